Source: an optimization exercise on an open RTL-to-GDS flow (aim: small area, a short achievable clock period and few clock cycles per item). Production flows keep margins and buffers that such runs may drop. Function was checked by simulation only, so behaviour that the tests miss may differ from the original. The runs stand in the order in which they began. Some may have run side by side, so a run need not build on the results above it, and the first need not be the original design. Not every run is shown, and edits may drop behaviour that the tests do not exercise.

`flow/config.mk`:
```
export PLATFORM = sky130hd
export DESIGN_NAME = nbhd_filter
export DESIGN_NICKNAME = nbhd_filter
export VERILOG_FILES = /design/flow/design.v
export SDC_FILE = /design/flow/constraint.sdc
export NUM_CORES = 4
export LEC_CHECK = 0
export CAP_MARGIN = 20
export CORE_MARGIN = 2
export CORE_UTILIZATION = 40
export SLEW_MARGIN = 20
```
`flow/constraint.sdc`:
```
create_clock -name core_clock -period 35.0 [get_ports {clk}]
set_input_delay 7.0000 -clock core_clock [delete_from_list [all_inputs] [get_ports {clk}]]
set_output_delay 7.0000 -clock core_clock [all_outputs]
set_load 0.01 [all_outputs]
```
`flow/design.v`:
```
module nbhd_sharpen (
    input  wire [71:0] win,
    output reg  [7:0]  pix
);
    wire signed [12:0] t = $signed({5'd0, win[39:32]}) * 13'sd6
                         - $signed({5'd0, win[15:8]})
                         - $signed({5'd0, win[31:24]})
                         - $signed({5'd0, win[47:40]})
                         - $signed({5'd0, win[63:56]});
    wire signed [12:0] t1 = t + 13'sd1;
    always @* begin
        if (t <= 13'sd0)
            pix = 8'd0;
        else if (t >= 13'sd510)
            pix = 8'd255;
        else
            pix = t1[8:1];   
    end
endmodule
module nbhd_sobel (
    input  wire [71:0] win,
    output reg  [7:0]  pix
);
    wire [11:0] n0 = {4'd0, win[7:0]};
    wire [11:0] n1 = {4'd0, win[15:8]};
    wire [11:0] n2 = {4'd0, win[23:16]};
    wire [11:0] n3 = {4'd0, win[31:24]};
    wire [11:0] n5 = {4'd0, win[47:40]};
    wire [11:0] n6 = {4'd0, win[55:48]};
    wire [11:0] n7 = {4'd0, win[63:56]};
    wire [11:0] n8 = {4'd0, win[71:64]};
    wire signed [11:0] sx = $signed((n2 + (n5 << 1) + n8) - (n0 + (n3 << 1) + n6));
    wire signed [11:0] sy = $signed((n6 + (n7 << 1) + n8) - (n0 + (n1 << 1) + n2));
    wire [21:0] m = sx * sx + sy * sy;
    reg [11:0] root;
    reg [23:0] rem;
    reg [23:0] trial;
    reg [11:0] q;
    integer i;
    always @* begin
        root = 12'd0;
        rem  = 24'd0;
        for (i = 10; i >= 0; i = i - 1) begin
            rem   = {rem[21:0], m[2*i+1 -: 2]};
            trial = {10'd0, root, 2'b01};
            if (rem >= trial) begin
                rem  = rem - trial;
                root = {root[10:0], 1'b1};
            end else begin
                root = {root[10:0], 1'b0};
            end
        end
        q = (rem > {12'd0, root}) ? root + 12'd1 : root;
        pix = (q > 12'd255) ? 8'd255 : q[7:0];
    end
endmodule
module nbhd_median (
    input  wire [71:0] win,
    output wire [7:0]  pix
);
    reg [71:0] v;
    reg [7:0]  a, b;
    integer r, j;
    always @* begin
        v = win;
        for (r = 0; r < 9; r = r + 1) begin
            for (j = r % 2; j < 8; j = j + 2) begin
                a = v[8*j +: 8];
                b = v[8*(j+1) +: 8];
                if (a > b) begin
                    v[8*j +: 8]     = b;
                    v[8*(j+1) +: 8] = a;
                end
            end
        end
    end
    assign pix = v[39:32];
endmodule
module nbhd_filter (
    input  wire        clk,
    input  wire        rst,         
    input  wire        in_valid,
    output wire        in_ready,
    input  wire [1:0]  in_op,       
    input  wire [71:0] in_win,
    output wire        out_valid,
    output wire [7:0]  out_pix
);
    localparam OP_SHARPEN = 2'd0;
    localparam OP_SOBEL   = 2'd1;
    localparam OP_MEDIAN  = 2'd2;
    localparam OP_COPY    = 2'd3;
    reg        s1_valid;
    reg [1:0]  s1_op;
    reg [71:0] s1_win;
    reg        s2_valid;
    reg [7:0]  s2_pix;
    assign in_ready = 1'b1;
    always @(posedge clk) begin
        if (rst)
            s1_valid <= 1'b0;
        else
            s1_valid <= in_valid;
    end
    always @(posedge clk) begin
        if (in_valid) begin
            s1_op  <= in_op;
            s1_win <= in_win;
        end
    end
    wire [7:0] sharpen_pix, sobel_pix, median_pix;
    nbhd_sharpen u_sharpen (.win(s1_win), .pix(sharpen_pix));
    nbhd_sobel   u_sobel   (.win(s1_win), .pix(sobel_pix));
    nbhd_median  u_median  (.win(s1_win), .pix(median_pix));
    reg [7:0] result;
    always @* begin
        case (s1_op)
            OP_SHARPEN: result = sharpen_pix;
            OP_SOBEL:   result = sobel_pix;
            OP_MEDIAN:  result = median_pix;
            default:    result = s1_win[39:32];
        endcase
    end
    always @(posedge clk) begin
        if (rst)
            s2_valid <= 1'b0;
        else
            s2_valid <= s1_valid;
    end
    always @(posedge clk) begin
        if (s1_valid)
            s2_pix <= result;
    end
    assign out_valid = s2_valid;
    assign out_pix   = s2_pix;
endmodule
```
`flow/run.sh`:
```
#!/bin/bash
# synth_recipe.tcl (not shown) runs the flow's synth.tcl, then flattens the netlist and writes it again
# the make line also repeats each setting of config.mk as NAME=value (left out here)
make -C /OpenROAD-flow-scripts/flow DESIGN_CONFIG=/design/flow/config.mk WORK_HOME=/design/flow/orfs CLKGATE_MAP_FILE= SYNTH_SCRIPT=/design/flow/synth_recipe.tcl finish
```
==> results.sh, run 1 <==
export IMPL_ys_ff_latch=84
export IMPL_synthAdderAreaFrac_pct=36.26
export IMPL_core_area_mm2=0.08528
export IMPL_worst_setup_path_end_kind="flip-flop"
export IMPL_htree_levels=3
export IMPL_antenna_found_initial=1
export IMPL_cp_common_cell="a21oi_2"
export IMPL_dr_pass1_iters=5
export IMPL_grt_max_degree=66
export IMPL_final_cell_mix="inv_1, ha_1, fa_1"
export IMPL_synth_async_reset_ratio_pct=0
export IMPL_fin_tns_setup_ns=0
export IMPL_slowest_stage="fa_1"
export IMPL_finalNonFillerCells=5589
export IMPL_synth_area_mm2=0.03451
export IMPL_cts_made_buffers=9
export IMPL_synth_seq_area_share_pct=7.251
export IMPL_grt_pass1_vias=30800
export IMPL_critPathArrivalTime_ns=33.44
export IMPL_cp_start_kind="flip-flop"
export IMPL_clkTransAtPathRegs_ns=0.08
export IMPL_start_util_pct=40.47
export IMPL_required_ns=35.12
export IMPL_synth_edff_count=82
export IMPL_area_growth_pct=14.15
export IMPL_hpwl_um=89200
export IMPL_max_cap_violations=0
export IMPL_die_w_um=297.7
export IMPL_cts_tree="built"
export IMPL_final_antenna_net_count=0
export IMPL_place_inst=5500
export IMPL_ys_warn_count=4
export IMPL_postCtsHoldBufs=0
export IMPL_wirelength_um=104400
export IMPL_synth_xor_area_share_pct=5.554
export IMPL_via_per_inst=5.460
export IMPL_clock_fmax_mhz=30.01
export IMPL_syn_instance_count=4189
export IMPL_grt_overflow_total=0
export IMPL_finalHoldViolations=0
export IMPL_die_h_um=297.7
export IMPL_drtIter0Drc=1826
export IMPL_post_route_min_period_ns=33.32
export IMPL_relSlewSlack_pct=26.25
export IMPL_port_buffers=85
export IMPL_critPathKind="flip-flop to flip-flop"
export IMPL_clock_skew_ns=0.01325
export IMPL_min_path_type="flip-flop to flip-flop"
export IMPL_vias=30520
export IMPL_track_usage_pct=23.24
export IMPL_die_area_mm2=0.08865
export IMPL_synth_area_per_cell_um2=8.239
export IMPL_worst_pin_slew_ns=1.092
export IMPL_drive_gt1_share_pct=11.83
export IMPL_post_drt_wl_per_cell_um=18.67
export IMPL_rows=107
export IMPL_final_common_cell="inv_1"
export IMPL_synth_mux_area_share_pct=9.669
export IMPL_clock_path_buffers=2
export IMPL_maxSlewViolCount=0
export IMPL_status="no timing/DRC/antenna violations"
export IMPL_setup_violations=0
export IMPL_yosysUniqueCellTypes=119
export IMPL_drcViolationCount=0
export IMPL_worstSkewPairLatency_ns=0.38
export IMPL_root_buffer="clkbuf_16"
export IMPL_synth_compound_area_share_pct=18.39
export IMPL_synth_comb_area_leader="adder cells"
export IMPL_cp_max_fo=28
export IMPL_finalCritPeriodShare_pct=95.20
export IMPL_critical_path_max_stage_delay_ns=0.59
export IMPL_ios=87
export IMPL_nNetsFinal=5325
export IMPL_ys_flop_type="edfxtp_1"
export IMPL_synth_simple_area_share_pct=14.04
export IMPL_globalplace_congestion=0.9505
export IMPL_grt_pass1_wl_um=165700
export IMPL_diodes=0
export IMPL_clock_sinks=84
-- path summary, 6_finish.rpt --
check,startpoint,to,slack (ns),depth (start not counted)
hold / removal,s1_valid,s2_pix[6],0.66,0
setup / recovery,s1_win[49],s2_pix[3],1.68,163
setup reg to reg,s1_win[49],s2_pix[3],1.68,163
hold reg to reg,s1_valid,s2_pix[6],0.66,0
-- Yosys cell counts, types with 69 or more instances --
library cell | count | area [um^2]
a21o_1 | 89 | 668.1
nand2_1 | 245 | 919.6
inv_1 | 696 | 2613
xor2_1 | 69 | 604.3
nand3_1 | 100 | 500.5
a21oi_1 | 268 | 1341
ha_1 | 489 | 6118
mux2i_1 | 272 | 2723
nor2_1 | 286 | 1074
edfxtp_1 | 82 | 2462
o21ai_0 | 243 | 1216
fa_1 | 319 | 6386
xnor2_1 | 139 | 1217
-- routing by layer --
metal / up-vias / GRT usage, % / routed length [um]
met5: - / 0 / 13
met4: 2 / 6.566 / 3395
met3: 152 / 1.626 / 3735
met2: 715 / 43.07 / 52960
met1: 14660 / 28.75 / 44250
li1: 14990 / - / -
-- what timing repair did --
action / in CTS / in global routing
setup buffers: 7 / 62
gates resized for setup: 8 / 130
pin swaps: 4 / 63
endpoints found under the setup margin: 8 / 8
cloned: 0 / 3
-- stage by stage --
stage	utilization, %	setup slack (ns)	hold WS, ns	instance area, um^2
5_1_grt	46.20	-0.2558	0.6748	39400
3_5_place_dp	44.43	-0.8279	0.6383	37890
2_1_floorplan	-	0.02998	0.5668	34740
6_report	46.20	1.679	0.6596	39400
3_3_place_gp	44.42	0.04463	0.6579	37890
4_1_cts	44.94	0.02859	0.6607	38330
-- critical path, delay by kind of cell (launching register included) --
kind / cells / cell delay, ns
compound gates: 67 / 11.08
fa+ha+maj: 23 / 8.45
simple gates: 44 / 8.13
mux: 8 / 2.13
buf+inv: 17 / 1.63
xor+xnor: 4 / 1.18
flops: 1 / 0.40
-- cells by family (layout without fill, tap and decap cells) --
group / count (synthesis) / count (layout)
buf+inv: 797 / 1049
fa+ha+maj: 809 / 809
mux: 326 / 326
compound gates: 978 / 978
flops: 84 / 84
xor+xnor: 213 / 213
simple gates: 981 / 983
other cells: 1 / 3
-- flip-flops by register name, summed over array words and instances (netlist names) --
signal and flops:
s2_valid 1, s1_win 72, s1_op 2, s2_pix 8, s1_valid 1
-- cell type report --
cell class                      count  area [um^2]
Fill cell                        8471        45880
Multi-Input combinational cell   3312        29750
Inverter                          710         2690
Timing Repair Buffer              322         2688
Sequential cell                    84         2502
Tap cell                         1144         1431
Clock buffer                       10        229.0
Clock inverter                      6        96.34
Timing Repair inverter              1        8.758
Testbench counts, summed over its fixed seeds: cycles 24,008, items 24,000.
Power of run 1 is left out: the tool's default activity adds up to more than one toggle a clock period on the data nets, which glitch-free logic cannot reach.
==> inputs of run 2 (changes only) <==
==> flow/design.v (replaced) <==
module nbhd_sharpen (
    input  wire [71:0] win,
    output wire [7:0]  pix
);
    wire [7:0] n1 = win[15:8], n3 = win[31:24], n4 = win[39:32], n5 = win[47:40], n7 = win[63:56];
    wire signed [11:0] u = $signed({2'b0, n4, 2'b0}) + $signed({3'b0, n4, 1'b0}) + 12'sd1
                         - $signed({4'b0, n1}) - $signed({4'b0, n3}) - $signed({4'b0, n5}) - $signed({4'b0, n7});
    wire le1 = u[11] | (u[10:1] == 10'd0);
    wire ge511 = ~u[11] & (u[10:9] != 2'b00 | u[8:0] == 9'h1ff);
    assign pix = le1 ? 8'd0 : ge511 ? 8'd255 : u[8:1];
endmodule
module nbhd_sobel_sq (
    input  wire [71:0] win,
    output wire [15:0] mc
);
    wire [7:0] n0 = win[7:0],   n1 = win[15:8],  n2 = win[23:16];
    wire [7:0] n3 = win[31:24], n5 = win[47:40];
    wire [7:0] n6 = win[55:48], n7 = win[63:56], n8 = win[71:64];
    wire signed [10:0] a = $signed({3'b0, n8}) - $signed({3'b0, n0});
    wire signed [10:0] b = $signed({3'b0, n2}) - $signed({3'b0, n6});
    wire signed [10:0] c = $signed({3'b0, n5}) - $signed({3'b0, n3});
    wire signed [10:0] d = $signed({3'b0, n7}) - $signed({3'b0, n1});
    wire signed [10:0] sx = a + b + (c <<< 1);
    wire signed [10:0] sy = a - b + (d <<< 1);
    wire xs = sx[10], ys = sy[10];
    wire [10:0] cx = sx ^ {11{xs}};
    wire [10:0] cy = sy ^ {11{ys}};
    wire bigx = (cx[10:8] != 3'd0) | ((cx[7:1] == 7'h7f) & (cx[0] | xs));
    wire bigy = (cy[10:8] != 3'd0) | ((cy[7:1] == 7'h7f) & (cy[0] | ys));
    wire [7:0] ax = cx[7:0], ay = cy[7:0];
    wire [16:0] m = ax * ax + ay * ay + (xs ? {8'd0, ax, 1'b1} : 17'd0) + (ys ? {8'd0, ay, 1'b1} : 17'd0);
    wire sat = bigx | bigy | m[16] | (m[15:0] >= 16'd65025);
    assign mc = sat ? 16'hfe00 : m[15:0];
endmodule
module nbhd_sqrt (
    input  wire [15:0] m,
    output wire [7:0]  pix
);
    wire [17:0] x = {m, 2'b00};
    reg [11:0] rem;
    reg [8:0]  root;
    reg [11:0] trial;
    integer i;
    always @* begin
        rem  = 12'd0;
        root = 9'd0;
        for (i = 8; i >= 0; i = i - 1) begin
            rem   = {rem[9:0], x[2*i+1 -: 2]};
            trial = {1'b0, root, 2'b01};
            if (rem >= trial) begin
                rem  = rem - trial;
                root = {root[7:0], 1'b1};
            end else begin
                root = {root[7:0], 1'b0};
            end
        end
    end
    assign pix = root[8:1] + {7'd0, root[0]};
endmodule
module nbhd_median (
    input  wire [71:0] win,
    output wire [7:0]  pix
);
    function [23:0] sort3(input [7:0] a, input [7:0] b, input [7:0] c);
        reg [7:0] t;
        begin
            if (a > b) begin t = a; a = b; b = t; end
            if (b > c) begin t = b; b = c; c = t; end
            if (a > b) begin t = a; a = b; b = t; end
            sort3 = {c, b, a};
        end
    endfunction
    function [7:0] max3(input [7:0] a, input [7:0] b, input [7:0] c);
        reg [7:0] t;
        begin t = (a > b) ? a : b; max3 = (t > c) ? t : c; end
    endfunction
    function [7:0] min3(input [7:0] a, input [7:0] b, input [7:0] c);
        reg [7:0] t;
        begin t = (a < b) ? a : b; min3 = (t < c) ? t : c; end
    endfunction
    function [7:0] med3(input [7:0] a, input [7:0] b, input [7:0] c);
        reg [7:0] lo, hi, m;
        begin
            lo = (a < b) ? a : b; hi = (a < b) ? b : a;
            m = (hi < c) ? hi : c;
            med3 = (lo > m) ? lo : m;
        end
    endfunction
    wire [23:0] r0 = sort3(win[7:0],   win[15:8],  win[23:16]);
    wire [23:0] r1 = sort3(win[31:24], win[39:32], win[47:40]);
    wire [23:0] r2 = sort3(win[55:48], win[63:56], win[71:64]);
    wire [7:0] lo = max3(r0[7:0],   r1[7:0],   r2[7:0]);
    wire [7:0] md = med3(r0[15:8],  r1[15:8],  r2[15:8]);
    wire [7:0] hi = min3(r0[23:16], r1[23:16], r2[23:16]);
    assign pix = med3(lo, md, hi);
endmodule
module nbhd_filter (
    input  wire        clk,
    input  wire        rst,         
    input  wire        in_valid,
    output wire        in_ready,
    input  wire [1:0]  in_op,       
    input  wire [71:0] in_win,
    output wire        out_valid,
    output wire [7:0]  out_pix
);
    assign in_ready = 1'b1;
    reg        s1_valid;
    reg [1:0]  s1_op;
    reg [71:0] s1_win;
    always @(posedge clk) begin
        s1_valid <= in_valid & ~rst;
        s1_op    <= in_op;
        s1_win   <= in_win;
    end
    wire [7:0]  sharpen_pix, median_pix;
    wire [15:0] sobel_m;
    nbhd_sharpen  u_sharpen (.win(s1_win), .pix(sharpen_pix));
    nbhd_sobel_sq u_sobel   (.win(s1_win), .mc(sobel_m));
    nbhd_median   u_median  (.win(s1_win), .pix(median_pix));
    reg [15:0] s1_res;
    always @* begin
        case (s1_op)
            2'd0:    s1_res = {8'd0, sharpen_pix};
            2'd1:    s1_res = sobel_m;
            2'd2:    s1_res = {8'd0, median_pix};
            default: s1_res = {8'd0, s1_win[39:32]};
        endcase
    end
    reg        s2_valid;
    reg        s2_sobel;
    reg [15:0] s2_res;
    always @(posedge clk) begin
        s2_valid <= s1_valid & ~rst;
        s2_sobel <= (s1_op == 2'd1);
        s2_res   <= s1_res;
    end
    wire [7:0] sobel_pix;
    nbhd_sqrt u_sqrt (.m(s2_res), .pix(sobel_pix));
    reg       s3_valid;
    reg [7:0] s3_pix;
    always @(posedge clk) begin
        s3_valid <= s2_valid & ~rst;
        s3_pix   <= s2_sobel ? sobel_pix : s2_res[7:0];
    end
    assign out_valid = s3_valid;
    assign out_pix   = s3_pix;
endmodule
==> run 2 against run 1 <==
  * Highest routed layer is now met4
  * Final area decreased by 42%
  * Non-clock buffer count decreased by 225
  * Count of clock-buffer cells in the layout decreased by 1
  * Still clean on timing, DRC and antenna
  * First-iteration DRC count decreased by 30%
  * Die area decreased by 39%
  * Largest cell class unchanged
  * Wire length decreased by 41%
  * Clock skew increased by 0.0041 ns
==> results.sh, run 2 <==
export IMPL_dr_pass1_iters=5
export IMPL_worstSkewPairLatency_ns=0.40
export IMPL_max_cap_violations=0
export IMPL_grt_pass1_wl_um=98900
export IMPL_post_drt_wl_per_cell_um=18.24
export IMPL_cts_setup_buffers=0
export IMPL_drtIter0Drc=1270
export IMPL_synth_most_common_cell="inv_1"
export IMPL_synthTopCellsByArea="ha_1, fa_1, dfxtp_1"
export IMPL_regMostFlops="s1_win"
export IMPL_synth_async_reset_ratio_pct=0
export IMPL_clock_sinks=102
export IMPL_multi_input_area_mm2=0.01715
export IMPL_worst_pin_slew_ns=0.9356
export IMPL_synth_area_per_cell_um2=7.790
export IMPL_maxSlewViolCount=0
export IMPL_clock_skew_ns=0.01737
export IMPL_via_per_inst=5.564
export IMPL_cp_max_fo=30
export IMPL_track_usage_pct=23.26
export IMPL_worst_setup_path_end_kind="flip-flop"
export IMPL_synth_top_cell_area_share_pct=21.97
export IMPL_clock_fmax_mhz=49.95
export IMPL_post_cts_resized=0
export IMPL_yosysTopAreaCell="ha_1"
export IMPL_die_area_mm2=0.05396
export IMPL_register_area_mm2=0.002042
export IMPL_synth_seq_area_share_pct=9.795
export IMPL_finalCritPeriodShare_pct=57.20
export IMPL_grt_pass1_vias=18530
export IMPL_setup_violations=0
export IMPL_critPathKind="flip-flop to flip-flop"
export IMPL_nNetsFinal=3274
export IMPL_fin_tns_setup_ns=0
export IMPL_hpwl_um=53370
export IMPL_ys_ff_latch=102
export IMPL_core_area_mm2=0.05141
export IMPL_reg_top3="s1_win: 72 flops, s2_res: 16 flops, s3_pix: 8 flops"
export IMPL_cts_made_buffers=9
export IMPL_critPathBufInv=5
export IMPL_drive_gt1_share_pct=4.370
export IMPL_grt_setup_unrepaired="no"
export IMPL_status="no timing/DRC/antenna violations"
export IMPL_postCtsHoldBufs=0
export IMPL_htree_levels=3
export IMPL_vias=18940
export IMPL_relSlewSlack_pct=37.63
export IMPL_area_growth_pct=8.871
export IMPL_slowest_stage="o21ai_1"
export IMPL_cp_top_family="compound AO/OA/AOI/OAI gates"
export IMPL_antenna_found_initial=0
export IMPL_yosysUniqueCellTypes=102
export IMPL_drcViolationCount=0
export IMPL_ios=87
export IMPL_fillCellCount=5130
export IMPL_die_w_um=232.3
export IMPL_wirelength_um=62080
export IMPL_ys_warn_count=3
export IMPL_final_common_cell="inv_1"
export IMPL_cp_start_kind="flip-flop"
export IMPL_synthTopCellsByCount="inv_1, ha_1, a21oi_1, nor2_1, nand2_1"
export IMPL_diodes=0
export IMPL_synth_area_mm2=0.02085
export IMPL_finalHoldViolations=0
export IMPL_ys_flop_type="dfxtp_1"
export IMPL_root_buffer="clkbuf_16"
export IMPL_required_ns=35.35
export IMPL_grt_overflow_total=0
export IMPL_critPathArrivalTime_ns=20.37
export IMPL_globalplace_congestion=0.9762
export IMPL_min_path_type="flip-flop to flip-flop"
export IMPL_post_route_min_period_ns=20.02
export IMPL_rows=83
export IMPL_die_h_um=232.3
export IMPL_synth_edff_count=0
export IMPL_clkTransAtPathRegs_ns=0.08
export IMPL_syn_instance_count=2676
export IMPL_grt_max_degree=36
export IMPL_clock_path_buffers=2
export IMPL_cts_tree="built"
export IMPL_final_antenna_net_count=0
export IMPL_largest_reg_flops=72
export IMPL_final_cell_mix="inv_1, ha_1, a21oi_1"
export IMPL_start_util_pct=40.55
export IMPL_cp_common_cell="a21oi_1"
export IMPL_port_buffers=85
export IMPL_critical_path_max_stage_delay_ns=0.75
[run 2: through the flow]
| step | cell area [um^2] | setup slack, ns | util (%) | hold slack, ns | std cells |
|---|---|---|---|---|---|
| 2_1_floorplan | 20850 | 17.57 | - | 0.4138 | 2676 |
| 3_3_place_gp | 22370 | 15.86 | 43.52 | 0.4308 | 3387 |
| 3_5_place_dp | 22380 | 15.32 | 43.53 | 0.4331 | 3387 |
| 4_1_cts | 22700 | 15.27 | 44.15 | 0.4579 | 3403 |
| 5_1_grt | 22700 | 13.01 | 44.15 | 0.4676 | 3403 |
| 6_report | 22700 | 14.98 | 44.15 | 0.4485 | 3403 |
[run 2: final timing paths]
check | to | slack [ns] | start | depth (start not counted)
max | s2_res[0] | 14.98 | s1_win[33] | 84
min reg2reg | s3_valid | 0.45 | s2_valid | 1
min | s3_valid | 0.45 | s2_valid | 1
max reg2reg | s2_res[0] | 14.98 | s1_win[33] | 84
[run 2: metal layers]
layer / part of all wire (%) / track usage, %
met5: 0 / 0
met4: 3.0 / 7.372
met3: 4.6 / 2.529
met2: 45 / 38.50
met1: 47 / 31.53
[run 2: logic make-up (layout without fill, tap and decap cells)]
family                   after synthesis  in the layout  synth area share (%)
other                                  1              1               0.01799
AND/OR/NAND/NOR                      696            696                 15.92
multiplexers                          89             89                 4.556
flip-flops                           102            102                 9.795
buffers and inverters                437            484                 8.067
XOR/XNOR                             149            149                 6.260
adder cells (fa/ha/maj)              481            481                 32.92
AO/OA/AOI/OAI                        721            721                 22.47
[run 2: layout make-up]
cell class	count	area share [%]
tap	680	3.749
multi-input combinational	2137	75.58
clock buffer	9	0.9923
inverter	371	6.136
clock inverter	7	0.4024
timing repair buffer	97	4.146
sequential	102	8.997
Testbench counts for the RTL of run 2, summed over its fixed seeds: cycles 24,016, items 24,000.
Power of run 2 is left out for the same reason.
==> inputs of run 3 (changes only) <==
==> flow/design.v (replaced) <==
module nbhd_sharpen (
    input  wire [71:0] win,
    output wire [7:0]  pix
);
    wire [7:0] n1 = win[15:8], n3 = win[31:24], n4 = win[39:32];
    wire [7:0] n5 = win[47:40], n7 = win[63:56];
    wire sh_0 = n4[0] ^ n4[1];
    wire sh_1 = n4[0] & n4[1];
    wire sh_2 = n4[1] ^ n4[2];
    wire sh_3 = n4[1] & n4[2];
    wire sh_4 = n4[2] ^ n4[3];
    wire sh_5 = n4[2] & n4[3];
    wire sh_6 = n4[3] ^ n4[4];
    wire sh_7 = n4[3] & n4[4];
    wire sh_8 = n4[4] ^ n4[5];
    wire sh_9 = n4[4] & n4[5];
    wire sh_10 = n4[5] ^ n4[6];
    wire sh_11 = n4[5] & n4[6];
    wire sh_12 = ~n1[0] ^ ~n3[0];
    wire sh_13 = ~n1[0] & ~n3[0];
    wire sh_14 = n4[0] ^ ~n1[1] ^ ~n3[1];
    wire sh_15 = (n4[0] & ~n1[1]) | (~n3[1] & (n4[0] ^ ~n1[1]));
    wire sh_16 = ~n1[2] ^ ~n3[2] ^ ~n5[2];
    wire sh_17 = (~n1[2] & ~n3[2]) | (~n5[2] & (~n1[2] ^ ~n3[2]));
    wire sh_18 = ~n7[2] ^ 1'b1;
    wire sh_19 = ~n7[2] & 1'b1;
    wire sh_20 = ~n1[3] ^ ~n3[3] ^ ~n5[3];
    wire sh_21 = (~n1[3] & ~n3[3]) | (~n5[3] & (~n1[3] ^ ~n3[3]));
    wire sh_22 = ~n7[3] ^ sh_2 ^ sh_1;
    wire sh_23 = (~n7[3] & sh_2) | (sh_1 & (~n7[3] ^ sh_2));
    wire sh_24 = ~n1[4] ^ ~n3[4] ^ ~n5[4];
    wire sh_25 = (~n1[4] & ~n3[4]) | (~n5[4] & (~n1[4] ^ ~n3[4]));
    wire sh_26 = ~n7[4] ^ sh_4 ^ sh_3;
    wire sh_27 = (~n7[4] & sh_4) | (sh_3 & (~n7[4] ^ sh_4));
    wire sh_28 = ~n1[5] ^ ~n3[5] ^ ~n5[5];
    wire sh_29 = (~n1[5] & ~n3[5]) | (~n5[5] & (~n1[5] ^ ~n3[5]));
    wire sh_30 = ~n7[5] ^ sh_6 ^ sh_5;
    wire sh_31 = (~n7[5] & sh_6) | (sh_5 & (~n7[5] ^ sh_6));
    wire sh_32 = ~n1[6] ^ ~n3[6] ^ ~n5[6];
    wire sh_33 = (~n1[6] & ~n3[6]) | (~n5[6] & (~n1[6] ^ ~n3[6]));
    wire sh_34 = ~n7[6] ^ sh_8 ^ sh_7;
    wire sh_35 = (~n7[6] & sh_8) | (sh_7 & (~n7[6] ^ sh_8));
    wire sh_36 = ~n1[7] ^ ~n3[7] ^ ~n5[7];
    wire sh_37 = (~n1[7] & ~n3[7]) | (~n5[7] & (~n1[7] ^ ~n3[7]));
    wire sh_38 = ~n7[7] ^ sh_10 ^ sh_9;
    wire sh_39 = (~n7[7] & sh_10) | (sh_9 & (~n7[7] ^ sh_10));
    wire sh_40 = n4[6] ^ n4[7];
    wire sh_41 = n4[6] & n4[7];
    wire sh_42 = ~n5[0] ^ ~n7[0];
    wire sh_43 = ~n5[0] & ~n7[0];
    wire sh_44 = ~n5[1] ^ ~n7[1] ^ sh_14;
    wire sh_45 = (~n5[1] & ~n7[1]) | (sh_14 & (~n5[1] ^ ~n7[1]));
    wire sh_46 = sh_0 ^ sh_16 ^ sh_18;
    wire sh_47 = (sh_0 & sh_16) | (sh_18 & (sh_0 ^ sh_16));
    wire sh_48 = sh_20 ^ sh_22 ^ sh_17;
    wire sh_49 = (sh_20 & sh_22) | (sh_17 & (sh_20 ^ sh_22));
    wire sh_50 = sh_24 ^ sh_26 ^ sh_21;
    wire sh_51 = (sh_24 & sh_26) | (sh_21 & (sh_24 ^ sh_26));
    wire sh_52 = sh_28 ^ sh_30 ^ sh_25;
    wire sh_53 = (sh_28 & sh_30) | (sh_25 & (sh_28 ^ sh_30));
    wire sh_54 = sh_32 ^ sh_34 ^ sh_29;
    wire sh_55 = (sh_32 & sh_34) | (sh_29 & (sh_32 ^ sh_34));
    wire sh_56 = sh_36 ^ sh_38 ^ sh_33;
    wire sh_57 = (sh_36 & sh_38) | (sh_33 & (sh_36 ^ sh_38));
    wire sh_58 = sh_11 ^ sh_40 ^ sh_37;
    wire sh_59 = (sh_11 & sh_40) | (sh_37 & (sh_11 ^ sh_40));
    wire sh_60 = 1'b1 ^ sh_12;
    wire sh_61 = 1'b1 & sh_12;
    wire sh_62 = sh_13 ^ sh_44 ^ sh_43;
    wire sh_63 = (sh_13 & sh_44) | (sh_43 & (sh_13 ^ sh_44));
    wire sh_64 = sh_15 ^ sh_46 ^ sh_45;
    wire sh_65 = (sh_15 & sh_46) | (sh_45 & (sh_15 ^ sh_46));
    wire sh_66 = sh_19 ^ sh_48 ^ sh_47;
    wire sh_67 = (sh_19 & sh_48) | (sh_47 & (sh_19 ^ sh_48));
    wire sh_68 = sh_23 ^ sh_50 ^ sh_49;
    wire sh_69 = (sh_23 & sh_50) | (sh_49 & (sh_23 ^ sh_50));
    wire sh_70 = sh_27 ^ sh_52 ^ sh_51;
    wire sh_71 = (sh_27 & sh_52) | (sh_51 & (sh_27 ^ sh_52));
    wire sh_72 = sh_31 ^ sh_54 ^ sh_53;
    wire sh_73 = (sh_31 & sh_54) | (sh_53 & (sh_31 ^ sh_54));
    wire sh_74 = sh_35 ^ sh_56 ^ sh_55;
    wire sh_75 = (sh_35 & sh_56) | (sh_55 & (sh_35 ^ sh_56));
    wire sh_76 = sh_39 ^ sh_58 ^ sh_57;
    wire sh_77 = (sh_39 & sh_58) | (sh_57 & (sh_39 ^ sh_58));
    wire sh_78 = n4[7] ^ sh_41 ^ sh_59;
    wire sh_79 = (n4[7] & sh_41) | (sh_59 & (n4[7] ^ sh_41));
    wire [11:0] u = {1'b1, 1'b1, sh_78, sh_76, sh_74, sh_72, sh_70, sh_68, sh_66, sh_64, sh_62, sh_42} + {1'b0, sh_79, sh_77, sh_75, sh_73, sh_71, sh_69, sh_67, sh_65, sh_63, sh_61, sh_60};
    wire le1   = u[11] | (u[10:1] == 10'd0);
    wire ge511 = ~u[11] & ((u[10:9] != 2'b00) | (u[8:0] == 9'h1ff));
    assign pix = le1 ? 8'd0 : ge511 ? 8'd255 : u[8:1];
endmodule
module nbhd_sobel_grad (
    input  wire [71:0] win,
    output wire [10:0] sx,
    output wire [10:0] sy
);
    wire [7:0] n0 = win[7:0],   n1 = win[15:8],  n2 = win[23:16];
    wire [7:0] n3 = win[31:24], n5 = win[47:40];
    wire [7:0] n6 = win[55:48], n7 = win[63:56], n8 = win[71:64];
    wire gx_0 = n2[2] ^ n5[1];
    wire gx_1 = n2[2] & n5[1];
    wire gx_2 = n2[3] ^ n5[2];
    wire gx_3 = n2[3] & n5[2];
    wire gx_4 = n2[4] ^ n5[3];
    wire gx_5 = n2[4] & n5[3];
    wire gx_6 = n2[5] ^ n5[4];
    wire gx_7 = n2[5] & n5[4];
    wire gx_8 = n2[6] ^ n5[5];
    wire gx_9 = n2[6] & n5[5];
    wire gx_10 = n2[7] ^ n5[6];
    wire gx_11 = n2[7] & n5[6];
    wire gx_12 = n2[1] ^ n5[0] ^ n8[1];
    wire gx_13 = (n2[1] & n5[0]) | (n8[1] & (n2[1] ^ n5[0]));
    wire gx_14 = n8[2] ^ ~n0[2] ^ ~n3[1];
    wire gx_15 = (n8[2] & ~n0[2]) | (~n3[1] & (n8[2] ^ ~n0[2]));
    wire gx_16 = ~n6[2] ^ 1'b1;
    wire gx_17 = ~n6[2] & 1'b1;
    wire gx_18 = n8[3] ^ ~n0[3] ^ ~n3[2];
    wire gx_19 = (n8[3] & ~n0[3]) | (~n3[2] & (n8[3] ^ ~n0[3]));
    wire gx_20 = ~n6[3] ^ gx_2 ^ gx_1;
    wire gx_21 = (~n6[3] & gx_2) | (gx_1 & (~n6[3] ^ gx_2));
    wire gx_22 = n8[4] ^ ~n0[4] ^ ~n3[3];
    wire gx_23 = (n8[4] & ~n0[4]) | (~n3[3] & (n8[4] ^ ~n0[4]));
    wire gx_24 = ~n6[4] ^ gx_4 ^ gx_3;
    wire gx_25 = (~n6[4] & gx_4) | (gx_3 & (~n6[4] ^ gx_4));
    wire gx_26 = n8[5] ^ ~n0[5] ^ ~n3[4];
    wire gx_27 = (n8[5] & ~n0[5]) | (~n3[4] & (n8[5] ^ ~n0[5]));
    wire gx_28 = ~n6[5] ^ gx_6 ^ gx_5;
    wire gx_29 = (~n6[5] & gx_6) | (gx_5 & (~n6[5] ^ gx_6));
    wire gx_30 = n8[6] ^ ~n0[6] ^ ~n3[5];
    wire gx_31 = (n8[6] & ~n0[6]) | (~n3[5] & (n8[6] ^ ~n0[6]));
    wire gx_32 = ~n6[6] ^ gx_8 ^ gx_7;
    wire gx_33 = (~n6[6] & gx_8) | (gx_7 & (~n6[6] ^ gx_8));
    wire gx_34 = n8[7] ^ ~n0[7] ^ ~n3[6];
    wire gx_35 = (n8[7] & ~n0[7]) | (~n3[6] & (n8[7] ^ ~n0[7]));
    wire gx_36 = ~n6[7] ^ gx_10 ^ gx_9;
    wire gx_37 = (~n6[7] & gx_10) | (gx_9 & (~n6[7] ^ gx_10));
    wire gx_38 = n5[7] ^ ~n3[7];
    wire gx_39 = n5[7] & ~n3[7];
    wire gx_40 = n2[0] ^ n8[0];
    wire gx_41 = n2[0] & n8[0];
    wire gx_42 = ~n0[1] ^ ~n3[0] ^ ~n6[1];
    wire gx_43 = (~n0[1] & ~n3[0]) | (~n6[1] & (~n0[1] ^ ~n3[0]));
    wire gx_44 = gx_0 ^ gx_14 ^ gx_16;
    wire gx_45 = (gx_0 & gx_14) | (gx_16 & (gx_0 ^ gx_14));
    wire gx_46 = gx_18 ^ gx_20 ^ gx_15;
    wire gx_47 = (gx_18 & gx_20) | (gx_15 & (gx_18 ^ gx_20));
    wire gx_48 = gx_22 ^ gx_24 ^ gx_19;
    wire gx_49 = (gx_22 & gx_24) | (gx_19 & (gx_22 ^ gx_24));
    wire gx_50 = gx_26 ^ gx_28 ^ gx_23;
    wire gx_51 = (gx_26 & gx_28) | (gx_23 & (gx_26 ^ gx_28));
    wire gx_52 = gx_30 ^ gx_32 ^ gx_27;
    wire gx_53 = (gx_30 & gx_32) | (gx_27 & (gx_30 ^ gx_32));
    wire gx_54 = gx_34 ^ gx_36 ^ gx_31;
    wire gx_55 = (gx_34 & gx_36) | (gx_31 & (gx_34 ^ gx_36));
    wire gx_56 = gx_11 ^ gx_38 ^ gx_35;
    wire gx_57 = (gx_11 & gx_38) | (gx_35 & (gx_11 ^ gx_38));
    wire gx_58 = ~n0[0] ^ ~n6[0];
    wire gx_59 = ~n0[0] & ~n6[0];
    wire gx_60 = gx_12 ^ gx_42 ^ gx_41;
    wire gx_61 = (gx_12 & gx_42) | (gx_41 & (gx_12 ^ gx_42));
    wire gx_62 = gx_13 ^ gx_44 ^ gx_43;
    wire gx_63 = (gx_13 & gx_44) | (gx_43 & (gx_13 ^ gx_44));
    wire gx_64 = gx_17 ^ gx_46 ^ gx_45;
    wire gx_65 = (gx_17 & gx_46) | (gx_45 & (gx_17 ^ gx_46));
    wire gx_66 = gx_21 ^ gx_48 ^ gx_47;
    wire gx_67 = (gx_21 & gx_48) | (gx_47 & (gx_21 ^ gx_48));
    wire gx_68 = gx_25 ^ gx_50 ^ gx_49;
    wire gx_69 = (gx_25 & gx_50) | (gx_49 & (gx_25 ^ gx_50));
    wire gx_70 = gx_29 ^ gx_52 ^ gx_51;
    wire gx_71 = (gx_29 & gx_52) | (gx_51 & (gx_29 ^ gx_52));
    wire gx_72 = gx_33 ^ gx_54 ^ gx_53;
    wire gx_73 = (gx_33 & gx_54) | (gx_53 & (gx_33 ^ gx_54));
    wire gx_74 = gx_37 ^ gx_56 ^ gx_55;
    wire gx_75 = (gx_37 & gx_56) | (gx_55 & (gx_37 ^ gx_56));
    wire gx_76 = gx_39 ^ gx_57;
    wire gx_77 = gx_39 & gx_57;
    wire [10:0] sx_w = {1'b1, gx_76, gx_74, gx_72, gx_70, gx_68, gx_66, gx_64, gx_62, gx_60, gx_40} + {gx_77, gx_75, gx_73, gx_71, gx_69, gx_67, gx_65, gx_63, gx_61, gx_59, gx_58};
    wire gy_0 = n6[2] ^ n7[1];
    wire gy_1 = n6[2] & n7[1];
    wire gy_2 = n6[3] ^ n7[2];
    wire gy_3 = n6[3] & n7[2];
    wire gy_4 = n6[4] ^ n7[3];
    wire gy_5 = n6[4] & n7[3];
    wire gy_6 = n6[5] ^ n7[4];
    wire gy_7 = n6[5] & n7[4];
    wire gy_8 = n6[6] ^ n7[5];
    wire gy_9 = n6[6] & n7[5];
    wire gy_10 = n6[7] ^ n7[6];
    wire gy_11 = n6[7] & n7[6];
    wire gy_12 = n6[1] ^ n7[0] ^ n8[1];
    wire gy_13 = (n6[1] & n7[0]) | (n8[1] & (n6[1] ^ n7[0]));
    wire gy_14 = n8[2] ^ ~n0[2] ^ ~n1[1];
    wire gy_15 = (n8[2] & ~n0[2]) | (~n1[1] & (n8[2] ^ ~n0[2]));
    wire gy_16 = ~n2[2] ^ 1'b1;
    wire gy_17 = ~n2[2] & 1'b1;
    wire gy_18 = n8[3] ^ ~n0[3] ^ ~n1[2];
    wire gy_19 = (n8[3] & ~n0[3]) | (~n1[2] & (n8[3] ^ ~n0[3]));
    wire gy_20 = ~n2[3] ^ gy_2 ^ gy_1;
    wire gy_21 = (~n2[3] & gy_2) | (gy_1 & (~n2[3] ^ gy_2));
    wire gy_22 = n8[4] ^ ~n0[4] ^ ~n1[3];
    wire gy_23 = (n8[4] & ~n0[4]) | (~n1[3] & (n8[4] ^ ~n0[4]));
    wire gy_24 = ~n2[4] ^ gy_4 ^ gy_3;
    wire gy_25 = (~n2[4] & gy_4) | (gy_3 & (~n2[4] ^ gy_4));
    wire gy_26 = n8[5] ^ ~n0[5] ^ ~n1[4];
    wire gy_27 = (n8[5] & ~n0[5]) | (~n1[4] & (n8[5] ^ ~n0[5]));
    wire gy_28 = ~n2[5] ^ gy_6 ^ gy_5;
    wire gy_29 = (~n2[5] & gy_6) | (gy_5 & (~n2[5] ^ gy_6));
    wire gy_30 = n8[6] ^ ~n0[6] ^ ~n1[5];
    wire gy_31 = (n8[6] & ~n0[6]) | (~n1[5] & (n8[6] ^ ~n0[6]));
    wire gy_32 = ~n2[6] ^ gy_8 ^ gy_7;
    wire gy_33 = (~n2[6] & gy_8) | (gy_7 & (~n2[6] ^ gy_8));
    wire gy_34 = n8[7] ^ ~n0[7] ^ ~n1[6];
    wire gy_35 = (n8[7] & ~n0[7]) | (~n1[6] & (n8[7] ^ ~n0[7]));
    wire gy_36 = ~n2[7] ^ gy_10 ^ gy_9;
    wire gy_37 = (~n2[7] & gy_10) | (gy_9 & (~n2[7] ^ gy_10));
    wire gy_38 = n7[7] ^ ~n1[7];
    wire gy_39 = n7[7] & ~n1[7];
    wire gy_40 = n6[0] ^ n8[0];
    wire gy_41 = n6[0] & n8[0];
    wire gy_42 = ~n0[1] ^ ~n1[0] ^ ~n2[1];
    wire gy_43 = (~n0[1] & ~n1[0]) | (~n2[1] & (~n0[1] ^ ~n1[0]));
    wire gy_44 = gy_0 ^ gy_14 ^ gy_16;
    wire gy_45 = (gy_0 & gy_14) | (gy_16 & (gy_0 ^ gy_14));
    wire gy_46 = gy_18 ^ gy_20 ^ gy_15;
    wire gy_47 = (gy_18 & gy_20) | (gy_15 & (gy_18 ^ gy_20));
    wire gy_48 = gy_22 ^ gy_24 ^ gy_19;
    wire gy_49 = (gy_22 & gy_24) | (gy_19 & (gy_22 ^ gy_24));
    wire gy_50 = gy_26 ^ gy_28 ^ gy_23;
    wire gy_51 = (gy_26 & gy_28) | (gy_23 & (gy_26 ^ gy_28));
    wire gy_52 = gy_30 ^ gy_32 ^ gy_27;
    wire gy_53 = (gy_30 & gy_32) | (gy_27 & (gy_30 ^ gy_32));
    wire gy_54 = gy_34 ^ gy_36 ^ gy_31;
    wire gy_55 = (gy_34 & gy_36) | (gy_31 & (gy_34 ^ gy_36));
    wire gy_56 = gy_11 ^ gy_38 ^ gy_35;
    wire gy_57 = (gy_11 & gy_38) | (gy_35 & (gy_11 ^ gy_38));
    wire gy_58 = ~n0[0] ^ ~n2[0];
    wire gy_59 = ~n0[0] & ~n2[0];
    wire gy_60 = gy_12 ^ gy_42 ^ gy_41;
    wire gy_61 = (gy_12 & gy_42) | (gy_41 & (gy_12 ^ gy_42));
    wire gy_62 = gy_13 ^ gy_44 ^ gy_43;
    wire gy_63 = (gy_13 & gy_44) | (gy_43 & (gy_13 ^ gy_44));
    wire gy_64 = gy_17 ^ gy_46 ^ gy_45;
    wire gy_65 = (gy_17 & gy_46) | (gy_45 & (gy_17 ^ gy_46));
    wire gy_66 = gy_21 ^ gy_48 ^ gy_47;
    wire gy_67 = (gy_21 & gy_48) | (gy_47 & (gy_21 ^ gy_48));
    wire gy_68 = gy_25 ^ gy_50 ^ gy_49;
    wire gy_69 = (gy_25 & gy_50) | (gy_49 & (gy_25 ^ gy_50));
    wire gy_70 = gy_29 ^ gy_52 ^ gy_51;
    wire gy_71 = (gy_29 & gy_52) | (gy_51 & (gy_29 ^ gy_52));
    wire gy_72 = gy_33 ^ gy_54 ^ gy_53;
    wire gy_73 = (gy_33 & gy_54) | (gy_53 & (gy_33 ^ gy_54));
    wire gy_74 = gy_37 ^ gy_56 ^ gy_55;
    wire gy_75 = (gy_37 & gy_56) | (gy_55 & (gy_37 ^ gy_56));
    wire gy_76 = gy_39 ^ gy_57;
    wire gy_77 = gy_39 & gy_57;
    wire [10:0] sy_w = {1'b1, gy_76, gy_74, gy_72, gy_70, gy_68, gy_66, gy_64, gy_62, gy_60, gy_40} + {gy_77, gy_75, gy_73, gy_71, gy_69, gy_67, gy_65, gy_63, gy_61, gy_59, gy_58};
    assign sx = sx_w;
    assign sy = sy_w;
endmodule
module nbhd_sobel_sq (
    input  wire [10:0] sx,
    input  wire [10:0] sy,
    output wire [15:0] mc
);
    wire xs = sx[10], ys = sy[10];
    wire [10:0] cx = sx ^ {11{xs}};
    wire [10:0] cy = sy ^ {11{ys}};
    wire bigx = (cx[10:8] != 3'd0) | ((cx[7:1] == 7'h7f) & (cx[0] | xs));
    wire bigy = (cy[10:8] != 3'd0) | ((cy[7:1] == 7'h7f) & (cy[0] | ys));
    wire [7:0] a = cx[7:0], b = cy[7:0];
    wire sq_0 = (a[0] & a[5]) ^ (a[1] & a[4]);
    wire sq_1 = (a[0] & a[5]) & (a[1] & a[4]);
    wire sq_2 = (a[0] & a[7]) ^ (a[1] & a[6]) ^ (a[2] & a[5]);
    wire sq_3 = ((a[0] & a[7]) & (a[1] & a[6])) | ((a[2] & a[5]) & ((a[0] & a[7]) ^ (a[1] & a[6])));
    wire sq_4 = (a[3] & a[4]) ^ a[4];
    wire sq_5 = (a[3] & a[4]) & a[4];
    wire sq_6 = (a[0] & a[3]) ^ (a[1] & a[2]) ^ a[2];
    wire sq_7 = ((a[0] & a[3]) & (a[1] & a[2])) | (a[2] & ((a[0] & a[3]) ^ (a[1] & a[2])));
    wire sq_8 = (a[0] & a[4]) ^ (a[1] & a[3]);
    wire sq_9 = (a[0] & a[4]) & (a[1] & a[3]);
    wire sq_10 = (a[2] & a[3]) ^ a[3] ^ (xs & a[5]);
    wire sq_11 = ((a[2] & a[3]) & a[3]) | ((xs & a[5]) & ((a[2] & a[3]) ^ a[3]));
    wire sq_12 = (b[0] & b[5]) ^ (b[1] & b[4]) ^ (b[2] & b[3]);
    wire sq_13 = ((b[0] & b[5]) & (b[1] & b[4])) | ((b[2] & b[3]) & ((b[0] & b[5]) ^ (b[1] & b[4])));
    wire sq_14 = (a[0] & a[6]) ^ (a[1] & a[5]) ^ (a[2] & a[4]);
    wire sq_15 = ((a[0] & a[6]) & (a[1] & a[5])) | ((a[2] & a[4]) & ((a[0] & a[6]) ^ (a[1] & a[5])));
    wire sq_16 = (xs & a[6]) ^ (b[0] & b[6]) ^ (b[1] & b[5]);
    wire sq_17 = ((xs & a[6]) & (b[0] & b[6])) | ((b[1] & b[5]) & ((xs & a[6]) ^ (b[0] & b[6])));
    wire sq_18 = (b[2] & b[4]) ^ (ys & b[6]);
    wire sq_19 = (b[2] & b[4]) & (ys & b[6]);
    wire sq_20 = (xs & a[7]) ^ (b[0] & b[7]) ^ (b[1] & b[6]);
    wire sq_21 = ((xs & a[7]) & (b[0] & b[7])) | ((b[1] & b[6]) & ((xs & a[7]) ^ (b[0] & b[7])));
    wire sq_22 = (b[2] & b[5]) ^ (b[3] & b[4]) ^ b[4];
    wire sq_23 = ((b[2] & b[5]) & (b[3] & b[4])) | (b[4] & ((b[2] & b[5]) ^ (b[3] & b[4])));
    wire sq_24 = (ys & b[7]) ^ sq_2 ^ sq_4;
    wire sq_25 = ((ys & b[7]) & sq_2) | (sq_4 & ((ys & b[7]) ^ sq_2));
    wire sq_26 = (a[1] & a[7]) ^ (a[2] & a[6]) ^ (a[3] & a[5]);
    wire sq_27 = ((a[1] & a[7]) & (a[2] & a[6])) | ((a[3] & a[5]) & ((a[1] & a[7]) ^ (a[2] & a[6])));
    wire sq_28 = (b[1] & b[7]) ^ (b[2] & b[6]) ^ (b[3] & b[5]);
    wire sq_29 = ((b[1] & b[7]) & (b[2] & b[6])) | ((b[3] & b[5]) & ((b[1] & b[7]) ^ (b[2] & b[6])));
    wire sq_30 = sq_3 ^ sq_5;
    wire sq_31 = sq_3 & sq_5;
    wire sq_32 = (a[2] & a[7]) ^ (a[3] & a[6]) ^ (a[4] & a[5]);
    wire sq_33 = ((a[2] & a[7]) & (a[3] & a[6])) | ((a[4] & a[5]) & ((a[2] & a[7]) ^ (a[3] & a[6])));
    wire sq_34 = a[5] ^ (b[2] & b[7]) ^ (b[3] & b[6]);
    wire sq_35 = (a[5] & (b[2] & b[7])) | ((b[3] & b[6]) & (a[5] ^ (b[2] & b[7])));
    wire sq_36 = (b[4] & b[5]) ^ b[5];
    wire sq_37 = (b[4] & b[5]) & b[5];
    wire sq_38 = (a[3] & a[7]) ^ (a[4] & a[6]);
    wire sq_39 = (a[3] & a[7]) & (a[4] & a[6]);
    wire sq_40 = (a[4] & a[7]) ^ (a[5] & a[6]);
    wire sq_41 = (a[4] & a[7]) & (a[5] & a[6]);
    wire sq_42 = (a[0] & a[1]) ^ a[1] ^ (xs & a[1]);
    wire sq_43 = ((a[0] & a[1]) & a[1]) | ((xs & a[1]) & ((a[0] & a[1]) ^ a[1]));
    wire sq_44 = (a[0] & a[2]) ^ (xs & a[2]);
    wire sq_45 = (a[0] & a[2]) & (xs & a[2]);
    wire sq_46 = (xs & a[3]) ^ (b[0] & b[3]) ^ (b[1] & b[2]);
    wire sq_47 = ((xs & a[3]) & (b[0] & b[3])) | ((b[1] & b[2]) & ((xs & a[3]) ^ (b[0] & b[3])));
    wire sq_48 = b[2] ^ (ys & b[3]);
    wire sq_49 = b[2] & (ys & b[3]);
    wire sq_50 = (xs & a[4]) ^ (b[0] & b[4]) ^ (b[1] & b[3]);
    wire sq_51 = ((xs & a[4]) & (b[0] & b[4])) | ((b[1] & b[3]) & ((xs & a[4]) ^ (b[0] & b[4])));
    wire sq_52 = (ys & b[4]) ^ sq_8 ^ sq_7;
    wire sq_53 = ((ys & b[4]) & sq_8) | (sq_7 & ((ys & b[4]) ^ sq_8));
    wire sq_54 = b[3] ^ (ys & b[5]) ^ sq_0;
    wire sq_55 = (b[3] & (ys & b[5])) | (sq_0 & (b[3] ^ (ys & b[5])));
    wire sq_56 = sq_10 ^ sq_12 ^ sq_9;
    wire sq_57 = (sq_10 & sq_12) | (sq_9 & (sq_10 ^ sq_12));
    wire sq_58 = sq_1 ^ sq_14 ^ sq_16;
    wire sq_59 = (sq_1 & sq_14) | (sq_16 & (sq_1 ^ sq_14));
    wire sq_60 = sq_18 ^ sq_11 ^ sq_13;
    wire sq_61 = (sq_18 & sq_11) | (sq_13 & (sq_18 ^ sq_11));
    wire sq_62 = sq_20 ^ sq_22 ^ sq_24;
    wire sq_63 = (sq_20 & sq_22) | (sq_24 & (sq_20 ^ sq_22));
    wire sq_64 = sq_15 ^ sq_17 ^ sq_19;
    wire sq_65 = (sq_15 & sq_17) | (sq_19 & (sq_15 ^ sq_17));
    wire sq_66 = sq_26 ^ sq_28 ^ sq_30;
    wire sq_67 = (sq_26 & sq_28) | (sq_30 & (sq_26 ^ sq_28));
    wire sq_68 = sq_21 ^ sq_23 ^ sq_25;
    wire sq_69 = (sq_21 & sq_23) | (sq_25 & (sq_21 ^ sq_23));
    wire sq_70 = sq_32 ^ sq_34 ^ sq_36;
    wire sq_71 = (sq_32 & sq_34) | (sq_36 & (sq_32 ^ sq_34));
    wire sq_72 = sq_27 ^ sq_29 ^ sq_31;
    wire sq_73 = (sq_27 & sq_29) | (sq_31 & (sq_27 ^ sq_29));
    wire sq_74 = (b[3] & b[7]) ^ (b[4] & b[6]) ^ sq_38;
    wire sq_75 = ((b[3] & b[7]) & (b[4] & b[6])) | (sq_38 & ((b[3] & b[7]) ^ (b[4] & b[6])));
    wire sq_76 = sq_33 ^ sq_35 ^ sq_37;
    wire sq_77 = (sq_33 & sq_35) | (sq_37 & (sq_33 ^ sq_35));
    wire sq_78 = a[6] ^ (b[4] & b[7]) ^ (b[5] & b[6]);
    wire sq_79 = (a[6] & (b[4] & b[7])) | ((b[5] & b[6]) & (a[6] ^ (b[4] & b[7])));
    wire sq_80 = b[6] ^ sq_40 ^ sq_39;
    wire sq_81 = (b[6] & sq_40) | (sq_39 & (b[6] ^ sq_40));
    wire sq_82 = (a[5] & a[7]) ^ (b[5] & b[7]);
    wire sq_83 = (a[5] & a[7]) & (b[5] & b[7]);
    wire sq_84 = (a[6] & a[7]) ^ a[7];
    wire sq_85 = (a[6] & a[7]) & a[7];
    wire sq_86 = a[0] ^ xs;
    wire sq_87 = a[0] & xs;
    wire sq_88 = (b[0] & b[1]) ^ b[1];
    wire sq_89 = (b[0] & b[1]) & b[1];
    wire sq_90 = (b[0] & b[2]) ^ (ys & b[2]) ^ sq_44;
    wire sq_91 = ((b[0] & b[2]) & (ys & b[2])) | (sq_44 & ((b[0] & b[2]) ^ (ys & b[2])));
    wire sq_92 = sq_6 ^ sq_46 ^ sq_48;
    wire sq_93 = (sq_6 & sq_46) | (sq_48 & (sq_6 ^ sq_46));
    wire sq_94 = sq_50 ^ sq_52 ^ sq_47;
    wire sq_95 = (sq_50 & sq_52) | (sq_47 & (sq_50 ^ sq_52));
    wire sq_96 = sq_54 ^ sq_56 ^ sq_51;
    wire sq_97 = (sq_54 & sq_56) | (sq_51 & (sq_54 ^ sq_56));
    wire sq_98 = sq_58 ^ sq_60 ^ sq_55;
    wire sq_99 = (sq_58 & sq_60) | (sq_55 & (sq_58 ^ sq_60));
    wire sq_100 = sq_62 ^ sq_64 ^ sq_59;
    wire sq_101 = (sq_62 & sq_64) | (sq_59 & (sq_62 ^ sq_64));
    wire sq_102 = sq_66 ^ sq_68 ^ sq_63;
    wire sq_103 = (sq_66 & sq_68) | (sq_63 & (sq_66 ^ sq_68));
    wire sq_104 = sq_70 ^ sq_72 ^ sq_67;
    wire sq_105 = (sq_70 & sq_72) | (sq_67 & (sq_70 ^ sq_72));
    wire sq_106 = sq_74 ^ sq_76 ^ sq_71;
    wire sq_107 = (sq_74 & sq_76) | (sq_71 & (sq_74 ^ sq_76));
    wire sq_108 = sq_78 ^ sq_80 ^ sq_75;
    wire sq_109 = (sq_78 & sq_80) | (sq_75 & (sq_78 ^ sq_80));
    wire sq_110 = sq_41 ^ sq_82 ^ sq_79;
    wire sq_111 = (sq_41 & sq_82) | (sq_79 & (sq_41 ^ sq_82));
    wire sq_112 = (b[6] & b[7]) ^ b[7] ^ sq_84;
    wire sq_113 = ((b[6] & b[7]) & b[7]) | (sq_84 & ((b[6] & b[7]) ^ b[7]));
    wire sq_114 = b[0] ^ ys;
    wire sq_115 = b[0] & ys;
    wire sq_116 = (xs & a[0]) ^ (ys & b[0]) ^ sq_87;
    wire sq_117 = ((xs & a[0]) & (ys & b[0])) | (sq_87 & ((xs & a[0]) ^ (ys & b[0])));
    wire sq_118 = (ys & b[1]) ^ sq_42 ^ sq_88;
    wire sq_119 = ((ys & b[1]) & sq_42) | (sq_88 & ((ys & b[1]) ^ sq_42));
    wire sq_120 = sq_43 ^ sq_90 ^ sq_89;
    wire sq_121 = (sq_43 & sq_90) | (sq_89 & (sq_43 ^ sq_90));
    wire sq_122 = sq_45 ^ sq_92 ^ sq_91;
    wire sq_123 = (sq_45 & sq_92) | (sq_91 & (sq_45 ^ sq_92));
    wire sq_124 = sq_49 ^ sq_94 ^ sq_93;
    wire sq_125 = (sq_49 & sq_94) | (sq_93 & (sq_49 ^ sq_94));
    wire sq_126 = sq_53 ^ sq_96 ^ sq_95;
    wire sq_127 = (sq_53 & sq_96) | (sq_95 & (sq_53 ^ sq_96));
    wire sq_128 = sq_57 ^ sq_98 ^ sq_97;
    wire sq_129 = (sq_57 & sq_98) | (sq_97 & (sq_57 ^ sq_98));
    wire sq_130 = sq_61 ^ sq_100 ^ sq_99;
    wire sq_131 = (sq_61 & sq_100) | (sq_99 & (sq_61 ^ sq_100));
    wire sq_132 = sq_65 ^ sq_102 ^ sq_101;
    wire sq_133 = (sq_65 & sq_102) | (sq_101 & (sq_65 ^ sq_102));
    wire sq_134 = sq_69 ^ sq_104 ^ sq_103;
    wire sq_135 = (sq_69 & sq_104) | (sq_103 & (sq_69 ^ sq_104));
    wire sq_136 = sq_73 ^ sq_106 ^ sq_105;
    wire sq_137 = (sq_73 & sq_106) | (sq_105 & (sq_73 ^ sq_106));
    wire sq_138 = sq_77 ^ sq_108 ^ sq_107;
    wire sq_139 = (sq_77 & sq_108) | (sq_107 & (sq_77 ^ sq_108));
    wire sq_140 = sq_81 ^ sq_110 ^ sq_109;
    wire sq_141 = (sq_81 & sq_110) | (sq_109 & (sq_81 ^ sq_110));
    wire sq_142 = sq_83 ^ sq_112 ^ sq_111;
    wire sq_143 = (sq_83 & sq_112) | (sq_111 & (sq_83 ^ sq_112));
    wire sq_144 = sq_85 ^ sq_113;
    wire sq_145 = sq_85 & sq_113;
    wire [16:0] m = {sq_145, sq_144, sq_142, sq_140, sq_138, sq_136, sq_134, sq_132, sq_130, sq_128, sq_126, sq_124, sq_122, sq_120, sq_118, sq_116, sq_86} + {1'b0, sq_143, sq_141, sq_139, sq_137, sq_135, sq_133, sq_131, sq_129, sq_127, sq_125, sq_123, sq_121, sq_119, sq_117, sq_115, sq_114};
    wire sat = bigx | bigy | m[16] | (m[15:0] >= 16'd65025);
    assign mc = sat ? 16'hfe00 : m[15:0];
endmodule
module nbhd_sqrt_a (
    input  wire [15:0] m,
    output wire [6:0] rem,
    output wire [5:0] root
);
    wire [17:0] x = {m, 2'b00};
    wire [2:0] ri0 = {1'b0, x[17:16]};
    wire [1:0] tr0 = 2'b01;
    wire [3:0] df0 = {1'b0, ri0} - {2'b0, tr0};
    wire ge0 = ~df0[3];
    wire [1:0] rm0 = ge0 ? df0[1:0] : ri0[1:0];
    wire [0:0] rt0 = ge0;
    wire [3:0] ri1 = {rm0, x[15:14]};
    wire [2:0] tr1 = {rt0, 2'b01};
    wire [4:0] df1 = {1'b0, ri1} - {2'b0, tr1};
    wire ge1 = ~df1[4];
    wire [2:0] rm1 = ge1 ? df1[2:0] : ri1[2:0];
    wire [1:0] rt1 = {rt0, ge1};
    wire [4:0] ri2 = {rm1, x[13:12]};
    wire [3:0] tr2 = {rt1, 2'b01};
    wire [5:0] df2 = {1'b0, ri2} - {2'b0, tr2};
    wire ge2 = ~df2[5];
    wire [3:0] rm2 = ge2 ? df2[3:0] : ri2[3:0];
    wire [2:0] rt2 = {rt1, ge2};
    wire [5:0] ri3 = {rm2, x[11:10]};
    wire [4:0] tr3 = {rt2, 2'b01};
    wire [6:0] df3 = {1'b0, ri3} - {2'b0, tr3};
    wire ge3 = ~df3[6];
    wire [4:0] rm3 = ge3 ? df3[4:0] : ri3[4:0];
    wire [3:0] rt3 = {rt2, ge3};
    wire [6:0] ri4 = {rm3, x[9:8]};
    wire [5:0] tr4 = {rt3, 2'b01};
    wire [7:0] df4 = {1'b0, ri4} - {2'b0, tr4};
    wire ge4 = ~df4[7];
    wire [5:0] rm4 = ge4 ? df4[5:0] : ri4[5:0];
    wire [4:0] rt4 = {rt3, ge4};
    wire [7:0] ri5 = {rm4, x[7:6]};
    wire [6:0] tr5 = {rt4, 2'b01};
    wire [8:0] df5 = {1'b0, ri5} - {2'b0, tr5};
    wire ge5 = ~df5[8];
    wire [6:0] rm5 = ge5 ? df5[6:0] : ri5[6:0];
    wire [5:0] rt5 = {rt4, ge5};
    assign rem = rm5;
    assign root = rt5;
endmodule
module nbhd_sqrt_b (
    input  wire [15:0] m,
    input  wire [6:0] rem,
    input  wire [5:0] root,
    output wire [7:0]  pix
);
    wire [17:0] x = {m, 2'b00};
    wire [6:0] rm5 = rem;
    wire [5:0] rt5 = root;
    wire [8:0] ri6 = {rm5, x[5:4]};
    wire [7:0] tr6 = {rt5, 2'b01};
    wire [9:0] df6 = {1'b0, ri6} - {2'b0, tr6};
    wire ge6 = ~df6[9];
    wire [7:0] rm6 = ge6 ? df6[7:0] : ri6[7:0];
    wire [6:0] rt6 = {rt5, ge6};
    wire [9:0] ri7 = {rm6, x[3:2]};
    wire [8:0] tr7 = {rt6, 2'b01};
    wire [10:0] df7 = {1'b0, ri7} - {2'b0, tr7};
    wire ge7 = ~df7[10];
    wire [8:0] rm7 = ge7 ? df7[8:0] : ri7[8:0];
    wire [7:0] rt7 = {rt6, ge7};
    wire [10:0] ri8 = {rm7, x[1:0]};
    wire [9:0] tr8 = {rt7, 2'b01};
    wire [11:0] df8 = {1'b0, ri8} - {2'b0, tr8};
    wire ge8 = ~df8[11];
    wire [8:0] rt8 = {rt7, ge8};
    assign pix = rt8[8:1] + {7'd0, rt8[0]};
endmodule
module nbhd_median (
    input  wire [71:0] win,
    output wire [7:0]  pix
);
    function lt8(input [7:0] a, input [7:0] b);
        reg c; integer i;
        begin
            c = 1'b0;
            for (i = 0; i < 8; i = i + 1) c = (~a[i] & b[i]) | (~a[i] & c) | (b[i] & c);
            lt8 = c;
        end
    endfunction
    function [23:0] sort3(input [7:0] a, input [7:0] b, input [7:0] c);
        reg ba, cb, ca;
        reg [7:0] lo, md, hi;
        begin
            ba = lt8(b, a); cb = lt8(c, b); ca = lt8(c, a);
            lo = (~ba & ~ca) ? a : (ba & ~cb) ? b : c;
            hi = (ba & ca) ? a : (~ba & cb) ? b : c;
            md = (ba ^ ca) ? a : (ba ^ ~cb) ? b : c;
            sort3 = {hi, md, lo};
        end
    endfunction
    wire [23:0] r0 = sort3(win[7:0],   win[15:8],  win[23:16]);
    wire [23:0] r1 = sort3(win[31:24], win[39:32], win[47:40]);
    wire [23:0] r2 = sort3(win[55:48], win[63:56], win[71:64]);
    wire [23:0] c0 = sort3(r0[7:0],   r1[7:0],   r2[7:0]);
    wire [23:0] c1 = sort3(r0[15:8],  r1[15:8],  r2[15:8]);
    wire [23:0] c2 = sort3(r0[23:16], r1[23:16], r2[23:16]);
    wire [23:0] f  = sort3(c0[23:16], c1[15:8], c2[7:0]);
    assign pix = f[15:8];
endmodule
module nbhd_filter (
    input  wire        clk,
    input  wire        rst,         
    input  wire        in_valid,
    output wire        in_ready,
    input  wire [1:0]  in_op,       
    input  wire [71:0] in_win,
    output wire        out_valid,
    output wire [7:0]  out_pix
);
    assign in_ready = 1'b1;
    reg        s1_valid;
    reg [1:0]  s1_op;
    reg [71:0] s1_win;
    always @(posedge clk) begin
        s1_valid <= in_valid & ~rst;
        s1_op    <= in_op;
        s1_win   <= in_win;
    end
    wire [7:0]  sharpen_pix, median_pix;
    wire [10:0] sx, sy;
    nbhd_sharpen    u_sharpen (.win(s1_win), .pix(sharpen_pix));
    nbhd_median     u_median  (.win(s1_win), .pix(median_pix));
    nbhd_sobel_grad u_grad    (.win(s1_win), .sx(sx), .sy(sy));
    reg [7:0] s1_pix;
    always @* begin
        case (s1_op)
            2'd0:    s1_pix = sharpen_pix;
            2'd2:    s1_pix = median_pix;
            default: s1_pix = s1_win[39:32];
        endcase
    end
    reg        s2_valid, s2_sobel;
    reg [7:0]  s2_pix;
    reg [10:0] s2_sx, s2_sy;
    always @(posedge clk) begin
        s2_valid <= s1_valid & ~rst;
        s2_sobel <= (s1_op == 2'd1);
        s2_pix   <= s1_pix;
        s2_sx    <= sx;
        s2_sy    <= sy;
    end
    wire [15:0] mc;
    nbhd_sobel_sq u_sq (.sx(s2_sx), .sy(s2_sy), .mc(mc));
    reg        s3_valid, s3_sobel;
    reg [7:0]  s3_pix;
    reg [15:0] s3_m;
    always @(posedge clk) begin
        s3_valid <= s2_valid & ~rst;
        s3_sobel <= s2_sobel;
        s3_pix   <= s2_pix;
        s3_m     <= mc;
    end
    wire [6:0] rem_a;
    wire [5:0] root_a;
    nbhd_sqrt_a u_sqa (.m(s3_m), .rem(rem_a), .root(root_a));
    reg        s4_valid, s4_sobel;
    reg [7:0]  s4_pix;
    reg [15:0] s4_m;
    reg [6:0] s4_rem;
    reg [5:0] s4_root;
    always @(posedge clk) begin
        s4_valid <= s3_valid & ~rst;
        s4_sobel <= s3_sobel;
        s4_pix   <= s3_pix;
        s4_m     <= s3_m;
        s4_rem   <= rem_a;
        s4_root  <= root_a;
    end
    wire [7:0] sobel_pix;
    nbhd_sqrt_b u_sqb (.m(s4_m), .rem(s4_rem), .root(s4_root), .pix(sobel_pix));
    reg       s5_valid;
    reg [7:0] s5_pix;
    always @(posedge clk) begin
        s5_valid <= s4_valid & ~rst;
        s5_pix   <= s4_sobel ? sobel_pix : s4_pix;
    end
    assign out_valid = s5_valid;
    assign out_pix   = s5_pix;
endmodule
--- a/flow/config.mk
+++ b/flow/config.mk
@@ -6,6 +6,7 @@
 export NUM_CORES = 4
 export LEC_CHECK = 0
+export ABC_AREA = 1
 export CAP_MARGIN = 20
 export CORE_MARGIN = 2
-export CORE_UTILIZATION = 40
+export CORE_UTILIZATION = 60
 export SLEW_MARGIN = 20
==> run 3 against run 2 <==
  * Still clean on timing, DRC and antenna
  * Maximum frequency up 140%
  * Setup slack better by 12 ns
  * Synthesized cell count shrank 8.5%
  * Critical path type is now flip-flop to output port
  * Largest cell class unchanged
==> results.sh, run 3 <==
export IMPL_slowest_stage="clkdlybuf4s50_1"
export IMPL_syn_instance_count=2449
export IMPL_start_util_pct=61.02
export IMPL_final_common_cell="inv_1"
export IMPL_cts_made_buffers=17
export IMPL_register_area_mm2=0.003383
export IMPL_fin_tns_setup_ns=0
export IMPL_rows=62
export IMPL_post_cts_resized=0
export IMPL_synthTopCellsByArea="dfxtp_1, fa_1, inv_1"
export IMPL_status="no timing/DRC/antenna violations"
export IMPL_required_ns=28.00
export IMPL_ys_flop_type="dfxtp_1"
export IMPL_worst_pin_slew_ns=0.9228
export IMPL_relSlewSlack_pct=36.89
export IMPL_grt_pass1_wl_um=77800
export IMPL_globalplace_congestion=0.9964
export IMPL_cts_tree="built"
export IMPL_track_usage_pct=32.35
export IMPL_synth_area_per_cell_um2=7.171
export IMPL_clock_sinks=169
export IMPL_die_h_um=175.1
export IMPL_clock_skew_ns=0.01373
export IMPL_dr_pass1_iters=6
export IMPL_yosysTopAreaCell="dfxtp_1"
export IMPL_ios=87
export IMPL_area_growth_pct=10.02
export IMPL_drcViolationCount=0
export IMPL_synth_edff_count=0
export IMPL_highest_layer="met4"
export IMPL_finalCritPeriodShare_pct=23.67
export IMPL_largest_reg_flops=72
export IMPL_core_area_mm2=0.02878
export IMPL_synth_area_mm2=0.01756
export IMPL_critPathKind="flip-flop to output port"
export IMPL_nNetsFinal=2903
export IMPL_crit_chain="clkdlybuf4s50_1"
export IMPL_die_w_um=175.1
export IMPL_critPathArrivalTime_ns=1.29
export IMPL_postCtsHoldBufs=0
export IMPL_finalHoldViolations=0
export IMPL_via_per_inst=5.399
export IMPL_drive_gt1_share_pct=4.925
export IMPL_synthTopCellsByCount="inv_1, nand2_1, dfxtp_1, ha_1, a21oi_1"
export IMPL_clkTransAtPathRegs_ns=0.07
export IMPL_worstSkewPairLatency_ns=0.45
export IMPL_critPathBufInv=1
export IMPL_critical_path_max_stage_delay_ns=0.53
export IMPL_grt_setup_unrepaired="no"
export IMPL_fillCellCount=2547
export IMPL_diodes=0
export IMPL_regMostFlops="s1_win"
export IMPL_maxSlewViolCount=0
export IMPL_clock_fmax_mhz=120.7
export IMPL_clock_path_buffers=2
export IMPL_worst_setup_path_end_kind="output port"
export IMPL_max_cap_violations=0
export IMPL_reg_top3="s1_win: 72 flops, s3_m: 16 flops"
export IMPL_synth_top_cell_area_share_pct=19.27
export IMPL_min_delay_start="s2_pix[3]"
export IMPL_met3WireLength_um=3340
export IMPL_grt_pass1_vias=15620
export IMPL_setup_violations=0
export IMPL_cts_setup_buffers=0
export IMPL_drtIter0Drc=1391
export IMPL_final_antenna_net_count=0
export IMPL_yosysUniqueCellTypes=58
export IMPL_grt_max_degree=17
export IMPL_multi_input_area_mm2=0.01177
export IMPL_vias=15780
export IMPL_min_path_type="flip-flop to flip-flop"
export IMPL_grt_overflow_total=0
export IMPL_rr_startpoint="s1_win[64]"
export IMPL_startpoint="s5_pix[1]"
export IMPL_die_area_mm2=0.03065
export IMPL_post_drt_wl_per_cell_um=16.35
export IMPL_cp_start_kind="flip-flop"
export IMPL_synth_most_common_cell="inv_1"
export IMPL_cp_top_family="buffers and inverters"
export IMPL_synth_seq_area_share_pct=19.27
export IMPL_cp_max_fo=1
export IMPL_post_route_min_period_ns=8.285
export IMPL_htree_levels=4
export IMPL_synth_async_reset_ratio_pct=0
export IMPL_wl_met1_um=19920
export IMPL_wirelength_um=47760
export IMPL_port_buffers=85
export IMPL_dr_wl_met2_um=22180
export IMPL_final_cell_mix="inv_1, nand2_1, dfxtp_1"
export IMPL_ys_warn_count=2
export IMPL_ys_ff_latch=169
export IMPL_antenna_found_initial=1
export IMPL_hpwl_um=39210
export IMPL_root_buffer="clkbuf_16"
==> run 3: cell count changes after synthesis, sizes merged, moves of 31 or more <==
cell   change
a21o      -72
a21oi     -74
dfxtp     +67
ha       -205
inv      +219
mux2i     -60
nand2    +313
nand3     +64
nor2      -85
nor2b     -32
nor3      -31
o22ai     +35
xnor2     -92
==> run 3: path summary, 6_finish.rpt <==
kind           endpoint  slack, ns  cells past startpoint
max          out_pix[1]      26.71                      1
min           s3_pix[3]       0.33                      0
max reg2reg   s2_pix[4]      27.67                     50
min reg2reg   s3_pix[3]       0.33                      0
==> run 3: area by class of cell <==
class | count | share of cell area [%]
Clock inverter | 13 | 0.6994
Clock buffer | 19 | 2.292
Inverter | 597 | 11.60
Tap cell | 384 | 2.487
Multi-Input combinational cell | 1653 | 60.93
Sequential cell | 169 | 17.51
Timing Repair Buffer | 87 | 4.481
==> run 3: logic make-up after synthesis <==
group	synth area share (%)
other cells	0.02135
flops	19.27
mux	0.05700
xor+xnor	3.591
buf+inv	13.74
simple gates	20.07
compound gates	15.25
fa+ha+maj	28.00
==> run 3: metal layers <==
layer,vias up,GRT usage [%]
met5,-,0
met4,0,15.83
met3,148,5.352
met2,595,54.41
met1,7232,40.35
li1,7800,-
==> run 3: per-stage QoR <==
step / std cells / area (um^2) / setup WS [ns] / utilization [%] / hold slack, ns
detailed placement: 2890 / 18740 / 27.17 / 65.10 / 0.3121
CTS: 2922 / 19310 / 26.69 / 67.11 / 0.3292
finish: 2922 / 19320 / 26.71 / 67.13 / 0.3279
global placement: 2890 / 18740 / 27.19 / 65.10 / 0.3104
global route: 2922 / 19320 / 26.67 / 67.13 / 0.3358
floorplan: 2449 / 17560 / 27.67 / - / 0.3096
Testbench counts for the RTL of run 3, summed over its fixed seeds: cycles 24,032, items 24,000.
Power of run 3 is left out for the same reason.
==> inputs of run 4 (changes only) <==
--- a/flow/design.v
+++ b/flow/design.v
@@ -259,15 +259,31 @@
     assign sy = sy_w;
 endmodule
-module nbhd_sobel_sq (
+module nbhd_sobel_mag (
     input  wire [10:0] sx,
     input  wire [10:0] sy,
-    output wire [15:0] mc
+    output wire [7:0]  a,
+    output wire        xs,
+    output wire [7:0]  b,
+    output wire        ys,
+    output wire        big
 );
-    wire xs = sx[10], ys = sy[10];
+    assign xs = sx[10];
+    assign ys = sy[10];
     wire [10:0] cx = sx ^ {11{xs}};
     wire [10:0] cy = sy ^ {11{ys}};
     wire bigx = (cx[10:8] != 3'd0) | ((cx[7:1] == 7'h7f) & (cx[0] | xs));
     wire bigy = (cy[10:8] != 3'd0) | ((cy[7:1] == 7'h7f) & (cy[0] | ys));
-    wire [7:0] a = cx[7:0], b = cy[7:0];
+    assign a = cx[7:0];
+    assign b = cy[7:0];
+    assign big = bigx | bigy;
+endmodule
+module nbhd_sobel_sq (
+    input  wire [7:0]  a,
+    input  wire        xs,
+    input  wire [7:0]  b,
+    input  wire        ys,
+    input  wire        big,
+    output wire [15:0] mc
+);
     wire sq_0 = (a[0] & a[5]) ^ (a[1] & a[4]);
     wire sq_1 = (a[0] & a[5]) & (a[1] & a[4]);
@@ -417,5 +433,5 @@
     wire sq_145 = sq_85 & sq_113;
     wire [16:0] m = {sq_145, sq_144, sq_142, sq_140, sq_138, sq_136, sq_134, sq_132, sq_130, sq_128, sq_126, sq_124, sq_122, sq_120, sq_118, sq_116, sq_86} + {1'b0, sq_143, sq_141, sq_139, sq_137, sq_135, sq_133, sq_131, sq_129, sq_127, sq_125, sq_123, sq_121, sq_119, sq_117, sq_115, sq_114};
-    wire sat = bigx | bigy | m[16] | (m[15:0] >= 16'd65025);
+    wire sat = big | m[16] | (m[15:0] >= 16'd65025);
     assign mc = sat ? 16'hfe00 : m[15:0];
 endmodule
@@ -546,34 +562,37 @@
     wire [7:0]  sharpen_pix, median_pix;
     wire [10:0] sx, sy;
+    wire [7:0]  ga, gb;
+    wire        gxs, gys, gbig;
     nbhd_sharpen    u_sharpen (.win(s1_win), .pix(sharpen_pix));
     nbhd_median     u_median  (.win(s1_win), .pix(median_pix));
     nbhd_sobel_grad u_grad    (.win(s1_win), .sx(sx), .sy(sy));
-    reg [7:0] s1_pix;
+    nbhd_sobel_mag  u_mag     (.sx(sx), .sy(sy), .a(ga), .xs(gxs), .b(gb), .ys(gys), .big(gbig));
+    wire       sobel = (s1_op == 2'd1);
+    reg  [7:0] s1_a;
     always @* begin
         case (s1_op)
-            2'd0:    s1_pix = sharpen_pix;
-            2'd2:    s1_pix = median_pix;
-            default: s1_pix = s1_win[39:32];
+            2'd0:    s1_a = sharpen_pix;
+            2'd1:    s1_a = ga;
+            2'd2:    s1_a = median_pix;
+            default: s1_a = s1_win[39:32];
         endcase
     end
-    reg        s2_valid, s2_sobel;
-    reg [7:0]  s2_pix;
-    reg [10:0] s2_sx, s2_sy;
+    reg        s2_valid;
+    reg [7:0]  s2_a, s2_b;
+    reg        s2_xs, s2_ys, s2_big;
     always @(posedge clk) begin
         s2_valid <= s1_valid & ~rst;
-        s2_sobel <= (s1_op == 2'd1);
-        s2_pix   <= s1_pix;
-        s2_sx    <= sx;
-        s2_sy    <= sy;
+        s2_a     <= s1_a;
+        s2_b     <= gb & {8{sobel}};
+        s2_xs    <= gxs & sobel;
+        s2_ys    <= gys & sobel;
+        s2_big   <= gbig & sobel;
     end
     wire [15:0] mc;
-    nbhd_sobel_sq u_sq (.sx(s2_sx), .sy(s2_sy), .mc(mc));
-    reg        s3_valid, s3_sobel;
-    reg [7:0]  s3_pix;
+    nbhd_sobel_sq u_sq (.a(s2_a), .xs(s2_xs), .b(s2_b), .ys(s2_ys), .big(s2_big), .mc(mc));
+    reg        s3_valid;
     reg [15:0] s3_m;
     always @(posedge clk) begin
         s3_valid <= s2_valid & ~rst;
-        s3_sobel <= s2_sobel;
-        s3_pix   <= s2_pix;
         s3_m     <= mc;
     end
@@ -581,6 +600,5 @@
     wire [5:0] root_a;
     nbhd_sqrt_a u_sqa (.m(s3_m), .rem(rem_a), .root(root_a));
-    reg        s4_valid, s4_sobel;
-    reg [7:0]  s4_pix;
+    reg        s4_valid;
     reg [15:0] s4_m;
     reg [6:0] s4_rem;
@@ -588,17 +606,15 @@
     always @(posedge clk) begin
         s4_valid <= s3_valid & ~rst;
-        s4_sobel <= s3_sobel;
-        s4_pix   <= s3_pix;
         s4_m     <= s3_m;
         s4_rem   <= rem_a;
         s4_root  <= root_a;
     end
-    wire [7:0] sobel_pix;
-    nbhd_sqrt_b u_sqb (.m(s4_m), .rem(s4_rem), .root(s4_root), .pix(sobel_pix));
+    wire [7:0] root_pix;
+    nbhd_sqrt_b u_sqb (.m(s4_m), .rem(s4_rem), .root(s4_root), .pix(root_pix));
     reg       s5_valid;
     reg [7:0] s5_pix;
     always @(posedge clk) begin
         s5_valid <= s4_valid & ~rst;
-        s5_pix   <= s4_sobel ? sobel_pix : s4_pix;
+        s5_pix   <= root_pix;
     end
     assign out_valid = s5_valid;
==> run 4 against run 3 <==
  * Final cell count up 1.0%
  * Final area down 2.6%
  * Maximum frequency down 0.17%
  * Die area down 2.3%
  * Count of clock-buffer cells in the layout unchanged
==> results.sh, run 4 <==
export IMPL_critPathBufInv=1
export IMPL_synth_area_per_cell_um2=6.856
export IMPL_track_usage_pct=34.15
export IMPL_critPathKind="flip-flop to output port"
export IMPL_clock_fmax_mhz=120.5
export IMPL_die_area_mm2=0.02993
export IMPL_postCtsHoldBufs=0
export IMPL_htree_levels=4
export IMPL_grt_overflow_total=0
export IMPL_crit_chain="clkdlybuf4s50_1"
export IMPL_synth_async_reset_ratio_pct=0
export IMPL_ys_flop_type="dfxtp_1"
export IMPL_diodes=0
export IMPL_synthTopCellsByCount="inv_1, nand2_1, a21oi_1, ha_1, fa_1"
export IMPL_synth_simple_area_share_pct=21.46
export IMPL_fin_tns_setup_ns=0
export IMPL_required_ns=28.00
export IMPL_fillCellCount=2494
export IMPL_worst_setup_path_end_kind="output port"
export IMPL_ios=87
export IMPL_slowest_stage="clkdlybuf4s50_1"
export IMPL_synth_mux_area_share_pct=0.2409
export IMPL_port_buffers=85
export IMPL_synth_edff_count=0
export IMPL_synth_compound_area_share_pct=15.01
export IMPL_post_cts_resized=0
export IMPL_synth_area_mm2=0.01714
export IMPL_post_drt_wl_per_cell_um=16.88
export IMPL_cp_start_kind="flip-flop"
export IMPL_reg_top3="s1_win: 72 flops, s3_m: 16 flops"
export IMPL_ys_warn_count=2
export IMPL_via_per_inst=5.412
export IMPL_regMostFlops="s1_win"
export IMPL_post_route_min_period_ns=8.299
export IMPL_worstSkewPairLatency_ns=0.45
export IMPL_globalplace_congestion=0.9708
export IMPL_ys_ff_latch=139
export IMPL_root_buffer="clkbuf_16"
export IMPL_grt_max_degree=18
export IMPL_relSlewSlack_pct=28.83
export IMPL_setup_violations=0
export IMPL_clock_sinks=139
export IMPL_hpwl_um=41340
export IMPL_worst_pin_slew_ns=1.056
export IMPL_maxSlewViolCount=0
export IMPL_final_common_cell="inv_1"
export IMPL_critical_path_max_stage_delay_ns=0.54
export IMPL_synthAdderAreaFrac_pct=27.67
export IMPL_core_area_mm2=0.02793
export IMPL_grt_setup_unrepaired="no"
export IMPL_drive_gt1_share_pct=4.701
export IMPL_syn_instance_count=2500
export IMPL_wirelength_um=49830
export IMPL_finalCritPeriodShare_pct=23.71
export IMPL_final_antenna_net_count=0
export IMPL_cts_made_buffers=17
export IMPL_yosysUniqueCellTypes=60
export IMPL_grt_pass1_vias=15630
export IMPL_area_growth_pct=9.775
export IMPL_clock_skew_ns=0.01812
export IMPL_synth_xor_area_share_pct=4.395
export IMPL_rows=61
export IMPL_nNetsFinal=2925
export IMPL_clkTransAtPathRegs_ns=0.06
export IMPL_die_w_um=173.0
export IMPL_drtIter0Drc=1344
export IMPL_cp_max_fo=1
export IMPL_yosysTopAreaCell="fa_1"
export IMPL_die_h_um=173.0
export IMPL_synth_comb_area_leader="adder cells"
export IMPL_antenna_found_initial=0
export IMPL_critPathArrivalTime_ns=1.30
export IMPL_final_cell_mix="inv_1, nand2_1, a21oi_1"
export IMPL_drcViolationCount=0
export IMPL_vias=15980
export IMPL_finalHoldViolations=0
export IMPL_synth_seq_area_share_pct=16.24
export IMPL_cts_tree="built"
export IMPL_status="no timing/DRC/antenna violations"
export IMPL_cts_setup_buffers=0
export IMPL_synthTopCellsByArea="fa_1, dfxtp_1, inv_1"
export IMPL_cp_top_family="buffers and inverters"
export IMPL_dr_pass1_iters=9
export IMPL_min_path_type="flip-flop to flip-flop"
export IMPL_synth_most_common_cell="inv_1"
export IMPL_grt_pass1_wl_um=80740
export IMPL_clock_path_buffers=2
export IMPL_largest_reg_flops=72
export IMPL_max_cap_violations=0
export IMPL_synth_top_cell_area_share_pct=16.35
export IMPL_start_util_pct=61.35
-- run 4: cell type report --
type                    count  area (um^2)  share of cell area (%)
clock buffers              19        442.9                   2.354
well taps                 378        473.0                   2.514
repair buffers             89        880.8                   4.682
flip-flops and latches    139         2783                   14.79
clock inverters            13        116.4                  0.6185
inverters                 620         2327                   12.37
multi-input cells        1694        11790                   62.67
-- run 4: layer usage --
metal | vias up | share of wire (%) | GRT usage (%)
met4 | 0 | 5.1 | 17.41
met5 | - | 0 | 0
met2 | 604 | 48 | 59.18
met3 | 142 | 6.3 | 5.387
met1 | 7372 | 40 | 41.03
li1 | 7857 | - | -
-- run 4: cells by family after synthesis --
kind of cell             Yosys count
AO/OA/AOI/OAI                    444
XOR/XNOR                          86
adder cells (fa/ha/maj)          297
buffers and inverters            667
flip-flops                       139
multiplexers                       4
other                              1
AND/OR/NAND/NOR                  862
-- run 4: stage by stage --
step	hold WS, ns	util, %	area [um^2]	cells	setup WS [ns]
final	0.3271	67.35	18810	2952	26.70
after global routing	0.3312	67.35	18810	2952	26.64
after CTS	0.3304	67.35	18810	2952	26.66
after detailed placement	0.3161	65.35	18260	2920	27.15
after global placement	0.3148	65.35	18260	2920	27.19
after floorplan	0.3096	-	17140	2500	27.67
-- run 4: path summary, 6_finish.rpt --
kind	from	endpoint	slack, ns	cells past startpoint
max	s5_pix[5]	out_pix[5]	26.70	1
min	s3_m[1]	s4_m[1]	0.33	0
max reg2reg	s1_win[64]	s2_a[2]	27.39	43
min reg2reg	s3_m[1]	s4_m[1]	0.33	0
Testbench counts for the RTL of run 4, summed over its fixed seeds: cycles 24,032, items 24,000.
Power of run 4 is left out for the same reason.
==> inputs of run 5 (changes only) <==
==> flow/flow/run.sh (new file) <==
#!/bin/bash
# The standard layout (standard.sh), with every input and output port
# buffered by a plain buf_1 cell instead of the buffer_ports default.
set -euo pipefail
export BUFFER_PORTS_ARGS="-buffer_cell sky130_fd_sc_hd__buf_1"
bash standard.sh > standard.log 2>&1
==> flow/standard.sh (new file) <==
#!/bin/bash
# synth_recipe.tcl (not shown) runs the flow's synth.tcl, then flattens the netlist and writes it again
# the make line also repeats each setting of config.mk as NAME=value (left out here)
make -C /OpenROAD-flow-scripts/flow DESIGN_CONFIG=/design/flow/config.mk WORK_HOME=/design/flow/orfs CLKGATE_MAP_FILE= SYNTH_SCRIPT=/design/flow/synth_recipe.tcl "${@:-finish}"
removed: flow/run.sh
==> run 5 against run 4 <==
  * First-iteration DRC count fell by 7.2%
  * Worst hold slack better by 0.0010 ns
  * Critical endpoint is now out_pix[1]
  * Critical path depth unchanged
  * Utilization is 1.6 points lower
  * Largest cell class unchanged
  * Maximum frequency increased by 4.9%
  * Non-clock buffer count unchanged
  * Wire length is 1.3% lower
  * Via count down 0.44%
  * Flip-flop and latch count unchanged
==> results.sh, run 5 <==
export IMPL_max_cap_violations=0
export IMPL_clock_skew_ns=0.01273
export IMPL_rows=61
export IMPL_cp_max_fo=1
export IMPL_grt_pass1_vias=15450
export IMPL_via_per_inst=5.388
export IMPL_die_h_um=173.0
export IMPL_cp_top_family="flip-flops"
export IMPL_cts_setup_buffers=0
export IMPL_core_area_mm2=0.02793
export IMPL_clkTransAtPathRegs_ns=0.06
export IMPL_crit_chain="buf_1"
export IMPL_dr_wl_met2_um=23590
export IMPL_synth_most_common_cell="inv_1"
export IMPL_start_util_pct=61.35
export IMPL_grt_overflow_total=0
export IMPL_drcViolationCount=0
export IMPL_regMostFlops="s1_win"
export IMPL_grt_pass1_wl_um=78740
export IMPL_grt_max_degree=18
export IMPL_globalplace_congestion=0.9699
export IMPL_worst_pin_slew_ns=1.019
export IMPL_antenna_found_initial=1
export IMPL_synth_edff_count=0
export IMPL_holdPathStages=0
export IMPL_fin_tns_setup_ns=0
export IMPL_reg_top3="s1_win: 72 flops, s3_m: 16 flops"
export IMPL_min_delay_start="s3_m[1]"
export IMPL_synth_seq_area_share_pct=16.24
export IMPL_final_cell_mix="inv_1, nand2_1, a21oi_1"
export IMPL_required_ns=28.00
export IMPL_yosysUniqueCellTypes=60
export IMPL_final_common_cell="inv_1"
export IMPL_highest_layer="met5"
export IMPL_diodes=0
export IMPL_cp_start_kind="flip-flop"
export IMPL_setup_violations=0
export IMPL_hpwl_um=40560
export IMPL_wl_met1_um=19360
export IMPL_largest_reg_flops=72
export IMPL_clock_sinks=139
export IMPL_die_w_um=173.0
export IMPL_synth_area_per_cell_um2=6.856
export IMPL_area_growth_pct=7.140
export IMPL_drtIter0Drc=1247
export IMPL_post_cts_resized=0
export IMPL_synth_area_mm2=0.01714
export IMPL_relSlewSlack_pct=31.32
export IMPL_post_route_min_period_ns=7.908
export IMPL_hold_end="s4_m[1]"
export IMPL_htree_levels=4
export IMPL_vias=15900
export IMPL_critPathBufInv=1
export IMPL_r2r_cells=44
export IMPL_synth_top_cell_area_share_pct=16.35
export IMPL_rr_startpoint="s1_win[64]"
export IMPL_grt_setup_unrepaired="no"
export IMPL_startpoint="s5_pix[1]"
export IMPL_critPathKind="flip-flop to output port"
export IMPL_r2r_slack_ns=27.31
export IMPL_finalCritPeriodShare_pct=22.59
export IMPL_maxSlewViolCount=0
export IMPL_clock_path_buffers=2
export IMPL_final_antenna_net_count=0
export IMPL_ys_warn_count=2
export IMPL_r2r_end="s2_a[1]"
export IMPL_finalHoldViolations=0
export IMPL_critPathArrivalTime_ns=0.91
export IMPL_dr_pass1_iters=6
export IMPL_post_drt_wl_per_cell_um=16.65
export IMPL_port_buffers=85
export IMPL_met3WireLength_um=3369
export IMPL_critical_path_max_stage_delay_ns=0.32
export IMPL_postCtsHoldBufs=0
export IMPL_synthTopCellsByArea="fa_1, dfxtp_1, inv_1"
export IMPL_yosysTopAreaCell="fa_1"
export IMPL_track_usage_pct=33.36
export IMPL_ys_ff_latch=139
export IMPL_min_path_type="flip-flop to flip-flop"
export IMPL_ys_flop_type="dfxtp_1"
export IMPL_wirelength_um=49160
export IMPL_worst_setup_path_end_kind="output port"
export IMPL_syn_instance_count=2500
export IMPL_synthTopCellsByCount="inv_1, nand2_1, a21oi_1, ha_1, fa_1"
export IMPL_worstSkewPairLatency_ns=0.45
export IMPL_slowest_stage="dfxtp_1"
export IMPL_ios=87
export IMPL_drive_gt1_share_pct=4.701
export IMPL_status="no timing/DRC/antenna violations"
export IMPL_fillCellCount=2582
export IMPL_cts_made_buffers=17
export IMPL_nNetsFinal=2925
export IMPL_synth_async_reset_ratio_pct=0
export IMPL_clock_fmax_mhz=126.5
export IMPL_root_buffer="clkbuf_16"
export IMPL_die_area_mm2=0.02993
export IMPL_cts_tree="built"
## run 5: cell counts after synthesis
Identical to the previous run, type by type.
## run 5: layout make-up
type	count	area (um^2)	area share (%)
clock buffers	18	429.2	2.337
clock inverters	14	210.2	1.145
multi-input cells	1694	11790	64.21
repair buffers	89	349.1	1.901
flip-flops and latches	139	2783	15.15
well taps	378	473.0	2.576
inverters	620	2327	12.67
## run 5: cell families after synthesis
group                    synth area share, %
buffers and inverters                  14.97
adder cells (fa/ha/maj)                27.67
AO/OA/AOI/OAI                          15.01
AND/OR/NAND/NOR                        21.46
other                                0.02188
XOR/XNOR                               4.395
flip-flops                             16.24
multiplexers                          0.2409
## run 5: per-layer routing
layer,vias to the layer above,GRT usage [%]
met5,-,0
met4,2,18.54
met3,144,5.497
met2,610,57.33
met1,7289,39.74
li1,7859,-
## run 5: worst max path at each step
stage,cells past startpoint,endpoint,slack (ns)
finish,1,out_pix[1],27.09
CTS,1,out_pix[1],27.07
global placement,1,out_valid,27.57
floorplan,0,out_pix[0],27.67
detailed placement,1,out_pix[1],27.56
global route,44,s2_a[7],26.61
## run 5: metrics by stage
| step | cells | util, % | setup slack, ns | hold slack (ns) | area (um^2) |
|---|---|---|---|---|---|
| finish | 2952 | 65.74 | 27.09 | 0.3281 | 18360 |
| detailed placement | 2920 | 63.45 | 27.56 | 0.3150 | 17720 |
| global route | 2952 | 65.74 | 26.61 | 0.3418 | 18360 |
| global placement | 2920 | 63.45 | 27.57 | 0.3137 | 17720 |
| floorplan | 2500 | - | 27.67 | 0.3096 | 17140 |
| CTS | 2952 | 65.74 | 27.07 | 0.3292 | 18360 |
Power of run 5 is left out for the same reason.
==> inputs of run 6 (changes only) <==
--- a/flow/design.v
+++ b/flow/design.v
@@ -5,85 +5,85 @@
     wire [7:0] n1 = win[15:8], n3 = win[31:24], n4 = win[39:32];
     wire [7:0] n5 = win[47:40], n7 = win[63:56];
-    wire sh_0 = n4[0] ^ n4[1];
-    wire sh_1 = n4[0] & n4[1];
-    wire sh_2 = n4[1] ^ n4[2];
-    wire sh_3 = n4[1] & n4[2];
-    wire sh_4 = n4[2] ^ n4[3];
-    wire sh_5 = n4[2] & n4[3];
-    wire sh_6 = n4[3] ^ n4[4];
-    wire sh_7 = n4[3] & n4[4];
-    wire sh_8 = n4[4] ^ n4[5];
-    wire sh_9 = n4[4] & n4[5];
-    wire sh_10 = n4[5] ^ n4[6];
-    wire sh_11 = n4[5] & n4[6];
-    wire sh_12 = ~n1[0] ^ ~n3[0];
-    wire sh_13 = ~n1[0] & ~n3[0];
-    wire sh_14 = n4[0] ^ ~n1[1] ^ ~n3[1];
-    wire sh_15 = (n4[0] & ~n1[1]) | (~n3[1] & (n4[0] ^ ~n1[1]));
-    wire sh_16 = ~n1[2] ^ ~n3[2] ^ ~n5[2];
-    wire sh_17 = (~n1[2] & ~n3[2]) | (~n5[2] & (~n1[2] ^ ~n3[2]));
-    wire sh_18 = ~n7[2] ^ 1'b1;
-    wire sh_19 = ~n7[2] & 1'b1;
-    wire sh_20 = ~n1[3] ^ ~n3[3] ^ ~n5[3];
-    wire sh_21 = (~n1[3] & ~n3[3]) | (~n5[3] & (~n1[3] ^ ~n3[3]));
-    wire sh_22 = ~n7[3] ^ sh_2 ^ sh_1;
-    wire sh_23 = (~n7[3] & sh_2) | (sh_1 & (~n7[3] ^ sh_2));
-    wire sh_24 = ~n1[4] ^ ~n3[4] ^ ~n5[4];
-    wire sh_25 = (~n1[4] & ~n3[4]) | (~n5[4] & (~n1[4] ^ ~n3[4]));
-    wire sh_26 = ~n7[4] ^ sh_4 ^ sh_3;
-    wire sh_27 = (~n7[4] & sh_4) | (sh_3 & (~n7[4] ^ sh_4));
-    wire sh_28 = ~n1[5] ^ ~n3[5] ^ ~n5[5];
-    wire sh_29 = (~n1[5] & ~n3[5]) | (~n5[5] & (~n1[5] ^ ~n3[5]));
-    wire sh_30 = ~n7[5] ^ sh_6 ^ sh_5;
-    wire sh_31 = (~n7[5] & sh_6) | (sh_5 & (~n7[5] ^ sh_6));
-    wire sh_32 = ~n1[6] ^ ~n3[6] ^ ~n5[6];
-    wire sh_33 = (~n1[6] & ~n3[6]) | (~n5[6] & (~n1[6] ^ ~n3[6]));
-    wire sh_34 = ~n7[6] ^ sh_8 ^ sh_7;
-    wire sh_35 = (~n7[6] & sh_8) | (sh_7 & (~n7[6] ^ sh_8));
-    wire sh_36 = ~n1[7] ^ ~n3[7] ^ ~n5[7];
-    wire sh_37 = (~n1[7] & ~n3[7]) | (~n5[7] & (~n1[7] ^ ~n3[7]));
-    wire sh_38 = ~n7[7] ^ sh_10 ^ sh_9;
-    wire sh_39 = (~n7[7] & sh_10) | (sh_9 & (~n7[7] ^ sh_10));
+    wire sh_0 = n1[2] ^ n3[2];
+    wire sh_1 = ~(n1[2] | n3[2]);
+    wire sh_2 = n1[3] ^ n3[3];
+    wire sh_3 = ~(n1[3] | n3[3]);
+    wire sh_4 = n1[4] ^ n3[4];
+    wire sh_5 = ~(n1[4] | n3[4]);
+    wire sh_6 = n1[5] ^ n3[5];
+    wire sh_7 = ~(n1[5] | n3[5]);
+    wire sh_8 = n1[6] ^ n3[6];
+    wire sh_9 = ~(n1[6] | n3[6]);
+    wire sh_10 = n1[7] ^ n3[7];
+    wire sh_11 = ~(n1[7] | n3[7]);
+    wire sh_12 = n1[0] ^ n3[0];
+    wire sh_13 = ~(n1[0] | n3[0]);
+    wire sh_14 = n1[1] ^ n3[1] ^ n5[1];
+    wire sh_15 = (n1[1] & n3[1]) | (n5[1] & (n1[1] ^ n3[1]));
+    wire sh_16 = n4[0] ^ n4[1] ^ sh_0;
+    wire sh_17 = (n4[0] & n4[1]) | (sh_0 & (n4[0] ^ n4[1]));
+    wire sh_18 = n5[2] ^ n7[2];
+    wire sh_19 = ~(n5[2] | n7[2]);
+    wire sh_20 = n4[1] ^ n4[2] ^ sh_2;
+    wire sh_21 = (n4[1] & n4[2]) | (sh_2 & (n4[1] ^ n4[2]));
+    wire sh_22 = n5[3] ^ n7[3] ^ (~sh_1);
+    wire sh_23 = (n5[3] & n7[3]) | ((~sh_1) & (n5[3] ^ n7[3]));
+    wire sh_24 = n4[2] ^ n4[3] ^ sh_4;
+    wire sh_25 = (n4[2] & n4[3]) | (sh_4 & (n4[2] ^ n4[3]));
+    wire sh_26 = n5[4] ^ n7[4] ^ (~sh_3);
+    wire sh_27 = (n5[4] & n7[4]) | ((~sh_3) & (n5[4] ^ n7[4]));
+    wire sh_28 = n4[3] ^ n4[4] ^ sh_6;
+    wire sh_29 = (n4[3] & n4[4]) | (sh_6 & (n4[3] ^ n4[4]));
+    wire sh_30 = n5[5] ^ n7[5] ^ (~sh_5);
+    wire sh_31 = (n5[5] & n7[5]) | ((~sh_5) & (n5[5] ^ n7[5]));
+    wire sh_32 = n4[4] ^ n4[5] ^ sh_8;
+    wire sh_33 = (n4[4] & n4[5]) | (sh_8 & (n4[4] ^ n4[5]));
+    wire sh_34 = n5[6] ^ n7[6] ^ (~sh_7);
+    wire sh_35 = (n5[6] & n7[6]) | ((~sh_7) & (n5[6] ^ n7[6]));
+    wire sh_36 = n4[5] ^ n4[6] ^ sh_10;
+    wire sh_37 = (n4[5] & n4[6]) | (sh_10 & (n4[5] ^ n4[6]));
+    wire sh_38 = n5[7] ^ n7[7] ^ (~sh_9);
+    wire sh_39 = (n5[7] & n7[7]) | ((~sh_9) & (n5[7] ^ n7[7]));
     wire sh_40 = n4[6] ^ n4[7];
     wire sh_41 = n4[6] & n4[7];
-    wire sh_42 = ~n5[0] ^ ~n7[0];
-    wire sh_43 = ~n5[0] & ~n7[0];
-    wire sh_44 = ~n5[1] ^ ~n7[1] ^ sh_14;
-    wire sh_45 = (~n5[1] & ~n7[1]) | (sh_14 & (~n5[1] ^ ~n7[1]));
-    wire sh_46 = sh_0 ^ sh_16 ^ sh_18;
-    wire sh_47 = (sh_0 & sh_16) | (sh_18 & (sh_0 ^ sh_16));
-    wire sh_48 = sh_20 ^ sh_22 ^ sh_17;
-    wire sh_49 = (sh_20 & sh_22) | (sh_17 & (sh_20 ^ sh_22));
-    wire sh_50 = sh_24 ^ sh_26 ^ sh_21;
-    wire sh_51 = (sh_24 & sh_26) | (sh_21 & (sh_24 ^ sh_26));
-    wire sh_52 = sh_28 ^ sh_30 ^ sh_25;
-    wire sh_53 = (sh_28 & sh_30) | (sh_25 & (sh_28 ^ sh_30));
-    wire sh_54 = sh_32 ^ sh_34 ^ sh_29;
-    wire sh_55 = (sh_32 & sh_34) | (sh_29 & (sh_32 ^ sh_34));
-    wire sh_56 = sh_36 ^ sh_38 ^ sh_33;
-    wire sh_57 = (sh_36 & sh_38) | (sh_33 & (sh_36 ^ sh_38));
+    wire sh_42 = n5[0] ^ n7[0];
+    wire sh_43 = ~(n5[0] | n7[0]);
+    wire sh_44 = n4[0] ^ sh_13 ^ (~n7[1]);
+    wire sh_45 = (n4[0] & sh_13) | ((~n7[1]) & (n4[0] ^ sh_13));
+    wire sh_46 = sh_16 ^ sh_18 ^ 1'b1;
+    wire sh_47 = (sh_16 & sh_18) | (1'b1 & (sh_16 ^ sh_18));
+    wire sh_48 = sh_20 ^ sh_17 ^ sh_19;
+    wire sh_49 = (sh_20 & sh_17) | (sh_19 & (sh_20 ^ sh_17));
+    wire sh_50 = sh_24 ^ sh_21 ^ (~sh_26);
+    wire sh_51 = (sh_24 & sh_21) | ((~sh_26) & (sh_24 ^ sh_21));
+    wire sh_52 = sh_28 ^ sh_25 ^ (~sh_30);
+    wire sh_53 = (sh_28 & sh_25) | ((~sh_30) & (sh_28 ^ sh_25));
+    wire sh_54 = sh_32 ^ sh_29 ^ (~sh_34);
+    wire sh_55 = (sh_32 & sh_29) | ((~sh_34) & (sh_32 ^ sh_29));
+    wire sh_56 = sh_36 ^ sh_33 ^ (~sh_38);
+    wire sh_57 = (sh_36 & sh_33) | ((~sh_38) & (sh_36 ^ sh_33));
     wire sh_58 = sh_11 ^ sh_40 ^ sh_37;
     wire sh_59 = (sh_11 & sh_40) | (sh_37 & (sh_11 ^ sh_40));
-    wire sh_60 = 1'b1 ^ sh_12;
-    wire sh_61 = 1'b1 & sh_12;
-    wire sh_62 = sh_13 ^ sh_44 ^ sh_43;
-    wire sh_63 = (sh_13 & sh_44) | (sh_43 & (sh_13 ^ sh_44));
-    wire sh_64 = sh_15 ^ sh_46 ^ sh_45;
-    wire sh_65 = (sh_15 & sh_46) | (sh_45 & (sh_15 ^ sh_46));
-    wire sh_66 = sh_19 ^ sh_48 ^ sh_47;
-    wire sh_67 = (sh_19 & sh_48) | (sh_47 & (sh_19 ^ sh_48));
-    wire sh_68 = sh_23 ^ sh_50 ^ sh_49;
-    wire sh_69 = (sh_23 & sh_50) | (sh_49 & (sh_23 ^ sh_50));
-    wire sh_70 = sh_27 ^ sh_52 ^ sh_51;
-    wire sh_71 = (sh_27 & sh_52) | (sh_51 & (sh_27 ^ sh_52));
-    wire sh_72 = sh_31 ^ sh_54 ^ sh_53;
-    wire sh_73 = (sh_31 & sh_54) | (sh_53 & (sh_31 ^ sh_54));
-    wire sh_74 = sh_35 ^ sh_56 ^ sh_55;
-    wire sh_75 = (sh_35 & sh_56) | (sh_55 & (sh_35 ^ sh_56));
-    wire sh_76 = sh_39 ^ sh_58 ^ sh_57;
-    wire sh_77 = (sh_39 & sh_58) | (sh_57 & (sh_39 ^ sh_58));
+    wire sh_60 = sh_12 ^ sh_42;
+    wire sh_61 = sh_12 & sh_42;
+    wire sh_62 = sh_44 ^ sh_43 ^ (~sh_14);
+    wire sh_63 = (sh_44 & sh_43) | ((~sh_14) & (sh_44 ^ sh_43));
+    wire sh_64 = sh_46 ^ sh_45 ^ (~sh_15);
+    wire sh_65 = (sh_46 & sh_45) | ((~sh_15) & (sh_46 ^ sh_45));
+    wire sh_66 = sh_48 ^ sh_47 ^ (~sh_22);
+    wire sh_67 = (sh_48 & sh_47) | ((~sh_22) & (sh_48 ^ sh_47));
+    wire sh_68 = sh_50 ^ sh_49 ^ (~sh_23);
+    wire sh_69 = (sh_50 & sh_49) | ((~sh_23) & (sh_50 ^ sh_49));
+    wire sh_70 = sh_52 ^ sh_51 ^ (~sh_27);
+    wire sh_71 = (sh_52 & sh_51) | ((~sh_27) & (sh_52 ^ sh_51));
+    wire sh_72 = sh_54 ^ sh_53 ^ (~sh_31);
+    wire sh_73 = (sh_54 & sh_53) | ((~sh_31) & (sh_54 ^ sh_53));
+    wire sh_74 = sh_56 ^ sh_55 ^ (~sh_35);
+    wire sh_75 = (sh_56 & sh_55) | ((~sh_35) & (sh_56 ^ sh_55));
+    wire sh_76 = sh_58 ^ sh_57 ^ (~sh_39);
+    wire sh_77 = (sh_58 & sh_57) | ((~sh_39) & (sh_58 ^ sh_57));
     wire sh_78 = n4[7] ^ sh_41 ^ sh_59;
     wire sh_79 = (n4[7] & sh_41) | (sh_59 & (n4[7] ^ sh_41));
-    wire [11:0] u = {1'b1, 1'b1, sh_78, sh_76, sh_74, sh_72, sh_70, sh_68, sh_66, sh_64, sh_62, sh_42} + {1'b0, sh_79, sh_77, sh_75, sh_73, sh_71, sh_69, sh_67, sh_65, sh_63, sh_61, sh_60};
+    wire [11:0] u = {1'b1, 1'b1, sh_78, sh_76, sh_74, sh_72, sh_70, sh_68, sh_66, sh_64, sh_62, 1'b1} + {1'b0, sh_79, sh_77, sh_75, sh_73, sh_71, sh_69, sh_67, sh_65, sh_63, sh_61, sh_60};
     wire le1   = u[11] | (u[10:1] == 10'd0);
     wire ge511 = ~u[11] & ((u[10:9] != 2'b00) | (u[8:0] == 9'h1ff));
@@ -112,69 +112,69 @@
     wire gx_12 = n2[1] ^ n5[0] ^ n8[1];
     wire gx_13 = (n2[1] & n5[0]) | (n8[1] & (n2[1] ^ n5[0]));
-    wire gx_14 = n8[2] ^ ~n0[2] ^ ~n3[1];
-    wire gx_15 = (n8[2] & ~n0[2]) | (~n3[1] & (n8[2] ^ ~n0[2]));
-    wire gx_16 = ~n6[2] ^ 1'b1;
-    wire gx_17 = ~n6[2] & 1'b1;
-    wire gx_18 = n8[3] ^ ~n0[3] ^ ~n3[2];
-    wire gx_19 = (n8[3] & ~n0[3]) | (~n3[2] & (n8[3] ^ ~n0[3]));
-    wire gx_20 = ~n6[3] ^ gx_2 ^ gx_1;
-    wire gx_21 = (~n6[3] & gx_2) | (gx_1 & (~n6[3] ^ gx_2));
-    wire gx_22 = n8[4] ^ ~n0[4] ^ ~n3[3];
-    wire gx_23 = (n8[4] & ~n0[4]) | (~n3[3] & (n8[4] ^ ~n0[4]));
-    wire gx_24 = ~n6[4] ^ gx_4 ^ gx_3;
-    wire gx_25 = (~n6[4] & gx_4) | (gx_3 & (~n6[4] ^ gx_4));
-    wire gx_26 = n8[5] ^ ~n0[5] ^ ~n3[4];
-    wire gx_27 = (n8[5] & ~n0[5]) | (~n3[4] & (n8[5] ^ ~n0[5]));
-    wire gx_28 = ~n6[5] ^ gx_6 ^ gx_5;
-    wire gx_29 = (~n6[5] & gx_6) | (gx_5 & (~n6[5] ^ gx_6));
-    wire gx_30 = n8[6] ^ ~n0[6] ^ ~n3[5];
-    wire gx_31 = (n8[6] & ~n0[6]) | (~n3[5] & (n8[6] ^ ~n0[6]));
-    wire gx_32 = ~n6[6] ^ gx_8 ^ gx_7;
-    wire gx_33 = (~n6[6] & gx_8) | (gx_7 & (~n6[6] ^ gx_8));
-    wire gx_34 = n8[7] ^ ~n0[7] ^ ~n3[6];
-    wire gx_35 = (n8[7] & ~n0[7]) | (~n3[6] & (n8[7] ^ ~n0[7]));
-    wire gx_36 = ~n6[7] ^ gx_10 ^ gx_9;
-    wire gx_37 = (~n6[7] & gx_10) | (gx_9 & (~n6[7] ^ gx_10));
-    wire gx_38 = n5[7] ^ ~n3[7];
-    wire gx_39 = n5[7] & ~n3[7];
+    wire gx_14 = n0[2] ^ n3[1] ^ n6[2];
+    wire gx_15 = (n0[2] & n3[1]) | (n6[2] & (n0[2] ^ n3[1]));
+    wire gx_16 = n8[2] ^ gx_0;
+    wire gx_17 = n8[2] & gx_0;
+    wire gx_18 = n8[3] ^ gx_2 ^ gx_1;
+    wire gx_19 = (n8[3] & gx_2) | (gx_1 & (n8[3] ^ gx_2));
+    wire gx_20 = n0[3] ^ n3[2] ^ n6[3];
+    wire gx_21 = (n0[3] & n3[2]) | (n6[3] & (n0[3] ^ n3[2]));
+    wire gx_22 = n8[4] ^ gx_4 ^ gx_3;
+    wire gx_23 = (n8[4] & gx_4) | (gx_3 & (n8[4] ^ gx_4));
+    wire gx_24 = n0[4] ^ n3[3] ^ n6[4];
+    wire gx_25 = (n0[4] & n3[3]) | (n6[4] & (n0[4] ^ n3[3]));
+    wire gx_26 = n8[5] ^ gx_6 ^ gx_5;
+    wire gx_27 = (n8[5] & gx_6) | (gx_5 & (n8[5] ^ gx_6));
+    wire gx_28 = n0[5] ^ n3[4] ^ n6[5];
+    wire gx_29 = (n0[5] & n3[4]) | (n6[5] & (n0[5] ^ n3[4]));
+    wire gx_30 = n8[6] ^ gx_8 ^ gx_7;
+    wire gx_31 = (n8[6] & gx_8) | (gx_7 & (n8[6] ^ gx_8));
+    wire gx_32 = n0[6] ^ n3[5] ^ n6[6];
+    wire gx_33 = (n0[6] & n3[5]) | (n6[6] & (n0[6] ^ n3[5]));
+    wire gx_34 = n8[7] ^ gx_10 ^ gx_9;
+    wire gx_35 = (n8[7] & gx_10) | (gx_9 & (n8[7] ^ gx_10));
+    wire gx_36 = n0[7] ^ n3[6] ^ n6[7];
+    wire gx_37 = (n0[7] & n3[6]) | (n6[7] & (n0[7] ^ n3[6]));
+    wire gx_38 = n5[7] ^ gx_11;
+    wire gx_39 = n5[7] & gx_11;
     wire gx_40 = n2[0] ^ n8[0];
     wire gx_41 = n2[0] & n8[0];
-    wire gx_42 = ~n0[1] ^ ~n3[0] ^ ~n6[1];
-    wire gx_43 = (~n0[1] & ~n3[0]) | (~n6[1] & (~n0[1] ^ ~n3[0]));
-    wire gx_44 = gx_0 ^ gx_14 ^ gx_16;
-    wire gx_45 = (gx_0 & gx_14) | (gx_16 & (gx_0 ^ gx_14));
-    wire gx_46 = gx_18 ^ gx_20 ^ gx_15;
-    wire gx_47 = (gx_18 & gx_20) | (gx_15 & (gx_18 ^ gx_20));
-    wire gx_48 = gx_22 ^ gx_24 ^ gx_19;
-    wire gx_49 = (gx_22 & gx_24) | (gx_19 & (gx_22 ^ gx_24));
-    wire gx_50 = gx_26 ^ gx_28 ^ gx_23;
-    wire gx_51 = (gx_26 & gx_28) | (gx_23 & (gx_26 ^ gx_28));
-    wire gx_52 = gx_30 ^ gx_32 ^ gx_27;
-    wire gx_53 = (gx_30 & gx_32) | (gx_27 & (gx_30 ^ gx_32));
-    wire gx_54 = gx_34 ^ gx_36 ^ gx_31;
-    wire gx_55 = (gx_34 & gx_36) | (gx_31 & (gx_34 ^ gx_36));
-    wire gx_56 = gx_11 ^ gx_38 ^ gx_35;
-    wire gx_57 = (gx_11 & gx_38) | (gx_35 & (gx_11 ^ gx_38));
-    wire gx_58 = ~n0[0] ^ ~n6[0];
-    wire gx_59 = ~n0[0] & ~n6[0];
-    wire gx_60 = gx_12 ^ gx_42 ^ gx_41;
-    wire gx_61 = (gx_12 & gx_42) | (gx_41 & (gx_12 ^ gx_42));
-    wire gx_62 = gx_13 ^ gx_44 ^ gx_43;
-    wire gx_63 = (gx_13 & gx_44) | (gx_43 & (gx_13 ^ gx_44));
-    wire gx_64 = gx_17 ^ gx_46 ^ gx_45;
-    wire gx_65 = (gx_17 & gx_46) | (gx_45 & (gx_17 ^ gx_46));
-    wire gx_66 = gx_21 ^ gx_48 ^ gx_47;
-    wire gx_67 = (gx_21 & gx_48) | (gx_47 & (gx_21 ^ gx_48));
-    wire gx_68 = gx_25 ^ gx_50 ^ gx_49;
-    wire gx_69 = (gx_25 & gx_50) | (gx_49 & (gx_25 ^ gx_50));
-    wire gx_70 = gx_29 ^ gx_52 ^ gx_51;
-    wire gx_71 = (gx_29 & gx_52) | (gx_51 & (gx_29 ^ gx_52));
-    wire gx_72 = gx_33 ^ gx_54 ^ gx_53;
-    wire gx_73 = (gx_33 & gx_54) | (gx_53 & (gx_33 ^ gx_54));
-    wire gx_74 = gx_37 ^ gx_56 ^ gx_55;
-    wire gx_75 = (gx_37 & gx_56) | (gx_55 & (gx_37 ^ gx_56));
+    wire gx_42 = n0[1] ^ n3[0] ^ n6[1];
+    wire gx_43 = (n0[1] & n3[0]) | (n6[1] & (n0[1] ^ n3[0]));
+    wire gx_44 = gx_16 ^ gx_13 ^ 1'b1;
+    wire gx_45 = (gx_16 & gx_13) | (1'b1 & (gx_16 ^ gx_13));
+    wire gx_46 = gx_18 ^ gx_17 ^ (~gx_20);
+    wire gx_47 = (gx_18 & gx_17) | ((~gx_20) & (gx_18 ^ gx_17));
+    wire gx_48 = gx_22 ^ gx_19 ^ (~gx_24);
+    wire gx_49 = (gx_22 & gx_19) | ((~gx_24) & (gx_22 ^ gx_19));
+    wire gx_50 = gx_26 ^ gx_23 ^ (~gx_28);
+    wire gx_51 = (gx_26 & gx_23) | ((~gx_28) & (gx_26 ^ gx_23));
+    wire gx_52 = gx_30 ^ gx_27 ^ (~gx_32);
+    wire gx_53 = (gx_30 & gx_27) | ((~gx_32) & (gx_30 ^ gx_27));
+    wire gx_54 = gx_34 ^ gx_31 ^ (~gx_36);
+    wire gx_55 = (gx_34 & gx_31) | ((~gx_36) & (gx_34 ^ gx_31));
+    wire gx_56 = gx_38 ^ gx_35 ^ (~n3[7]);
+    wire gx_57 = (gx_38 & gx_35) | ((~n3[7]) & (gx_38 ^ gx_35));
+    wire gx_58 = n0[0] ^ n6[0];
+    wire gx_59 = ~(n0[0] | n6[0]);
+    wire gx_60 = gx_12 ^ gx_41 ^ (~gx_42);
+    wire gx_61 = (gx_12 & gx_41) | ((~gx_42) & (gx_12 ^ gx_41));
+    wire gx_62 = gx_14 ^ gx_43 ^ (~gx_44);
+    wire gx_63 = (gx_14 & gx_43) | ((~gx_44) & (gx_14 ^ gx_43));
+    wire gx_64 = gx_46 ^ gx_45 ^ (~gx_15);
+    wire gx_65 = (gx_46 & gx_45) | ((~gx_15) & (gx_46 ^ gx_45));
+    wire gx_66 = gx_48 ^ gx_47 ^ (~gx_21);
+    wire gx_67 = (gx_48 & gx_47) | ((~gx_21) & (gx_48 ^ gx_47));
+    wire gx_68 = gx_50 ^ gx_49 ^ (~gx_25);
+    wire gx_69 = (gx_50 & gx_49) | ((~gx_25) & (gx_50 ^ gx_49));
+    wire gx_70 = gx_52 ^ gx_51 ^ (~gx_29);
+    wire gx_71 = (gx_52 & gx_51) | ((~gx_29) & (gx_52 ^ gx_51));
+    wire gx_72 = gx_54 ^ gx_53 ^ (~gx_33);
+    wire gx_73 = (gx_54 & gx_53) | ((~gx_33) & (gx_54 ^ gx_53));
+    wire gx_74 = gx_56 ^ gx_55 ^ (~gx_37);
+    wire gx_75 = (gx_56 & gx_55) | ((~gx_37) & (gx_56 ^ gx_55));
     wire gx_76 = gx_39 ^ gx_57;
     wire gx_77 = gx_39 & gx_57;
-    wire [10:0] sx_w = {1'b1, gx_76, gx_74, gx_72, gx_70, gx_68, gx_66, gx_64, gx_62, gx_60, gx_40} + {gx_77, gx_75, gx_73, gx_71, gx_69, gx_67, gx_65, gx_63, gx_61, gx_59, gx_58};
+    wire [10:0] sx_w = {1'b1, gx_76, gx_74, gx_72, gx_70, gx_68, gx_66, gx_64, ~gx_62, gx_60, gx_40} + {gx_77, gx_75, gx_73, gx_71, gx_69, gx_67, gx_65, ~gx_63, gx_61, gx_59, gx_58};
     wire gy_0 = n6[2] ^ n7[1];
     wire gy_1 = n6[2] & n7[1];
@@ -191,69 +191,69 @@
     wire gy_12 = n6[1] ^ n7[0] ^ n8[1];
     wire gy_13 = (n6[1] & n7[0]) | (n8[1] & (n6[1] ^ n7[0]));
-    wire gy_14 = n8[2] ^ ~n0[2] ^ ~n1[1];
-    wire gy_15 = (n8[2] & ~n0[2]) | (~n1[1] & (n8[2] ^ ~n0[2]));
-    wire gy_16 = ~n2[2] ^ 1'b1;
-    wire gy_17 = ~n2[2] & 1'b1;
-    wire gy_18 = n8[3] ^ ~n0[3] ^ ~n1[2];
-    wire gy_19 = (n8[3] & ~n0[3]) | (~n1[2] & (n8[3] ^ ~n0[3]));
-    wire gy_20 = ~n2[3] ^ gy_2 ^ gy_1;
-    wire gy_21 = (~n2[3] & gy_2) | (gy_1 & (~n2[3] ^ gy_2));
-    wire gy_22 = n8[4] ^ ~n0[4] ^ ~n1[3];
-    wire gy_23 = (n8[4] & ~n0[4]) | (~n1[3] & (n8[4] ^ ~n0[4]));
-    wire gy_24 = ~n2[4] ^ gy_4 ^ gy_3;
-    wire gy_25 = (~n2[4] & gy_4) | (gy_3 & (~n2[4] ^ gy_4));
-    wire gy_26 = n8[5] ^ ~n0[5] ^ ~n1[4];
-    wire gy_27 = (n8[5] & ~n0[5]) | (~n1[4] & (n8[5] ^ ~n0[5]));
-    wire gy_28 = ~n2[5] ^ gy_6 ^ gy_5;
-    wire gy_29 = (~n2[5] & gy_6) | (gy_5 & (~n2[5] ^ gy_6));
-    wire gy_30 = n8[6] ^ ~n0[6] ^ ~n1[5];
-    wire gy_31 = (n8[6] & ~n0[6]) | (~n1[5] & (n8[6] ^ ~n0[6]));
-    wire gy_32 = ~n2[6] ^ gy_8 ^ gy_7;
-    wire gy_33 = (~n2[6] & gy_8) | (gy_7 & (~n2[6] ^ gy_8));
-    wire gy_34 = n8[7] ^ ~n0[7] ^ ~n1[6];
-    wire gy_35 = (n8[7] & ~n0[7]) | (~n1[6] & (n8[7] ^ ~n0[7]));
-    wire gy_36 = ~n2[7] ^ gy_10 ^ gy_9;
-    wire gy_37 = (~n2[7] & gy_10) | (gy_9 & (~n2[7] ^ gy_10));
-    wire gy_38 = n7[7] ^ ~n1[7];
-    wire gy_39 = n7[7] & ~n1[7];
+    wire gy_14 = n0[2] ^ n1[1] ^ n2[2];
+    wire gy_15 = (n0[2] & n1[1]) | (n2[2] & (n0[2] ^ n1[1]));
+    wire gy_16 = n8[2] ^ gy_0;
+    wire gy_17 = n8[2] & gy_0;
+    wire gy_18 = n8[3] ^ gy_2 ^ gy_1;
+    wire gy_19 = (n8[3] & gy_2) | (gy_1 & (n8[3] ^ gy_2));
+    wire gy_20 = n0[3] ^ n1[2] ^ n2[3];
+    wire gy_21 = (n0[3] & n1[2]) | (n2[3] & (n0[3] ^ n1[2]));
+    wire gy_22 = n8[4] ^ gy_4 ^ gy_3;
+    wire gy_23 = (n8[4] & gy_4) | (gy_3 & (n8[4] ^ gy_4));
+    wire gy_24 = n0[4] ^ n1[3] ^ n2[4];
+    wire gy_25 = (n0[4] & n1[3]) | (n2[4] & (n0[4] ^ n1[3]));
+    wire gy_26 = n8[5] ^ gy_6 ^ gy_5;
+    wire gy_27 = (n8[5] & gy_6) | (gy_5 & (n8[5] ^ gy_6));
+    wire gy_28 = n0[5] ^ n1[4] ^ n2[5];
+    wire gy_29 = (n0[5] & n1[4]) | (n2[5] & (n0[5] ^ n1[4]));
+    wire gy_30 = n8[6] ^ gy_8 ^ gy_7;
+    wire gy_31 = (n8[6] & gy_8) | (gy_7 & (n8[6] ^ gy_8));
+    wire gy_32 = n0[6] ^ n1[5] ^ n2[6];
+    wire gy_33 = (n0[6] & n1[5]) | (n2[6] & (n0[6] ^ n1[5]));
+    wire gy_34 = n8[7] ^ gy_10 ^ gy_9;
+    wire gy_35 = (n8[7] & gy_10) | (gy_9 & (n8[7] ^ gy_10));
+    wire gy_36 = n0[7] ^ n1[6] ^ n2[7];
+    wire gy_37 = (n0[7] & n1[6]) | (n2[7] & (n0[7] ^ n1[6]));
+    wire gy_38 = n7[7] ^ gy_11;
+    wire gy_39 = n7[7] & gy_11;
     wire gy_40 = n6[0] ^ n8[0];
     wire gy_41 = n6[0] & n8[0];
-    wire gy_42 = ~n0[1] ^ ~n1[0] ^ ~n2[1];
-    wire gy_43 = (~n0[1] & ~n1[0]) | (~n2[1] & (~n0[1] ^ ~n1[0]));
-    wire gy_44 = gy_0 ^ gy_14 ^ gy_16;
-    wire gy_45 = (gy_0 & gy_14) | (gy_16 & (gy_0 ^ gy_14));
-    wire gy_46 = gy_18 ^ gy_20 ^ gy_15;
-    wire gy_47 = (gy_18 & gy_20) | (gy_15 & (gy_18 ^ gy_20));
-    wire gy_48 = gy_22 ^ gy_24 ^ gy_19;
-    wire gy_49 = (gy_22 & gy_24) | (gy_19 & (gy_22 ^ gy_24));
-    wire gy_50 = gy_26 ^ gy_28 ^ gy_23;
-    wire gy_51 = (gy_26 & gy_28) | (gy_23 & (gy_26 ^ gy_28));
-    wire gy_52 = gy_30 ^ gy_32 ^ gy_27;
-    wire gy_53 = (gy_30 & gy_32) | (gy_27 & (gy_30 ^ gy_32));
-    wire gy_54 = gy_34 ^ gy_36 ^ gy_31;
-    wire gy_55 = (gy_34 & gy_36) | (gy_31 & (gy_34 ^ gy_36));
-    wire gy_56 = gy_11 ^ gy_38 ^ gy_35;
-    wire gy_57 = (gy_11 & gy_38) | (gy_35 & (gy_11 ^ gy_38));
-    wire gy_58 = ~n0[0] ^ ~n2[0];
-    wire gy_59 = ~n0[0] & ~n2[0];
-    wire gy_60 = gy_12 ^ gy_42 ^ gy_41;
-    wire gy_61 = (gy_12 & gy_42) | (gy_41 & (gy_12 ^ gy_42));
-    wire gy_62 = gy_13 ^ gy_44 ^ gy_43;
-    wire gy_63 = (gy_13 & gy_44) | (gy_43 & (gy_13 ^ gy_44));
-    wire gy_64 = gy_17 ^ gy_46 ^ gy_45;
-    wire gy_65 = (gy_17 & gy_46) | (gy_45 & (gy_17 ^ gy_46));
-    wire gy_66 = gy_21 ^ gy_48 ^ gy_47;
-    wire gy_67 = (gy_21 & gy_48) | (gy_47 & (gy_21 ^ gy_48));
-    wire gy_68 = gy_25 ^ gy_50 ^ gy_49;
-    wire gy_69 = (gy_25 & gy_50) | (gy_49 & (gy_25 ^ gy_50));
-    wire gy_70 = gy_29 ^ gy_52 ^ gy_51;
-    wire gy_71 = (gy_29 & gy_52) | (gy_51 & (gy_29 ^ gy_52));
-    wire gy_72 = gy_33 ^ gy_54 ^ gy_53;
-    wire gy_73 = (gy_33 & gy_54) | (gy_53 & (gy_33 ^ gy_54));
-    wire gy_74 = gy_37 ^ gy_56 ^ gy_55;
-    wire gy_75 = (gy_37 & gy_56) | (gy_55 & (gy_37 ^ gy_56));
+    wire gy_42 = n0[1] ^ n1[0] ^ n2[1];
+    wire gy_43 = (n0[1] & n1[0]) | (n2[1] & (n0[1] ^ n1[0]));
+    wire gy_44 = gy_16 ^ gy_13 ^ 1'b1;
+    wire gy_45 = (gy_16 & gy_13) | (1'b1 & (gy_16 ^ gy_13));
+    wire gy_46 = gy_18 ^ gy_17 ^ (~gy_20);
+    wire gy_47 = (gy_18 & gy_17) | ((~gy_20) & (gy_18 ^ gy_17));
+    wire gy_48 = gy_22 ^ gy_19 ^ (~gy_24);
+    wire gy_49 = (gy_22 & gy_19) | ((~gy_24) & (gy_22 ^ gy_19));
+    wire gy_50 = gy_26 ^ gy_23 ^ (~gy_28);
+    wire gy_51 = (gy_26 & gy_23) | ((~gy_28) & (gy_26 ^ gy_23));
+    wire gy_52 = gy_30 ^ gy_27 ^ (~gy_32);
+    wire gy_53 = (gy_30 & gy_27) | ((~gy_32) & (gy_30 ^ gy_27));
+    wire gy_54 = gy_34 ^ gy_31 ^ (~gy_36);
+    wire gy_55 = (gy_34 & gy_31) | ((~gy_36) & (gy_34 ^ gy_31));
+    wire gy_56 = gy_38 ^ gy_35 ^ (~n1[7]);
+    wire gy_57 = (gy_38 & gy_35) | ((~n1[7]) & (gy_38 ^ gy_35));
+    wire gy_58 = n0[0] ^ n2[0];
+    wire gy_59 = ~(n0[0] | n2[0]);
+    wire gy_60 = gy_12 ^ gy_41 ^ (~gy_42);
+    wire gy_61 = (gy_12 & gy_41) | ((~gy_42) & (gy_12 ^ gy_41));
+    wire gy_62 = gy_14 ^ gy_43 ^ (~gy_44);
+    wire gy_63 = (gy_14 & gy_43) | ((~gy_44) & (gy_14 ^ gy_43));
+    wire gy_64 = gy_46 ^ gy_45 ^ (~gy_15);
+    wire gy_65 = (gy_46 & gy_45) | ((~gy_15) & (gy_46 ^ gy_45));
+    wire gy_66 = gy_48 ^ gy_47 ^ (~gy_21);
+    wire gy_67 = (gy_48 & gy_47) | ((~gy_21) & (gy_48 ^ gy_47));
+    wire gy_68 = gy_50 ^ gy_49 ^ (~gy_25);
+    wire gy_69 = (gy_50 & gy_49) | ((~gy_25) & (gy_50 ^ gy_49));
+    wire gy_70 = gy_52 ^ gy_51 ^ (~gy_29);
+    wire gy_71 = (gy_52 & gy_51) | ((~gy_29) & (gy_52 ^ gy_51));
+    wire gy_72 = gy_54 ^ gy_53 ^ (~gy_33);
+    wire gy_73 = (gy_54 & gy_53) | ((~gy_33) & (gy_54 ^ gy_53));
+    wire gy_74 = gy_56 ^ gy_55 ^ (~gy_37);
+    wire gy_75 = (gy_56 & gy_55) | ((~gy_37) & (gy_56 ^ gy_55));
     wire gy_76 = gy_39 ^ gy_57;
     wire gy_77 = gy_39 & gy_57;
-    wire [10:0] sy_w = {1'b1, gy_76, gy_74, gy_72, gy_70, gy_68, gy_66, gy_64, gy_62, gy_60, gy_40} + {gy_77, gy_75, gy_73, gy_71, gy_69, gy_67, gy_65, gy_63, gy_61, gy_59, gy_58};
+    wire [10:0] sy_w = {1'b1, gy_76, gy_74, gy_72, gy_70, gy_68, gy_66, gy_64, ~gy_62, gy_60, gy_40} + {gy_77, gy_75, gy_73, gy_71, gy_69, gy_67, gy_65, ~gy_63, gy_61, gy_59, gy_58};
     assign sx = sx_w;
     assign sy = sy_w;
==> run 6 against run 5 <==
  * Still clean on timing, DRC and antenna
  * Non-clock buffer count fell by 1
  * Register-to-register slack improved by 0.28 ns
  * Sequential share of layout area grew 0.21 points
  * Worst hold slack about the same
  * Global-route usage up 0.98 points
  * Utilization fell by 0.70 points
  * Final cell count shrank 1.8%
  * Critical path type unchanged
==> results.sh, run 6 <==
export IMPL_clkTransAtPathRegs_ns=0.07
export IMPL_synth_most_common_cell="inv_1"
export IMPL_worst_setup_path_end_kind="output port"
export IMPL_antenna_found_initial=1
export IMPL_synthTopCellsByArea="dfxtp_1, fa_1, inv_1"
export IMPL_final_antenna_net_count=0
export IMPL_holdPathStages=0
export IMPL_post_drt_wl_per_cell_um=16.93
export IMPL_grt_setup_unrepaired="no"
export IMPL_vias=15850
export IMPL_nNetsFinal=2874
export IMPL_ios=87
export IMPL_ys_flop_type="dfxtp_1"
export IMPL_synth_area_per_cell_um2=6.952
export IMPL_cts_made_buffers=17
export IMPL_die_w_um=172.2
export IMPL_die_h_um=172.2
export IMPL_required_ns=28.00
export IMPL_area_growth_pct=6.683
export IMPL_crit_chain="buf_1"
export IMPL_critPathBufInv=1
export IMPL_port_buffers=85
export IMPL_finalCritPeriodShare_pct=22.67
export IMPL_synth_top_cell_area_share_pct=16.39
export IMPL_worst_pin_slew_ns=0.8562
export IMPL_yosysUniqueCellTypes=57
export IMPL_clock_skew_ns=0.01483
export IMPL_setup_violations=0
export IMPL_synth_edff_count=0
export IMPL_grt_overflow_total=0
export IMPL_synth_seq_area_share_pct=16.39
export IMPL_die_area_mm2=0.02967
export IMPL_postCtsHoldBufs=0
export IMPL_clock_sinks=139
export IMPL_status="no timing/DRC/antenna violations"
export IMPL_finalHoldViolations=0
export IMPL_regMostFlops="s1_win"
export IMPL_worstSetupPathDepth=1
export IMPL_cts_setup_buffers=0
export IMPL_relSlewSlack_pct=41.44
export IMPL_maxSlewViolCount=0
export IMPL_synth_async_reset_ratio_pct=0
export IMPL_r2r_slack_ns=27.59
export IMPL_finalNonFillerCells=2898
export IMPL_ys_ff_latch=139
export IMPL_post_cts_resized=0
export IMPL_drive_gt1_share_pct=4.167
export IMPL_grt_pass1_vias=14900
export IMPL_critical_path_max_stage_delay_ns=0.33
export IMPL_cp_max_fo=1
export IMPL_dr_pass1_iters=6
export IMPL_final_common_cell="inv_1"
export IMPL_fin_util_pct=65.03
export IMPL_wirelength_um=49070
export IMPL_critPathKind="flip-flop to output port"
export IMPL_via_per_inst=5.469
export IMPL_post_route_min_period_ns=7.935
export IMPL_core_area_mm2=0.02786
export IMPL_critPathArrivalTime_ns=0.93
export IMPL_slowest_stage="dfxtp_1"
export IMPL_place_inst=2866
export IMPL_cp_top_family="flip-flops"
export IMPL_clock_fmax_mhz=126.0
export IMPL_globalplace_congestion=1.047
export IMPL_htree_levels=4
export IMPL_r2r_cells=44
export IMPL_reg_top3="s1_win: 72 flops, s3_m: 16 flops"
export IMPL_grt_max_degree=18
export IMPL_min_path_type="flip-flop to flip-flop"
export IMPL_synthTopCellsByCount="inv_1, nand2_1, ha_1, a21oi_1, dfxtp_1"
export IMPL_worstSkewPairLatency_ns=0.45
export IMPL_clock_path_buffers=2
export IMPL_drtIter0Drc=1269
export IMPL_drcViolationCount=0
export IMPL_fin_tns_setup_ns=0
export IMPL_syn_instance_count=2443
export IMPL_final_cell_mix="inv_1, nand2_1, ha_1"
export IMPL_start_util_pct=60.96
export IMPL_yosysTopAreaCell="dfxtp_1"
export IMPL_largest_reg_flops=72
export IMPL_rows=61
export IMPL_diodes=0
export IMPL_track_usage_pct=34.35
export IMPL_cp_start_kind="flip-flop"
export IMPL_setup_ws_ns=27.07
export IMPL_ys_warn_count=2
export IMPL_hpwl_um=41140
export IMPL_max_cap_violations=0
export IMPL_preCtsSetupSlack_ns=27.54
export IMPL_cts_tree="built"
export IMPL_grt_pass1_wl_um=77410
export IMPL_synth_area_mm2=0.01698
export IMPL_root_buffer="clkbuf_16"
run 6: changes by cell type in the layout (fill, tap and decap cells not counted), sizes merged, moves of 5 or more:
cell / before / now
a21oi: 165 / 156
clkinv: 5 / 17
ha: 147 / 153
inv: 623 / 598
nand2: 554 / 513
nand3: 120 / 113
nor2: 118 / 113
o211ai: 29 / 39
o21ai: 150 / 162
o22ai: 33 / 40
xnor2: 16 / 22
run 6: final timing paths:
path          endpoint      start
min            s4_m[2]    s3_m[2]
min reg2reg    s4_m[2]    s3_m[2]
max          out_valid   s5_valid
max reg2reg    s2_a[6]  s1_win[9]
run 6: cell type report:
cell class                      count  area [um^2]
Multi-Input combinational cell   1657        11710
Fill cell                        2513         9741
Sequential cell                   139         2783
Inverter                          604         2267
Tap cell                          378        473.0
Clock buffer                       18        429.2
Timing Repair Buffer               88        341.6
Clock inverter                     14        111.4
run 6: routing by layer:
metal	GRT usage [%]	vias up	share of wire, %
li1	-	7755	-
met1	43.02	7396	42
met2	59.12	570	47
met3	4.646	126	6.2
met4	15.24	2	4.5
met5	0	-	0.024
run 6: through the flow:
| step | area [um^2] | hold slack (ns) |
|---|---|---|
| after floorplan | 16980 | 0.3096 |
| after global placement | 17560 | 0.3142 |
| after detailed placement | 17560 | 0.3200 |
| after CTS | 18100 | 0.3321 |
| after global routing | 18120 | 0.3344 |
| final | 18120 | 0.3283 |
run 6: logic make-up (layout without fill, tap and decap cells):
kind of cell | count (synthesis) | after routing | share of synthesized area [%]
simple gates | 807 | 807 | 20.08
buf+inv | 647 | 724 | 14.74
compound gates | 456 | 456 | 15.92
fa+ha+maj | 301 | 301 | 28.07
flops | 139 | 139 | 16.39
xor+xnor | 88 | 88 | 4.538
mux | 4 | 4 | 0.2431
other cells | 1 | 1 | 0.02208
Testbench counts for the RTL of run 6, summed over its fixed seeds: cycles 24,032, items 24,000.
Power of run 6 is left out for the same reason.
==> inputs of run 7 (changes only) <==
--- a/flow/config.mk
+++ b/flow/config.mk
@@ -9,4 +9,4 @@
 export CAP_MARGIN = 20
 export CORE_MARGIN = 2
-export CORE_UTILIZATION = 60
+export CORE_UTILIZATION = 68
 export SLEW_MARGIN = 20
==> run 7 against run 6 <==
  * Still clean on timing, DRC and antenna
  * Setup slack better by 0.041 ns
  * First-iteration DRC count up 11%
  * Maximum frequency grew 0.52%
  * Final area is essentially flat
  * Non-clock buffer count up 2
  * Synthesized cell count unchanged
  * Die area is 12% lower
  * Final cell count is 1.8% lower
  * Worst hold slack worse by 0.00051 ns
  * Area after synthesis unchanged
  * Critical path type unchanged
  * Largest cell class unchanged
  * Highest routed layer is now met4
==> results.sh, run 7 <==
export IMPL_finalCritPeriodShare_pct=22.55
export IMPL_fillCellCount=2018
export IMPL_track_usage_pct=40.03
export IMPL_post_route_min_period_ns=7.894
export IMPL_drcViolationCount=0
export IMPL_die_w_um=162.0
export IMPL_clock_fmax_mhz=126.7
export IMPL_min_path_type="flip-flop to flip-flop"
export IMPL_clock_path_buffers=2
export IMPL_crit_chain="buf_1"
export IMPL_relSlewSlack_pct=35.66
export IMPL_die_h_um=162.0
export IMPL_synth_most_common_cell="inv_1"
export IMPL_globalplace_congestion=1.074
export IMPL_syn_instance_count=2443
export IMPL_nNetsFinal=2876
export IMPL_status="no timing/DRC/antenna violations"
export IMPL_critical_path_max_stage_delay_ns=0.31
export IMPL_core_area_mm2=0.02439
export IMPL_reg_top3="s1_win: 72 flops, s3_m: 16 flops"
export IMPL_worstSkewPairLatency_ns=0.45
export IMPL_antenna_found_initial=0
export IMPL_worst_setup_path_end_kind="output port"
export IMPL_synthTopCellsByCount="inv_1, nand2_1, ha_1, a21oi_1, dfxtp_1"
export IMPL_worst_pin_slew_ns=0.9549
export IMPL_synth_top_cell_area_share_pct=16.39
export IMPL_final_common_cell="inv_1"
export IMPL_multi_input_area_mm2=0.01171
export IMPL_largest_reg_flops=72
export IMPL_slowest_stage="dfxtp_1"
export IMPL_port_buffers=85
export IMPL_cts_tree="built"
export IMPL_ys_flop_type="dfxtp_1"
export IMPL_r2r_slack_ns=27.41
export IMPL_htree_levels=4
export IMPL_rr_startpoint="s1_win[57]"
export IMPL_via_per_inst=5.729
export IMPL_post_cts_resized=0
export IMPL_clock_skew_ns=0.01741
export IMPL_final_antenna_net_count=0
export IMPL_yosysUniqueCellTypes=57
export IMPL_final_cell_mix="inv_1, nand2_1, ha_1"
export IMPL_post_drt_wl_per_cell_um=18.13
export IMPL_clkTransAtPathRegs_ns=0.07
export IMPL_rows=57
export IMPL_synthTopCellsByArea="dfxtp_1, fa_1, inv_1"
export IMPL_ys_ff_latch=139
export IMPL_cp_start_kind="flip-flop"
export IMPL_critPathArrivalTime_ns=0.89
export IMPL_ios=87
export IMPL_fin_tns_setup_ns=0
export IMPL_synth_edff_count=0
export IMPL_cts_setup_buffers=0
export IMPL_dr_pass1_iters=6
export IMPL_setup_violations=0
export IMPL_synth_area_per_cell_um2=6.952
export IMPL_r2r_end="s2_a[6]"
export IMPL_finalHoldViolations=0
export IMPL_regMostFlops="s1_win"
export IMPL_drtIter0Drc=1413
export IMPL_postCtsHoldBufs=0
export IMPL_synth_area_mm2=0.01698
export IMPL_startpoint="s5_pix[1]"
export IMPL_synth_seq_area_share_pct=16.39
export IMPL_grt_pass1_vias=16430
export IMPL_grt_max_degree=18
export IMPL_register_area_mm2=0.002783
export IMPL_root_buffer="clkbuf_16"
export IMPL_required_ns=28.00
export IMPL_cp_top_family="flip-flops"
export IMPL_cp_max_fo=1
export IMPL_cts_made_buffers=17
export IMPL_hpwl_um=41870
export IMPL_min_delay_start="s3_m[2]"
export IMPL_drive_gt1_share_pct=4.243
export IMPL_grt_setup_unrepaired="no"
export IMPL_yosysTopAreaCell="dfxtp_1"
export IMPL_wirelength_um=51590
export IMPL_holdPathStages=0
export IMPL_grt_pass1_wl_um=81450
export IMPL_diodes=0
export IMPL_max_cap_violations=0
export IMPL_hold_end="s4_m[2]"
export IMPL_synth_async_reset_ratio_pct=0
export IMPL_r2r_cells=44
export IMPL_vias=16300
export IMPL_critPathKind="flip-flop to output port"
export IMPL_ys_warn_count=2
export IMPL_grt_overflow_total=0
export IMPL_critPathBufInv=1
export IMPL_area_growth_pct=6.712
export IMPL_start_util_pct=69.63
export IMPL_die_area_mm2=0.02625
export IMPL_clock_sinks=139
export IMPL_maxSlewViolCount=0
## run 7: logic make-up after synthesis
group                      share of synthesized area, %
AOI/OAI and AO/OA                                 15.92
DFF                                               16.39
xor gates and xnor gates                          4.538
buffers and inverters                             14.74
other                                           0.02208
adders and majority gates                         28.07
muxes                                            0.2431
and+or+nand+nor                                   20.08
## run 7: how the worst max path moves through the flow
stage / to / slack [ns] / depth (start not counted)
global route: s2_a[3] / 26.77 / 44
detailed placement: out_pix[0] / 27.57 / 1
CTS: out_pix[1] / 27.10 / 1
global placement: out_pix[0] / 27.57 / 1
finish: out_pix[1] / 27.11 / 1
floorplan: out_pix[0] / 27.67 / 0
## run 7: layer usage
metal	global-route usage (%)	vias up	part of all wire (%)
li1	-	7743	-
met1	45.29	7548	37
met2	70.91	807	49
met3	5.286	206	7.6
met4	26.15	0	6.7
met5	0	-	0
## run 7: worst register-to-register path: cells and delay by family (launching register included)
family,cells,cell delay [ns]
AO/OA/AOI/OAI,20,3.27
AND/OR/NAND/NOR,17,1.97
adder cells (fa/ha/maj),3,1.26
flip-flops,1,0.50
buffers and inverters,4,0.49
## run 7: cell type report
type | instances | share of cell area (%)
multi-input combinational | 1657 | 64.60
sequential | 139 | 15.35
inverter | 604 | 12.51
clock buffer | 17 | 2.347
tap | 324 | 2.237
timing repair buffer | 90 | 1.968
clock inverter | 15 | 0.9873
## run 7: metrics by stage
stage	instances	utilization [%]	setup WS [ns]	hold WS (ns)	instance area [um^2]
CTS	2846	74.27	27.10	0.3272	18110
detailed placement	2814	71.79	27.57	0.3132	17510
global placement	2814	71.79	27.57	0.3126	17510
finish	2846	74.30	27.11	0.3278	18120
floorplan	2443	-	27.67	0.3096	16980
global route	2846	74.30	26.77	0.3391	18120
Power of run 7 is left out for the same reason.
==> inputs of run 8 (changes only) <==
--- a/flow/design.v
+++ b/flow/design.v
@@ -259,4 +259,208 @@
     assign sy = sy_w;
 endmodule
+module nbhd_lin (
+    input  wire [71:0] win,
+    input  wire        sh,
+    output wire [10:0] x,
+    output wire [10:0] sy
+);
+    wire [7:0] n0 = win[7:0],   n1 = win[15:8],  n2 = win[23:16];
+    wire [7:0] n3 = win[31:24], n4 = win[39:32], n5 = win[47:40];
+    wire [7:0] n6 = win[55:48], n7 = win[63:56], n8 = win[71:64];
+    wire ls_0 = (sh ? ~n1[1] : ~n0[0]) ^ (sh ? ~n3[1] : ~n6[0]);
+    wire ls_1 = (sh ? ~n1[1] : ~n0[0]) & (sh ? ~n3[1] : ~n6[0]);
+    wire ls_2 = (sh ? ~n1[2] : ~n0[1]) ^ (sh ? ~n3[2] : ~n6[1]) ^ (sh ? ~n5[2] : n2[1]);
+    wire ls_3 = ((sh ? ~n1[2] : ~n0[1]) & (sh ? ~n3[2] : ~n6[1])) | ((sh ? ~n5[2] : n2[1]) & ((sh ? ~n1[2] : ~n0[1]) ^ (sh ? ~n3[2] : ~n6[1])));
+    wire ls_4 = (sh ? ~n1[3] : ~n0[2]) ^ (sh ? ~n3[3] : ~n6[2]);
+    wire ls_5 = (sh ? ~n1[3] : ~n0[2]) & (sh ? ~n3[3] : ~n6[2]);
+    wire ls_6 = (sh ? ~n1[4] : ~n0[3]) ^ (sh ? ~n3[4] : ~n6[3]);
+    wire ls_7 = (sh ? ~n1[4] : ~n0[3]) & (sh ? ~n3[4] : ~n6[3]);
+    wire ls_8 = (sh ? ~n1[5] : ~n0[4]) ^ (sh ? ~n3[5] : ~n6[4]);
+    wire ls_9 = (sh ? ~n1[5] : ~n0[4]) & (sh ? ~n3[5] : ~n6[4]);
+    wire ls_10 = (sh ? ~n1[6] : ~n0[5]) ^ (sh ? ~n3[6] : ~n6[5]);
+    wire ls_11 = (sh ? ~n1[6] : ~n0[5]) & (sh ? ~n3[6] : ~n6[5]);
+    wire ls_12 = (sh ? ~n1[7] : ~n0[6]) ^ (sh ? ~n3[7] : ~n6[6]);
+    wire ls_13 = (sh ? ~n1[7] : ~n0[6]) & (sh ? ~n3[7] : ~n6[6]);
+    wire ls_14 = (sh ? 1'b1 : ~n0[7]) ^ (sh ? 1'b1 : ~n6[7]);
+    wire ls_15 = (sh ? 1'b1 : ~n0[7]) & (sh ? 1'b1 : ~n6[7]);
+    wire ls_16 = 1'b1 ^ 1'b1;
+    wire ls_17 = 1'b1 & 1'b1;
+    wire ls_18 = (sh ? ~n1[0] : 1'b1) ^ (sh ? ~n3[0] : 1'b1) ^ (sh & ~n5[0]);
+    wire ls_19 = ((sh ? ~n1[0] : 1'b1) & (sh ? ~n3[0] : 1'b1)) | ((sh & ~n5[0]) & ((sh ? ~n1[0] : 1'b1) ^ (sh ? ~n3[0] : 1'b1)));
+    wire ls_20 = (sh ? ~n5[1] : n2[0]) ^ (sh ? ~n7[1] : n8[0]) ^ (sh & n4[0]);
+    wire ls_21 = ((sh ? ~n5[1] : n2[0]) & (sh ? ~n7[1] : n8[0])) | ((sh & n4[0]) & ((sh ? ~n5[1] : n2[0]) ^ (sh ? ~n7[1] : n8[0])));
+    wire ls_22 = (~sh & 1'b1) ^ ~sh;
+    wire ls_23 = (~sh & 1'b1) & ~sh;
+    wire ls_24 = (sh ? ~n7[2] : n8[1]) ^ (sh ? n4[1] : n5[0]) ^ (sh ? n4[0] : ~n3[0]);
+    wire ls_25 = ((sh ? ~n7[2] : n8[1]) & (sh ? n4[1] : n5[0])) | ((sh ? n4[0] : ~n3[0]) & ((sh ? ~n7[2] : n8[1]) ^ (sh ? n4[1] : n5[0])));
+    wire ls_26 = sh ^ ls_2 ^ ls_1;
+    wire ls_27 = (sh & ls_2) | (ls_1 & (sh ^ ls_2));
+    wire ls_28 = (sh ? ~n5[3] : n2[2]) ^ (sh ? ~n7[3] : n8[2]) ^ (sh ? n4[2] : n5[1]);
+    wire ls_29 = ((sh ? ~n5[3] : n2[2]) & (sh ? ~n7[3] : n8[2])) | ((sh ? n4[2] : n5[1]) & ((sh ? ~n5[3] : n2[2]) ^ (sh ? ~n7[3] : n8[2])));
+    wire ls_30 = (sh ? n4[1] : ~n3[1]) ^ ls_4 ^ ls_3;
+    wire ls_31 = ((sh ? n4[1] : ~n3[1]) & ls_4) | (ls_3 & ((sh ? n4[1] : ~n3[1]) ^ ls_4));
+    wire ls_32 = (sh ? ~n5[4] : n2[3]) ^ (sh ? ~n7[4] : n8[3]) ^ (sh ? n4[3] : n5[2]);
+    wire ls_33 = ((sh ? ~n5[4] : n2[3]) & (sh ? ~n7[4] : n8[3])) | ((sh ? n4[3] : n5[2]) & ((sh ? ~n5[4] : n2[3]) ^ (sh ? ~n7[4] : n8[3])));
+    wire ls_34 = (sh ? n4[2] : ~n3[2]) ^ ls_6 ^ ls_5;
+    wire ls_35 = ((sh ? n4[2] : ~n3[2]) & ls_6) | (ls_5 & ((sh ? n4[2] : ~n3[2]) ^ ls_6));
+    wire ls_36 = (sh ? ~n5[5] : n2[4]) ^ (sh ? ~n7[5] : n8[4]) ^ (sh ? n4[4] : n5[3]);
+    wire ls_37 = ((sh ? ~n5[5] : n2[4]) & (sh ? ~n7[5] : n8[4])) | ((sh ? n4[4] : n5[3]) & ((sh ? ~n5[5] : n2[4]) ^ (sh ? ~n7[5] : n8[4])));
+    wire ls_38 = (sh ? n4[3] : ~n3[3]) ^ ls_8 ^ ls_7;
+    wire ls_39 = ((sh ? n4[3] : ~n3[3]) & ls_8) | (ls_7 & ((sh ? n4[3] : ~n3[3]) ^ ls_8));
+    wire ls_40 = (sh ? ~n5[6] : n2[5]) ^ (sh ? ~n7[6] : n8[5]) ^ (sh ? n4[5] : n5[4]);
+    wire ls_41 = ((sh ? ~n5[6] : n2[5]) & (sh ? ~n7[6] : n8[5])) | ((sh ? n4[5] : n5[4]) & ((sh ? ~n5[6] : n2[5]) ^ (sh ? ~n7[6] : n8[5])));
+    wire ls_42 = (sh ? n4[4] : ~n3[4]) ^ ls_10 ^ ls_9;
+    wire ls_43 = ((sh ? n4[4] : ~n3[4]) & ls_10) | (ls_9 & ((sh ? n4[4] : ~n3[4]) ^ ls_10));
+    wire ls_44 = (sh ? ~n5[7] : n2[6]) ^ (sh ? ~n7[7] : n8[6]) ^ (sh ? n4[6] : n5[5]);
+    wire ls_45 = ((sh ? ~n5[7] : n2[6]) & (sh ? ~n7[7] : n8[6])) | ((sh ? n4[6] : n5[5]) & ((sh ? ~n5[7] : n2[6]) ^ (sh ? ~n7[7] : n8[6])));
+    wire ls_46 = (sh ? n4[5] : ~n3[5]) ^ ls_12 ^ ls_11;
+    wire ls_47 = ((sh ? n4[5] : ~n3[5]) & ls_12) | (ls_11 & ((sh ? n4[5] : ~n3[5]) ^ ls_12));
+    wire ls_48 = (sh ? 1'b1 : n2[7]) ^ (sh ? 1'b1 : n8[7]) ^ (sh ? n4[7] : n5[6]);
+    wire ls_49 = ((sh ? 1'b1 : n2[7]) & (sh ? 1'b1 : n8[7])) | ((sh ? n4[7] : n5[6]) & ((sh ? 1'b1 : n2[7]) ^ (sh ? 1'b1 : n8[7])));
+    wire ls_50 = (sh ? n4[6] : ~n3[6]) ^ ls_14 ^ ls_13;
+    wire ls_51 = ((sh ? n4[6] : ~n3[6]) & ls_14) | (ls_13 & ((sh ? n4[6] : ~n3[6]) ^ ls_14));
+    wire ls_52 = (sh & 1'b1) ^ (sh & 1'b1) ^ (~sh & n5[7]);
+    wire ls_53 = ((sh & 1'b1) & (sh & 1'b1)) | ((~sh & n5[7]) & ((sh & 1'b1) ^ (sh & 1'b1)));
+    wire ls_54 = (sh ? n4[7] : ~n3[7]) ^ ls_16 ^ ls_15;
+    wire ls_55 = ((sh ? n4[7] : ~n3[7]) & ls_16) | (ls_15 & ((sh ? n4[7] : ~n3[7]) ^ ls_16));
+    wire ls_56 = 1'b1 ^ 1'b1 ^ (sh & 1'b1);
+    wire ls_57 = (1'b1 & 1'b1) | ((sh & 1'b1) & (1'b1 ^ 1'b1));
+    wire ls_58 = (sh & 1'b1) ^ (~sh & 1'b1) ^ ls_17;
+    wire ls_59 = ((sh & 1'b1) & (~sh & 1'b1)) | (ls_17 & ((sh & 1'b1) ^ (~sh & 1'b1)));
+    wire ls_60 = 1'b1 ^ 1'b1 ^ (sh & 1'b1);
+    wire ls_61 = (1'b1 & 1'b1) | ((sh & 1'b1) & (1'b1 ^ 1'b1));
+    wire ls_62 = (sh & 1'b1) ^ (~sh & 1'b1);
+    wire ls_63 = (sh & 1'b1) & (~sh & 1'b1);
+    wire ls_64 = (sh & ~n7[0]) ^ (~sh & 1'b1);
+    wire ls_65 = (sh & ~n7[0]) & (~sh & 1'b1);
+    wire ls_66 = ls_0 ^ ls_20 ^ ls_22;
+    wire ls_67 = (ls_0 & ls_20) | (ls_22 & (ls_0 ^ ls_20));
+    wire ls_68 = ls_24 ^ ls_26 ^ ls_21;
+    wire ls_69 = (ls_24 & ls_26) | (ls_21 & (ls_24 ^ ls_26));
+    wire ls_70 = ls_28 ^ ls_30 ^ ls_25;
+    wire ls_71 = (ls_28 & ls_30) | (ls_25 & (ls_28 ^ ls_30));
+    wire ls_72 = ls_32 ^ ls_34 ^ ls_29;
+    wire ls_73 = (ls_32 & ls_34) | (ls_29 & (ls_32 ^ ls_34));
+    wire ls_74 = ls_36 ^ ls_38 ^ ls_33;
+    wire ls_75 = (ls_36 & ls_38) | (ls_33 & (ls_36 ^ ls_38));
+    wire ls_76 = ls_40 ^ ls_42 ^ ls_37;
+    wire ls_77 = (ls_40 & ls_42) | (ls_37 & (ls_40 ^ ls_42));
+    wire ls_78 = ls_44 ^ ls_46 ^ ls_41;
+    wire ls_79 = (ls_44 & ls_46) | (ls_41 & (ls_44 ^ ls_46));
+    wire ls_80 = ls_48 ^ ls_50 ^ ls_45;
+    wire ls_81 = (ls_48 & ls_50) | (ls_45 & (ls_48 ^ ls_50));
+    wire ls_82 = ls_52 ^ ls_54 ^ ls_49;
+    wire ls_83 = (ls_52 & ls_54) | (ls_49 & (ls_52 ^ ls_54));
+    wire ls_84 = ls_56 ^ ls_58 ^ ls_53;
+    wire ls_85 = (ls_56 & ls_58) | (ls_53 & (ls_56 ^ ls_58));
+    wire ls_86 = ls_60 ^ ls_62 ^ ls_57;
+    wire ls_87 = (ls_60 & ls_62) | (ls_57 & (ls_60 ^ ls_62));
+    wire ls_88 = ls_18 ^ ls_64;
+    wire ls_89 = ls_18 & ls_64;
+    wire ls_90 = ls_19 ^ ls_66 ^ ls_65;
+    wire ls_91 = (ls_19 & ls_66) | (ls_65 & (ls_19 ^ ls_66));
+    wire ls_92 = ls_23 ^ ls_68 ^ ls_67;
+    wire ls_93 = (ls_23 & ls_68) | (ls_67 & (ls_23 ^ ls_68));
+    wire ls_94 = ls_27 ^ ls_70 ^ ls_69;
+    wire ls_95 = (ls_27 & ls_70) | (ls_69 & (ls_27 ^ ls_70));
+    wire ls_96 = ls_31 ^ ls_72 ^ ls_71;
+    wire ls_97 = (ls_31 & ls_72) | (ls_71 & (ls_31 ^ ls_72));
+    wire ls_98 = ls_35 ^ ls_74 ^ ls_73;
+    wire ls_99 = (ls_35 & ls_74) | (ls_73 & (ls_35 ^ ls_74));
+    wire ls_100 = ls_39 ^ ls_76 ^ ls_75;
+    wire ls_101 = (ls_39 & ls_76) | (ls_75 & (ls_39 ^ ls_76));
+    wire ls_102 = ls_43 ^ ls_78 ^ ls_77;
+    wire ls_103 = (ls_43 & ls_78) | (ls_77 & (ls_43 ^ ls_78));
+    wire ls_104 = ls_47 ^ ls_80 ^ ls_79;
+    wire ls_105 = (ls_47 & ls_80) | (ls_79 & (ls_47 ^ ls_80));
+    wire ls_106 = ls_51 ^ ls_82 ^ ls_81;
+    wire ls_107 = (ls_51 & ls_82) | (ls_81 & (ls_51 ^ ls_82));
+    wire ls_108 = ls_55 ^ ls_84 ^ ls_83;
+    wire ls_109 = (ls_55 & ls_84) | (ls_83 & (ls_55 ^ ls_84));
+    wire ls_110 = ls_59 ^ ls_86 ^ ls_85;
+    wire ls_111 = (ls_59 & ls_86) | (ls_85 & (ls_59 ^ ls_86));
+    wire [11:0] lx = {ls_110, ls_108, ls_106, ls_104, ls_102, ls_100, ls_98, ls_96, ls_94, ls_92, ls_90, 1'b1} + {ls_109, ls_107, ls_105, ls_103, ls_101, ls_99, ls_97, ls_95, ls_93, ls_91, ls_89, ls_88};
+    wire gy_0 = n6[2] ^ n7[1];
+    wire gy_1 = n6[2] & n7[1];
+    wire gy_2 = n6[3] ^ n7[2];
+    wire gy_3 = n6[3] & n7[2];
+    wire gy_4 = n6[4] ^ n7[3];
+    wire gy_5 = n6[4] & n7[3];
+    wire gy_6 = n6[5] ^ n7[4];
+    wire gy_7 = n6[5] & n7[4];
+    wire gy_8 = n6[6] ^ n7[5];
+    wire gy_9 = n6[6] & n7[5];
+    wire gy_10 = n6[7] ^ n7[6];
+    wire gy_11 = n6[7] & n7[6];
+    wire gy_12 = n6[1] ^ n7[0] ^ n8[1];
+    wire gy_13 = (n6[1] & n7[0]) | (n8[1] & (n6[1] ^ n7[0]));
+    wire gy_14 = n0[2] ^ n1[1] ^ n2[2];
+    wire gy_15 = (n0[2] & n1[1]) | (n2[2] & (n0[2] ^ n1[1]));
+    wire gy_16 = n8[2] ^ gy_0;
+    wire gy_17 = n8[2] & gy_0;
+    wire gy_18 = n8[3] ^ gy_2 ^ gy_1;
+    wire gy_19 = (n8[3] & gy_2) | (gy_1 & (n8[3] ^ gy_2));
+    wire gy_20 = n0[3] ^ n1[2] ^ n2[3];
+    wire gy_21 = (n0[3] & n1[2]) | (n2[3] & (n0[3] ^ n1[2]));
+    wire gy_22 = n8[4] ^ gy_4 ^ gy_3;
+    wire gy_23 = (n8[4] & gy_4) | (gy_3 & (n8[4] ^ gy_4));
+    wire gy_24 = n0[4] ^ n1[3] ^ n2[4];
+    wire gy_25 = (n0[4] & n1[3]) | (n2[4] & (n0[4] ^ n1[3]));
+    wire gy_26 = n8[5] ^ gy_6 ^ gy_5;
+    wire gy_27 = (n8[5] & gy_6) | (gy_5 & (n8[5] ^ gy_6));
+    wire gy_28 = n0[5] ^ n1[4] ^ n2[5];
+    wire gy_29 = (n0[5] & n1[4]) | (n2[5] & (n0[5] ^ n1[4]));
+    wire gy_30 = n8[6] ^ gy_8 ^ gy_7;
+    wire gy_31 = (n8[6] & gy_8) | (gy_7 & (n8[6] ^ gy_8));
+    wire gy_32 = n0[6] ^ n1[5] ^ n2[6];
+    wire gy_33 = (n0[6] & n1[5]) | (n2[6] & (n0[6] ^ n1[5]));
+    wire gy_34 = n8[7] ^ gy_10 ^ gy_9;
+    wire gy_35 = (n8[7] & gy_10) | (gy_9 & (n8[7] ^ gy_10));
+    wire gy_36 = n0[7] ^ n1[6] ^ n2[7];
+    wire gy_37 = (n0[7] & n1[6]) | (n2[7] & (n0[7] ^ n1[6]));
+    wire gy_38 = n7[7] ^ gy_11;
+    wire gy_39 = n7[7] & gy_11;
+    wire gy_40 = n6[0] ^ n8[0];
+    wire gy_41 = n6[0] & n8[0];
+    wire gy_42 = n0[1] ^ n1[0] ^ n2[1];
+    wire gy_43 = (n0[1] & n1[0]) | (n2[1] & (n0[1] ^ n1[0]));
+    wire gy_44 = gy_16 ^ gy_13 ^ 1'b1;
+    wire gy_45 = (gy_16 & gy_13) | (1'b1 & (gy_16 ^ gy_13));
+    wire gy_46 = gy_18 ^ gy_17 ^ (~gy_20);
+    wire gy_47 = (gy_18 & gy_17) | ((~gy_20) & (gy_18 ^ gy_17));
+    wire gy_48 = gy_22 ^ gy_19 ^ (~gy_24);
+    wire gy_49 = (gy_22 & gy_19) | ((~gy_24) & (gy_22 ^ gy_19));
+    wire gy_50 = gy_26 ^ gy_23 ^ (~gy_28);
+    wire gy_51 = (gy_26 & gy_23) | ((~gy_28) & (gy_26 ^ gy_23));
+    wire gy_52 = gy_30 ^ gy_27 ^ (~gy_32);
+    wire gy_53 = (gy_30 & gy_27) | ((~gy_32) & (gy_30 ^ gy_27));
+    wire gy_54 = gy_34 ^ gy_31 ^ (~gy_36);
+    wire gy_55 = (gy_34 & gy_31) | ((~gy_36) & (gy_34 ^ gy_31));
+    wire gy_56 = gy_38 ^ gy_35 ^ (~n1[7]);
+    wire gy_57 = (gy_38 & gy_35) | ((~n1[7]) & (gy_38 ^ gy_35));
+    wire gy_58 = n0[0] ^ n2[0];
+    wire gy_59 = ~(n0[0] | n2[0]);
+    wire gy_60 = gy_12 ^ gy_41 ^ (~gy_42);
+    wire gy_61 = (gy_12 & gy_41) | ((~gy_42) & (gy_12 ^ gy_41));
+    wire gy_62 = gy_14 ^ gy_43 ^ (~gy_44);
+    wire gy_63 = (gy_14 & gy_43) | ((~gy_44) & (gy_14 ^ gy_43));
+    wire gy_64 = gy_46 ^ gy_45 ^ (~gy_15);
+    wire gy_65 = (gy_46 & gy_45) | ((~gy_15) & (gy_46 ^ gy_45));
+    wire gy_66 = gy_48 ^ gy_47 ^ (~gy_21);
+    wire gy_67 = (gy_48 & gy_47) | ((~gy_21) & (gy_48 ^ gy_47));
+    wire gy_68 = gy_50 ^ gy_49 ^ (~gy_25);
+    wire gy_69 = (gy_50 & gy_49) | ((~gy_25) & (gy_50 ^ gy_49));
+    wire gy_70 = gy_52 ^ gy_51 ^ (~gy_29);
+    wire gy_71 = (gy_52 & gy_51) | ((~gy_29) & (gy_52 ^ gy_51));
+    wire gy_72 = gy_54 ^ gy_53 ^ (~gy_33);
+    wire gy_73 = (gy_54 & gy_53) | ((~gy_33) & (gy_54 ^ gy_53));
+    wire gy_74 = gy_56 ^ gy_55 ^ (~gy_37);
+    wire gy_75 = (gy_56 & gy_55) | ((~gy_37) & (gy_56 ^ gy_55));
+    wire gy_76 = gy_39 ^ gy_57;
+    wire gy_77 = gy_39 & gy_57;
+    wire [10:0] sy_w = {1'b1, gy_76, gy_74, gy_72, gy_70, gy_68, gy_66, gy_64, ~gy_62, gy_60, gy_40} + {gy_77, gy_75, gy_73, gy_71, gy_69, gy_67, gy_65, ~gy_63, gy_61, gy_59, gy_58};
+    assign x  = (sh & lx[11]) ? 11'd0 : lx[11:1];
+    assign sy = sy_w;
+endmodule
 module nbhd_sobel_mag (
     input  wire [10:0] sx,
@@ -284,5 +488,6 @@
     input  wire        ys,
     input  wire        big,
-    output wire [15:0] mc
+    output wire [15:0] mc,
+    output wire        ov
 );
     wire sq_0 = (a[0] & a[5]) ^ (a[1] & a[4]);
@@ -433,6 +638,6 @@
     wire sq_145 = sq_85 & sq_113;
     wire [16:0] m = {sq_145, sq_144, sq_142, sq_140, sq_138, sq_136, sq_134, sq_132, sq_130, sq_128, sq_126, sq_124, sq_122, sq_120, sq_118, sq_116, sq_86} + {1'b0, sq_143, sq_141, sq_139, sq_137, sq_135, sq_133, sq_131, sq_129, sq_127, sq_125, sq_123, sq_121, sq_119, sq_117, sq_115, sq_114};
-    wire sat = big | m[16] | (m[15:0] >= 16'd65025);
-    assign mc = sat ? 16'hfe00 : m[15:0];
+    assign ov = big | m[16];
+    assign mc = m[15:0];
 endmodule
 module nbhd_sqrt_a (
@@ -555,45 +760,46 @@
     reg [1:0]  s1_op;
     reg [71:0] s1_win;
+    reg        s1_sh;
     always @(posedge clk) begin
         s1_valid <= in_valid & ~rst;
         s1_op    <= in_op;
+        s1_sh    <= (in_op == 2'd0);    
         s1_win   <= in_win;
     end
     wire [7:0]  sharpen_pix, median_pix;
     wire [10:0] sx, sy;
-    wire [7:0]  ga, gb;
-    wire        gxs, gys, gbig;
-    nbhd_sharpen    u_sharpen (.win(s1_win), .pix(sharpen_pix));
-    nbhd_median     u_median  (.win(s1_win), .pix(median_pix));
-    nbhd_sobel_grad u_grad    (.win(s1_win), .sx(sx), .sy(sy));
-    nbhd_sobel_mag  u_mag     (.sx(sx), .sy(sy), .a(ga), .xs(gxs), .b(gb), .ys(gys), .big(gbig));
-    wire       sobel = (s1_op == 2'd1);
-    reg  [7:0] s1_a;
+    wire [10:0] lin_x;
+    nbhd_lin         u_lin     (.win(s1_win), .sh(s1_sh), .x(lin_x), .sy(sy));
+    nbhd_median      u_median  (.win(s1_win), .pix(median_pix));
+    wire        sobel = (s1_op == 2'd1);
+    reg  [10:0] s1_x;
     always @* begin
         case (s1_op)
-            2'd0:    s1_a = sharpen_pix;
-            2'd1:    s1_a = ga;
-            2'd2:    s1_a = median_pix;
-            default: s1_a = s1_win[39:32];
+            2'd0:    s1_x = lin_x;
+            2'd1:    s1_x = lin_x;
+            2'd2:    s1_x = {3'd0, median_pix};
+            default: s1_x = {3'd0, s1_win[39:32]};
         endcase
     end
     reg        s2_valid;
-    reg [7:0]  s2_a, s2_b;
-    reg        s2_xs, s2_ys, s2_big;
+    reg [10:0] s2_x, s2_y;
     always @(posedge clk) begin
         s2_valid <= s1_valid & ~rst;
-        s2_a     <= s1_a;
-        s2_b     <= gb & {8{sobel}};
-        s2_xs    <= gxs & sobel;
-        s2_ys    <= gys & sobel;
-        s2_big   <= gbig & sobel;
+        s2_x     <= s1_x;
+        s2_y     <= sy & {11{sobel}};
     end
+    wire [7:0]  ga, gb;
+    wire        gxs, gys, gbig;
+    nbhd_sobel_mag u_mag (.sx(s2_x), .sy(s2_y), .a(ga), .xs(gxs), .b(gb), .ys(gys), .big(gbig));
     wire [15:0] mc;
-    nbhd_sobel_sq u_sq (.a(s2_a), .xs(s2_xs), .b(s2_b), .ys(s2_ys), .big(s2_big), .mc(mc));
+    wire        ov;
+    nbhd_sobel_sq  u_sq  (.a(ga), .xs(gxs), .b(gb), .ys(gys), .big(gbig), .mc(mc), .ov(ov));
     reg        s3_valid;
     reg [15:0] s3_m;
+    reg        s3_ov;
     always @(posedge clk) begin
         s3_valid <= s2_valid & ~rst;
         s3_m     <= mc;
+        s3_ov    <= ov;
     end
     wire [6:0] rem_a;
@@ -604,4 +810,5 @@
     reg [6:0] s4_rem;
     reg [5:0] s4_root;
+    reg        s4_sat;
     always @(posedge clk) begin
         s4_valid <= s3_valid & ~rst;
@@ -609,4 +816,5 @@
         s4_rem   <= rem_a;
         s4_root  <= root_a;
+        s4_sat   <= s3_ov | (s3_m >= 16'd65025);    
     end
     wire [7:0] root_pix;
@@ -616,5 +824,5 @@
     always @(posedge clk) begin
         s5_valid <= s4_valid & ~rst;
-        s5_pix   <= root_pix;
+        s5_pix   <= root_pix | {8{s4_sat}};
     end
     assign out_valid = s5_valid;
--- a/flow/config.mk
+++ b/flow/config.mk
@@ -9,4 +9,4 @@
 export CAP_MARGIN = 20
 export CORE_MARGIN = 2
-export CORE_UTILIZATION = 68
+export CORE_UTILIZATION = 60
 export SLEW_MARGIN = 20
==> run 8 against run 7 <==
  * Still clean on timing, DRC and antenna
  * Sequential share of layout area grew 1.3 points
  * Die area grew 8.6%
  * Register-to-register slack gained 0.18 ns
  * Synthesized cell count shrank 2.7%
==> results.sh, run 8 <==
export IMPL_critPathKind="flip-flop to output port"
export IMPL_grt_max_degree=44
export IMPL_required_ns=28.00
export IMPL_regMostFlops="s1_win"
export IMPL_post_cts_resized=0
export IMPL_setup_violations=0
export IMPL_grt_pass1_wl_um=77950
export IMPL_clock_fmax_mhz=126.5
export IMPL_final_antenna_net_count=0
export IMPL_port_buffers=85
export IMPL_synth_async_reset_ratio_pct=0
export IMPL_max_cap_violations=0
export IMPL_area_growth_pct=7.031
export IMPL_grt_setup_unrepaired="no"
export IMPL_postCtsHoldBufs=0
export IMPL_die_area_mm2=0.02850
export IMPL_synth_top_cell_area_share_pct=17.81
export IMPL_die_h_um=168.8
export IMPL_cts_made_buffers=17
export IMPL_root_buffer="clkbuf_16"
export IMPL_wirelength_um=49150
export IMPL_worst_setup_path_end_kind="output port"
export IMPL_synth_seq_area_share_pct=17.81
export IMPL_rows=60
export IMPL_drive_gt1_share_pct=5.212
export IMPL_grt_overflow_total=0
export IMPL_globalplace_congestion=1.095
export IMPL_slowest_stage="dfxtp_1"
export IMPL_synthTopCellsByArea="dfxtp_1, fa_1, nand2_1"
export IMPL_diodes=0
export IMPL_final_common_cell="nand2_1"
export IMPL_synth_edff_count=0
export IMPL_ys_warn_count=2
export IMPL_ios=87
export IMPL_antenna_found_initial=0
export IMPL_min_path_type="flip-flop to flip-flop"
export IMPL_synth_area_per_cell_um2=6.855
export IMPL_synthTopCellsByCount="nand2_1, inv_1, o21ai_0, ha_1, dfxtp_1"
export IMPL_synth_area_mm2=0.01630
export IMPL_track_usage_pct=35.21
export IMPL_syn_instance_count=2378
export IMPL_rr_startpoint="s1_win[64]"
export IMPL_ys_ff_latch=145
export IMPL_critPathBufInv=1
export IMPL_startpoint="s5_valid"
export IMPL_critPathArrivalTime_ns=0.90
export IMPL_post_route_min_period_ns=7.905
export IMPL_post_drt_wl_per_cell_um=17.57
export IMPL_largest_reg_flops=72
export IMPL_relSlewSlack_pct=43.19
export IMPL_die_w_um=168.8
export IMPL_vias=15610
export IMPL_dr_pass1_iters=6
export IMPL_final_cell_mix="nand2_1, inv_1, o21ai_0"
export IMPL_clkTransAtPathRegs_ns=0.07
export IMPL_via_per_inst=5.581
export IMPL_cp_start_kind="flip-flop"
export IMPL_maxSlewViolCount=0
export IMPL_yosysUniqueCellTypes=59
export IMPL_yosysTopAreaCell="dfxtp_1"
export IMPL_min_delay_start="s3_m[0]"
export IMPL_grt_pass1_vias=15110
export IMPL_worstSkewPairLatency_ns=0.44
export IMPL_nNetsFinal=2783
export IMPL_htree_levels=4
export IMPL_drtIter0Drc=1198
export IMPL_finalHoldViolations=0
export IMPL_worst_pin_slew_ns=0.8432
export IMPL_drcViolationCount=0
export IMPL_core_area_mm2=0.02680
export IMPL_cts_tree="built"
export IMPL_reg_top3="s1_win: 72 flops, s3_m: 16 flops"
export IMPL_clock_skew_ns=0.01918
export IMPL_crit_chain="buf_1"
export IMPL_hpwl_um=39630
export IMPL_synth_most_common_cell="nand2_1"
export IMPL_ys_flop_type="dfxtp_1"
export IMPL_start_util_pct=60.83
export IMPL_finalCritPeriodShare_pct=22.59
export IMPL_cp_max_fo=1
export IMPL_cp_top_family="flip-flops"
export IMPL_clock_sinks=145
export IMPL_clock_path_buffers=2
export IMPL_fin_tns_setup_ns=0
export IMPL_critical_path_max_stage_delay_ns=0.32
export IMPL_status="no timing/DRC/antenna violations"
export IMPL_cts_setup_buffers=0
[run 8: cell count changes after synthesis, moves of 9 or more]
cell	previous run	this run
a21oi_2	13	3
fa_1	137	116
inv_1	577	494
inv_2	16	25
nand2_1	489	523
nor2_1	113	122
o21ai_0	123	157
xor2_1	66	33
[run 8: cell type report]
class | instances | area [um^2]
well taps | 341 | 426.7
clock inverters | 15 | 167.7
inverters | 523 | 1963
multi-input cells | 1668 | 11220
clock buffers | 17 | 425.4
flip-flops and latches | 145 | 2903
repair buffers | 88 | 341.6
fillers | 2531 | 9353
[run 8: cell families after synthesis]
group           count (synthesis)  share of synthesized area, %
other cells                     2                       0.04607
simple gates                  868                         23.07
mux                             1                       0.06140
buf+inv                       565                         13.36
fa+ha+maj                     272                         26.08
xor+xnor                       49                         2.633
flops                         145                         17.81
compound gates                476                         16.94
[run 8: through the flow]
stage / hold slack [ns] / std cells / worst slack (ns) / utilization [%] / cell area (um^2)
detailed placement: 0.3543 / 2765 / 27.55 / 62.89 / 16850
floorplan: 0.3311 / 2378 / 27.67 / - / 16300
finish: 0.3495 / 2797 / 27.10 / 65.10 / 17450
global route: 0.3574 / 2797 / 26.89 / 65.10 / 17450
CTS: 0.3522 / 2797 / 27.07 / 65.10 / 17450
global placement: 0.3582 / 2765 / 27.57 / 62.89 / 16850
[run 8: worst paths after layout]
path,to,slack [ns],cells after the start
worst max-delay path,out_valid,27.10,1
worst min-delay path,s4_m[0],0.35,0
worst max register to register,s2_x[6],27.59,47
worst min register to register,s4_m[0],0.35,0
[run 8: layer usage]
layer  routed length, um  global-route usage (%)  vias up  part of all wire (%)
met2               23870                   62.46      598                    49
met1               19300                   41.96     7237                    39
met3                3420                   4.957      140                   7.0
met4                2551                   17.02        0                   5.2
li1                    -                       -     7636                     -
met5                   0                       0        -                     0
Testbench counts for the RTL of run 8, summed over its fixed seeds: cycles 24,032, items 24,000.
Power of run 8 is left out for the same reason.
==> inputs of run 9 (changes only) <==
--- a/flow/config.mk
+++ b/flow/config.mk
@@ -10,3 +10,5 @@
 export CORE_MARGIN = 2
 export CORE_UTILIZATION = 60
+export CTS_CLUSTER_DIAMETER = 80
+export CTS_CLUSTER_SIZE = 30
 export SLEW_MARGIN = 20
==> run 9 against run 8 <==
  * Global-route usage did not move
  * First-iteration DRC count did not move
  * Area after synthesis did not move
  * Maximum frequency did not move
  * Critical path type unchanged
  * Count of clock-buffer cells in the layout did not move
  * Wire length did not move
  * Final area did not move
  * Critical path depth did not move
  * Setup slack did not move
==> results.sh, run 9 <==
export IMPL_synth_top_cell_area_share_pct=17.81
export IMPL_grt_max_degree=44
export IMPL_worst_pin_slew_ns=0.8432
export IMPL_vias=15610
export IMPL_antenna_found_initial=0
export IMPL_rows=60
export IMPL_critPathArrivalTime_ns=0.90
export IMPL_core_area_mm2=0.02680
export IMPL_die_h_um=168.8
export IMPL_die_w_um=168.8
export IMPL_drtIter0Drc=1198
export IMPL_fillCellCount=2531
export IMPL_globalplace_congestion=1.095
export IMPL_clock_skew_ns=0.01918
export IMPL_cp_top_family="flip-flops"
export IMPL_synthTopCellsByArea="dfxtp_1, fa_1, nand2_1"
export IMPL_synthTopCellsByCount="nand2_1, inv_1, o21ai_0, ha_1, dfxtp_1"
export IMPL_synth_area_mm2=0.01630
export IMPL_root_buffer="clkbuf_16"
export IMPL_holdPathStages=0
export IMPL_hpwl_um=39630
export IMPL_port_buffers=85
export IMPL_htree_levels=4
export IMPL_worst_setup_path_end_kind="output port"
export IMPL_start_util_pct=60.83
export IMPL_worstSkewPairLatency_ns=0.44
export IMPL_wirelength_um=49150
export IMPL_grt_pass1_wl_um=77950
export IMPL_reg_top3="s1_win: 72 flops, s3_m: 16 flops"
export IMPL_nNetsFinal=2783
export IMPL_final_cell_mix="nand2_1, inv_1, o21ai_0"
export IMPL_synth_area_per_cell_um2=6.855
export IMPL_max_cap_violations=0
export IMPL_synth_seq_area_share_pct=17.81
export IMPL_slowest_stage="dfxtp_1"
export IMPL_syn_instance_count=2378
export IMPL_ys_warn_count=2
export IMPL_cts_setup_buffers=0
export IMPL_r2r_cells=47
export IMPL_final_antenna_net_count=0
export IMPL_clkTransAtPathRegs_ns=0.07
export IMPL_ys_ff_latch=145
export IMPL_cts_made_buffers=17
export IMPL_synth_async_reset_ratio_pct=0
export IMPL_clock_fmax_mhz=126.5
export IMPL_post_cts_resized=0
export IMPL_cp_start_kind="flip-flop"
export IMPL_synth_edff_count=0
export IMPL_clock_sinks=145
export IMPL_critPathBufInv=1
export IMPL_die_area_mm2=0.02850
export IMPL_postCtsHoldBufs=0
export IMPL_finalCritPeriodShare_pct=22.59
export IMPL_track_usage_pct=35.21
export IMPL_drcViolationCount=0
export IMPL_r2r_end="s2_x[6]"
export IMPL_hold_end="s4_m[0]"
export IMPL_cp_max_fo=1
export IMPL_status="no timing/DRC/antenna violations"
export IMPL_required_ns=28.00
export IMPL_dr_pass1_iters=6
export IMPL_relSlewSlack_pct=43.19
export IMPL_setup_violations=0
export IMPL_place_inst=2765
export IMPL_post_drt_wl_per_cell_um=17.57
export IMPL_yosysUniqueCellTypes=59
export IMPL_rr_startpoint="s1_win[64]"
export IMPL_min_path_type="flip-flop to flip-flop"
export IMPL_critical_path_max_stage_delay_ns=0.32
export IMPL_regMostFlops="s1_win"
export IMPL_via_per_inst=5.581
export IMPL_area_growth_pct=7.031
export IMPL_final_common_cell="nand2_1"
export IMPL_post_route_min_period_ns=7.905
export IMPL_synth_most_common_cell="nand2_1"
export IMPL_largest_reg_flops=72
export IMPL_finalNonFillerCells=2797
export IMPL_min_delay_start="s3_m[0]"
export IMPL_maxSlewViolCount=0
export IMPL_yosysTopAreaCell="dfxtp_1"
export IMPL_grt_setup_unrepaired="no"
export IMPL_diodes=0
export IMPL_grt_pass1_vias=15110
export IMPL_critPathKind="flip-flop to output port"
export IMPL_r2r_slack_ns=27.59
export IMPL_drive_gt1_share_pct=5.212
export IMPL_fin_tns_setup_ns=0
export IMPL_finalHoldViolations=0
export IMPL_cts_tree="built"
export IMPL_grt_overflow_total=0
export IMPL_crit_chain="buf_1"
export IMPL_ys_flop_type="dfxtp_1"
export IMPL_clock_path_buffers=2
export IMPL_ios=87
## run 9: cell counts after synthesis
No cell type changed its count.
## run 9: worst max path at each step
| stage | start | end | slack, ns | cells after the start |
|---|---|---|---|---|
| final | s5_valid | out_valid | 27.10 | 1 |
| after global routing | s1_win[57] | s2_x[4] | 26.89 | 45 |
| after CTS | s5_valid | out_valid | 27.07 | 1 |
| after detailed placement | s5_valid | out_valid | 27.55 | 1 |
| after global placement | s5_valid | out_valid | 27.57 | 1 |
| after floorplan | s5_pix[0] | out_pix[0] | 27.67 | 0 |
## run 9: metal layers
| layer | GRT usage, % | wire length (um) |
|---|---|---|
| met5 | 0 | 0 |
| met4 | 17.02 | 2551 |
| met3 | 4.957 | 3420 |
| met2 | 62.46 | 23870 |
| met1 | 41.96 | 19300 |
## run 9: kinds of logic (layout without fill, tap and decap cells)
| kind of cell | after synthesis | after routing | synth area share [%] |
|---|---|---|---|
| other | 2 | 2 | 0.04607 |
| adders and majority gates | 272 | 272 | 26.08 |
| buffers and inverters | 565 | 643 | 13.36 |
| xor gates and xnor gates | 49 | 49 | 2.633 |
| DFF | 145 | 145 | 17.81 |
| AOI/OAI and AO/OA | 476 | 476 | 16.94 |
| muxes | 1 | 1 | 0.06140 |
| and+or+nand+nor | 868 | 868 | 23.07 |
## run 9: layout make-up
class / instances / area [um^2] / area share [%]
Timing Repair Buffer: 88 / 341.6 / 1.958
Clock inverter: 15 / 167.7 / 0.9609
Tap cell: 341 / 426.7 / 2.445
Multi-Input combinational cell: 1668 / 11220 / 64.31
Clock buffer: 17 / 425.4 / 2.438
Inverter: 523 / 1963 / 11.25
Sequential cell: 145 / 2903 / 16.64
## run 9: per-stage QoR
stage / area (um^2) / utilization (%) / hold WS [ns] / setup slack [ns]
2_1_floorplan: 16300 / - / 0.3311 / 27.67
3_3_place_gp: 16850 / 62.89 / 0.3582 / 27.57
3_5_place_dp: 16850 / 62.89 / 0.3543 / 27.55
4_1_cts: 17450 / 65.10 / 0.3522 / 27.07
5_1_grt: 17450 / 65.10 / 0.3574 / 26.89
6_report: 17450 / 65.10 / 0.3495 / 27.10
Power of run 9 is left out for the same reason.
==> inputs of run 10 (changes only) <==
--- a/flow/config.mk
+++ b/flow/config.mk
@@ -10,5 +10,4 @@
 export CORE_MARGIN = 2
 export CORE_UTILIZATION = 60
-export CTS_CLUSTER_DIAMETER = 80
-export CTS_CLUSTER_SIZE = 30
+export CTS_BUF_LIST = sky130_fd_sc_hd__clkbuf_8
 export SLEW_MARGIN = 20
==> run 10 against run 9 <==
  * First-iteration DRC count grew 4.2%
  * Maximum frequency shrank 0.61%
  * Final area shrank 1.1%
  * Area after synthesis is the same
  * Via count shrank 0.53%
  * Register-to-register slack lost 0.05 ns
  * Setup slack lost 0.049 ns
  * Count of clock-buffer cells in the layout is the same
  * Worst hold slack gained 0.0063 ns
  * Wire length shrank 0.41%
  * Die area is the same
  * Clock skew grew 0.011 ns
==> results.sh, run 10 <==
export IMPL_finalHoldViolations=0
export IMPL_rows=60
export IMPL_cts_tree="built"
export IMPL_clock_fmax_mhz=125.7
export IMPL_fin_util_pct=64.39
export IMPL_clock_sinks=145
export IMPL_largest_reg_flops=72
export IMPL_min_path_type="flip-flop to flip-flop"
export IMPL_fin_tns_setup_ns=0
export IMPL_required_ns=28.00
export IMPL_cp_max_fo=1
export IMPL_synth_area_mm2=0.01630
export IMPL_hold_end="s4_m[0]"
export IMPL_track_usage_pct=34.92
export IMPL_place_inst=2765
export IMPL_synth_top_cell_area_share_pct=17.81
export IMPL_reg_top3="s1_win: 72 flops, s3_m: 16 flops"
export IMPL_hpwl_um=39630
export IMPL_grt_max_degree=44
export IMPL_grt_pass1_vias=15100
export IMPL_maxSlewViolCount=0
export IMPL_grt_overflow_total=0
export IMPL_htree_levels=4
export IMPL_yosysTopAreaCell="dfxtp_1"
export IMPL_drtIter0Drc=1248
export IMPL_drcViolationCount=0
export IMPL_area_growth_pct=5.856
export IMPL_diodes=0
export IMPL_die_area_mm2=0.02850
export IMPL_max_cap_violations=0
export IMPL_dr_pass1_iters=6
export IMPL_r2r_end="s2_x[6]"
export IMPL_syn_instance_count=2378
export IMPL_rr_startpoint="s1_win[57]"
export IMPL_min_delay_start="s3_m[0]"
export IMPL_crit_chain="buf_1"
export IMPL_die_h_um=168.8
export IMPL_worst_pin_slew_ns=0.8970
export IMPL_globalplace_congestion=1.095
export IMPL_final_antenna_net_count=0
export IMPL_setup_violations=0
export IMPL_yosysUniqueCellTypes=59
export IMPL_critPathKind="flip-flop to output port"
export IMPL_slowest_stage="dfxtp_1"
export IMPL_clock_path_buffers=2
export IMPL_grt_setup_unrepaired="no"
export IMPL_synth_most_common_cell="nand2_1"
export IMPL_final_cell_mix="nand2_1, inv_1, o21ai_0"
export IMPL_post_route_min_period_ns=7.954
export IMPL_critPathBufInv=1
export IMPL_worstSkewPairLatency_ns=0.49
export IMPL_synthTopCellsByCount="nand2_1, inv_1, o21ai_0, ha_1, dfxtp_1"
export IMPL_clock_skew_ns=0.03060
export IMPL_postCtsHoldBufs=0
export IMPL_start_util_pct=60.83
export IMPL_relSlewSlack_pct=39.57
export IMPL_ys_ff_latch=145
export IMPL_synth_async_reset_ratio_pct=0
export IMPL_regMostFlops="s1_win"
export IMPL_antenna_found_initial=0
export IMPL_critPathArrivalTime_ns=0.95
export IMPL_post_cts_resized=0
export IMPL_grt_pass1_wl_um=77450
export IMPL_synth_edff_count=0
export IMPL_finalNonFillerCells=2797
export IMPL_port_buffers=85
export IMPL_ys_flop_type="dfxtp_1"
export IMPL_ys_warn_count=2
export IMPL_synthTopCellsByArea="dfxtp_1, fa_1, nand2_1"
export IMPL_cp_top_family="flip-flops"
export IMPL_critical_path_max_stage_delay_ns=0.33
export IMPL_synth_seq_area_share_pct=17.81
export IMPL_drive_gt1_share_pct=5.212
export IMPL_via_per_inst=5.552
export IMPL_r2r_slack_ns=27.54
export IMPL_cts_made_buffers=17
export IMPL_status="no timing/DRC/antenna violations"
export IMPL_die_w_um=168.8
export IMPL_vias=15530
export IMPL_cp_start_kind="flip-flop"
export IMPL_ios=87
export IMPL_core_area_mm2=0.02680
export IMPL_fillCellCount=2558
export IMPL_finalCritPeriodShare_pct=22.72
export IMPL_final_common_cell="nand2_1"
export IMPL_root_buffer="clkbuf_8"
export IMPL_holdPathStages=0
export IMPL_cts_setup_buffers=0
export IMPL_multi_input_area_mm2=0.01122
export IMPL_r2r_cells=45
export IMPL_worst_setup_path_end_kind="output port"
export IMPL_register_area_mm2=0.002903
export IMPL_post_drt_wl_per_cell_um=17.50
export IMPL_clkTransAtPathRegs_ns=0.11
export IMPL_wirelength_um=48940
export IMPL_hold_ws_ns=0.3558
export IMPL_nNetsFinal=2783
export IMPL_synth_area_per_cell_um2=6.855
==> run 10: cell counts after synthesis <==
No cell type changed its count.
==> run 10: per-layer routing <==
| layer | GRT usage [%] | vias to the layer above | wire (um) |
|---|---|---|---|
| met3 | 4.209 | 142 | 3104 |
| li1 | - | 7638 | - |
| met1 | 41.99 | 7170 | 19590 |
| met4 | 17.13 | 0 | 2640 |
| met5 | 0 | - | 0 |
| met2 | 61.92 | 579 | 23610 |
==> run 10: worst max-delay path by stage <==
| stage | depth (start not counted) | endpoint | start | slack, ns |
|---|---|---|---|---|
| 3_5_place_dp | 1 | out_valid | s5_valid | 27.55 |
| 4_1_cts | 1 | out_valid | s5_valid | 27.02 |
| 6_report | 1 | out_pix[0] | s5_pix[0] | 27.05 |
| 2_1_floorplan | 0 | out_pix[0] | s5_pix[0] | 27.67 |
| 5_1_grt | 45 | s2_x[4] | s1_win[57] | 26.89 |
| 3_3_place_gp | 1 | out_valid | s5_valid | 27.57 |
==> run 10: layout make-up <==
type,count,share of cell area (%)
multi-input combinational,1668,65.02
sequential,145,16.82
inverter,523,11.38
tap,341,2.472
timing repair buffer,88,1.979
clock buffer,17,1.356
clock inverter,15,0.9716
==> run 10: metrics by stage <==
step	setup WS, ns	area, um^2
after floorplan	27.67	16300
after global placement	27.57	16850
after detailed placement	27.55	16850
after CTS	27.02	17260
after global routing	26.89	17260
final	27.05	17260
==> run 10: cells by family (layout without fill, tap and decap cells) <==
logic type                 after synthesis  after routing  synth area share (%)
AOI/OAI and AO/OA                      476            476                 16.94
xor gates and xnor gates                49             49                 2.633
adders and majority gates              272            272                 26.08
buffers and inverters                  565            643                 13.36
DFF                                    145            145                 17.81
muxes                                    1              1               0.06140
other                                    2              2               0.04607
and+or+nand+nor                        868            868                 23.07
Power of run 10 is left out for the same reason.
==> inputs of run 11 (changes only) <==
--- a/flow/design.v
+++ b/flow/design.v
@@ -268,114 +268,114 @@
     wire [7:0] n3 = win[31:24], n4 = win[39:32], n5 = win[47:40];
     wire [7:0] n6 = win[55:48], n7 = win[63:56], n8 = win[71:64];
-    wire ls_0 = (sh ? ~n1[1] : ~n0[0]) ^ (sh ? ~n3[1] : ~n6[0]);
-    wire ls_1 = (sh ? ~n1[1] : ~n0[0]) & (sh ? ~n3[1] : ~n6[0]);
-    wire ls_2 = (sh ? ~n1[2] : ~n0[1]) ^ (sh ? ~n3[2] : ~n6[1]) ^ (sh ? ~n5[2] : n2[1]);
-    wire ls_3 = ((sh ? ~n1[2] : ~n0[1]) & (sh ? ~n3[2] : ~n6[1])) | ((sh ? ~n5[2] : n2[1]) & ((sh ? ~n1[2] : ~n0[1]) ^ (sh ? ~n3[2] : ~n6[1])));
-    wire ls_4 = (sh ? ~n1[3] : ~n0[2]) ^ (sh ? ~n3[3] : ~n6[2]);
-    wire ls_5 = (sh ? ~n1[3] : ~n0[2]) & (sh ? ~n3[3] : ~n6[2]);
-    wire ls_6 = (sh ? ~n1[4] : ~n0[3]) ^ (sh ? ~n3[4] : ~n6[3]);
-    wire ls_7 = (sh ? ~n1[4] : ~n0[3]) & (sh ? ~n3[4] : ~n6[3]);
-    wire ls_8 = (sh ? ~n1[5] : ~n0[4]) ^ (sh ? ~n3[5] : ~n6[4]);
-    wire ls_9 = (sh ? ~n1[5] : ~n0[4]) & (sh ? ~n3[5] : ~n6[4]);
-    wire ls_10 = (sh ? ~n1[6] : ~n0[5]) ^ (sh ? ~n3[6] : ~n6[5]);
-    wire ls_11 = (sh ? ~n1[6] : ~n0[5]) & (sh ? ~n3[6] : ~n6[5]);
-    wire ls_12 = (sh ? ~n1[7] : ~n0[6]) ^ (sh ? ~n3[7] : ~n6[6]);
-    wire ls_13 = (sh ? ~n1[7] : ~n0[6]) & (sh ? ~n3[7] : ~n6[6]);
-    wire ls_14 = (sh ? 1'b1 : ~n0[7]) ^ (sh ? 1'b1 : ~n6[7]);
-    wire ls_15 = (sh ? 1'b1 : ~n0[7]) & (sh ? 1'b1 : ~n6[7]);
-    wire ls_16 = 1'b1 ^ 1'b1;
-    wire ls_17 = 1'b1 & 1'b1;
-    wire ls_18 = (sh ? ~n1[0] : 1'b1) ^ (sh ? ~n3[0] : 1'b1) ^ (sh & ~n5[0]);
-    wire ls_19 = ((sh ? ~n1[0] : 1'b1) & (sh ? ~n3[0] : 1'b1)) | ((sh & ~n5[0]) & ((sh ? ~n1[0] : 1'b1) ^ (sh ? ~n3[0] : 1'b1)));
-    wire ls_20 = (sh ? ~n5[1] : n2[0]) ^ (sh ? ~n7[1] : n8[0]) ^ (sh & n4[0]);
-    wire ls_21 = ((sh ? ~n5[1] : n2[0]) & (sh ? ~n7[1] : n8[0])) | ((sh & n4[0]) & ((sh ? ~n5[1] : n2[0]) ^ (sh ? ~n7[1] : n8[0])));
-    wire ls_22 = (~sh & 1'b1) ^ ~sh;
-    wire ls_23 = (~sh & 1'b1) & ~sh;
-    wire ls_24 = (sh ? ~n7[2] : n8[1]) ^ (sh ? n4[1] : n5[0]) ^ (sh ? n4[0] : ~n3[0]);
-    wire ls_25 = ((sh ? ~n7[2] : n8[1]) & (sh ? n4[1] : n5[0])) | ((sh ? n4[0] : ~n3[0]) & ((sh ? ~n7[2] : n8[1]) ^ (sh ? n4[1] : n5[0])));
-    wire ls_26 = sh ^ ls_2 ^ ls_1;
-    wire ls_27 = (sh & ls_2) | (ls_1 & (sh ^ ls_2));
-    wire ls_28 = (sh ? ~n5[3] : n2[2]) ^ (sh ? ~n7[3] : n8[2]) ^ (sh ? n4[2] : n5[1]);
-    wire ls_29 = ((sh ? ~n5[3] : n2[2]) & (sh ? ~n7[3] : n8[2])) | ((sh ? n4[2] : n5[1]) & ((sh ? ~n5[3] : n2[2]) ^ (sh ? ~n7[3] : n8[2])));
-    wire ls_30 = (sh ? n4[1] : ~n3[1]) ^ ls_4 ^ ls_3;
-    wire ls_31 = ((sh ? n4[1] : ~n3[1]) & ls_4) | (ls_3 & ((sh ? n4[1] : ~n3[1]) ^ ls_4));
-    wire ls_32 = (sh ? ~n5[4] : n2[3]) ^ (sh ? ~n7[4] : n8[3]) ^ (sh ? n4[3] : n5[2]);
-    wire ls_33 = ((sh ? ~n5[4] : n2[3]) & (sh ? ~n7[4] : n8[3])) | ((sh ? n4[3] : n5[2]) & ((sh ? ~n5[4] : n2[3]) ^ (sh ? ~n7[4] : n8[3])));
-    wire ls_34 = (sh ? n4[2] : ~n3[2]) ^ ls_6 ^ ls_5;
-    wire ls_35 = ((sh ? n4[2] : ~n3[2]) & ls_6) | (ls_5 & ((sh ? n4[2] : ~n3[2]) ^ ls_6));
-    wire ls_36 = (sh ? ~n5[5] : n2[4]) ^ (sh ? ~n7[5] : n8[4]) ^ (sh ? n4[4] : n5[3]);
-    wire ls_37 = ((sh ? ~n5[5] : n2[4]) & (sh ? ~n7[5] : n8[4])) | ((sh ? n4[4] : n5[3]) & ((sh ? ~n5[5] : n2[4]) ^ (sh ? ~n7[5] : n8[4])));
-    wire ls_38 = (sh ? n4[3] : ~n3[3]) ^ ls_8 ^ ls_7;
-    wire ls_39 = ((sh ? n4[3] : ~n3[3]) & ls_8) | (ls_7 & ((sh ? n4[3] : ~n3[3]) ^ ls_8));
-    wire ls_40 = (sh ? ~n5[6] : n2[5]) ^ (sh ? ~n7[6] : n8[5]) ^ (sh ? n4[5] : n5[4]);
-    wire ls_41 = ((sh ? ~n5[6] : n2[5]) & (sh ? ~n7[6] : n8[5])) | ((sh ? n4[5] : n5[4]) & ((sh ? ~n5[6] : n2[5]) ^ (sh ? ~n7[6] : n8[5])));
-    wire ls_42 = (sh ? n4[4] : ~n3[4]) ^ ls_10 ^ ls_9;
-    wire ls_43 = ((sh ? n4[4] : ~n3[4]) & ls_10) | (ls_9 & ((sh ? n4[4] : ~n3[4]) ^ ls_10));
-    wire ls_44 = (sh ? ~n5[7] : n2[6]) ^ (sh ? ~n7[7] : n8[6]) ^ (sh ? n4[6] : n5[5]);
-    wire ls_45 = ((sh ? ~n5[7] : n2[6]) & (sh ? ~n7[7] : n8[6])) | ((sh ? n4[6] : n5[5]) & ((sh ? ~n5[7] : n2[6]) ^ (sh ? ~n7[7] : n8[6])));
-    wire ls_46 = (sh ? n4[5] : ~n3[5]) ^ ls_12 ^ ls_11;
-    wire ls_47 = ((sh ? n4[5] : ~n3[5]) & ls_12) | (ls_11 & ((sh ? n4[5] : ~n3[5]) ^ ls_12));
-    wire ls_48 = (sh ? 1'b1 : n2[7]) ^ (sh ? 1'b1 : n8[7]) ^ (sh ? n4[7] : n5[6]);
-    wire ls_49 = ((sh ? 1'b1 : n2[7]) & (sh ? 1'b1 : n8[7])) | ((sh ? n4[7] : n5[6]) & ((sh ? 1'b1 : n2[7]) ^ (sh ? 1'b1 : n8[7])));
-    wire ls_50 = (sh ? n4[6] : ~n3[6]) ^ ls_14 ^ ls_13;
-    wire ls_51 = ((sh ? n4[6] : ~n3[6]) & ls_14) | (ls_13 & ((sh ? n4[6] : ~n3[6]) ^ ls_14));
-    wire ls_52 = (sh & 1'b1) ^ (sh & 1'b1) ^ (~sh & n5[7]);
-    wire ls_53 = ((sh & 1'b1) & (sh & 1'b1)) | ((~sh & n5[7]) & ((sh & 1'b1) ^ (sh & 1'b1)));
-    wire ls_54 = (sh ? n4[7] : ~n3[7]) ^ ls_16 ^ ls_15;
-    wire ls_55 = ((sh ? n4[7] : ~n3[7]) & ls_16) | (ls_15 & ((sh ? n4[7] : ~n3[7]) ^ ls_16));
-    wire ls_56 = 1'b1 ^ 1'b1 ^ (sh & 1'b1);
-    wire ls_57 = (1'b1 & 1'b1) | ((sh & 1'b1) & (1'b1 ^ 1'b1));
-    wire ls_58 = (sh & 1'b1) ^ (~sh & 1'b1) ^ ls_17;
-    wire ls_59 = ((sh & 1'b1) & (~sh & 1'b1)) | (ls_17 & ((sh & 1'b1) ^ (~sh & 1'b1)));
-    wire ls_60 = 1'b1 ^ 1'b1 ^ (sh & 1'b1);
-    wire ls_61 = (1'b1 & 1'b1) | ((sh & 1'b1) & (1'b1 ^ 1'b1));
-    wire ls_62 = (sh & 1'b1) ^ (~sh & 1'b1);
-    wire ls_63 = (sh & 1'b1) & (~sh & 1'b1);
-    wire ls_64 = (sh & ~n7[0]) ^ (~sh & 1'b1);
-    wire ls_65 = (sh & ~n7[0]) & (~sh & 1'b1);
+    wire ls_0 = (sh ? ~n5[1] : n2[0]) ^ (sh ? ~n7[1] : n8[0]);
+    wire ls_1 = (sh ? ~n5[1] : n2[0]) & (sh ? ~n7[1] : n8[0]);
+    wire ls_2 = (sh ? ~n5[2] : n2[1]) ^ (sh ? ~n7[2] : n8[1]) ^ (sh ? n4[1] : n5[0]);
+    wire ls_3 = ((sh ? ~n5[2] : n2[1]) & (sh ? ~n7[2] : n8[1])) | ((sh ? n4[1] : n5[0]) & ((sh ? ~n5[2] : n2[1]) ^ (sh ? ~n7[2] : n8[1])));
+    wire ls_4 = (sh ? ~n5[3] : n2[2]) ^ (sh ? ~n7[3] : n8[2]);
+    wire ls_5 = (sh ? ~n5[3] : n2[2]) & (sh ? ~n7[3] : n8[2]);
+    wire ls_6 = (sh ? ~n5[4] : n2[3]) ^ (sh ? ~n7[4] : n8[3]);
+    wire ls_7 = (sh ? ~n5[4] : n2[3]) & (sh ? ~n7[4] : n8[3]);
+    wire ls_8 = (sh ? ~n5[5] : n2[4]) ^ (sh ? ~n7[5] : n8[4]);
+    wire ls_9 = (sh ? ~n5[5] : n2[4]) & (sh ? ~n7[5] : n8[4]);
+    wire ls_10 = (sh ? ~n5[6] : n2[5]) ^ (sh ? ~n7[6] : n8[5]);
+    wire ls_11 = (sh ? ~n5[6] : n2[5]) & (sh ? ~n7[6] : n8[5]);
+    wire ls_12 = (sh ? ~n5[7] : n2[6]) ^ (sh ? ~n7[7] : n8[6]);
+    wire ls_13 = (sh ? ~n5[7] : n2[6]) & (sh ? ~n7[7] : n8[6]);
+    wire ls_14 = (sh | n2[7]) ^ (sh | n8[7]);
+    wire ls_15 = (sh | n2[7]) & (sh | n8[7]);
+    wire ls_16 = sh ^ sh;
+    wire ls_17 = sh & sh;
+    wire ls_18 = (sh & n1[0]) ^ (sh & n3[0]) ^ (~sh | n5[0]);
+    wire ls_19 = ((sh & n1[0]) & (sh & n3[0])) | ((~sh | n5[0]) & ((sh & n1[0]) ^ (sh & n3[0])));
+    wire ls_20 = (sh & n4[0]) ^ ~sh ^ ~sh;
+    wire ls_21 = ((sh & n4[0]) & ~sh) | (~sh & ((sh & n4[0]) ^ ~sh));
+    wire ls_22 = (sh ? n1[1] : n0[0]) ^ (sh ? n3[1] : n6[0]);
+    wire ls_23 = ~((sh ? n1[1] : n0[0]) | (sh ? n3[1] : n6[0]));
+    wire ls_24 = sh ^ ls_2 ^ ls_1;
+    wire ls_25 = (sh & ls_2) | (ls_1 & (sh ^ ls_2));
+    wire ls_26 = (sh ? n1[2] : n0[1]) ^ (sh ? n3[2] : n6[1]) ^ (sh ? ~n4[0] : n3[0]);
+    wire ls_27 = ((sh ? n1[2] : n0[1]) & (sh ? n3[2] : n6[1])) | ((sh ? ~n4[0] : n3[0]) & ((sh ? n1[2] : n0[1]) ^ (sh ? n3[2] : n6[1])));
+    wire ls_28 = (sh ? n4[2] : n5[1]) ^ ls_4 ^ ls_3;
+    wire ls_29 = ((sh ? n4[2] : n5[1]) & ls_4) | (ls_3 & ((sh ? n4[2] : n5[1]) ^ ls_4));
+    wire ls_30 = (sh ? n1[3] : n0[2]) ^ (sh ? n3[3] : n6[2]) ^ (sh ? ~n4[1] : n3[1]);
+    wire ls_31 = ((sh ? n1[3] : n0[2]) & (sh ? n3[3] : n6[2])) | ((sh ? ~n4[1] : n3[1]) & ((sh ? n1[3] : n0[2]) ^ (sh ? n3[3] : n6[2])));
+    wire ls_32 = (sh ? n4[3] : n5[2]) ^ ls_6 ^ ls_5;
+    wire ls_33 = ((sh ? n4[3] : n5[2]) & ls_6) | (ls_5 & ((sh ? n4[3] : n5[2]) ^ ls_6));
+    wire ls_34 = (sh ? n1[4] : n0[3]) ^ (sh ? n3[4] : n6[3]) ^ (sh ? ~n4[2] : n3[2]);
+    wire ls_35 = ((sh ? n1[4] : n0[3]) & (sh ? n3[4] : n6[3])) | ((sh ? ~n4[2] : n3[2]) & ((sh ? n1[4] : n0[3]) ^ (sh ? n3[4] : n6[3])));
+    wire ls_36 = (sh ? n4[4] : n5[3]) ^ ls_8 ^ ls_7;
+    wire ls_37 = ((sh ? n4[4] : n5[3]) & ls_8) | (ls_7 & ((sh ? n4[4] : n5[3]) ^ ls_8));
+    wire ls_38 = (sh ? n1[5] : n0[4]) ^ (sh ? n3[5] : n6[4]) ^ (sh ? ~n4[3] : n3[3]);
+    wire ls_39 = ((sh ? n1[5] : n0[4]) & (sh ? n3[5] : n6[4])) | ((sh ? ~n4[3] : n3[3]) & ((sh ? n1[5] : n0[4]) ^ (sh ? n3[5] : n6[4])));
+    wire ls_40 = (sh ? n4[5] : n5[4]) ^ ls_10 ^ ls_9;
+    wire ls_41 = ((sh ? n4[5] : n5[4]) & ls_10) | (ls_9 & ((sh ? n4[5] : n5[4]) ^ ls_10));
+    wire ls_42 = (sh ? n1[6] : n0[5]) ^ (sh ? n3[6] : n6[5]) ^ (sh ? ~n4[4] : n3[4]);
+    wire ls_43 = ((sh ? n1[6] : n0[5]) & (sh ? n3[6] : n6[5])) | ((sh ? ~n4[4] : n3[4]) & ((sh ? n1[6] : n0[5]) ^ (sh ? n3[6] : n6[5])));
+    wire ls_44 = (sh ? n4[6] : n5[5]) ^ ls_12 ^ ls_11;
+    wire ls_45 = ((sh ? n4[6] : n5[5]) & ls_12) | (ls_11 & ((sh ? n4[6] : n5[5]) ^ ls_12));
+    wire ls_46 = (sh ? n1[7] : n0[6]) ^ (sh ? n3[7] : n6[6]) ^ (sh ? ~n4[5] : n3[5]);
+    wire ls_47 = ((sh ? n1[7] : n0[6]) & (sh ? n3[7] : n6[6])) | ((sh ? ~n4[5] : n3[5]) & ((sh ? n1[7] : n0[6]) ^ (sh ? n3[7] : n6[6])));
+    wire ls_48 = (sh ? n4[7] : n5[6]) ^ ls_14 ^ ls_13;
+    wire ls_49 = ((sh ? n4[7] : n5[6]) & ls_14) | (ls_13 & ((sh ? n4[7] : n5[6]) ^ ls_14));
+    wire ls_50 = (~sh & n0[7]) ^ (~sh & n6[7]) ^ (sh ? ~n4[6] : n3[6]);
+    wire ls_51 = ((~sh & n0[7]) & (~sh & n6[7])) | ((sh ? ~n4[6] : n3[6]) & ((~sh & n0[7]) ^ (~sh & n6[7])));
+    wire ls_52 = (~sh & n5[7]) ^ ls_16 ^ ls_15;
+    wire ls_53 = ((~sh & n5[7]) & ls_16) | (ls_15 & ((~sh & n5[7]) ^ ls_16));
+    wire ls_54 = (sh ? ~n4[7] : n3[7]) ^ 1'b0 ^ 1'b0;
+    wire ls_55 = ((sh ? ~n4[7] : n3[7]) & 1'b0) | (1'b0 & ((sh ? ~n4[7] : n3[7]) ^ 1'b0));
+    wire ls_56 = sh ^ sh ^ ~sh;
+    wire ls_57 = (sh & sh) | (~sh & (sh ^ sh));
+    wire ls_58 = ls_17 ^ 1'b1 ^ 1'b1;
+    wire ls_59 = (ls_17 & 1'b1) | (1'b1 & (ls_17 ^ 1'b1));
+    wire ls_60 = sh ^ sh ^ ~sh;
+    wire ls_61 = (sh & sh) | (~sh & (sh ^ sh));
+    wire ls_62 = 1'b1 ^ 1'b1;
+    wire ls_63 = 1'b1 & 1'b1;
+    wire ls_64 = (~sh | n7[0]) ^ ls_18;
+    wire ls_65 = ~((~sh | n7[0]) | ls_18);
     wire ls_66 = ls_0 ^ ls_20 ^ ls_22;
     wire ls_67 = (ls_0 & ls_20) | (ls_22 & (ls_0 ^ ls_20));
-    wire ls_68 = ls_24 ^ ls_26 ^ ls_21;
-    wire ls_69 = (ls_24 & ls_26) | (ls_21 & (ls_24 ^ ls_26));
-    wire ls_70 = ls_28 ^ ls_30 ^ ls_25;
-    wire ls_71 = (ls_28 & ls_30) | (ls_25 & (ls_28 ^ ls_30));
-    wire ls_72 = ls_32 ^ ls_34 ^ ls_29;
-    wire ls_73 = (ls_32 & ls_34) | (ls_29 & (ls_32 ^ ls_34));
-    wire ls_74 = ls_36 ^ ls_38 ^ ls_33;
-    wire ls_75 = (ls_36 & ls_38) | (ls_33 & (ls_36 ^ ls_38));
-    wire ls_76 = ls_40 ^ ls_42 ^ ls_37;
-    wire ls_77 = (ls_40 & ls_42) | (ls_37 & (ls_40 ^ ls_42));
-    wire ls_78 = ls_44 ^ ls_46 ^ ls_41;
-    wire ls_79 = (ls_44 & ls_46) | (ls_41 & (ls_44 ^ ls_46));
-    wire ls_80 = ls_48 ^ ls_50 ^ ls_45;
-    wire ls_81 = (ls_48 & ls_50) | (ls_45 & (ls_48 ^ ls_50));
-    wire ls_82 = ls_52 ^ ls_54 ^ ls_49;
-    wire ls_83 = (ls_52 & ls_54) | (ls_49 & (ls_52 ^ ls_54));
+    wire ls_68 = ls_24 ^ ls_21 ^ ls_23;
+    wire ls_69 = (ls_24 & ls_21) | (ls_23 & (ls_24 ^ ls_21));
+    wire ls_70 = ls_28 ^ ls_25 ^ (~ls_30);
+    wire ls_71 = (ls_28 & ls_25) | ((~ls_30) & (ls_28 ^ ls_25));
+    wire ls_72 = ls_32 ^ ls_29 ^ (~ls_34);
+    wire ls_73 = (ls_32 & ls_29) | ((~ls_34) & (ls_32 ^ ls_29));
+    wire ls_74 = ls_36 ^ ls_33 ^ (~ls_38);
+    wire ls_75 = (ls_36 & ls_33) | ((~ls_38) & (ls_36 ^ ls_33));
+    wire ls_76 = ls_40 ^ ls_37 ^ (~ls_42);
+    wire ls_77 = (ls_40 & ls_37) | ((~ls_42) & (ls_40 ^ ls_37));
+    wire ls_78 = ls_44 ^ ls_41 ^ (~ls_46);
+    wire ls_79 = (ls_44 & ls_41) | ((~ls_46) & (ls_44 ^ ls_41));
+    wire ls_80 = ls_48 ^ ls_45 ^ (~ls_50);
+    wire ls_81 = (ls_48 & ls_45) | ((~ls_50) & (ls_48 ^ ls_45));
+    wire ls_82 = ls_52 ^ ls_49 ^ (~ls_54);
+    wire ls_83 = (ls_52 & ls_49) | ((~ls_54) & (ls_52 ^ ls_49));
     wire ls_84 = ls_56 ^ ls_58 ^ ls_53;
     wire ls_85 = (ls_56 & ls_58) | (ls_53 & (ls_56 ^ ls_58));
     wire ls_86 = ls_60 ^ ls_62 ^ ls_57;
     wire ls_87 = (ls_60 & ls_62) | (ls_57 & (ls_60 ^ ls_62));
-    wire ls_88 = ls_18 ^ ls_64;
-    wire ls_89 = ls_18 & ls_64;
-    wire ls_90 = ls_19 ^ ls_66 ^ ls_65;
-    wire ls_91 = (ls_19 & ls_66) | (ls_65 & (ls_19 ^ ls_66));
-    wire ls_92 = ls_23 ^ ls_68 ^ ls_67;
-    wire ls_93 = (ls_23 & ls_68) | (ls_67 & (ls_23 ^ ls_68));
-    wire ls_94 = ls_27 ^ ls_70 ^ ls_69;
-    wire ls_95 = (ls_27 & ls_70) | (ls_69 & (ls_27 ^ ls_70));
-    wire ls_96 = ls_31 ^ ls_72 ^ ls_71;
-    wire ls_97 = (ls_31 & ls_72) | (ls_71 & (ls_31 ^ ls_72));
-    wire ls_98 = ls_35 ^ ls_74 ^ ls_73;
-    wire ls_99 = (ls_35 & ls_74) | (ls_73 & (ls_35 ^ ls_74));
-    wire ls_100 = ls_39 ^ ls_76 ^ ls_75;
-    wire ls_101 = (ls_39 & ls_76) | (ls_75 & (ls_39 ^ ls_76));
-    wire ls_102 = ls_43 ^ ls_78 ^ ls_77;
-    wire ls_103 = (ls_43 & ls_78) | (ls_77 & (ls_43 ^ ls_78));
-    wire ls_104 = ls_47 ^ ls_80 ^ ls_79;
-    wire ls_105 = (ls_47 & ls_80) | (ls_79 & (ls_47 ^ ls_80));
-    wire ls_106 = ls_51 ^ ls_82 ^ ls_81;
-    wire ls_107 = (ls_51 & ls_82) | (ls_81 & (ls_51 ^ ls_82));
-    wire ls_108 = ls_55 ^ ls_84 ^ ls_83;
-    wire ls_109 = (ls_55 & ls_84) | (ls_83 & (ls_55 ^ ls_84));
+    wire ls_88 = ~sh ^ ls_64;
+    wire ls_89 = ~sh & ls_64;
+    wire ls_90 = ls_66 ^ ls_65 ^ (~ls_19);
+    wire ls_91 = (ls_66 & ls_65) | ((~ls_19) & (ls_66 ^ ls_65));
+    wire ls_92 = ls_68 ^ ls_67 ^ (~ls_26);
+    wire ls_93 = (ls_68 & ls_67) | ((~ls_26) & (ls_68 ^ ls_67));
+    wire ls_94 = ls_70 ^ ls_69 ^ (~ls_27);
+    wire ls_95 = (ls_70 & ls_69) | ((~ls_27) & (ls_70 ^ ls_69));
+    wire ls_96 = ls_72 ^ ls_71 ^ (~ls_31);
+    wire ls_97 = (ls_72 & ls_71) | ((~ls_31) & (ls_72 ^ ls_71));
+    wire ls_98 = ls_74 ^ ls_73 ^ (~ls_35);
+    wire ls_99 = (ls_74 & ls_73) | ((~ls_35) & (ls_74 ^ ls_73));
+    wire ls_100 = ls_76 ^ ls_75 ^ (~ls_39);
+    wire ls_101 = (ls_76 & ls_75) | ((~ls_39) & (ls_76 ^ ls_75));
+    wire ls_102 = ls_78 ^ ls_77 ^ (~ls_43);
+    wire ls_103 = (ls_78 & ls_77) | ((~ls_43) & (ls_78 ^ ls_77));
+    wire ls_104 = ls_80 ^ ls_79 ^ (~ls_47);
+    wire ls_105 = (ls_80 & ls_79) | ((~ls_47) & (ls_80 ^ ls_79));
+    wire ls_106 = ls_82 ^ ls_81 ^ (~ls_51);
+    wire ls_107 = (ls_82 & ls_81) | ((~ls_51) & (ls_82 ^ ls_81));
+    wire ls_108 = ls_84 ^ ls_83 ^ (~ls_55);
+    wire ls_109 = (ls_84 & ls_83) | ((~ls_55) & (ls_84 ^ ls_83));
     wire ls_110 = ls_59 ^ ls_86 ^ ls_85;
     wire ls_111 = (ls_59 & ls_86) | (ls_85 & (ls_59 ^ ls_86));
@@ -728,10 +728,14 @@
     function [23:0] sort3(input [7:0] a, input [7:0] b, input [7:0] c);
         reg ba, cb, ca;
+        reg la, lb, lc, ha, hb, hc, ma, mb, mc;
         reg [7:0] lo, md, hi;
         begin
             ba = lt8(b, a); cb = lt8(c, b); ca = lt8(c, a);
-            lo = (~ba & ~ca) ? a : (ba & ~cb) ? b : c;
-            hi = (ba & ca) ? a : (~ba & cb) ? b : c;
-            md = (ba ^ ca) ? a : (ba ^ ~cb) ? b : c;
+            la = ~ba & ~ca; lb = ba & ~cb; lc = ~(la | lb);
+            ha = ba & ca;   hb = ~ba & cb; hc = ~(ha | hb);
+            ma = ba ^ ca;   mb = ~ma & ~(ba ^ cb); mc = ~(ma | mb);
+            lo = ({8{la}} & a) | ({8{lb}} & b) | ({8{lc}} & c);
+            hi = ({8{ha}} & a) | ({8{hb}} & b) | ({8{hc}} & c);
+            md = ({8{ma}} & a) | ({8{mb}} & b) | ({8{mc}} & c);
             sort3 = {hi, md, lo};
         end
--- a/flow/config.mk
+++ b/flow/config.mk
@@ -10,4 +10,3 @@
 export CORE_MARGIN = 2
 export CORE_UTILIZATION = 60
-export CTS_BUF_LIST = sky130_fd_sc_hd__clkbuf_8
 export SLEW_MARGIN = 20
==> run 11 against run 10 <==
  * Clock skew fell by 0.014 ns
  * Sequential share of layout area fell by 0.23 points
  * Critical endpoint is now out_pix[1]
  * Critical path type unchanged
  * Setup slack improved by 0.050 ns
  * Non-clock buffer count did not move
  * Synthesized cell count rose by 0.25%
  * First-iteration DRC count rose by 27%
  * Maximum frequency rose by 0.63%
  * Final cell count rose by 0.86%
  * Global-route usage rose by 1.6 points
  * Worst hold slack improved by 0.0046 ns
  * Flip-flop and latch count did not move
  * Die area fell by 0.48%
==> results.sh, run 11 <==
export IMPL_status="no timing/DRC/antenna violations"
export IMPL_synth_seq_area_share_pct=17.89
export IMPL_nNetsFinal=2800
export IMPL_die_area_mm2=0.02837
export IMPL_drcViolationCount=0
export IMPL_setup_violations=0
export IMPL_htree_levels=4
export IMPL_cts_setup_buffers=0
export IMPL_cts_made_buffers=17
export IMPL_critical_path_max_stage_delay_ns=0.32
export IMPL_clkTransAtPathRegs_ns=0.07
export IMPL_synthTopCellsByCount="nand2_1, inv_1, nor2_1, dfxtp_1, ha_1"
export IMPL_ys_warn_count=2
export IMPL_clock_skew_ns=0.01655
export IMPL_track_usage_pct=36.51
export IMPL_clock_path_buffers=2
export IMPL_hpwl_um=41060
export IMPL_post_route_min_period_ns=7.904
export IMPL_port_buffers=85
export IMPL_wirelength_um=50570
export IMPL_ys_ff_latch=145
export IMPL_final_antenna_net_count=0
export IMPL_grt_setup_unrepaired="no"
export IMPL_post_drt_wl_per_cell_um=17.93
export IMPL_grt_max_degree=52
export IMPL_required_ns=28.00
export IMPL_synth_most_common_cell="nand2_1"
export IMPL_core_area_mm2=0.02673
export IMPL_finalHoldViolations=0
export IMPL_drive_gt1_share_pct=8.911
export IMPL_via_per_inst=5.572
export IMPL_cts_tree="built"
export IMPL_reg_top3="s1_win: 72 flops, s3_m: 16 flops"
export IMPL_synth_top_cell_area_share_pct=17.89
export IMPL_post_cts_resized=0
export IMPL_grt_pass1_wl_um=80330
export IMPL_cp_max_fo=1
export IMPL_finalCritPeriodShare_pct=22.58
export IMPL_start_util_pct=60.70
export IMPL_die_h_um=168.4
export IMPL_diodes=0
export IMPL_relSlewSlack_pct=47.48
export IMPL_largest_reg_flops=72
export IMPL_antenna_found_initial=1
export IMPL_max_cap_violations=0
export IMPL_syn_instance_count=2384
export IMPL_slowest_stage="dfxtp_1"
export IMPL_ys_flop_type="dfxtp_1"
export IMPL_synth_edff_count=0
export IMPL_maxSlewViolCount=0
export IMPL_synth_area_mm2=0.01622
export IMPL_critPathBufInv=1
export IMPL_dr_pass1_iters=7
export IMPL_root_buffer="clkbuf_16"
export IMPL_clock_sinks=145
export IMPL_die_w_um=168.4
export IMPL_yosysUniqueCellTypes=62
export IMPL_critPathArrivalTime_ns=0.90
export IMPL_critPathKind="flip-flop to output port"
export IMPL_cp_start_kind="flip-flop"
export IMPL_min_path_type="flip-flop to flip-flop"
export IMPL_regMostFlops="s1_win"
export IMPL_rows=60
export IMPL_synth_async_reset_ratio_pct=0
export IMPL_globalplace_congestion=1.034
export IMPL_synth_area_per_cell_um2=6.804
export IMPL_worst_setup_path_end_kind="output port"
export IMPL_final_cell_mix="nand2_1, inv_1, nor2_1"
export IMPL_worst_pin_slew_ns=0.7878
export IMPL_area_growth_pct=7.867
export IMPL_clock_fmax_mhz=126.5
export IMPL_cp_top_family="flip-flops"
export IMPL_synthTopCellsByArea="dfxtp_1, fa_1, nand2_1"
export IMPL_drtIter0Drc=1586
export IMPL_grt_overflow_total=0
export IMPL_grt_pass1_vias=15370
export IMPL_worstSkewPairLatency_ns=0.44
export IMPL_crit_chain="buf_1"
export IMPL_ios=87
export IMPL_postCtsHoldBufs=0
export IMPL_yosysTopAreaCell="dfxtp_1"
export IMPL_final_common_cell="nand2_1"
export IMPL_fin_tns_setup_ns=0
export IMPL_vias=15720
-- run 11: layer usage --
| metal | part of all wire, % | track usage [%] | up-vias |
|---|---|---|---|
| li1 | - | - | 7634 |
| met1 | 39 | 45.16 | 7147 |
| met3 | 8.7 | 5.877 | 183 |
| met4 | 7.0 | 21.63 | 2 |
| met5 | 0.022 | 0 | - |
| met2 | 45 | 60.33 | 753 |
-- run 11: metrics by stage --
step / setup slack, ns / std cells / util [%] / hold slack, ns / cell area [um^2]
final: 27.10 / 2821 / 65.47 / 0.3604 / 17500
after global routing: 27.04 / 2821 / 65.47 / 0.3638 / 17500
after CTS: 27.08 / 2821 / 65.47 / 0.3624 / 17500
after detailed placement: 27.55 / 2789 / 63.19 / 0.3502 / 16890
after global placement: 27.57 / 2789 / 63.19 / 0.3482 / 16890
after floorplan: 27.67 / 2384 / - / 0.3311 / 16220
-- run 11: logic make-up after synthesis --
family	after synthesis	synth area share [%]
AND/OR/NAND/NOR	1022	27.91
buffers and inverters	537	12.50
AO/OA/AOI/OAI	373	13.84
adder cells (fa/ha/maj)	256	25.11
flip-flops	145	17.89
XOR/XNOR	48	2.592
multiplexers	2	0.1234
other	1	0.02312
-- run 11: worst paths after layout --
| kind | start | to | slack (ns) | cells past startpoint |
|---|---|---|---|---|
| hold reg to reg | s3_m[1] | s4_m[1] | 0.36 | 0 |
| hold / removal | s3_m[1] | s4_m[1] | 0.36 | 0 |
| setup / recovery | s5_pix[1] | out_pix[1] | 27.10 | 1 |
| setup reg to reg | s1_sh | s2_x[5] | 28.22 | 32 |
-- run 11: area by class of cell --
| class | instances | area [um^2] |
|---|---|---|
| clock inverters | 15 | 185.2 |
| clock buffers | 17 | 425.4 |
| fillers | 2500 | 9228 |
| well taps | 341 | 426.7 |
| repair buffers | 88 | 341.6 |
| multi-input cells | 1702 | 11290 |
| flip-flops and latches | 145 | 2903 |
| inverters | 513 | 1926 |
Testbench counts for the RTL of run 11, summed over its fixed seeds: cycles 24,032, items 24,000.
Power of run 11 is left out for the same reason.
==> inputs of run 12 (changes only) <==
==> flow/flow/run.sh (replaced) <==
#!/bin/bash
# The standard layout (standard.sh), with every input and output port
# buffered by a plain buf_1 cell instead of the buffer_ports default, and
# clock tree synthesis without dummy loads.
set -euo pipefail
export BUFFER_PORTS_ARGS="-buffer_cell sky130_fd_sc_hd__buf_1"
export CTS_ARGS="-sink_clustering_enable -repair_clock_nets -dont_use_dummy_load"
bash standard.sh > standard.log 2>&1
==> run 12 against run 11 <==
  * Final cell count down 0.53%
  * Non-clock buffer count unchanged
  * Via count is 0.74% lower
  * Worst hold slack got worse by 0.0077 ns
  * Flip-flop and latch count did not move
  * Clock skew rose by 0.010 ns
  * Count of clock-buffer cells in the layout stayed put
  * Setup slack better by 0.0090 ns
  * Critical path depth unchanged
  * Maximum frequency increased by 0.11%
  * Area after synthesis unchanged
  * Register-to-register slack is essentially flat
==> results.sh, run 12 <==
export IMPL_slowest_stage="dfxtp_1"
export IMPL_antenna_found_initial=1
export IMPL_critPathBufInv=1
export IMPL_finalHoldViolations=0
export IMPL_wirelength_um=50210
export IMPL_syn_instance_count=2384
export IMPL_final_antenna_net_count=0
export IMPL_place_inst=2789
export IMPL_worst_pin_slew_ns=0.8273
export IMPL_synth_seq_area_share_pct=17.89
export IMPL_min_path_type="flip-flop to flip-flop"
export IMPL_grt_pass1_wl_um=79500
export IMPL_synthTopCellsByCount="nand2_1, inv_1, nor2_1, dfxtp_1, ha_1"
export IMPL_regMostFlops="s1_win"
export IMPL_core_area_mm2=0.02673
export IMPL_drive_gt1_share_pct=8.357
export IMPL_cts_setup_buffers=0
export IMPL_maxSlewViolCount=0
export IMPL_drcViolationCount=0
export IMPL_grt_max_degree=52
export IMPL_critPathArrivalTime_ns=0.89
export IMPL_cp_top_family="flip-flops"
export IMPL_yosysTopAreaCell="dfxtp_1"
export IMPL_dr_pass1_iters=5
export IMPL_cts_tree="built"
export IMPL_fin_util_pct=64.78
export IMPL_port_buffers=85
export IMPL_r2r_cells=32
export IMPL_post_route_min_period_ns=7.895
export IMPL_grt_setup_unrepaired="no"
export IMPL_synth_edff_count=0
export IMPL_ys_warn_count=2
export IMPL_nNetsFinal=2800
export IMPL_largest_reg_flops=72
export IMPL_status="no timing/DRC/antenna violations"
export IMPL_final_cell_mix="nand2_1, inv_1, nor2_1"
export IMPL_required_ns=28.00
export IMPL_holdPathStages=0
export IMPL_cp_max_fo=1
export IMPL_synth_most_common_cell="nand2_1"
export IMPL_worst_setup_path_end_kind="output port"
export IMPL_htree_levels=4
export IMPL_area_growth_pct=6.726
export IMPL_root_buffer="clkbuf_16"
export IMPL_ys_flop_type="dfxtp_1"
export IMPL_reg_top3="s1_win: 72 flops, s3_m: 16 flops"
export IMPL_synth_area_per_cell_um2=6.804
export IMPL_die_h_um=168.4
export IMPL_diodes=0
export IMPL_post_drt_wl_per_cell_um=17.89
export IMPL_yosysUniqueCellTypes=62
export IMPL_setup_violations=0
export IMPL_grt_overflow_total=0
export IMPL_track_usage_pct=36.20
export IMPL_grt_pass1_vias=15270
export IMPL_rows=60
export IMPL_vias=15600
export IMPL_fin_tns_setup_ns=0
export IMPL_finalCritPeriodShare_pct=22.56
export IMPL_postCtsHoldBufs=0
export IMPL_start_util_pct=60.70
export IMPL_worstSetupPathDepth=1
export IMPL_clock_path_buffers=2
export IMPL_post_cts_resized=0
export IMPL_synthTopCellsByArea="dfxtp_1, fa_1, nand2_1"
export IMPL_worstSkewPairLatency_ns=0.43
export IMPL_r2r_slack_ns=28.21
export IMPL_globalplace_congestion=1.034
export IMPL_clock_skew_ns=0.02698
export IMPL_crit_chain="buf_1"
export IMPL_clkTransAtPathRegs_ns=0.07
export IMPL_final_common_cell="nand2_1"
export IMPL_critical_path_max_stage_delay_ns=0.32
export IMPL_ios=87
export IMPL_cts_made_buffers=17
export IMPL_synth_top_cell_area_share_pct=17.89
export IMPL_max_cap_violations=0
export IMPL_relSlewSlack_pct=44.85
export IMPL_synth_async_reset_ratio_pct=0
export IMPL_finalNonFillerCells=2806
export IMPL_clock_sinks=145
export IMPL_hpwl_um=41060
export IMPL_via_per_inst=5.560
export IMPL_die_area_mm2=0.02837
export IMPL_critPathKind="flip-flop to output port"
export IMPL_die_w_um=168.4
export IMPL_synth_area_mm2=0.01622
export IMPL_ys_ff_latch=145
export IMPL_drtIter0Drc=1613
export IMPL_clock_fmax_mhz=126.7
export IMPL_cp_start_kind="flip-flop"
[run 12: final timing paths]
path | start | endpoint
max | s5_pix[1] | out_pix[1]
min | s3_m[2] | s4_m[2]
max reg2reg | s1_sh | s2_x[6]
min reg2reg | s3_m[2] | s4_m[2]
[run 12: metal layers]
metal  part of all wire, %  GRT usage, %
met1                    39         44.41
met5                 0.022             0
met4                   7.3         22.79
met3                   8.4         6.159
met2                    45         59.35
[run 12: stage by stage]
stage	worst slack (ns)	hold slack [ns]	cell area [um^2]
3_5_place_dp	27.55	0.3502	16890
4_1_cts	27.10	0.3560	17310
6_report	27.11	0.3527	17310
5_1_grt	27.05	0.3574	17310
2_1_floorplan	27.67	0.3311	16220
3_3_place_gp	27.57	0.3482	16890
[run 12: cell type report]
cell class | count | area [um^2]
clock buffers | 17 | 425.4
fillers | 2524 | 9413
inverters | 513 | 1926
multi-input cells | 1702 | 11290
flip-flops and latches | 145 | 2903
well taps | 341 | 426.7
repair buffers | 88 | 341.6
[run 12: cells by family (layout without fill, tap and decap cells)]
group                    after synthesis  after routing  share of synthesized area (%)
flip-flops                           145            145                          17.89
XOR/XNOR                              48             48                          2.592
buffers and inverters                537            618                          12.50
adder cells (fa/ha/maj)              256            256                          25.11
other                                  1              1                        0.02312
AO/OA/AOI/OAI                        373            373                          13.84
AND/OR/NAND/NOR                     1022           1022                          27.91
multiplexers                           2              2                         0.1234
Power of run 12 is left out for the same reason.
==> inputs of run 13 (changes only) <==
==> flow/design.v: back to that of run 8 <==
==> run 13 against run 12 <==
  * Sequential share of layout area hardly changed
  * Setup slack worse by 0.0039 ns
  * Flip-flop and latch count unchanged
  * Synthesized cell count shrank 0.25%
  * Non-clock buffer count stayed put
  * Final area decreased by 0.19%
  * Area after synthesis is 0.49% higher
  * Count of clock-buffer cells in the layout unchanged
  * Via count down 0.56%
  * Critical path type unchanged
  * Maximum frequency about the same
==> results.sh, run 13 <==
export IMPL_nNetsFinal=2783
export IMPL_via_per_inst=5.577
export IMPL_fin_util_pct=64.48
export IMPL_area_growth_pct=6.002
export IMPL_worst_setup_path_end_kind="output port"
export IMPL_finalCritPeriodShare_pct=22.57
export IMPL_clock_skew_ns=0.02274
export IMPL_critPathKind="flip-flop to output port"
export IMPL_ios=87
export IMPL_status="no timing/DRC/antenna violations"
export IMPL_synthTopCellsByArea="dfxtp_1, fa_1, nand2_1"
export IMPL_dr_wl_met2_um=23830
export IMPL_finalNonFillerCells=2782
export IMPL_cp_top_family="flip-flops"
export IMPL_grt_pass1_wl_um=77750
export IMPL_wl_met1_um=19380
export IMPL_cp_start_kind="flip-flop"
export IMPL_regMostFlops="s1_win"
export IMPL_reg_top3="s1_win: 72 flops, s3_m: 16 flops"
export IMPL_clock_path_buffers=2
export IMPL_worst_pin_slew_ns=0.9299
export IMPL_synth_area_per_cell_um2=6.855
export IMPL_drcViolationCount=0
export IMPL_required_ns=28.00
export IMPL_port_buffers=85
export IMPL_postCtsHoldBufs=0
export IMPL_finalHoldViolations=0
export IMPL_start_util_pct=60.83
export IMPL_fin_tns_setup_ns=0
export IMPL_die_area_mm2=0.02850
export IMPL_post_cts_resized=0
export IMPL_place_inst=2765
export IMPL_rows=60
export IMPL_antenna_found_initial=0
export IMPL_die_w_um=168.8
export IMPL_yosysTopAreaCell="dfxtp_1"
export IMPL_max_cap_violations=0
export IMPL_fillCellCount=2556
export IMPL_root_buffer="clkbuf_16"
export IMPL_htree_levels=4
export IMPL_core_area_mm2=0.02680
export IMPL_synth_most_common_cell="nand2_1"
export IMPL_register_area_mm2=0.002903
export IMPL_cts_tree="built"
export IMPL_cts_setup_buffers=0
export IMPL_wirelength_um=49060
export IMPL_slowest_stage="dfxtp_1"
export IMPL_setup_ws_ns=27.10
export IMPL_grt_overflow_total=0
export IMPL_drtIter0Drc=1207
export IMPL_worstSkewPairLatency_ns=0.43
export IMPL_synth_seq_area_share_pct=17.81
export IMPL_highest_layer="met4"
export IMPL_hpwl_um=39630
export IMPL_cts_made_buffers=17
export IMPL_min_path_type="flip-flop to flip-flop"
export IMPL_final_common_cell="nand2_1"
export IMPL_maxSlewViolCount=0
export IMPL_met3WireLength_um=3232
export IMPL_track_usage_pct=35.09
export IMPL_syn_instance_count=2378
export IMPL_synthTopCellsByCount="nand2_1, inv_1, o21ai_0, ha_1, dfxtp_1"
export IMPL_globalplace_congestion=1.095
export IMPL_multi_input_area_mm2=0.01122
export IMPL_final_cell_mix="nand2_1, inv_1, o21ai_0"
export IMPL_preCtsSetupSlack_ns=27.55
export IMPL_yosysUniqueCellTypes=59
export IMPL_die_h_um=168.8
export IMPL_grt_setup_unrepaired="no"
export IMPL_largest_reg_flops=72
export IMPL_vias=15520
export IMPL_grt_pass1_vias=15080
export IMPL_clkTransAtPathRegs_ns=0.07
export IMPL_clock_sinks=145
export IMPL_synth_edff_count=0
export IMPL_ys_warn_count=2
export IMPL_synth_area_mm2=0.01630
export IMPL_ys_ff_latch=145
export IMPL_grt_max_degree=44
export IMPL_drive_gt1_share_pct=4.629
export IMPL_synth_async_reset_ratio_pct=0
export IMPL_synth_top_cell_area_share_pct=17.81
export IMPL_critPathArrivalTime_ns=0.90
export IMPL_post_route_min_period_ns=7.899
export IMPL_final_antenna_net_count=0
export IMPL_critPathBufInv=1
export IMPL_cp_max_fo=1
export IMPL_clock_fmax_mhz=126.6
export IMPL_post_drt_wl_per_cell_um=17.64
export IMPL_dr_pass1_iters=6
export IMPL_critical_path_max_stage_delay_ns=0.32
export IMPL_diodes=0
export IMPL_relSlewSlack_pct=37.35
export IMPL_ys_flop_type="dfxtp_1"
export IMPL_crit_chain="buf_1"
export IMPL_setup_violations=0
run 13: cell count changes after synthesis, sizes merged, moves of 8 or more:
cell and delta:
o221ai -11, inv +13, and2 +31, o22ai -34, o21ai +39, a21oi +61, o21bai +11, maj3 +9
nor2 -114, nand2 -71, buf +10, clkbuf +8, o211ai +22
run 13: cells by family after synthesis:
group / Yosys count / synth area share, %
buffers and inverters: 565 / 13.36
adder cells (fa/ha/maj): 272 / 26.08
other: 2 / 0.04607
multiplexers: 1 / 0.06140
XOR/XNOR: 49 / 2.633
flip-flops: 145 / 17.81
AND/OR/NAND/NOR: 868 / 23.07
AO/OA/AOI/OAI: 476 / 16.94
run 13: cell type report:
class                           instances  share of cell area, %
Clock buffer                           17                  2.462
Inverter                              523                  11.36
Multi-Input combinational cell       1668                  64.93
Sequential cell                       145                  16.80
Tap cell                              341                  2.469
Timing Repair Buffer                   88                  1.977
run 13: per-stage QoR:
step / hold WS [ns] / cell area (um^2)
2_1_floorplan: 0.3311 / 16300
3_3_place_gp: 0.3582 / 16850
3_5_place_dp: 0.3543 / 16850
4_1_cts: 0.3364 / 17280
5_1_grt: 0.3428 / 17280
6_report: 0.3360 / 17280
run 13: worst paths after layout:
kind | cells after the start | slack (ns) | endpoint | startpoint
max | 1 | 27.10 | out_pix[0] | s5_pix[0]
min reg2reg | 0 | 0.34 | s4_m[0] | s3_m[0]
max reg2reg | 47 | 27.62 | s2_x[4] | s1_win[64]
min | 0 | 0.34 | s4_m[0] | s3_m[0]
run 13: metal layers:
metal	GRT usage [%]	vias up
met5	0	-
met4	17.58	0
met3	4.559	135
met2	61.96	602
met1	42.05	7156
li1	-	7622
Testbench counts for the RTL of run 13, summed over its fixed seeds: cycles 24,032, items 24,000.
Power of run 13 is left out for the same reason.

==> re-timing with driven ports <==
Ports are ideal in the flow. The routed layouts listed here were re-timed in OpenROAD.
Step 1: set_driving_cell puts a clkbuf_16 on clk and a buf_2 on each other input, an assumption about the parent block.
Step 2 moves the port delays by t, midway between the first and last clock arrival at a register: inputs arrive t later, outputs are due t later. That takes back most of the time a late clock gives input paths.
Three values: ideal, step 1, step 2; two values: the first two.
run	t (ns)	setup slack, ns	worst setup path after step 2	latest minus earliest clock arrival (ns)	worst slew at a driven data input, ns
run 1	0.420	1.679 / 1.679 / 1.679	register to register	0.014 / 0.014	0.05
run 2	0.441	14.979 / 14.979 / 14.979	register to register	0.017 / 0.017	0.08
run 3	0.498	26.715 / 26.660 / 27.159	register to output	0.016 / 0.017	0.04
run 4	0.498	26.701 / 26.647 / 27.146	register to output	0.018 / 0.019	0.04
run 5	0.500	27.092 / 27.039 / 27.315	register to register	0.013 / 0.013	0.03
run 6	0.500	27.065 / 27.010 / 27.510	register to output	0.018 / 0.019	0.04
run 7	0.490	27.106 / 27.053 / 27.412	register to register	0.018 / 0.017	0.03
run 8	0.490	27.095 / 27.040 / 27.530	register to output	0.019 / 0.020	0.04
run 9	0.490	27.095 / 27.040 / 27.530	register to output	0.019 / 0.020	0.04
run 10	0.522	27.046 / 26.997 / 27.520	register to output	0.031 / 0.031	0.04
run 11	0.486	27.096 / 27.046 / 27.532	register to output	0.016 / 0.016	0.03
run 12	0.473	27.105 / 27.054 / 27.526	register to output	0.027 / 0.027	0.03
run 13	0.473	27.101 / 27.047 / 27.519	register to output	0.027 / 0.027	0.04
After both steps every run listed still meets setup and hold.
